Background: an optimization exercise with open tools, aiming at small area and few clock cycles. Do not read the settings as production practice.
Only simulation tests tie the RTL to the original design; equivalence was not proved.
Runs are listed by start time; runs that overlapped did not see each other's results, and the first one shown may already differ from the original design.
The series may have gaps, and a smaller design here may also do less where the tests do not look.

==> design/flow/config.mk <==
export PLATFORM = sky130hd
export DESIGN_NAME = lasc_ctrl
export DESIGN_NICKNAME = lasc_ctrl
export VERILOG_FILES = /design/flow/design.v
export SDC_FILE = /design/flow/constraint.sdc
export NUM_CORES = 4
export LEC_CHECK = 0
export CAP_MARGIN = 20
export CORE_MARGIN = 2
export CORE_UTILIZATION = 40
export PLACE_DENSITY = 0.6
export SLEW_MARGIN = 20
==> design/flow/design.v <==
module lasc_ctrl (
    input  wire        clk,
    input  wire        rst,           
    input  wire        op_valid,
    input  wire [31:0] op_word,
    output wire        op_ready,
    output reg         rsp_valid,
    output reg  [1:0]  rsp_code,      
    output reg         act_valid,
    output reg  [3:0]  act_kind,
    output reg  [15:0] act_data,
    input  wire [7:0]  st_rdata,
    input  wire        st_wfail,
    output reg         booted,
    output reg  [2:0]  mode,
    output reg         scan_active,
    output reg         scan_done,
    output reg  [1:0]  scan_result,
    output reg         flash_armed,
    output reg  [7:0]  intensity,
    output reg         ind,
    output reg         cfg_err,
    output reg  [13:0] patch,
    output reg  [13:0] work,
    output reg  [3:0]  channel,
    output reg  [2:0]  range,
    output reg         zero_based
);
    localparam W              = 16;
    localparam DEBOUNCE_MS    = 20;
    localparam SLOW_MS        = 500;
    localparam FAST_MS        = 100;
    localparam ACCEL_MS       = 2000;
    localparam FLASH_TOGGLE_MS= 250;
    localparam INT_MIN        = 1;
    localparam INT_MAX        = 15;
    localparam STARTUP_WAIT_MS= 100;
    localparam CONFIG_IDLE_MS = 3000;
    localparam ACTIVITY_MS    = 50;
    localparam OP_TICK   = 8'h01, OP_DLOAD = 8'h02, OP_DWAIT = 8'h03;
    localparam OP_SBEGIN = 8'h10, OP_EVAL  = 8'h11, OP_PEND  = 8'h12;
    localparam OP_FSTART = 8'h20, OP_FSTOP = 8'h21, OP_ACT   = 8'h22;
    localparam OP_BOOT   = 8'h30, OP_EVENT = 8'h31, OP_FSTEP = 8'h32;
    localparam M_STARTUP = 3'd0, M_CFGCH = 3'd1, M_CFGDISP = 3'd2,
               M_NORMAL  = 3'd3, M_MODE2 = 3'd4;
    localparam EV_NONE = 2'd0, EV_UP = 2'd1, EV_DOWN = 2'd2, EV_MODE = 2'd3;
    localparam SW_REL = 2'd0, SW_UNC = 2'd1, SW_CONF = 2'd2;
    localparam A_INIT = 4'd1, A_SETINT = 4'd2, A_SHOWCR = 4'd3, A_SHOWP = 4'd4,
               A_SHOWZB = 4'd5, A_MIDI = 4'd6, A_UNLOCK = 4'd7, A_LOCK = 4'd8,
               A_READ = 4'd9, A_WRITE = 4'd10;
    localparam R_DONE = 2'd0, R_HOLD = 2'd1, R_REFUSED = 2'd2;
    localparam S_IDLE    = 6'd0;
    localparam S_BT_INIT = 6'd1,  S_BT_R0 = 6'd2,  S_BT_R1 = 6'd3,  S_BT_R4 = 6'd4,
               S_BT_R2   = 6'd5,  S_BT_R3 = 6'd6;
    localparam S_CX_INT  = 6'd7,  S_CX_R0 = 6'd8,  S_CX_R1 = 6'd9,  S_CX_R4 = 6'd10,
               S_CX_UNL  = 6'd11, S_CX_W0 = 6'd12, S_CX_W1 = 6'd13, S_CX_W4 = 6'd14,
               S_CX_LOCK = 6'd15;
    localparam S_TX_B0   = 6'd16, S_TX_B1 = 6'd17, S_TX_B2 = 6'd18, S_TX_PC = 6'd19,
               S_TX_PN   = 6'd20;
    localparam S_SL_R2   = 6'd21, S_SL_R3 = 6'd22, S_SL_UNL = 6'd23, S_SL_W2 = 6'd24,
               S_SL_W3   = 6'd25, S_SL_LOCK = 6'd26;
    localparam S_SHOWP   = 6'd27, S_STOPINT = 6'd28, S_SHOWCR = 6'd29, S_SHOWZB = 6'd30,
               S_SHOWW   = 6'd31, S_PENDINT = 6'd32;
    reg [W-1:0]  ms;                  
    reg [15:0]   delay_cnt;
    reg [1:0]    sw_st   [0:2];
    reg [W-1:0]  sw_down [0:2];       
    reg [W-1:0]  sw_first[0:2];       
    reg [1:0]    scan_idx;
    reg [W-1:0]  scan_start;
    reg [15:0]   scan_timeout;
    reg          scan_ar;
    reg          period_acc;
    reg [15:0]   flash_cnt;
    reg [15:0]   act_cnt;
    reg [5:0]    seq;                 
    reg          seq_commit;          
    reg          seq_diff;            
    reg [7:0]    seq_byte;            
    assign op_ready = (seq == S_IDLE);
    function [13:0] max_patch;
        input [2:0] r;
        begin
            case (r)
                3'd0:    max_patch = 14'd127;
                3'd1:    max_patch = 14'd255;
                3'd2:    max_patch = 14'd383;
                3'd3:    max_patch = 14'd511;
                default: max_patch = 14'd999;
            endcase
        end
    endfunction
    function [13:0] inc_p;
        input [13:0] p;
        input [2:0]  r;
        begin
            inc_p = (p >= max_patch(r)) ? 14'd0 : p + 14'd1;
        end
    endfunction
    function [13:0] dec_p;
        input [13:0] p;
        input [2:0]  r;
        begin
            dec_p = (p == 14'd0) ? max_patch(r) : p - 14'd1;
        end
    endfunction
    function [14:0] shown;
        input [13:0] p;
        input        zb;
        begin
            shown = zb ? {1'b0, p} : {1'b0, p} + 15'd1;
        end
    endfunction
    wire [7:0] opc = op_word[31:24];
    reg legal;
    always @(*) begin
        case (opc)
            OP_TICK, OP_DWAIT, OP_PEND, OP_FSTART, OP_FSTOP, OP_ACT, OP_BOOT:
                legal = (op_word[23:0] == 24'd0);
            OP_DLOAD:  legal = (op_word[23:16] == 8'd0);
            OP_SBEGIN: legal = (op_word[23:17] == 7'd0);
            OP_EVAL, OP_FSTEP: legal = (op_word[23:3] == 21'd0);
            OP_EVENT:  legal = (op_word[23:2] == 22'd0);
            default:   legal = 1'b0;
        endcase
    end
    wire [2:0] pins = op_word[2:0];
    wire fs_boot   = !booted;
    wire fs_event  = booted && scan_done;
    wire fs_eval   = booted && !scan_done && scan_active && (scan_idx != 2'd3);
    wire fs_pend   = booted && !scan_done && scan_active && (scan_idx == 2'd3);
    wire fs_sbegin = booted && !scan_done && !scan_active;
    wire is_fstep  = (opc == OP_FSTEP);
    wire do_boot   = (opc == OP_BOOT)   || (is_fstep && fs_boot);
    wire do_event  = (opc == OP_EVENT)  || (is_fstep && fs_event);
    wire do_eval   = (opc == OP_EVAL)   || (is_fstep && fs_eval);
    wire do_pend   = (opc == OP_PEND)   || (is_fstep && fs_pend);
    wire do_sbegin = (opc == OP_SBEGIN) || (is_fstep && fs_sbegin);
    reg [15:0] fs_to;
    reg        fs_ar;
    always @(*) begin
        case (mode)
            M_STARTUP:         begin fs_to = STARTUP_WAIT_MS; fs_ar = 1'b0; end
            M_CFGCH, M_CFGDISP:begin fs_to = CONFIG_IDLE_MS;  fs_ar = 1'b0; end
            M_MODE2:           begin fs_to = 16'd0;           fs_ar = 1'b1; end
            default:           begin fs_to = 16'd0;           fs_ar = 1'b0; end
        endcase
    end
    wire [15:0] sb_to = is_fstep ? fs_to : op_word[15:0];
    wire        sb_ar = is_fstep ? fs_ar : op_word[16];
    wire [1:0]  ev = is_fstep ? scan_result : op_word[1:0];
    reg refuse;
    always @(*) begin
        refuse = !legal;
        if (legal) begin
            case (opc)
                OP_DLOAD:  refuse = (delay_cnt != 16'd0);
                OP_SBEGIN: refuse = scan_active;
                OP_EVAL:   refuse = !(scan_active && scan_idx != 2'd3);
                OP_PEND:   refuse = !(scan_active && scan_idx == 2'd3);
                OP_BOOT:   refuse = booted;
                OP_EVENT:  refuse = !(booted && !scan_active);
                default:   refuse = 1'b0;
            endcase
        end
    end
    wire accept = op_valid && op_ready && !rst;
    wire run    = accept && !refuse;
    wire [1:0]   ei      = scan_idx;                  
    wire         ea      = pins[ei];
    wire [1:0]   est     = sw_st[ei];
    wire [W-1:0] el_down = ms - sw_down[ei];
    wire [W-1:0] el_first= ms - sw_first[ei];
    wire         e_fast  = period_acc || (el_first > ACCEL_MS);
    wire [W-1:0] e_per   = e_fast ? FAST_MS : SLOW_MS;
    wire [W-1:0] el_scan  = ms - scan_start;
    wire         p_tmo    = (scan_timeout != 16'd0) && (el_scan >= scan_timeout);
    always @(*) begin
        act_valid = 1'b1;
        act_kind  = 4'd0;
        act_data  = 16'd0;
        case (seq)
            S_BT_INIT: act_kind = A_INIT;
            S_BT_R0, S_CX_R0: begin act_kind = A_READ; act_data = 16'd0; end
            S_BT_R1, S_CX_R1: begin act_kind = A_READ; act_data = 16'd1; end
            S_BT_R4, S_CX_R4: begin act_kind = A_READ; act_data = 16'd4; end
            S_BT_R2, S_SL_R2: begin act_kind = A_READ; act_data = 16'd2; end
            S_BT_R3, S_SL_R3: begin act_kind = A_READ; act_data = 16'd3; end
            S_CX_INT, S_STOPINT: begin act_kind = A_SETINT; act_data = INT_MAX; end
            S_PENDINT: begin act_kind = A_SETINT; act_data = {8'd0, intensity}; end
            S_CX_UNL, S_SL_UNL: act_kind = A_UNLOCK;
            S_CX_LOCK, S_SL_LOCK: act_kind = A_LOCK;
            S_CX_W0: begin act_kind = A_WRITE; act_data = {8'd0, 4'd0, channel}; end
            S_CX_W1: begin act_kind = A_WRITE; act_data = {8'd1, 5'd0, range}; end
            S_CX_W4: begin act_kind = A_WRITE; act_data = {8'd4, 7'd0, zero_based}; end
            S_SL_W2: begin act_kind = A_WRITE; act_data = {8'd2, 2'd0, patch[13:8]}; end
            S_SL_W3: begin act_kind = A_WRITE; act_data = {8'd3, patch[7:0]}; end
            S_TX_B0: begin act_kind = A_MIDI; act_data = {8'd0, 4'hB, channel}; end
            S_TX_B1: begin act_kind = A_MIDI; act_data = 16'd0; end
            S_TX_B2: begin act_kind = A_MIDI; act_data = {8'd0, 1'b0, patch[13:7]}; end
            S_TX_PC: begin act_kind = A_MIDI; act_data = {8'd0, 4'hC, channel}; end
            S_TX_PN: begin act_kind = A_MIDI; act_data = {8'd0, 1'b0, patch[6:0]}; end
            S_SHOWP: begin act_kind = A_SHOWP; act_data = {1'b0, shown(patch, zero_based)}; end
            S_SHOWW: begin act_kind = A_SHOWP; act_data = {1'b0, shown(work, zero_based)}; end
            S_SHOWCR:begin act_kind = A_SHOWCR; act_data = {5'd0, range, 4'd0, channel}; end
            S_SHOWZB:begin act_kind = A_SHOWZB; act_data = {15'd0, zero_based}; end
            default: act_valid = 1'b0;
        endcase
    end
    integer k;
    always @(posedge clk) begin
        if (accept && legal && opc == OP_TICK)
            ms <= ms + 1'b1;
    end
    always @(posedge clk) begin
        if (run && do_sbegin)
            scan_start <= ms;
        if (run && do_eval && ea && est == SW_REL) begin
            sw_down[ei]  <= ms;
            sw_first[ei] <= ms;
        end
        if (run && do_eval && ea && est == SW_CONF && scan_ar && (el_down > e_per))
            sw_down[ei] <= ms;
        if (run && opc == OP_FSTART)
            flash_cnt <= FLASH_TOGGLE_MS;
        else if (run && do_event && ((mode == M_STARTUP && ev != EV_NONE) ||
                                     (mode == M_NORMAL && ev == EV_MODE)))
            flash_cnt <= FLASH_TOGGLE_MS;
        else if (accept && legal && opc == OP_TICK && flash_armed)
            flash_cnt <= (flash_cnt == 16'd1) ? FLASH_TOGGLE_MS : flash_cnt - 16'd1;
    end
    always @(posedge clk) begin
        if (rst) begin
            delay_cnt    <= 16'd0;
            for (k = 0; k < 3; k = k + 1) sw_st[k] <= SW_REL;
            scan_active  <= 1'b0;
            scan_done    <= 1'b0;
            scan_idx     <= 2'd0;
            scan_result  <= EV_NONE;
            scan_timeout <= 16'd0;
            scan_ar      <= 1'b0;
            period_acc   <= 1'b0;
            flash_armed  <= 1'b0;
            intensity    <= INT_MAX;
            ind          <= 1'b0;
            act_cnt      <= 16'd0;
            booted       <= 1'b0;
            mode         <= M_STARTUP;
            patch        <= 14'd0;
            work         <= 14'd0;
            channel      <= 4'd0;
            range        <= 3'd0;
            zero_based   <= 1'b0;
            cfg_err      <= 1'b0;
            seq          <= S_IDLE;
            seq_commit   <= 1'b0;
            seq_diff     <= 1'b0;
            seq_byte     <= 8'd0;
            rsp_valid    <= 1'b0;
            rsp_code     <= R_DONE;
        end else begin
            rsp_valid <= 1'b0;
            if (accept) begin
                if (refuse) begin
                    rsp_valid <= 1'b1;
                    rsp_code  <= R_REFUSED;
                end else begin
                    rsp_valid <= 1'b1;
                    rsp_code  <= R_DONE;
                    case (opc)
                        OP_TICK: begin
                            if (delay_cnt != 16'd0)
                                delay_cnt <= delay_cnt - 16'd1;
                            if (flash_armed) begin
                                if (flash_cnt == 16'd1) begin
                                    intensity <= (intensity == INT_MAX) ? INT_MIN : INT_MAX;
                                    ind       <= (intensity == INT_MAX);
                                end
                            end else if (act_cnt != 16'd0) begin
                                act_cnt <= act_cnt - 16'd1;
                                if (act_cnt == 16'd1)
                                    ind <= 1'b0;
                            end
                        end
                        OP_DLOAD:
                            delay_cnt <= op_word[15:0];
                        OP_DWAIT:
                            if (delay_cnt != 16'd0)
                                rsp_code <= R_HOLD;
                        OP_FSTART: begin
                            flash_armed <= 1'b1;
                            intensity   <= INT_MAX;
                            act_cnt     <= 16'd0;
                            ind         <= 1'b0;
                        end
                        OP_FSTOP: begin
                            flash_armed <= 1'b0;
                            intensity   <= INT_MAX;
                            ind         <= 1'b0;
                            rsp_valid   <= 1'b0;
                            seq         <= S_STOPINT;
                        end
                        OP_ACT: begin
                            if (!flash_armed) begin
                                ind     <= 1'b1;
                                act_cnt <= ACTIVITY_MS;
                            end
                        end
                        default: ;
                    endcase
                    if (do_boot) begin
                        rsp_valid <= 1'b0;
                        seq       <= S_BT_INIT;
                        work      <= 14'd0;
                        mode      <= M_STARTUP;
                        booted    <= 1'b1;
                    end
                    if (do_sbegin) begin
                        scan_timeout <= sb_to;
                        scan_ar      <= sb_ar;
                        scan_idx     <= 2'd0;
                        period_acc   <= 1'b0;
                        scan_done    <= 1'b0;
                        scan_active  <= 1'b1;
                    end
                    if (do_eval) begin
                        if (!ea) begin                               
                            sw_st[ei]  <= SW_REL;
                            period_acc <= 1'b0;
                            scan_idx   <= scan_idx + 2'd1;
                        end else if (est == SW_REL) begin            
                            sw_st[ei]  <= SW_UNC;
                            scan_idx   <= scan_idx + 2'd1;
                        end else if (est == SW_UNC) begin            
                            if (el_down > DEBOUNCE_MS) begin
                                sw_st[ei]   <= SW_CONF;
                                scan_result <= ei + 2'd1;
                                scan_done   <= 1'b1;
                                scan_active <= 1'b0;
                            end else begin
                                scan_idx <= scan_idx + 2'd1;
                            end
                        end else if (scan_ar) begin                  
                            period_acc <= e_fast;
                            if (el_down > e_per) begin
                                scan_result <= ei + 2'd1;
                                scan_done   <= 1'b1;
                                scan_active <= 1'b0;
                            end else begin
                                scan_idx <= scan_idx + 2'd1;
                            end
                        end else begin                               
                            scan_idx <= scan_idx + 2'd1;
                        end
                    end
                    if (do_pend) begin
                        if (flash_armed) begin
                            rsp_valid <= 1'b0;
                            seq       <= S_PENDINT;
                        end
                        if (p_tmo) begin
                            scan_result <= EV_NONE;
                            scan_done   <= 1'b1;
                            scan_active <= 1'b0;
                        end else begin
                            scan_idx   <= 2'd0;
                            period_acc <= 1'b0;
                        end
                    end
                    if (do_event) begin
                        scan_done <= 1'b0;
                        case ({mode, ev})
                            {M_STARTUP, EV_NONE}: begin
                                mode <= M_NORMAL;
                                rsp_valid <= 1'b0; seq <= S_SHOWP;
                            end
                            {M_STARTUP, EV_UP}, {M_STARTUP, EV_MODE}: begin
                                mode <= M_CFGCH;
                                flash_armed <= 1'b1; intensity <= INT_MAX;
                                act_cnt <= 16'd0; ind <= 1'b0;
                                rsp_valid <= 1'b0; seq <= S_SHOWCR;
                            end
                            {M_STARTUP, EV_DOWN}: begin
                                mode <= M_CFGDISP;
                                flash_armed <= 1'b1; intensity <= INT_MAX;
                                act_cnt <= 16'd0; ind <= 1'b0;
                                rsp_valid <= 1'b0; seq <= S_SHOWZB;
                            end
                            {M_CFGCH, EV_UP}: begin
                                channel <= channel + 4'd1;
                                rsp_valid <= 1'b0; seq <= S_SHOWCR;
                            end
                            {M_CFGCH, EV_DOWN}: begin
                                channel <= channel - 4'd1;
                                rsp_valid <= 1'b0; seq <= S_SHOWCR;
                            end
                            {M_CFGCH, EV_MODE}: begin
                                range <= (range == 3'd4) ? 3'd0 : range + 3'd1;
                                if (patch > max_patch((range == 3'd4) ? 3'd0 : range + 3'd1))
                                    patch <= max_patch((range == 3'd4) ? 3'd0 : range + 3'd1);
                                rsp_valid <= 1'b0; seq <= S_SHOWCR;
                            end
                            {M_CFGDISP, EV_UP}, {M_CFGDISP, EV_DOWN}: begin
                                zero_based <= !zero_based;
                                rsp_valid <= 1'b0; seq <= S_SHOWZB;
                            end
                            {M_CFGCH, EV_NONE}, {M_CFGDISP, EV_NONE}, {M_CFGDISP, EV_MODE}: begin
                                flash_armed <= 1'b0; intensity <= INT_MAX; ind <= 1'b0;
                                mode <= M_NORMAL;
                                rsp_valid <= 1'b0; seq <= S_CX_INT;
                            end
                            {M_NORMAL, EV_UP}, {M_NORMAL, EV_DOWN}: begin
                                patch <= (ev == EV_UP) ? inc_p(patch, range) : dec_p(patch, range);
                                if (!flash_armed) begin
                                    ind <= 1'b1; act_cnt <= ACTIVITY_MS;
                                end
                                seq_commit <= 1'b0;
                                rsp_valid <= 1'b0;
                                seq <= (range != 3'd0) ? S_TX_B0 : S_TX_PC;
                            end
                            {M_NORMAL, EV_MODE}: begin
                                work <= patch;
                                flash_armed <= 1'b1; intensity <= INT_MAX;
                                act_cnt <= 16'd0; ind <= 1'b0;
                                mode <= M_MODE2;
                            end
                            {M_MODE2, EV_UP}, {M_MODE2, EV_DOWN}: begin
                                work <= (ev == EV_UP) ? inc_p(work, range) : dec_p(work, range);
                                rsp_valid <= 1'b0; seq <= S_SHOWW;
                            end
                            {M_MODE2, EV_MODE}: begin
                                patch <= work;
                                if (!flash_armed)
                                    act_cnt <= ACTIVITY_MS;
                                flash_armed <= 1'b0; intensity <= INT_MAX; ind <= 1'b0;
                                mode <= M_NORMAL;
                                seq_commit <= 1'b1;
                                rsp_valid <= 1'b0;
                                seq <= (range != 3'd0) ? S_TX_B0 : S_TX_PC;
                            end
                            default: ;    
                        endcase
                    end
                end
            end
            case (seq)
                S_BT_INIT: seq <= S_BT_R0;
                S_BT_R0: begin channel <= st_rdata[3:0]; seq <= S_BT_R1; end
                S_BT_R1: begin range <= 3'(st_rdata % 8'd5); seq <= S_BT_R4; end
                S_BT_R4: begin zero_based <= (st_rdata != 8'd0); seq <= S_BT_R2; end
                S_BT_R2: begin seq_byte <= st_rdata; seq <= S_BT_R3; end
                S_BT_R3: begin
                    if ({seq_byte, st_rdata} > {2'd0, max_patch(range)}) begin
                        patch <= max_patch(range);
                        work  <= max_patch(range);
                    end else begin
                        patch <= {seq_byte[5:0], st_rdata};
                        work  <= {seq_byte[5:0], st_rdata};
                    end
                    seq <= S_IDLE; rsp_valid <= 1'b1; rsp_code <= R_DONE;
                end
                S_CX_INT: begin seq_diff <= 1'b0; seq <= S_CX_R0; end
                S_CX_R0: begin
                    seq_diff <= (st_rdata != {4'd0, channel});
                    seq <= S_CX_R1;
                end
                S_CX_R1: begin
                    seq_diff <= seq_diff || (st_rdata != {5'd0, range});
                    seq <= S_CX_R4;
                end
                S_CX_R4: begin
                    if (seq_diff || (st_rdata != {7'd0, zero_based}))
                        seq <= S_CX_UNL;
                    else
                        seq <= S_SHOWP;
                end
                S_CX_UNL: seq <= S_CX_W0;
                S_CX_W0: begin if (st_wfail) cfg_err <= 1'b1; seq <= S_CX_W1; end
                S_CX_W1: begin if (st_wfail) cfg_err <= 1'b1; seq <= S_CX_W4; end
                S_CX_W4: begin if (st_wfail) cfg_err <= 1'b1; seq <= S_CX_LOCK; end
                S_CX_LOCK: seq <= S_SHOWP;
                S_TX_B0: seq <= S_TX_B1;
                S_TX_B1: seq <= S_TX_B2;
                S_TX_B2: seq <= S_TX_PC;
                S_TX_PC: seq <= S_TX_PN;
                S_TX_PN: seq <= S_SL_R2;
                S_SL_R2: begin seq_byte <= st_rdata; seq <= S_SL_R3; end
                S_SL_R3: begin
                    if ({seq_byte, st_rdata} != {2'd0, patch})
                        seq <= S_SL_UNL;
                    else
                        seq <= S_SHOWP;
                end
                S_SL_UNL: seq <= S_SL_W2;
                S_SL_W2: begin if (st_wfail) cfg_err <= 1'b1; seq <= S_SL_W3; end
                S_SL_W3: begin if (st_wfail) cfg_err <= 1'b1; seq <= S_SL_LOCK; end
                S_SL_LOCK: seq <= S_SHOWP;
                S_SHOWP: begin
                    if (seq_commit) begin
                        seq_commit <= 1'b0;
                        seq <= S_STOPINT;
                    end else begin
                        seq <= S_IDLE; rsp_valid <= 1'b1; rsp_code <= R_DONE;
                    end
                end
                S_STOPINT, S_SHOWCR, S_SHOWZB, S_SHOWW, S_PENDINT: begin
                    seq <= S_IDLE; rsp_valid <= 1'b1; rsp_code <= R_DONE;
                end
                default: ;
            endcase
        end
    end
endmodule
==> design/flow/run.sh <==
#!/bin/bash
# synth_recipe.tcl (not shown) runs the flow's synth.tcl, then flattens the netlist and writes it again
# the make line also repeats each setting of config.mk as NAME=value (left out here)
make -C /OpenROAD-flow-scripts/flow DESIGN_CONFIG=/design/flow/config.mk WORK_HOME=/design/flow/orfs CLKGATE_MAP_FILE= SYNTH_SCRIPT=/design/flow/synth_recipe.tcl finish
==> design/flow/constraint.sdc <==
create_clock -name core_clock -period 10.0 [get_ports {clk}]
set_input_delay 2.0000 -clock core_clock [delete_from_list [all_inputs] [get_ports {clk}]]
set_output_delay 2.0000 -clock core_clock [all_outputs]
set_load 0.01 [all_outputs]
==> flow_metrics.env, run 1 <==
export IMPL_status="timing/DRC/antenna clean"
export IMPL_arrival_ps=6940
export IMPL_synth_common_cells="nor2_1 (235), nand2_1 (203), a21oi_1 (201)"
export IMPL_synth_area_um2=20000
export IMPL_hold_violations=0
export IMPL_core_area_um2=49200
export IMPL_end_kind="register"
export IMPL_initial_utilization=0.407
export IMPL_yosysSeqAreaShare=0.348
export IMPL_portBuffers=122
export IMPL_tns_ps=0
export IMPL_drv_cap=0
export IMPL_critPathTopFamily="simple AND/OR/NAND/NOR gates"
export IMPL_die_x_um=228
export IMPL_relSlewSlack=0.202
export IMPL_place_gp_congestion=0.964
export IMPL_hold_buffers=0
export IMPL_final_nets=2623
export IMPL_synth_area_top_cells="edfxtp_1 (20%), dfxtp_1 (14%), ha_1 (6.8%)"
export IMPL_synth_adder_area_share=0.0726
export IMPL_track_usage=0.253
export IMPL_synth_compound_area_frac=0.230
export IMPL_syn_inst=2414
export IMPL_hold_path_class="reg2reg"
export IMPL_muxShareOfSynthArea=0.0314
export IMPL_die_y_um=228
export IMPL_cpPeakStageDelay_ps=890
export IMPL_dieArea_um2=51800
export IMPL_grt_pass1_vias=18173
export IMPL_cts_clk_slew_worst_paths_ps=60
export IMPL_grt_setup_unrepaired="false"
export IMPL_crit_type="in2reg"
export IMPL_grt_pass1_wl_um=103000
export IMPL_cts_sinks=280
export IMPL_cts_inserted_buffers=34
export IMPL_first_pass_iters=5
export IMPL_synth_top_cell_area_share=0.204
export IMPL_grt_ovfl_total=0
export IMPL_synth_comb_area_leader="compound AO/OA/AOI/OAI gates"
export IMPL_synth_seq_cells=280
export IMPL_postRouteWirelength_um=66000
export IMPL_io_pins=124
export IMPL_fmax_ghz=0.154
export IMPL_ys_async_sr_fraction=0
export IMPL_synthDistinctLibCells=91
export IMPL_cts_tree="built"
export IMPL_fin_crit_ps=6480
export IMPL_worstPathCellList="clkdlybuf4s50_1 -> nor4bb_1 -> nand2_1 -> o21ai_0 -> nand3_1 -> inv_1 -> ha_1 -> a21o_1 -> a21oi_1 -> xnor2_1 -> or3_1 -> a311oi_1"
export IMPL_postCtsSetupRepairBufs=0
export IMPL_antenna_found_initial=6
export IMPL_synth_edff_count=136
export IMPL_drive_gt1_frac=0.0538
export IMPL_ys_warnings_count=1
export IMPL_clock_root_buffer="clkbuf_16"
export IMPL_tightestPinTransition_ps=1190
export IMPL_fin_crit_sh=0.648
export IMPL_cts_buffer_depth=3
export IMPL_cp_required_ps=10460
export IMPL_cp_num_buf_inv=2
export IMPL_ant_nets=0
export IMPL_drt_iter0_drc=1699
export IMPL_syn_area_per_cell_um2=8.29
export IMPL_wl_per_cell_um=20.9
export IMPL_setup_viol=0
export IMPL_drc=0
export IMPL_synth_ff_type="dfxtp_1"
export IMPL_yosys_area_share_simple=0.216
export IMPL_yosys_area_top_type="edfxtp_1"
export IMPL_synth_xor_area_frac=0.0538
export IMPL_h_tree_depth=2
export IMPL_num_vias=19127
export IMPL_synthMostInstantiatedCell="nor2_1"
export IMPL_clk_latency_ps=550
export IMPL_crit_path_start_kind="input pin"
export IMPL_crit_slowest_cell="clkdlybuf4s50_1"
export IMPL_cts_resized=0
export IMPL_syn2layout_area_growth_pct=14.5
export IMPL_fin_worst_skew_ps=12.7
export IMPL_via_per_inst=6.06
export IMPL_dpl_hpwl_um=47500
export IMPL_path_max_fanout=25
export IMPL_rows=81
export IMPL_grt_max_degree=67
export IMPL_drv_slew=0
==> final timing paths <==
check / from / endpoint / slack [ps] / cells past startpoint
worst min register to register: delay_cnt[1] / delay_cnt[1] / 470 / 2
worst max register to register: register / sw_down[0][5] / 3660 / 21
worst max-delay path: op_word[29] / channel[3] / 3520 / 12
worst min-delay path: delay_cnt[1] / delay_cnt[1] / 470 / 2
==> worst min-delay path, stage by stage, from the launching register on <==
cell and delay (ps):
dfxtp_1 320, nand2_1 50, a21oi_1 50
==> sequential cells by signal, indices dropped and copies added (netlist names), 8 cells and up, named ones only <==
register      count
intensity         8
work             14
ms               16
act_cnt          16
sw_first         48
scan_timeout     16
delay_cnt        16
sw_down          48
seq_byte          8
flash_cnt        16
sw_st             8
patch            14
scan_start       16
==> cells in the final DEF, fill, tap and decap left out, types with 24 or more instances in the layout <==
master / instances
xor2_1: 27
nor2b_1: 25
a22oi_1: 24
clkbuf_16: 34
edfxtp_1: 136
buf_4: 33
a21oi_1: 201
a31oi_1: 29
nand2_1: 203
xnor2_1: 96
nor2_1: 234
inv_1: 105
nand4_1: 26
and2_1: 25
nor3_1: 75
o21ai_0: 165
dfxtp_1: 142
a211oi_1: 45
nand3_1: 81
mux2i_1: 54
nor4_1: 42
a221oi_1: 29
nand2b_1: 37
clkdlybuf4s50_1: 121
and3_1: 33
ha_1: 109
o211ai_1: 27
==> cells by family after synthesis <==
kind of cell	Yosys count
muxes	60
xor gates and xnor gates	123
AOI/OAI and AO/OA	715
DFF	280
adders and majority gates	114
other	1
and+or+nand+nor	874
buffers and inverters	247
==> metal layers <==
layer,track usage,part of all wire,vias to the layer above
met1,0.332,0.43,9154
met4,0.109,0.040,10
met5,0,0.00097,-
met2,0.399,0.45,732
met3,0.0576,0.084,174
li1,-,-,9057
==> metrics by stage <==
stage	hold slack, ps	instance area (um2)	worst slack [ps]	cells	utilization
floorplan	445	20000	4360	2416	-
global placement	458	21800	3160	3094	0.443
detailed placement	467	21800	3050	3094	0.443
CTS	472	22900	3320	3156	0.466
global route	496	22900	3000	3157	0.466
finish	467	22900	3520	3157	0.466
==> layout make-up <==
| class | instances | area [um2] |
|---|---|---|
| Antenna cell | 1 | 2.50 |
| Clock buffer | 45 | 922 |
| Clock inverter | 17 | 210 |
| Fill cell | 4786 | 26200 |
| Inverter | 107 | 402 |
| Multi-Input combinational cell | 1889 | 12100 |
| Sequential cell | 280 | 6970 |
| Tap cell | 664 | 831 |
| Timing Repair Buffer | 154 | 1460 |
Testbench counts, summed over its fixed seeds: cycles 317,661.
Power of run 1 is not shown: the default activity estimate is doubtful for this run.
==> run 2: changes to the inputs <==
==> design/flow/design.v (replaced) <==
module lasc_ctrl (
    input  wire        clk,
    input  wire        rst,           
    input  wire        op_valid,
    input  wire [31:0] op_word,
    output wire        op_ready,
    output wire        rsp_valid,
    output wire [1:0]  rsp_code,      
    output reg         act_valid,
    output reg  [3:0]  act_kind,
    output reg  [15:0] act_data,
    input  wire [7:0]  st_rdata,
    input  wire        st_wfail,
    output reg         booted,
    output reg  [2:0]  mode,
    output reg         scan_active,
    output reg         scan_done,
    output reg  [1:0]  scan_result,
    output reg         flash_armed,
    output wire [7:0]  intensity,
    output reg         ind,
    output reg         cfg_err,
    output wire [13:0] patch,
    output wire [13:0] work,
    output reg  [3:0]  channel,
    output reg  [2:0]  range,
    output reg         zero_based
);
    localparam [15:0] DEBOUNCE_MS = 16'd20;
    localparam [15:0] SLOW_MS     = 16'd500;
    localparam [15:0] FAST_MS     = 16'd100;
    localparam [15:0] ACCEL_MS    = 16'd2000;
    localparam [7:0]  FLASH_TOGGLE_MS = 8'd250;
    localparam [15:0] STARTUP_WAIT_MS = 16'd100;
    localparam [15:0] CONFIG_IDLE_MS  = 16'd3000;
    localparam [7:0]  ACTIVITY_MS = 8'd50;
    localparam OP_TICK   = 8'h01, OP_DLOAD = 8'h02, OP_DWAIT = 8'h03;
    localparam OP_SBEGIN = 8'h10, OP_EVAL  = 8'h11, OP_PEND  = 8'h12;
    localparam OP_FSTART = 8'h20, OP_FSTOP = 8'h21, OP_ACT   = 8'h22;
    localparam OP_BOOT   = 8'h30, OP_EVENT = 8'h31, OP_FSTEP = 8'h32;
    localparam M_STARTUP = 3'd0, M_CFGCH = 3'd1, M_CFGDISP = 3'd2,
               M_NORMAL  = 3'd3, M_MODE2 = 3'd4;
    localparam EV_NONE = 2'd0, EV_UP = 2'd1, EV_DOWN = 2'd2, EV_MODE = 2'd3;
    localparam SW_REL = 2'd0, SW_UNC = 2'd1, SW_CONF = 2'd2;
    localparam A_INIT = 4'd1, A_SETINT = 4'd2, A_SHOWCR = 4'd3, A_SHOWP = 4'd4,
               A_SHOWZB = 4'd5, A_MIDI = 4'd6, A_UNLOCK = 4'd7, A_LOCK = 4'd8,
               A_READ = 4'd9, A_WRITE = 4'd10;
    localparam R_DONE = 2'd0, R_HOLD = 2'd1, R_REFUSED = 2'd2;
    localparam S_IDLE   = 5'd0,
               S_INIT   = 5'd1,
               S_R0     = 5'd2,  S_R1 = 5'd3, S_R4 = 5'd4, S_R2 = 5'd5, S_R3 = 5'd6,
               S_CXINT  = 5'd7,
               S_UNL0   = 5'd8,  S_W0 = 5'd9, S_W1 = 5'd10, S_W4 = 5'd11,
               S_UNL2   = 5'd12, S_W2 = 5'd13, S_W3 = 5'd14, S_LOCK = 5'd15,
               S_B0     = 5'd16, S_B1 = 5'd17, S_B2 = 5'd18, S_PC = 5'd19, S_PN = 5'd20,
               S_SHOWP  = 5'd21,
               S_INTL   = 5'd22, S_SHOWCR = 5'd23, S_SHOWZB = 5'd24, S_SHOWW = 5'd25;
    function [15:0] inc16;
        input [15:0] a;
        input        ci;
        integer i;
        reg c;
        begin
            c = ci;
            for (i = 0; i < 16; i = i + 1) begin
                inc16[i] = a[i] ^ c;
                c = c & a[i];
            end
        end
    endfunction
    function [15:0] dec16;
        input [15:0] a;
        input        bi;
        integer i;
        reg b;
        begin
            b = bi;
            for (i = 0; i < 16; i = i + 1) begin
                dec16[i] = a[i] ^ b;
                b = b & ~a[i];
            end
        end
    endfunction
    function [15:0] sub16;
        input [15:0] a;
        input [15:0] b;
        integer i;
        reg br;
        begin
            br = 1'b0;
            for (i = 0; i < 16; i = i + 1) begin
                sub16[i] = a[i] ^ b[i] ^ br;
                br = (~a[i] & b[i]) | (~(a[i] ^ b[i]) & br);
            end
        end
    endfunction
    function gtc16;
        input [15:0] a;
        input [15:0] k;
        integer i;
        reg g;
        begin
            g = 1'b0;
            for (i = 0; i < 16; i = i + 1)
                g = k[i] ? (a[i] & g) : (a[i] | g);
            gtc16 = g;
        end
    endfunction
    function ge16;
        input [15:0] a;
        input [15:0] b;
        integer i;
        reg g;
        begin
            g = 1'b1;
            for (i = 0; i < 16; i = i + 1)
                g = (a[i] & ~b[i]) | (~(a[i] ^ b[i]) & g);
            ge16 = g;
        end
    endfunction
    reg [15:0] ms;                    
    reg [15:0] delay_cnt;
    reg [1:0]  sw_st0, sw_st1, sw_st2;
    reg [15:0] sw_down0, sw_down1, sw_down2;      
    reg [15:0] sw_first0, sw_first1, sw_first2;   
    reg [1:0]  scan_idx;
    reg [15:0] scan_el;               
    reg [15:0] scan_timeout;
    reg        scan_ar;
    reg        period_acc;
    reg [7:0]  cnt;                   
    reg [9:0]  patch_r, work_r;       
    reg [4:0]  seq;
    reg        seq_commit;
    reg        seq_diff;
    reg        rsp_r;
    reg [1:0]  rsp_code_r;
    wire int_lo = flash_armed & ind;
    assign intensity = {4'd0, ~int_lo, ~int_lo, ~int_lo, 1'b1};
    assign patch = {4'd0, patch_r};
    assign work  = {4'd0, work_r};
    wire [7:0] opc = op_word[31:24];
    wire z_23_17 = (op_word[23:17] == 7'd0);
    wire z_16    = !op_word[16];
    wire z_15_3  = (op_word[15:3] == 13'd0);
    wire z_2     = !op_word[2];
    wire z_1_0   = (op_word[1:0] == 2'd0);
    wire o_tick   = (opc == OP_TICK);
    wire o_dload  = (opc == OP_DLOAD);
    wire o_dwait  = (opc == OP_DWAIT);
    wire o_sbegin = (opc == OP_SBEGIN);
    wire o_eval   = (opc == OP_EVAL);
    wire o_pend   = (opc == OP_PEND);
    wire o_fstart = (opc == OP_FSTART);
    wire o_fstop  = (opc == OP_FSTOP);
    wire o_act    = (opc == OP_ACT);
    wire o_boot   = (opc == OP_BOOT);
    wire o_event  = (opc == OP_EVENT);
    wire o_fstep  = (opc == OP_FSTEP);
    wire z_all = z_23_17 && z_16 && z_15_3 && z_2 && z_1_0;
    wire legal = ((o_tick || o_dwait || o_pend || o_fstart || o_fstop || o_act || o_boot) && z_all) ||
                 (o_dload && z_23_17 && z_16) ||
                 (o_sbegin && z_23_17) ||
                 ((o_eval || o_fstep) && z_23_17 && z_16 && z_15_3) ||
                 (o_event && z_23_17 && z_16 && z_15_3 && z_2);
    wire [2:0] pins = op_word[2:0];
    wire idx3 = scan_idx[1] & scan_idx[0];
    wire fs       = o_fstep && booted && !scan_done;
    wire do_boot  = o_boot   || (o_fstep && !booted);
    wire do_event = o_event  || (o_fstep && booted && scan_done);
    wire do_eval  = o_eval   || (fs && scan_active && !idx3);
    wire do_pend  = o_pend   || (fs && scan_active && idx3);
    wire do_sbegin= o_sbegin || (fs && !scan_active);
    wire in_m2 = (mode == M_MODE2);
    wire in_st = (mode == M_STARTUP);
    wire in_cfg = (mode == M_CFGCH) || (mode == M_CFGDISP);
    wire [15:0] fs_to = in_st ? STARTUP_WAIT_MS : in_cfg ? CONFIG_IDLE_MS : 16'd0;
    wire [15:0] sb_to = o_fstep ? fs_to : op_word[15:0];
    wire        sb_ar = o_fstep ? in_m2 : op_word[16];
    wire [1:0]  ev = o_fstep ? scan_result : op_word[1:0];
    wire dly_nz = (delay_cnt != 16'd0);
    wire refuse = !legal ||
                  (o_dload && dly_nz) ||
                  (o_sbegin && scan_active) ||
                  (o_eval && !(scan_active && !idx3)) ||
                  (o_pend && !(scan_active && idx3)) ||
                  (o_boot && booted) ||
                  (o_event && !(booted && !scan_active));
    wire s_show = (seq == S_SHOWP) || (seq == S_SHOWW);
    wire seq_last = (seq == S_SHOWP && !seq_commit) || seq == S_INTL || seq == S_SHOWCR ||
                    seq == S_SHOWZB || seq == S_SHOWW;
    assign op_ready  = (seq == S_IDLE) || (seq_last && !(s_show && o_event));
    assign rsp_valid = rsp_r || seq_last;
    assign rsp_code  = rsp_code_r;
    wire accept = op_valid && op_ready && !rst;
    wire run    = accept && !refuse;
    wire r_tick   = run && o_tick;
    wire r_dload  = run && o_dload;
    wire r_fstart = run && o_fstart;
    wire r_fstop  = run && o_fstop;
    wire r_act    = run && o_act;
    wire r_boot   = run && do_boot;
    wire r_event  = run && do_event;
    wire r_eval   = run && do_eval;
    wire r_pend   = run && do_pend;
    wire r_sbegin = run && do_sbegin;
    wire [1:0]  ei  = scan_idx;
    wire        e0  = (ei == 2'd0), e1 = (ei == 2'd1), e2 = ei[1];
    wire        ea  = (e0 & pins[0]) | (e1 & pins[1]) | (e2 & pins[2]);
    wire [1:0]  est = ({2{e0}} & sw_st0) | ({2{e1}} & sw_st1) | ({2{e2}} & sw_st2);
    wire [15:0] sd  = ({16{e0}} & sw_down0) | ({16{e1}} & sw_down1) | ({16{e2}} & sw_down2);
    wire [15:0] sf  = ({16{e0}} & sw_first0) | ({16{e1}} & sw_first1) | ({16{e2}} & sw_first2);
    wire [15:0] el_down  = sub16(ms, sd);
    wire [15:0] el_first = sub16(ms, sf);
    wire        e_fast   = period_acc || gtc16(el_first, ACCEL_MS);
    wire        e_deb    = gtc16(el_down, DEBOUNCE_MS);
    wire        e_rep    = e_fast ? gtc16(el_down, FAST_MS) : gtc16(el_down, SLOW_MS);
    wire ev_rel   = !ea;
    wire ev_press = ea && est == SW_REL;
    wire ev_conf  = ea && est == SW_UNC && e_deb;
    wire ev_rpt   = ea && est[1] && scan_ar;
    wire ev_fire  = ev_conf || (ev_rpt && e_rep);
    wire ev_down  = ev_press || (ev_rpt && e_rep);    
    wire [1:0] ei_inc = {ei[1] ^ ei[0], ~ei[0]};
    wire p_tmo = (scan_timeout != 16'd0) && ge16(scan_el, scan_timeout);
    wire [9:0] p_op  = in_m2 ? work_r : patch_r;     
    wire       p_up  = s_show || (ev == EV_UP);
    wire       p_ci  = !(s_show && zero_based);
    reg  [9:0] p_sum;
    reg        p_c;
    integer    pi;
    always @(*) begin
        p_c = p_ci;
        for (pi = 0; pi < 10; pi = pi + 1) begin
            p_sum[pi] = p_op[pi] ^ p_c;
            p_c = p_c & (p_up ? p_op[pi] : ~p_op[pi]);
        end
    end
    reg [9:0] pmax;
    always @(*) begin
        case (range)
            3'd0:    pmax = 10'd127;
            3'd1:    pmax = 10'd255;
            3'd2:    pmax = 10'd383;
            3'd3:    pmax = 10'd511;
            default: pmax = 10'd999;
        endcase
    end
    wire ones60 = &p_op[6:0];
    wire p_atmax = (range == 3'd0) ? ones60 :
                   (range == 3'd1) ? ones60 & p_op[7] :
                   (range == 3'd2) ? ones60 & p_op[8] :
                   (range == 3'd3) ? ones60 & p_op[8] & p_op[7] :
                                     (&p_op[9:5]) & (&p_op[2:0]);
    wire [9:0] p_step = p_up ? (p_atmax ? 10'd0 : p_sum) : (p_c ? pmax : p_sum);
    wire [9:0] shown  = p_sum;
    reg [2:0] s_off;
    always @(*) begin
        case (seq)
            S_R0, S_W0: s_off = 3'd0;
            S_R1, S_W1: s_off = 3'd1;
            S_R2, S_W2: s_off = 3'd2;
            S_R3, S_W3: s_off = 3'd3;
            default:    s_off = 3'd4;
        endcase
    end
    reg [7:0] s_byte;
    always @(*) begin
        case (s_off)
            3'd0:    s_byte = {4'd0, channel};
            3'd1:    s_byte = {5'd0, range};
            3'd2:    s_byte = {6'd0, patch_r[9:8]};
            3'd3:    s_byte = patch_r[7:0];
            default: s_byte = {7'd0, zero_based};
        endcase
    end
    wire rd_ne = (st_rdata != s_byte);
    wire [4:0] m5s = {1'b0, st_rdata[7:4]} + {1'b0, st_rdata[3:0]};
    reg  [2:0] m5;
    always @(*) begin
        case (m5s)
            5'd0, 5'd5, 5'd10, 5'd15, 5'd20, 5'd25, 5'd30: m5 = 3'd0;
            5'd1, 5'd6, 5'd11, 5'd16, 5'd21, 5'd26, 5'd31: m5 = 3'd1;
            5'd2, 5'd7, 5'd12, 5'd17, 5'd22, 5'd27:        m5 = 3'd2;
            5'd3, 5'd8, 5'd13, 5'd18, 5'd23, 5'd28:        m5 = 3'd3;
            default:                                       m5 = 3'd4;
        endcase
    end
    wire [9:0] bv = {patch_r[9:8], st_rdata};
    wire b_over = seq_diff ||
                  ((range == 3'd0) ? (bv[9:7] != 3'd0) :
                   (range == 3'd1) ? (bv[9:8] != 2'd0) :
                   (range == 3'd2) ? (bv[9] | (bv[8] & bv[7])) :
                   (range == 3'd3) ? bv[9] :
                                     ((&bv[9:5]) & (bv[4] | bv[3])));
    always @(*) begin
        act_valid = 1'b1;
        act_kind  = 4'd0;
        act_data  = 16'd0;
        case (seq)
            S_INIT: act_kind = A_INIT;
            S_R0, S_R1, S_R2, S_R3, S_R4: begin act_kind = A_READ; act_data = {13'd0, s_off}; end
            S_W0, S_W1, S_W2, S_W3, S_W4: begin act_kind = A_WRITE; act_data = {5'd0, s_off, s_byte}; end
            S_CXINT, S_INTL: begin act_kind = A_SETINT; act_data = {8'd0, intensity}; end
            S_UNL0, S_UNL2: act_kind = A_UNLOCK;
            S_LOCK: act_kind = A_LOCK;
            S_B0: begin act_kind = A_MIDI; act_data = {8'd0, 4'hB, channel}; end
            S_B1: begin act_kind = A_MIDI; act_data = 16'd0; end
            S_B2: begin act_kind = A_MIDI; act_data = {13'd0, patch_r[9:7]}; end
            S_PC: begin act_kind = A_MIDI; act_data = {8'd0, 4'hC, channel}; end
            S_PN: begin act_kind = A_MIDI; act_data = {9'd0, patch_r[6:0]}; end
            S_SHOWP, S_SHOWW: begin act_kind = A_SHOWP; act_data = {6'd0, shown}; end
            S_SHOWCR: begin act_kind = A_SHOWCR; act_data = {5'd0, range, 4'd0, channel}; end
            S_SHOWZB: begin act_kind = A_SHOWZB; act_data = {15'd0, zero_based}; end
            default: act_valid = 1'b0;
        endcase
    end
    always @(posedge clk)
        ms <= inc16(ms, r_tick);
    always @(posedge clk)
        scan_el <= r_sbegin ? 16'd0 : inc16(scan_el, r_tick);
    always @(posedge clk) begin
        if (r_eval && e0 && ev_down) sw_down0 <= ms;
        if (r_eval && e1 && ev_down) sw_down1 <= ms;
        if (r_eval && e2 && ev_down) sw_down2 <= ms;
        if (r_eval && e0 && ev_press) sw_first0 <= ms;
        if (r_eval && e1 && ev_press) sw_first1 <= ms;
        if (r_eval && e2 && ev_press) sw_first2 <= ms;
    end
    always @(posedge clk) begin
        if (rst)
            delay_cnt <= 16'd0;
        else
            delay_cnt <= dec16(delay_cnt, r_tick && dly_nz) | ({16{r_dload}} & op_word[15:0]);
    end
    wire ev_arm = (in_st && ev != EV_NONE) || (mode == M_NORMAL && ev == EV_MODE);
    wire cnt_one = (cnt == 8'd1);
    always @(posedge clk) begin
        if (rst) begin
            sw_st0       <= SW_REL;
            sw_st1       <= SW_REL;
            sw_st2       <= SW_REL;
            scan_active  <= 1'b0;
            scan_done    <= 1'b0;
            scan_idx     <= 2'd0;
            scan_result  <= EV_NONE;
            scan_timeout <= 16'd0;
            scan_ar      <= 1'b0;
            period_acc   <= 1'b0;
            flash_armed  <= 1'b0;
            ind          <= 1'b0;
            cnt          <= 8'd0;
            booted       <= 1'b0;
            mode         <= M_STARTUP;
            patch_r      <= 10'd0;
            work_r       <= 10'd0;
            channel      <= 4'd0;
            range        <= 3'd0;
            zero_based   <= 1'b0;
            cfg_err      <= 1'b0;
            seq          <= S_IDLE;
            seq_commit   <= 1'b0;
            seq_diff     <= 1'b0;
            rsp_r        <= 1'b0;
            rsp_code_r   <= R_DONE;
        end else begin
            rsp_r <= 1'b0;
            case (seq)
                S_INIT: seq <= S_R0;
                S_R0: begin
                    if (in_st) channel <= st_rdata[3:0];
                    seq_diff <= rd_ne;
                    seq <= S_R1;
                end
                S_R1: begin
                    if (in_st) range <= m5;
                    seq_diff <= seq_diff || rd_ne;
                    seq <= S_R4;
                end
                S_R4: begin
                    if (in_st) begin
                        zero_based <= (st_rdata != 8'd0);
                        seq <= S_R2;
                    end else if (seq_diff || rd_ne)
                        seq <= S_UNL0;
                    else
                        seq <= S_SHOWP;
                end
                S_R2: begin
                    if (in_st) begin
                        patch_r[9:8] <= st_rdata[1:0];
                        seq_diff <= (st_rdata[7:2] != 6'd0);
                    end else
                        seq_diff <= rd_ne;
                    seq <= S_R3;
                end
                S_R3: begin
                    if (in_st) begin
                        if (b_over) begin
                            patch_r <= pmax;
                            work_r  <= pmax;
                        end else begin
                            patch_r[7:0] <= st_rdata;
                            work_r  <= bv;
                        end
                        seq <= S_IDLE; rsp_r <= 1'b1;
                    end else if (seq_diff || rd_ne)
                        seq <= S_UNL2;
                    else
                        seq <= S_SHOWP;
                end
                S_CXINT: seq <= S_R0;
                S_UNL0: seq <= S_W0;
                S_W0: begin if (st_wfail) cfg_err <= 1'b1; seq <= S_W1; end
                S_W1: begin if (st_wfail) cfg_err <= 1'b1; seq <= S_W4; end
                S_W4: begin if (st_wfail) cfg_err <= 1'b1; seq <= S_LOCK; end
                S_UNL2: seq <= S_W2;
                S_W2: begin if (st_wfail) cfg_err <= 1'b1; seq <= S_W3; end
                S_W3: begin if (st_wfail) cfg_err <= 1'b1; seq <= S_LOCK; end
                S_LOCK: seq <= S_SHOWP;
                S_B0: seq <= S_B1;
                S_B1: seq <= S_B2;
                S_B2: seq <= S_PC;
                S_PC: seq <= S_PN;
                S_PN: seq <= S_R2;
                S_SHOWP: begin
                    seq_commit <= 1'b0;
                    seq <= seq_commit ? S_INTL : S_IDLE;
                end
                default: seq <= S_IDLE;
            endcase
            if (accept) begin
                rsp_r      <= 1'b1;
                rsp_code_r <= refuse ? R_REFUSED : (o_dwait && dly_nz) ? R_HOLD : R_DONE;
            end
            if (r_tick) begin
                if (flash_armed || cnt != 8'd0) begin
                    cnt <= (flash_armed && cnt_one) ? FLASH_TOGGLE_MS : cnt - 8'd1;
                    if (cnt_one)
                        ind <= flash_armed && !ind;
                end
            end
            if (r_fstart) begin
                flash_armed <= 1'b1;
                ind         <= 1'b0;
                cnt         <= FLASH_TOGGLE_MS;
            end
            if (r_fstop) begin
                flash_armed <= 1'b0;
                ind         <= 1'b0;
                if (flash_armed) cnt <= 8'd0;
                rsp_r       <= 1'b0;
                seq         <= S_INTL;
            end
            if (r_act && !flash_armed) begin
                ind <= 1'b1;
                cnt <= ACTIVITY_MS;
            end
            if (r_boot) begin
                rsp_r  <= 1'b0;
                seq    <= S_INIT;
                booted <= 1'b1;
            end
            if (r_sbegin) begin
                scan_timeout <= sb_to;
                scan_ar      <= sb_ar;
                scan_idx     <= 2'd0;
                period_acc   <= 1'b0;
                scan_done    <= 1'b0;
                scan_active  <= 1'b1;
            end
            if (r_eval) begin
                if (!ev_fire)
                    scan_idx <= ei_inc;
                if (ev_rel)
                    period_acc <= 1'b0;
                else if (ev_rpt)
                    period_acc <= e_fast;
                if (ev_fire) begin
                    scan_result <= ei_inc;
                    scan_done   <= 1'b1;
                    scan_active <= 1'b0;
                end
                if (e0) begin
                    if (ev_rel) sw_st0 <= SW_REL;
                    else if (ev_press) sw_st0 <= SW_UNC;
                    else if (ev_conf) sw_st0 <= SW_CONF;
                end
                if (e1) begin
                    if (ev_rel) sw_st1 <= SW_REL;
                    else if (ev_press) sw_st1 <= SW_UNC;
                    else if (ev_conf) sw_st1 <= SW_CONF;
                end
                if (e2) begin
                    if (ev_rel) sw_st2 <= SW_REL;
                    else if (ev_press) sw_st2 <= SW_UNC;
                    else if (ev_conf) sw_st2 <= SW_CONF;
                end
            end
            if (r_pend) begin
                if (flash_armed) begin
                    rsp_r <= 1'b0;
                    seq   <= S_INTL;
                end
                if (p_tmo) begin
                    scan_result <= EV_NONE;
                    scan_done   <= 1'b1;
                    scan_active <= 1'b0;
                end else begin
                    scan_idx   <= 2'd0;
                    period_acc <= 1'b0;
                end
            end
            if (r_event) begin
                scan_done <= 1'b0;
                if (ev_arm) begin
                    flash_armed <= 1'b1;
                    ind         <= 1'b0;
                    cnt         <= FLASH_TOGGLE_MS;
                end
                case ({mode, ev})
                    {M_STARTUP, EV_NONE}: begin
                        mode <= M_NORMAL;
                        rsp_r <= 1'b0; seq <= S_SHOWP;
                    end
                    {M_STARTUP, EV_UP}, {M_STARTUP, EV_MODE}: begin
                        mode <= M_CFGCH;
                        rsp_r <= 1'b0; seq <= S_SHOWCR;
                    end
                    {M_STARTUP, EV_DOWN}: begin
                        mode <= M_CFGDISP;
                        rsp_r <= 1'b0; seq <= S_SHOWZB;
                    end
                    {M_CFGCH, EV_UP}: begin
                        channel <= {channel[3] ^ (&channel[2:0]), channel[2] ^ (&channel[1:0]),
                                    channel[1] ^ channel[0], ~channel[0]};
                        rsp_r <= 1'b0; seq <= S_SHOWCR;
                    end
                    {M_CFGCH, EV_DOWN}: begin
                        channel <= {channel[3] ^ ~(|channel[2:0]), channel[2] ^ ~(|channel[1:0]),
                                    channel[1] ^ ~channel[0], ~channel[0]};
                        rsp_r <= 1'b0; seq <= S_SHOWCR;
                    end
                    {M_CFGCH, EV_MODE}: begin
                        case (range)
                            3'd0: range <= 3'd1;
                            3'd1: range <= 3'd2;
                            3'd2: range <= 3'd3;
                            3'd3: range <= 3'd4;
                            default: begin
                                range <= 3'd0;
                                if (patch_r[9:7] != 3'd0)
                                    patch_r <= 10'd127;
                            end
                        endcase
                        rsp_r <= 1'b0; seq <= S_SHOWCR;
                    end
                    {M_CFGDISP, EV_UP}, {M_CFGDISP, EV_DOWN}: begin
                        zero_based <= !zero_based;
                        rsp_r <= 1'b0; seq <= S_SHOWZB;
                    end
                    {M_CFGCH, EV_NONE}, {M_CFGDISP, EV_NONE}, {M_CFGDISP, EV_MODE}: begin
                        flash_armed <= 1'b0; ind <= 1'b0;
                        if (flash_armed) cnt <= 8'd0;
                        mode <= M_NORMAL;
                        rsp_r <= 1'b0; seq <= S_CXINT;
                    end
                    {M_NORMAL, EV_UP}, {M_NORMAL, EV_DOWN}: begin
                        patch_r <= p_step;
                        if (!flash_armed) begin
                            ind <= 1'b1; cnt <= ACTIVITY_MS;
                        end
                        seq_commit <= 1'b0;
                        rsp_r <= 1'b0;
                        seq <= (range != 3'd0) ? S_B0 : S_PC;
                    end
                    {M_NORMAL, EV_MODE}: begin
                        work_r <= patch_r;
                        mode <= M_MODE2;
                    end
                    {M_MODE2, EV_UP}, {M_MODE2, EV_DOWN}: begin
                        work_r <= p_step;
                        rsp_r <= 1'b0; seq <= S_SHOWW;
                    end
                    {M_MODE2, EV_MODE}: begin
                        patch_r <= work_r;
                        cnt <= flash_armed ? 8'd0 : ACTIVITY_MS;
                        flash_armed <= 1'b0; ind <= 1'b0;
                        mode <= M_NORMAL;
                        seq_commit <= 1'b1;
                        rsp_r <= 1'b0;
                        seq <= (range != 3'd0) ? S_B0 : S_PC;
                    end
                    default: ;    
                endcase
            end
        end
    end
endmodule
==> run 2 against run 1 <==
Against the previous run:
- sequential share of layout area rose by 3.7 points
- clock skew grew 16 ps
- utilization grew 0.47 points
- critical path depth up 17
- synthesized cell count is 37% lower
- clock-buffer cell count shrank 11
- via count decreased by 37%
- highest routed layer unchanged
==> flow_metrics.env, run 2 <==
export IMPL_postCtsSetupRepairBufs=0
export IMPL_path_max_fanout=11
export IMPL_die_y_um=192
export IMPL_dpl_hpwl_um=29900
export IMPL_clk_latency_ps=560
export IMPL_hold_violations=0
export IMPL_drv_cap=0
export IMPL_synth_seq_cells=230
export IMPL_hold_buffers=0
export IMPL_antenna_found_initial=3
export IMPL_drv_slew=0
export IMPL_dp_cells=2017
export IMPL_clock_root_buffer="clkbuf_16"
export IMPL_crit_path_start_kind="register"
export IMPL_yosysSeqAreaShare=0.394
export IMPL_top_layer="met5"
export IMPL_crit_type="reg2reg"
export IMPL_dr_wl_met3_um=2980
export IMPL_die_x_um=192
export IMPL_tns_ps=0
export IMPL_syn_inst=1519
export IMPL_relSlewSlack=0.215
export IMPL_synth_ff_type="dfxtp_1"
export IMPL_grt_pass1_wl_um=64100
export IMPL_cpPeakStageDelay_ps=500
export IMPL_cts_resized=0
export IMPL_via_per_inst=5.87
export IMPL_setup_viol=0
export IMPL_end_kind="register"
export IMPL_rows=68
export IMPL_wl_per_cell_um=19.9
export IMPL_place_gp_congestion=0.949
export IMPL_first_pass_iters=9
export IMPL_pre_cts_slack_ps=1490
export IMPL_drt_iter0_drc=1248
export IMPL_final_nets=1741
export IMPL_timing_final_ws_setup_ps=1580
export IMPL_cts_clk_slew_worst_paths_ps=60
export IMPL_synth_edff_count=96
export IMPL_stdcell_count=2066
export IMPL_final_common_cell="nand2_1"
export IMPL_track_usage=0.221
export IMPL_ys_warnings_count=1
export IMPL_ys_async_sr_fraction=0
export IMPL_grt_pass1_vias=11455
export IMPL_synth_area_top_cells="edfxtp_1 (20%), dfxtp_1 (19%), ha_1 (6.8%)"
export IMPL_grt_max_degree=64
export IMPL_tightestPinTransition_ps=1180
export IMPL_portBuffers=105
export IMPL_cts_sinks=230
export IMPL_synth_area_um2=14100
export IMPL_final_cell_mix="nand2_1 (145), dfxtp_1 (134), nor2_1 (126), a21oi_1 (122), clkdlybuf4s50_1 (104)"
export IMPL_fin_worst_skew_ps=28.6
export IMPL_postRouteWirelength_um=41100
export IMPL_fin_crit_ps=8420
export IMPL_dieArea_um2=36800
export IMPL_fmax_ghz=0.119
export IMPL_yosys_area_top_type="edfxtp_1"
export IMPL_synth_top_cell_area_share=0.204
export IMPL_h_tree_depth=1
export IMPL_num_vias=12124
export IMPL_cts_buffer_depth=3
export IMPL_synth_common_cells="nand2_1 (145), dfxtp_1 (134), nor2_1 (127)"
export IMPL_cts_tree="built"
export IMPL_ant_nets=0
export IMPL_core_area_um2=34600
export IMPL_final_core_util=0.471
export IMPL_drt_met1_wl_um=19100
export IMPL_cts_inserted_buffers=27
export IMPL_arrival_ps=8680
export IMPL_status="timing/DRC/antenna clean"
export IMPL_syn2layout_area_growth_pct=15.6
export IMPL_grt_setup_unrepaired="false"
export IMPL_grt_ovfl_total=0
export IMPL_cp_required_ps=10250
export IMPL_initial_utilization=0.408
export IMPL_fin_crit_sh=0.842
export IMPL_crit_slowest_cell="nor2b_1"
export IMPL_crit_path_frequent_cell="fa_1"
export IMPL_synthMostInstantiatedCell="nand2_1"
export IMPL_syn_area_per_cell_um2=9.29
export IMPL_synthDistinctLibCells=100
export IMPL_drc=0
export IMPL_io_pins=124
export IMPL_dr_wl_met2_um=17900
export IMPL_hold_path_class="reg2reg"
export IMPL_drive_gt1_frac=0.0696
run 2: cell count changes in the layout (fill, tap and decap cells not counted), moves of 26 or more:
cell      change
nor2_1      -108
o21ai_0     -100
a21oi_1      -79
xnor2_1      -70
nand2_1      -58
nand3_1      -50
nor3_1       -42
edfxtp_1     -40
ha_1         -32
a222oi_1     +31
nand2b_1     -28
inv_1        -26
run 2: metal layers:
layer / up-vias / global-route usage
li1: 5753 / -
met1: 5800 / 0.317
met2: 496 / 0.335
met3: 73 / 0.0411
met4: 2 / 0.0713
met5: - / 0
run 2: worst paths after layout:
path / end / slack (ps) / cells past startpoint / startpoint
setup / recovery: sw_down2[11] / 1580 / 29 / scan_idx[0]
hold / removal: scan_ar / 470 / 2 / scan_ar
setup reg to reg: sw_down2[11] / 1580 / 29 / scan_idx[0]
hold reg to reg: scan_ar / 470 / 2 / scan_ar
run 2: stage by stage:
stage | instance area (um2) | hold WS [ps]
after global placement | 15400 | 448
after CTS | 16300 | 475
final | 16300 | 471
after floorplan | 14200 | 427
after global routing | 16300 | 499
after detailed placement | 15400 | 466
run 2: cell type report:
| cell class | instances | area [um2] |
|---|---|---|
| clock buffer | 34 | 712 |
| tap | 455 | 569 |
| clock inverter | 14 | 156 |
| inverter | 79 | 297 |
| antenna | 1 | 2.50 |
| multi-input combinational | 1126 | 7800 |
| timing repair buffer | 127 | 1210 |
| fill | 3290 | 18300 |
| sequential | 230 | 5570 |
run 2: cell families (layout without fill, tap and decap cells):
family	after synthesis	in the layout	share of synthesized area
muxes	37	37	0.0296
AOI/OAI and AO/OA	428	428	0.205
other	2	19	0.000532
xor gates and xnor gates	40	40	0.0248
adders and majority gates	107	107	0.110
and+or+nand+nor	496	496	0.177
buffers and inverters	179	254	0.0589
DFF	230	230	0.394
run 2: critical path, delay by kind of cell (launching register included):
kind	cells	cell delay, ps
adder cells (fa/ha/maj)	16	5760
XOR/XNOR	2	290
AND/OR/NAND/NOR	2	630
buffers and inverters	5	600
flip-flops	1	410
AO/OA/AOI/OAI	4	420
Testbench counts for the RTL of run 2, summed over its fixed seeds: cycles 277,456.
Power of run 2 is not shown: the default activity estimate is doubtful for this run.
==> run 3: changes to the inputs <==
--- a/design/flow/design.v
+++ b/design/flow/design.v
@@ -81,19 +81,6 @@
             end
         end
     endfunction
-    function [15:0] sub16;
-        input [15:0] a;
-        input [15:0] b;
-        integer i;
-        reg br;
-        begin
-            br = 1'b0;
-            for (i = 0; i < 16; i = i + 1) begin
-                sub16[i] = a[i] ^ b[i] ^ br;
-                br = (~a[i] & b[i]) | (~(a[i] ^ b[i]) & br);
-            end
-        end
-    endfunction
     function gtc16;
         input [15:0] a;
         input [15:0] k;
@@ -118,17 +105,16 @@
             ge16 = g;
         end
     endfunction
-    reg [15:0] ms;                    
     reg [15:0] delay_cnt;
     reg [1:0]  sw_st0, sw_st1, sw_st2;
-    reg [15:0] sw_down0, sw_down1, sw_down2;      
-    reg [15:0] sw_first0, sw_first1, sw_first2;   
+    reg [15:0] sw_down0, sw_down1, sw_down2;
+    reg [15:0] sw_first0, sw_first1, sw_first2;
     reg [1:0]  scan_idx;
     reg [15:0] scan_el;               
     reg [15:0] scan_timeout;
     reg        scan_ar;
     reg        period_acc;
-    reg [7:0]  cnt;                   
+    reg [7:0]  cnt;
     reg [9:0]  patch_r, work_r;       
     reg [4:0]  seq;
     reg        seq_commit;
@@ -171,13 +157,20 @@
     wire do_eval  = o_eval   || (fs && scan_active && !idx3);
     wire do_pend  = o_pend   || (fs && scan_active && idx3);
     wire do_sbegin= o_sbegin || (fs && !scan_active);
-    wire in_m2 = (mode == M_MODE2);
-    wire in_st = (mode == M_STARTUP);
-    wire in_cfg = (mode == M_CFGCH) || (mode == M_CFGDISP);
-    wire [15:0] fs_to = in_st ? STARTUP_WAIT_MS : in_cfg ? CONFIG_IDLE_MS : 16'd0;
+    wire in_st  = (mode == M_STARTUP);
+    wire in_ch  = (mode == M_CFGCH);
+    wire in_dp  = (mode == M_CFGDISP);
+    wire in_nm  = (mode == M_NORMAL);
+    wire in_m2  = (mode == M_MODE2);
+    wire [15:0] fs_to = in_st ? STARTUP_WAIT_MS : (in_ch || in_dp) ? CONFIG_IDLE_MS : 16'd0;
     wire [15:0] sb_to = o_fstep ? fs_to : op_word[15:0];
     wire        sb_ar = o_fstep ? in_m2 : op_word[16];
     wire [1:0]  ev = o_fstep ? scan_result : op_word[1:0];
+    wire ev_none = (ev == EV_NONE);
+    wire ev_up   = (ev == EV_UP);
+    wire ev_dn   = (ev == EV_DOWN);
+    wire ev_mode = (ev == EV_MODE);
+    wire ev_ud   = ev_up || ev_dn;
     wire dly_nz = (delay_cnt != 16'd0);
     wire refuse = !legal ||
                   (o_dload && dly_nz) ||
@@ -208,10 +201,8 @@
     wire        e0  = (ei == 2'd0), e1 = (ei == 2'd1), e2 = ei[1];
     wire        ea  = (e0 & pins[0]) | (e1 & pins[1]) | (e2 & pins[2]);
     wire [1:0]  est = ({2{e0}} & sw_st0) | ({2{e1}} & sw_st1) | ({2{e2}} & sw_st2);
-    wire [15:0] sd  = ({16{e0}} & sw_down0) | ({16{e1}} & sw_down1) | ({16{e2}} & sw_down2);
-    wire [15:0] sf  = ({16{e0}} & sw_first0) | ({16{e1}} & sw_first1) | ({16{e2}} & sw_first2);
-    wire [15:0] el_down  = sub16(ms, sd);
-    wire [15:0] el_first = sub16(ms, sf);
+    wire [15:0] el_down  = ({16{e0}} & sw_down0) | ({16{e1}} & sw_down1) | ({16{e2}} & sw_down2);
+    wire [15:0] el_first = ({16{e0}} & sw_first0) | ({16{e1}} & sw_first1) | ({16{e2}} & sw_first2);
     wire        e_fast   = period_acc || gtc16(el_first, ACCEL_MS);
     wire        e_deb    = gtc16(el_down, DEBOUNCE_MS);
     wire        e_rep    = e_fast ? gtc16(el_down, FAST_MS) : gtc16(el_down, SLOW_MS);
@@ -223,9 +214,15 @@
     wire ev_down  = ev_press || (ev_rpt && e_rep);    
     wire [1:0] ei_inc = {ei[1] ^ ei[0], ~ei[0]};
     wire p_tmo = (scan_timeout != 16'd0) && ge16(scan_el, scan_timeout);
+    wire ev_arm  = (in_st && !ev_none) || (in_nm && ev_mode);
+    wire evc_cx  = (in_ch && ev_none) || (in_dp && (ev_none || ev_mode));
+    wire evc_nud = in_nm && ev_ud;
+    wire evc_m2u = in_m2 && ev_ud;
+    wire evc_m2c = in_m2 && ev_mode;
+    wire evc_clamp = in_ch && ev_mode && range[2] && (patch_r[9:7] != 3'd0);
     wire [9:0] p_op  = in_m2 ? work_r : patch_r;     
-    wire       p_up  = s_show || (ev == EV_UP);
-    wire       p_ci  = !(s_show && zero_based);
+    wire       p_up  = s_show || ev_up;
+    wire       p_ci  = s_show ? !zero_based : !ev_mode;
     reg  [9:0] p_sum;
     reg        p_c;
     integer    pi;
@@ -236,9 +233,10 @@
             p_c = p_c & (p_up ? p_op[pi] : ~p_op[pi]);
         end
     end
-    reg [9:0] pmax;
+    wire [2:0] pm_r = in_ch ? 3'd0 : range;
+    reg  [9:0] pmax;
     always @(*) begin
-        case (range)
+        case (pm_r)
             3'd0:    pmax = 10'd127;
             3'd1:    pmax = 10'd255;
             3'd2:    pmax = 10'd383;
@@ -246,14 +244,36 @@
             default: pmax = 10'd999;
         endcase
     end
-    wire ones60 = &p_op[6:0];
+    wire ones60  = &p_op[6:0];
     wire p_atmax = (range == 3'd0) ? ones60 :
                    (range == 3'd1) ? ones60 & p_op[7] :
                    (range == 3'd2) ? ones60 & p_op[8] :
                    (range == 3'd3) ? ones60 & p_op[8] & p_op[7] :
                                      (&p_op[9:5]) & (&p_op[2:0]);
-    wire [9:0] p_step = p_up ? (p_atmax ? 10'd0 : p_sum) : (p_c ? pmax : p_sum);
-    wire [9:0] shown  = p_sum;
+    wire [9:0] bv = {patch_r[1:0], st_rdata};
+    wire b_over = (patch_r[7:2] != 6'd0) ||
+                  ((range == 3'd0) ? (bv[9:7] != 3'd0) :
+                   (range == 3'd1) ? (bv[9:8] != 2'd0) :
+                   (range == 3'd2) ? (bv[9] | (bv[8] & bv[7])) :
+                   (range == 3'd3) ? bv[9] :
+                                     ((&bv[9:5]) & (bv[4] | bv[3])));
+    wire boot_r2 = (seq == S_R2) && in_st;
+    wire boot_r3 = (seq == S_R3) && in_st;
+    wire sel_bv   = boot_r2 || boot_r3;
+    wire sel_pmax = (boot_r3 && b_over) || (!sel_bv && (evc_clamp || (!ev_up && p_c)));
+    wire sel_zero = ev_up && p_atmax;
+    wire [9:0] p_new = sel_pmax ? pmax : sel_bv ? bv : (p_sum & ~{10{sel_zero}});
+    wire we_patch = boot_r2 || boot_r3 || (r_event && (evc_nud || evc_m2c || evc_clamp));
+    wire we_work  = boot_r3 || (r_event && ((in_nm && ev_mode) || evc_m2u));
+    always @(posedge clk) begin
+        if (rst) begin
+            patch_r <= 10'd0;
+            work_r  <= 10'd0;
+        end else begin
+            if (we_patch) patch_r <= p_new;
+            if (we_work)  work_r  <= p_new;
+        end
+    end
     reg [2:0] s_off;
     always @(*) begin
         case (seq)
@@ -275,7 +295,18 @@
         endcase
     end
     wire rd_ne = (st_rdata != s_byte);
-    wire [4:0] m5s = {1'b0, st_rdata[7:4]} + {1'b0, st_rdata[3:0]};
+    wire [3:0] m5h = st_rdata[7:4], m5l = st_rdata[3:0];
+    wire [4:0] m5s;
+    wire [4:0] m5c;
+    assign m5c[0] = 1'b0;
+    genvar gi;
+    generate
+        for (gi = 0; gi < 4; gi = gi + 1) begin : g_m5
+            assign m5s[gi]   = m5h[gi] ^ m5l[gi] ^ m5c[gi];
+            assign m5c[gi+1] = (m5h[gi] & m5l[gi]) | (m5c[gi] & (m5h[gi] ^ m5l[gi]));
+        end
+    endgenerate
+    assign m5s[4] = m5c[4];
     reg  [2:0] m5;
     always @(*) begin
         case (m5s)
@@ -286,13 +317,15 @@
             default:                                       m5 = 3'd4;
         endcase
     end
-    wire [9:0] bv = {patch_r[9:8], st_rdata};
-    wire b_over = seq_diff ||
-                  ((range == 3'd0) ? (bv[9:7] != 3'd0) :
-                   (range == 3'd1) ? (bv[9:8] != 2'd0) :
-                   (range == 3'd2) ? (bv[9] | (bv[8] & bv[7])) :
-                   (range == 3'd3) ? bv[9] :
-                                     ((&bv[9:5]) & (bv[4] | bv[3])));
+    wire [3:0] ch_step;
+    wire [4:0] ch_c;
+    assign ch_c[0] = 1'b1;
+    generate
+        for (gi = 0; gi < 4; gi = gi + 1) begin : g_ch
+            assign ch_step[gi] = channel[gi] ^ ch_c[gi];
+            assign ch_c[gi+1]  = ch_c[gi] & (ev_up ? channel[gi] : ~channel[gi]);
+        end
+    endgenerate
     always @(*) begin
         act_valid = 1'b1;
         act_kind  = 4'd0;
@@ -309,23 +342,21 @@
             S_B2: begin act_kind = A_MIDI; act_data = {13'd0, patch_r[9:7]}; end
             S_PC: begin act_kind = A_MIDI; act_data = {8'd0, 4'hC, channel}; end
             S_PN: begin act_kind = A_MIDI; act_data = {9'd0, patch_r[6:0]}; end
-            S_SHOWP, S_SHOWW: begin act_kind = A_SHOWP; act_data = {6'd0, shown}; end
+            S_SHOWP, S_SHOWW: begin act_kind = A_SHOWP; act_data = {6'd0, p_sum}; end
             S_SHOWCR: begin act_kind = A_SHOWCR; act_data = {5'd0, range, 4'd0, channel}; end
             S_SHOWZB: begin act_kind = A_SHOWZB; act_data = {15'd0, zero_based}; end
             default: act_valid = 1'b0;
         endcase
     end
     always @(posedge clk)
-        ms <= inc16(ms, r_tick);
-    always @(posedge clk)
         scan_el <= r_sbegin ? 16'd0 : inc16(scan_el, r_tick);
     always @(posedge clk) begin
-        if (r_eval && e0 && ev_down) sw_down0 <= ms;
-        if (r_eval && e1 && ev_down) sw_down1 <= ms;
-        if (r_eval && e2 && ev_down) sw_down2 <= ms;
-        if (r_eval && e0 && ev_press) sw_first0 <= ms;
-        if (r_eval && e1 && ev_press) sw_first1 <= ms;
-        if (r_eval && e2 && ev_press) sw_first2 <= ms;
+        sw_down0  <= (r_eval && e0 && ev_down)  ? 16'd0 : inc16(sw_down0, r_tick);
+        sw_down1  <= (r_eval && e1 && ev_down)  ? 16'd0 : inc16(sw_down1, r_tick);
+        sw_down2  <= (r_eval && e2 && ev_down)  ? 16'd0 : inc16(sw_down2, r_tick);
+        sw_first0 <= (r_eval && e0 && ev_press) ? 16'd0 : inc16(sw_first0, r_tick);
+        sw_first1 <= (r_eval && e1 && ev_press) ? 16'd0 : inc16(sw_first1, r_tick);
+        sw_first2 <= (r_eval && e2 && ev_press) ? 16'd0 : inc16(sw_first2, r_tick);
     end
     always @(posedge clk) begin
         if (rst)
@@ -333,8 +364,47 @@
         else
             delay_cnt <= dec16(delay_cnt, r_tick && dly_nz) | ({16{r_dload}} & op_word[15:0]);
     end
-    wire ev_arm = (in_st && ev != EV_NONE) || (mode == M_NORMAL && ev == EV_MODE);
     wire cnt_one = (cnt == 8'd1);
+    wire cnt_l250 = r_fstart || (r_event && ev_arm) || (r_tick && cnt_one);
+    wire cnt_l50  = (r_act || (r_event && evc_nud)) && !flash_armed;
+    reg [7:0] cnt_dec;
+    reg       cnt_b;
+    integer   ci;
+    always @(*) begin
+        cnt_b = r_tick;
+        for (ci = 0; ci < 8; ci = ci + 1) begin
+            cnt_dec[ci] = cnt[ci] ^ cnt_b;
+            cnt_b = cnt_b & ~cnt[ci];
+        end
+    end
+    always @(posedge clk)
+        cnt <= cnt_l250 ? FLASH_TOGGLE_MS : cnt_l50 ? ACTIVITY_MS : cnt_dec;
+    always @(posedge clk) begin
+        if (accept)
+            rsp_code_r <= refuse ? R_REFUSED : (o_dwait && dly_nz) ? R_HOLD : R_DONE;
+        case (seq)
+            S_R0: seq_diff <= rd_ne;
+            S_R1: seq_diff <= seq_diff || rd_ne;
+            S_R2: seq_diff <= rd_ne;
+            default: ;
+        endcase
+        if (r_sbegin) begin
+            scan_timeout <= sb_to;
+            scan_ar      <= sb_ar;
+        end
+        if (r_sbegin || (r_pend && !p_tmo)) begin
+            scan_idx   <= 2'd0;
+            period_acc <= 1'b0;
+        end
+        if (r_eval) begin
+            if (!ev_fire)
+                scan_idx <= ei_inc;
+            if (ev_rel)
+                period_acc <= 1'b0;
+            else if (ev_rpt)
+                period_acc <= e_fast;
+        end
+    end
     always @(posedge clk) begin
         if (rst) begin
             sw_st0       <= SW_REL;
@@ -342,39 +412,28 @@
             sw_st2       <= SW_REL;
             scan_active  <= 1'b0;
             scan_done    <= 1'b0;
-            scan_idx     <= 2'd0;
             scan_result  <= EV_NONE;
-            scan_timeout <= 16'd0;
-            scan_ar      <= 1'b0;
-            period_acc   <= 1'b0;
             flash_armed  <= 1'b0;
             ind          <= 1'b0;
-            cnt          <= 8'd0;
             booted       <= 1'b0;
             mode         <= M_STARTUP;
-            patch_r      <= 10'd0;
-            work_r       <= 10'd0;
             channel      <= 4'd0;
             range        <= 3'd0;
             zero_based   <= 1'b0;
             cfg_err      <= 1'b0;
             seq          <= S_IDLE;
             seq_commit   <= 1'b0;
-            seq_diff     <= 1'b0;
             rsp_r        <= 1'b0;
-            rsp_code_r   <= R_DONE;
         end else begin
             rsp_r <= 1'b0;
             case (seq)
                 S_INIT: seq <= S_R0;
                 S_R0: begin
                     if (in_st) channel <= st_rdata[3:0];
-                    seq_diff <= rd_ne;
                     seq <= S_R1;
                 end
                 S_R1: begin
                     if (in_st) range <= m5;
-                    seq_diff <= seq_diff || rd_ne;
                     seq <= S_R4;
                 end
                 S_R4: begin
@@ -386,23 +445,9 @@
                     else
                         seq <= S_SHOWP;
                 end
-                S_R2: begin
-                    if (in_st) begin
-                        patch_r[9:8] <= st_rdata[1:0];
-                        seq_diff <= (st_rdata[7:2] != 6'd0);
-                    end else
-                        seq_diff <= rd_ne;
-                    seq <= S_R3;
-                end
+                S_R2: seq <= S_R3;
                 S_R3: begin
                     if (in_st) begin
-                        if (b_over) begin
-                            patch_r <= pmax;
-                            work_r  <= pmax;
-                        end else begin
-                            patch_r[7:0] <= st_rdata;
-                            work_r  <= bv;
-                        end
                         seq <= S_IDLE; rsp_r <= 1'b1;
                     end else if (seq_diff || rd_ne)
                         seq <= S_UNL2;
@@ -429,53 +474,32 @@
                 end
                 default: seq <= S_IDLE;
             endcase
-            if (accept) begin
-                rsp_r      <= 1'b1;
-                rsp_code_r <= refuse ? R_REFUSED : (o_dwait && dly_nz) ? R_HOLD : R_DONE;
-            end
-            if (r_tick) begin
-                if (flash_armed || cnt != 8'd0) begin
-                    cnt <= (flash_armed && cnt_one) ? FLASH_TOGGLE_MS : cnt - 8'd1;
-                    if (cnt_one)
-                        ind <= flash_armed && !ind;
-                end
-            end
+            if (accept)
+                rsp_r <= 1'b1;
+            if (r_tick && cnt_one)
+                ind <= flash_armed && !ind;
             if (r_fstart) begin
                 flash_armed <= 1'b1;
                 ind         <= 1'b0;
-                cnt         <= FLASH_TOGGLE_MS;
             end
             if (r_fstop) begin
                 flash_armed <= 1'b0;
                 ind         <= 1'b0;
-                if (flash_armed) cnt <= 8'd0;
                 rsp_r       <= 1'b0;
                 seq         <= S_INTL;
             end
-            if (r_act && !flash_armed) begin
+            if (r_act && !flash_armed)
                 ind <= 1'b1;
-                cnt <= ACTIVITY_MS;
-            end
             if (r_boot) begin
                 rsp_r  <= 1'b0;
                 seq    <= S_INIT;
                 booted <= 1'b1;
             end
             if (r_sbegin) begin
-                scan_timeout <= sb_to;
-                scan_ar      <= sb_ar;
-                scan_idx     <= 2'd0;
-                period_acc   <= 1'b0;
                 scan_done    <= 1'b0;
                 scan_active  <= 1'b1;
             end
             if (r_eval) begin
-                if (!ev_fire)
-                    scan_idx <= ei_inc;
-                if (ev_rel)
-                    period_acc <= 1'b0;
-                else if (ev_rpt)
-                    period_acc <= e_fast;
                 if (ev_fire) begin
                     scan_result <= ei_inc;
                     scan_done   <= 1'b1;
@@ -506,9 +530,6 @@
                     scan_result <= EV_NONE;
                     scan_done   <= 1'b1;
                     scan_active <= 1'b0;
-                end else begin
-                    scan_idx   <= 2'd0;
-                    period_acc <= 1'b0;
                 end
             end
             if (r_event) begin
@@ -516,83 +537,40 @@
                 if (ev_arm) begin
                     flash_armed <= 1'b1;
                     ind         <= 1'b0;
-                    cnt         <= FLASH_TOGGLE_MS;
                 end
-                case ({mode, ev})
-                    {M_STARTUP, EV_NONE}: begin
-                        mode <= M_NORMAL;
-                        rsp_r <= 1'b0; seq <= S_SHOWP;
-                    end
-                    {M_STARTUP, EV_UP}, {M_STARTUP, EV_MODE}: begin
-                        mode <= M_CFGCH;
-                        rsp_r <= 1'b0; seq <= S_SHOWCR;
-                    end
-                    {M_STARTUP, EV_DOWN}: begin
-                        mode <= M_CFGDISP;
-                        rsp_r <= 1'b0; seq <= S_SHOWZB;
-                    end
-                    {M_CFGCH, EV_UP}: begin
-                        channel <= {channel[3] ^ (&channel[2:0]), channel[2] ^ (&channel[1:0]),
-                                    channel[1] ^ channel[0], ~channel[0]};
-                        rsp_r <= 1'b0; seq <= S_SHOWCR;
-                    end
-                    {M_CFGCH, EV_DOWN}: begin
-                        channel <= {channel[3] ^ ~(|channel[2:0]), channel[2] ^ ~(|channel[1:0]),
-                                    channel[1] ^ ~channel[0], ~channel[0]};
-                        rsp_r <= 1'b0; seq <= S_SHOWCR;
-                    end
-                    {M_CFGCH, EV_MODE}: begin
-                        case (range)
-                            3'd0: range <= 3'd1;
-                            3'd1: range <= 3'd2;
-                            3'd2: range <= 3'd3;
-                            3'd3: range <= 3'd4;
-                            default: begin
-                                range <= 3'd0;
-                                if (patch_r[9:7] != 3'd0)
-                                    patch_r <= 10'd127;
-                            end
-                        endcase
-                        rsp_r <= 1'b0; seq <= S_SHOWCR;
-                    end
-                    {M_CFGDISP, EV_UP}, {M_CFGDISP, EV_DOWN}: begin
-                        zero_based <= !zero_based;
-                        rsp_r <= 1'b0; seq <= S_SHOWZB;
-                    end
-                    {M_CFGCH, EV_NONE}, {M_CFGDISP, EV_NONE}, {M_CFGDISP, EV_MODE}: begin
-                        flash_armed <= 1'b0; ind <= 1'b0;
-                        if (flash_armed) cnt <= 8'd0;
-                        mode <= M_NORMAL;
-                        rsp_r <= 1'b0; seq <= S_CXINT;
-                    end
-                    {M_NORMAL, EV_UP}, {M_NORMAL, EV_DOWN}: begin
-                        patch_r <= p_step;
-                        if (!flash_armed) begin
-                            ind <= 1'b1; cnt <= ACTIVITY_MS;
-                        end
-                        seq_commit <= 1'b0;
-                        rsp_r <= 1'b0;
-                        seq <= (range != 3'd0) ? S_B0 : S_PC;
-                    end
-                    {M_NORMAL, EV_MODE}: begin
-                        work_r <= patch_r;
-                        mode <= M_MODE2;
-                    end
-                    {M_MODE2, EV_UP}, {M_MODE2, EV_DOWN}: begin
-                        work_r <= p_step;
-                        rsp_r <= 1'b0; seq <= S_SHOWW;
-                    end
-                    {M_MODE2, EV_MODE}: begin
-                        patch_r <= work_r;
-                        cnt <= flash_armed ? 8'd0 : ACTIVITY_MS;
-                        flash_armed <= 1'b0; ind <= 1'b0;
-                        mode <= M_NORMAL;
-                        seq_commit <= 1'b1;
-                        rsp_r <= 1'b0;
-                        seq <= (range != 3'd0) ? S_B0 : S_PC;
-                    end
-                    default: ;    
-                endcase
+                if (evc_cx || evc_m2c) begin
+                    flash_armed <= 1'b0;
+                    ind         <= 1'b0;
+                    mode        <= M_NORMAL;
+                end
+                if (evc_nud && !flash_armed)
+                    ind <= 1'b1;
+                if (evc_nud || evc_m2c) begin
+                    seq_commit <= evc_m2c;
+                    seq <= (range != 3'd0) ? S_B0 : S_PC;
+                end
+                if (in_st)
+                    mode <= ev_none ? M_NORMAL : ev_dn ? M_CFGDISP : M_CFGCH;
+                if (in_nm && ev_mode)
+                    mode <= M_MODE2;
+                if (in_ch && ev_ud)
+                    channel <= ch_step;
+                if (in_ch && ev_mode)
+                    range <= range[2] ? 3'd0 : {range[1] & range[0], range[1] ^ range[0], ~range[0]};
+                if (in_dp && ev_ud)
+                    zero_based <= !zero_based;
+                if (!((in_nm || in_m2) && ev_none) && !(in_nm && ev_mode))
+                    rsp_r <= 1'b0;
+                if ((in_st && ev_none))
+                    seq <= S_SHOWP;
+                if ((in_st && (ev_up || ev_mode)) || (in_ch && !ev_none))
+                    seq <= S_SHOWCR;
+                if ((in_st && ev_dn) || (in_dp && ev_ud))
+                    seq <= S_SHOWZB;
+                if (evc_cx)
+                    seq <= S_CXINT;
+                if (evc_m2u)
+                    seq <= S_SHOWW;
             end
         end
     end
==> run 3 against run 2 <==
Against the previous run:
- cell count down 2.8%
- register-to-register slack better by 2500 ps
- clock-buffer cell count up 1
- routed wire length down 11%
- area after synthesis down 6.3%
- fmax down 8.9%
- utilization up 0.21 points
- synthesized cell count down 2.8%
- clock skew down 19 ps
- die area down 6.2%
==> flow_metrics.env, run 3 <==
export IMPL_use_met2=0.344
export IMPL_fin_crit_ps=9240
export IMPL_ant_nets=0
export IMPL_syn2layout_area_growth_pct=16.4
export IMPL_drc=0
export IMPL_drv_slew=0
export IMPL_ys_warnings_count=1
export IMPL_core_area_um2=32500
export IMPL_die_x_um=186
export IMPL_cp_required_ps=8000
export IMPL_grt_busiest_layer="met2"
export IMPL_yosysSeqAreaShare=0.339
export IMPL_final_cell_mix="dfxtp_1 (194), ha_1 (160), and2_1 (109), nand2_1 (105), clkdlybuf4s50_1 (104)"
export IMPL_grtUsageMet1=0.294
export IMPL_portBuffers=105
export IMPL_path_max_fanout=21
export IMPL_wl_per_cell_um=18.3
export IMPL_fin_worst_skew_ps=10.1
export IMPL_end_kind="output port"
export IMPL_cts_inserted_buffers=25
export IMPL_place_gp_congestion=0.937
export IMPL_yosys_area_top_type="dfxtp_1"
export IMPL_cts_tree="built"
export IMPL_relSlewSlack=0.357
export IMPL_grt_pass1_vias=10587
export IMPL_worstPathCellList="clkdlybuf4s50_1 -> nor4b_4 -> nand2_1 -> buf_4 -> and2_1 -> a31oi_1 -> inv_1 -> ha_1 -> inv_1 -> o31a_1 -> mux2i_1 -> mux2_2 -> nor4_1 -> xor2_1 -> o221ai_1 -> clkdlybuf4s50_1"
export IMPL_initial_utilization=0.407
export IMPL_clock_root_buffer="clkbuf_16"
export IMPL_postRouteWirelength_um=36800
export IMPL_io_pins=124
export IMPL_grt_max_degree=73
export IMPL_cts_sinks=214
export IMPL_ff2ff_path_depth=26
export IMPL_status="timing/DRC/antenna clean"
export IMPL_drv_cap=0
export IMPL_clk_latency_ps=540
export IMPL_cts_resized=0
export IMPL_h_tree_depth=1
export IMPL_dieArea_um2=34500
export IMPL_synth_area_top_cells="dfxtp_1 (29%), ha_1 (15%), and2_1 (5.2%)"
export IMPL_postCtsSetupRepairBufs=0
export IMPL_crit_path_start_kind="input pin"
export IMPL_synth_common_cells="dfxtp_1 (194), ha_1 (160), and2_1 (109)"
export IMPL_min_path_cells=2
export IMPL_syn_inst=1477
export IMPL_hold_violations=0
export IMPL_tightestPinTransition_ps=957
export IMPL_grt_setup_unrepaired="false"
export IMPL_cts_buffer_depth=3
export IMPL_num_vias=11224
export IMPL_first_pass_iters=9
export IMPL_fin_crit_sh=0.924
export IMPL_drt_iter0_drc=1069
export IMPL_grt_ovfl_total=0
export IMPL_pre_cts_slack_ps=850
export IMPL_final_common_cell="dfxtp_1"
export IMPL_drive_gt1_frac=0.0670
export IMPL_arrival_ps=7240
export IMPL_diodes=0
export IMPL_final_nets=1756
export IMPL_setup_viol=0
export IMPL_timing_final_ws_setup_ps=756
export IMPL_fmax_ghz=0.108
export IMPL_die_y_um=186
export IMPL_hold_path_class="reg2reg"
export IMPL_syn_area_per_cell_um2=8.95
export IMPL_tns_ps=0
export IMPL_final_core_util=0.473
export IMPL_synthDistinctLibCells=94
export IMPL_synth_top_cell_area_share=0.294
export IMPL_via_per_inst=5.59
export IMPL_antenna_found_initial=0
export IMPL_synth_seq_cells=214
export IMPL_track_usage=0.213
export IMPL_ys_async_sr_fraction=0
export IMPL_cts_clk_slew_worst_paths_ps=60
export IMPL_reg2reg_slack_ps=4100
export IMPL_grt_use_met3=0.0337
export IMPL_grt_pass1_wl_um=58300
export IMPL_cpPeakStageDelay_ps=790
export IMPL_synth_edff_count=20
export IMPL_rows=66
export IMPL_crit_type="in2out"
export IMPL_hold_buffers=0
export IMPL_synthMostInstantiatedCell="dfxtp_1"
export IMPL_crit_slowest_cell="clkdlybuf4s50_1"
export IMPL_synth_area_um2=13200
export IMPL_dpl_hpwl_um=27700
export IMPL_synth_ff_type="dfxtp_1"
==> run 3: final timing paths <==
check,startpoint,end
worst max-delay path,op_word[25],act_data[8]
worst min register to register,seq_commit,seq_commit
worst max register to register,scan_idx[1],sw_down0[15]
worst min-delay path,seq_commit,seq_commit
==> run 3: cell families after synthesis <==
family	after synthesis	synth area share
AND/OR/NAND/NOR	525	0.224
XOR/XNOR	37	0.0245
flip-flops	214	0.339
AO/OA/AOI/OAI	331	0.168
multiplexers	38	0.0311
buffers and inverters	167	0.0568
other	2	0.000568
adder cells (fa/ha/maj)	163	0.156
==> run 3: cell type report <==
class	count	area [um2]
well taps	442	553
clock inverters	10	119
fillers	3158	17100
inverters	74	278
multi-input cells	1112	8060
clock buffers	35	724
repair buffers	122	1170
flip-flops and latches	214	4480
==> run 3: critical path: cells and delay by family <==
family                   cells  cell delay (ps)
buffers and inverters        5             1850
AND/OR/NAND/NOR              4             1270
AO/OA/AOI/OAI                3             1130
multiplexers                 2              510
adder cells (fa/ha/maj)      1              340
XOR/XNOR                     1              130
==> run 3: layer usage <==
| layer | part of all wire | vias up |
|---|---|---|
| li1 | - | 5457 |
| met4 | 0.028 | 0 |
| met3 | 0.067 | 70 |
| met1 | 0.45 | 5319 |
| met5 | 0 | - |
| met2 | 0.45 | 378 |
==> run 3: metrics by stage <==
stage | instances | hold WS (ps) | area [um2]
finish | 2009 | 483 | 15400
global route | 2009 | 508 | 15400
CTS | 2009 | 479 | 15400
detailed placement | 1964 | 471 | 14600
global placement | 1964 | 453 | 14600
floorplan | 1493 | 448 | 13300
Testbench counts for the RTL of run 3, summed over its fixed seeds: cycles 277,456.
Power of run 3 is not shown: the default activity estimate is doubtful for this run.
==> run 4: changes to the inputs <==
--- a/design/flow/config.mk
+++ b/design/flow/config.mk
@@ -8,5 +8,6 @@
 export CAP_MARGIN = 20
 export CORE_MARGIN = 2
 export CORE_UTILIZATION = 40
+export CTS_BUF_LIST = sky130_fd_sc_hd__clkbuf_4
 export PLACE_DENSITY = 0.6
 export SLEW_MARGIN = 20
==> run 4 against run 3 <==
Against the previous run:
- non-clock buffer count stayed put
- synthesized cell count stayed put
- via count is 2.0% higher
- area after synthesis stayed put
- sequential share of layout area is 0.11 points higher
- hold slack better by 1.1 ps
- clock skew is 47 ps higher
- routed wire length is 0.38% higher
- critical path type unchanged
- largest cell class unchanged
- highest routed layer unchanged
==> flow_metrics.env, run 4 <==
export IMPL_synth_common_cells="dfxtp_1 (194), ha_1 (160), and2_1 (109)"
export IMPL_final_cell_mix="dfxtp_1 (194), ha_1 (160), and2_1 (109), nand2_1 (105), clkdlybuf4s50_1 (104)"
export IMPL_synthMostInstantiatedCell="dfxtp_1"
export IMPL_dr_wl_met2_um=16600
export IMPL_syn_inst=1477
export IMPL_ys_warnings_count=1
export IMPL_cts_tree="built"
export IMPL_critPathTopFamily="buffers and inverters"
export IMPL_synth_top_cell_area_share=0.294
export IMPL_cts_resized=0
export IMPL_clock_root_buffer="clkbuf_4"
export IMPL_postRouteWirelength_um=36900
export IMPL_final_nets=1791
export IMPL_wl_per_cell_um=17.8
export IMPL_track_usage=0.215
export IMPL_yosysSeqAreaShare=0.339
export IMPL_worstPathCellList="clkdlybuf4s50_1 -> nor4b_4 -> nand2_1 -> buf_4 -> and2_1 -> a31oi_1 -> inv_1 -> ha_1 -> inv_1 -> o31a_1 -> mux2i_1 -> mux2_2 -> nor4_1 -> xor2_1 -> o221ai_1 -> clkdlybuf4s50_1"
export IMPL_portBuffers=105
export IMPL_die_x_um=186
export IMPL_tns_ps=0
export IMPL_synth_area_um2=13200
export IMPL_via_per_inst=5.52
export IMPL_rows=66
export IMPL_cpPeakStageDelay_ps=800
export IMPL_grt_pass1_vias=10932
export IMPL_drt_iter0_drc=893
export IMPL_drv_slew=0
export IMPL_cts_inserted_buffers=60
export IMPL_arrival_ps=7200
export IMPL_cts_clk_slew_worst_paths_ps=60
export IMPL_dieArea_um2=34500
export IMPL_tightestPinTransition_ps=973
export IMPL_drive_gt1_frac=0.102
export IMPL_drc=0
export IMPL_whs_ps=484
export IMPL_synth_area_top_cells="dfxtp_1 (29%), ha_1 (15%), and2_1 (5.2%)"
export IMPL_setup_viol=0
export IMPL_drt_met1_wl_um=16400
export IMPL_syn_area_per_cell_um2=8.95
export IMPL_syn2layout_area_growth_pct=16.0
export IMPL_initial_utilization=0.407
export IMPL_final_common_cell="dfxtp_1"
export IMPL_clk_latency_ps=740
export IMPL_crit_type="in2out"
export IMPL_num_vias=11443
export IMPL_crit_slowest_cell="clkdlybuf4s50_1"
export IMPL_grt_ovfl_total=0
export IMPL_yosys_area_top_type="dfxtp_1"
export IMPL_hold_path_class="reg2reg"
export IMPL_path_max_fanout=21
export IMPL_drv_cap=0
export IMPL_fin_crit_sh=0.920
export IMPL_antenna_found_initial=1
export IMPL_ant_nets=0
export IMPL_fmax_ghz=0.109
export IMPL_grt_pass1_wl_um=58600
export IMPL_core_area_um2=32500
export IMPL_dr_wl_met3_um=2840
export IMPL_cp_num_buf_inv=5
export IMPL_h_tree_depth=2
export IMPL_hold_violations=0
export IMPL_postCtsSetupRepairBufs=0
export IMPL_dpl_hpwl_um=27700
export IMPL_grt_max_degree=73
export IMPL_synth_edff_count=20
export IMPL_fillers=3201
export IMPL_ys_async_sr_fraction=0
export IMPL_synth_seq_cells=214
export IMPL_cts_sinks=214
export IMPL_first_pass_iters=7
export IMPL_place_gp_congestion=0.937
export IMPL_relSlewSlack=0.346
export IMPL_crit_path_start_kind="input pin"
export IMPL_fin_crit_ps=9200
export IMPL_cp_required_ps=8000
export IMPL_synth_ff_type="dfxtp_1"
export IMPL_end_kind="output port"
export IMPL_status="timing/DRC/antenna clean"
export IMPL_hold_buffers=0
export IMPL_final_core_util=0.471
export IMPL_fin_worst_skew_ps=57.1
export IMPL_synthDistinctLibCells=94
export IMPL_die_y_um=186
export IMPL_io_pins=124
export IMPL_cts_buffer_depth=3
export IMPL_top_layer="met4"
export IMPL_grt_setup_unrepaired="false"
run 4: kinds of logic after synthesis:
logic type,count (synthesis),synth area share
AND/OR/NAND/NOR,525,0.224
AO/OA/AOI/OAI,331,0.168
flip-flops,214,0.339
buffers and inverters,167,0.0568
adder cells (fa/ha/maj),163,0.156
multiplexers,38,0.0311
XOR/XNOR,37,0.0245
other,2,0.000568
run 4: routing by layer:
layer	track usage	vias to the layer above
li1	-	5547
met1	0.286	5385
met2	0.342	425
met3	0.0456	86
met4	0.0825	0
met5	0	-
run 4: layout make-up:
| type | instances | area, um2 | share of cell area |
|---|---|---|---|
| Clock inverter | 12 | 62.6 | 0.00408 |
| Inverter | 74 | 278 | 0.0181 |
| Antenna cell | 1 | 2.50 | 0.000163 |
| Sequential cell | 214 | 4480 | 0.292 |
| Multi-Input combinational cell | 1112 | 8060 | 0.526 |
| Clock buffer | 96 | 721 | 0.0470 |
| Timing Repair Buffer | 122 | 1170 | 0.0765 |
| Tap cell | 442 | 553 | 0.0361 |
run 4: final timing paths:
kind                    to         from  cells past startpoint  slack, ps
min             seq_commit   seq_commit                      2        480
min reg2reg     seq_commit   seq_commit                      2        480
max reg2reg  delay_cnt[15]       seq[2]                     26       4110
max            act_data[8]  op_word[25]                     16        800
run 4: worst reg2reg max path: cells and delay by family, from the launching register on:
kind | cells | cell delay (ps)
compound gates | 2 | 600
xor+xnor | 2 | 360
fa+ha+maj | 15 | 2750
buf+inv | 2 | 540
flops | 1 | 310
simple gates | 5 | 1160
run 4: per-stage QoR:
step / area, um2 / setup WS (ps) / std cells
floorplan: 13300 / 2650 / 1493
global placement: 14600 / 978 / 1964
detailed placement: 14600 / 850 / 1964
CTS: 15300 / 838 / 2072
global route: 15300 / 481 / 2073
finish: 15300 / 802 / 2073
Power of run 4 is not shown: the default activity estimate is doubtful for this run.
==> run 5: changes to the inputs <==
==> design/flow/flow/run.sh (new file) <==
#!/bin/bash
# The standard layout (standard.sh), with two changes to how the layout is made:
#  - ABC maps the logic for area (flow/abc_map.script) instead of the speed script;
#    registers are mapped before ABC runs, so they are the standard synthesis's own;
#  - the port buffers are the smallest buffer cell.
set -euo pipefail
cd "$(dirname "$0")/.."
rm -rf scripts_area
cp -r "$FLOW_HOME/scripts" scripts_area
cp flow/abc_map.script scripts_area/abc_speed.script
export SCRIPTS_DIR="$PWD/scripts_area"
export BUFFER_PORTS_ARGS="-buffer_cell sky130_fd_sc_hd__buf_1"
bash standard.sh > standard_flow.log 2>&1
==> design/flow/flow/abc_map.script (new file) <==
&get -n
&st
&dc2
&dch -f
&nf -R 1000 -p -F 8 -A 8 -C 32
&st
&dc2
&dch -f
&nf -R 1000 -p -F 8 -A 8 -C 32
&put
==> design/flow/standard.sh (new file) <==
#!/bin/bash
# synth_recipe.tcl (not shown) runs the flow's synth.tcl, then flattens the netlist and writes it again
# the make line also repeats each setting of config.mk as NAME=value (left out here)
make -C /OpenROAD-flow-scripts/flow DESIGN_CONFIG=/design/flow/config.mk WORK_HOME=/design/flow/orfs CLKGATE_MAP_FILE= SYNTH_SCRIPT=/design/flow/synth_recipe.tcl "${@:-finish}"
--- a/design/flow/config.mk
+++ b/design/flow/config.mk
@@ -8,6 +8,6 @@
 export CAP_MARGIN = 20
 export CORE_MARGIN = 2
 export CORE_UTILIZATION = 40
-export CTS_BUF_LIST = sky130_fd_sc_hd__clkbuf_4
+export CTS_BUF_LIST = sky130_fd_sc_hd__clkbuf_8
 export PLACE_DENSITY = 0.6
 export SLEW_MARGIN = 20
removed: design/flow/run.sh
==> run 5 against run 4 <==
Against the previous run:
- still clean on timing, DRC and antenna
- first-iteration DRC count decreased by 22%
- register-to-register slack got worse by 240 ps
- critical path depth grew 4
- critical endpoint is now act_data[9]
==> flow_metrics.env, run 5 <==
export IMPL_die_x_um=177
export IMPL_fin_crit_sh=0.851
export IMPL_setup_viol=0
export IMPL_fillers=2957
export IMPL_cts_resized=0
export IMPL_final_cell_mix="dfxtp_1 (194), ha_1 (159), nand2_1 (124), and2_0 (122), buf_1 (104)"
export IMPL_synth_common_cells="dfxtp_1 (194), ha_1 (160), nand2_1 (124)"
export IMPL_initial_utilization=0.406
export IMPL_hold_path_class="reg2reg"
export IMPL_dieArea_um2=31400
export IMPL_tns_ps=0
export IMPL_relSlewSlack=0.352
export IMPL_wl_per_cell_um=16.6
export IMPL_pre_cts_slack_ps=1560
export IMPL_synthDistinctLibCells=61
export IMPL_synth_ff_type="dfxtp_1"
export IMPL_drc=0
export IMPL_syn_inst=1317
export IMPL_cpPeakStageDelay_ps=560
export IMPL_track_usage=0.201
export IMPL_cp_num_buf_inv=4
export IMPL_drt_iter0_drc=698
export IMPL_synthMostInstantiatedCell="dfxtp_1"
export IMPL_path_max_fanout=22
export IMPL_clock_root_buffer="clkbuf_8"
export IMPL_first_pass_iters=6
export IMPL_cts_inserted_buffers=39
export IMPL_yosys_area_top_type="dfxtp_1"
export IMPL_end_kind="output port"
export IMPL_drive_gt1_frac=0.0454
export IMPL_antenna_found_initial=0
export IMPL_crit_path_start_kind="input pin"
export IMPL_ys_async_sr_fraction=0
export IMPL_grt_ovfl_total=0
export IMPL_arrival_ps=6510
export IMPL_synth_edff_count=20
export IMPL_fin_crit_ps=8510
export IMPL_synth_area_um2=12000
export IMPL_postRouteWirelength_um=31400
export IMPL_finalInstanceArea_um2=13600
export IMPL_grt_max_degree=48
export IMPL_grt_pass1_vias=9806
export IMPL_postCtsSetupRepairBufs=0
export IMPL_cts_buffer_depth=3
export IMPL_ant_nets=0
export IMPL_tightestPinTransition_ps=968
export IMPL_crit_slowest_cell="nor2_1"
export IMPL_ys_warnings_count=1
export IMPL_critPathTopFamily="simple AND/OR/NAND/NOR gates"
export IMPL_fin_worst_skew_ps=19.3
export IMPL_rows=63
export IMPL_final_nets=1679
export IMPL_whs_ps=481
export IMPL_cp_required_ps=8000
export IMPL_core_area_um2=29600
export IMPL_final_common_cell="dfxtp_1"
export IMPL_hold_violations=0
export IMPL_io_pins=124
export IMPL_syn2layout_area_growth_pct=13.5
export IMPL_portBuffers=105
export IMPL_die_y_um=177
export IMPL_cts_sinks=214
export IMPL_syn_area_per_cell_um2=9.10
export IMPL_timing_final_ws_setup_ps=1490
export IMPL_h_tree_depth=2
export IMPL_cts_clk_slew_worst_paths_ps=60
export IMPL_clk_latency_ps=540
export IMPL_cts_tree="built"
export IMPL_drv_slew=0
export IMPL_worstPathCellList="buf_1 -> nor3_1 -> nand2_1 -> or2_0 -> buf_4 -> and2_0 -> a21oi_1 -> clkinv_1 -> ha_1 -> nor2_1 -> and2_0 -> mux2_1 -> nand3_1 -> nor2_1 -> nand2_1 -> nor2_1 -> nand2_1 -> xnor2_1 -> a221o_1 -> buf_1"
export IMPL_seq_area_um2=4480
export IMPL_dpl_hpwl_um=23100
export IMPL_grt_pass1_wl_um=50900
export IMPL_placed_cell_area_um2=12900
export IMPL_grt_setup_unrepaired="false"
export IMPL_num_vias=10282
export IMPL_synth_top_cell_area_share=0.324
export IMPL_synth_area_top_cells="dfxtp_1 (32%), ha_1 (17%), and2_0 (6.4%)"
export IMPL_hold_buffers=0
export IMPL_place_gp_congestion=0.935
export IMPL_crit_type="in2out"
export IMPL_multi_input_area_um2=7190
export IMPL_diodes=0
export IMPL_fmax_ghz=0.118
export IMPL_synth_seq_cells=214
export IMPL_via_per_inst=5.45
export IMPL_drv_cap=0
export IMPL_status="timing/DRC/antenna clean"
export IMPL_yosysSeqAreaShare=0.374
## run 5: cell count changes after synthesis, sizes merged, moves of 7 or more
| cell | delta |
|---|---|
| a21oi | -16 |
| a222oi | +8 |
| a31o | -7 |
| and2 | +11 |
| buf | -23 |
| clkbuf | -50 |
| clkinv | +64 |
| inv | -73 |
| mux2i | -14 |
| nand2 | +18 |
| nor2b | -9 |
| o21ai | -8 |
## run 5: worst reg2reg max path: stages, from the launching register on
cell      delay [ps]
dfxtp_1          800
clkinv_1         440
or3_1            540
o221ai_1         300
a22o_1           250
and3_1           360
nand2_1          260
nor3_1           230
buf_4            240
and2_0           150
ha_1             140
ha_1             140
ha_1             150
ha_1             140
ha_1             140
ha_1             150
ha_1             150
ha_1             140
ha_1             140
ha_1             140
ha_1             140
ha_1             140
ha_1             140
ha_1             160
ha_1             160
xor2_1           160
a21oi_1           60
nor2_1           120
## run 5: cells by family after synthesis
| family | share of synthesized area |
|---|---|
| XOR/XNOR | 0.0248 |
| adder cells (fa/ha/maj) | 0.172 |
| flip-flops | 0.374 |
| AND/OR/NAND/NOR | 0.221 |
| buffers and inverters | 0.0329 |
| AO/OA/AOI/OAI | 0.158 |
| multiplexers | 0.0170 |
| other | 0.000627 |
## run 5: final cells by class
type                            instances  share of cell area
Multi-Input combinational cell       1034               0.528
Sequential cell                       214               0.330
Clock buffer                           45              0.0455
Timing Repair Buffer                  118              0.0362
Tap cell                              390              0.0359
Inverter                               65              0.0179
Clock inverter                         21             0.00690
## run 5: per-stage QoR
step,std cells,utilization
after CTS,1887,0.460
final,1887,0.460
after global routing,1887,0.460
after global placement,1821,0.436
after floorplan,1333,-
after detailed placement,1821,0.436
## run 5: layer usage
| metal | up-vias | global-route usage | routed length (um) |
|---|---|---|---|
| li1 | 5116 | - | - |
| met1 | 4766 | 0.274 | 14500 |
| met2 | 347 | 0.322 | 14100 |
| met3 | 53 | 0.0367 | 2170 |
| met4 | 0 | 0.0603 | 629 |
| met5 | - | 0 | 0 |
## run 5: final timing paths
kind                from       endpoint  slack [ps]  cells past startpoint
min reg2reg      cfg_err        cfg_err         480                      2
min              cfg_err        cfg_err         480                      2
max reg2reg       seq[4]  delay_cnt[15]        3870                     27
max          op_word[24]    act_data[9]        1490                     20
Power of run 5 is not shown: the default activity estimate is doubtful for this run.
==> run 6: changes to the inputs <==
--- a/design/flow/config.mk
+++ b/design/flow/config.mk
@@ -9,5 +9,7 @@
 export CORE_MARGIN = 2
 export CORE_UTILIZATION = 40
 export CTS_BUF_LIST = sky130_fd_sc_hd__clkbuf_8
+export CTS_CLUSTER_DIAMETER = 80
+export CTS_CLUSTER_SIZE = 20
 export PLACE_DENSITY = 0.6
 export SLEW_MARGIN = 20
==> run 6 against run 5 <==
Against the previous run:
- via count is 1.2% lower
- register-to-register slack worse by 20 ps
- utilization decreased by 1.4 points
- non-clock buffer count is the same
- final area down 3.0%
- critical path type unchanged
==> flow_metrics.env, run 6 <==
export IMPL_status="timing/DRC/antenna clean"
export IMPL_grt_max_degree=48
export IMPL_fin_worst_skew_ps=25.2
export IMPL_ant_nets=0
export IMPL_relSlewSlack=0.264
export IMPL_cts_buffer_depth=3
export IMPL_multi_input_area_um2=7180
export IMPL_diodes=0
export IMPL_cp_required_ps=8000
export IMPL_stdcell_count=1847
export IMPL_drt_iter0_drc=751
export IMPL_yosys_area_top_type="dfxtp_1"
export IMPL_grt_pass1_vias=9561
export IMPL_cts_tree="built"
export IMPL_synth_area_top_cells="dfxtp_1 (32%), ha_1 (17%), and2_0 (6.4%)"
export IMPL_cts_resized=0
export IMPL_core_area_um2=29600
export IMPL_crit_path_start_kind="input pin"
export IMPL_drive_gt1_frac=0.0275
export IMPL_rows=63
export IMPL_syn_inst=1317
export IMPL_drv_cap=0
export IMPL_synth_edff_count=20
export IMPL_first_pass_iters=8
export IMPL_path_max_fanout=22
export IMPL_synth_top_cell_area_share=0.324
export IMPL_fin_crit_ps=8580
export IMPL_dpl_hpwl_um=23100
export IMPL_synth_ff_type="dfxtp_1"
export IMPL_portBuffers=105
export IMPL_hold_path_class="reg2reg"
export IMPL_h_tree_depth=1
export IMPL_synth_area_um2=12000
export IMPL_dp_cells=1821
export IMPL_synthDistinctLibCells=61
export IMPL_grt_ovfl_total=0
export IMPL_track_usage=0.196
export IMPL_dieArea_um2=31400
export IMPL_final_common_cell="dfxtp_1"
export IMPL_antenna_found_initial=0
export IMPL_fmax_ghz=0.117
export IMPL_place_gp_congestion=0.935
export IMPL_seq_area_um2=4480
export IMPL_synthMostInstantiatedCell="dfxtp_1"
export IMPL_final_nets=1656
export IMPL_pre_cts_slack_ps=1560
export IMPL_ys_warnings_count=1
export IMPL_via_per_inst=5.50
export IMPL_arrival_ps=6580
export IMPL_io_pins=124
export IMPL_clock_root_buffer="clkbuf_8"
export IMPL_postCtsSetupRepairBufs=0
export IMPL_die_x_um=177
export IMPL_grt_pass1_wl_um=50000
export IMPL_drv_slew=0
export IMPL_end_kind="output port"
export IMPL_postRouteWirelength_um=30900
export IMPL_synth_common_cells="dfxtp_1 (194), ha_1 (160), nand2_1 (124)"
export IMPL_cts_sinks=214
export IMPL_cts_clk_slew_worst_paths_ps=110
export IMPL_whs_ps=487
export IMPL_hold_violations=0
export IMPL_num_vias=10159
export IMPL_timing_final_ws_setup_ps=1420
export IMPL_initial_utilization=0.406
export IMPL_hold_buffers=0
export IMPL_tightestPinTransition_ps=1100
export IMPL_tns_ps=0
export IMPL_yosysSeqAreaShare=0.374
export IMPL_cts_inserted_buffers=16
export IMPL_wl_per_cell_um=16.7
export IMPL_fillers=2977
export IMPL_die_y_um=177
export IMPL_setup_viol=0
export IMPL_grt_setup_unrepaired="false"
export IMPL_syn_area_per_cell_um2=9.10
export IMPL_syn2layout_area_growth_pct=10.1
export IMPL_ys_async_sr_fraction=0
export IMPL_drc=0
export IMPL_clk_latency_ps=530
export IMPL_fin_crit_sh=0.858
export IMPL_crit_type="in2out"
export IMPL_final_cell_mix="dfxtp_1 (194), ha_1 (160), nand2_1 (124), and2_0 (122), buf_1 (104)"
export IMPL_synth_seq_cells=214
run 6: path summary, 6_finish.rpt:
path,startpoint,endpoint,slack [ps],depth (start not counted)
hold / removal,cfg_err,cfg_err,490,2
setup / recovery,op_word[24],act_data[9],1420,20
setup reg to reg,seq[4],delay_cnt[15],3850,27
hold reg to reg,cfg_err,cfg_err,490,2
run 6: layout make-up:
type,instances,area share
inverter,65,0.0185
timing repair buffer,118,0.0374
clock buffer,17,0.0177
multi-input combinational,1034,0.544
tap,390,0.0370
clock inverter,9,0.00512
sequential,214,0.340
run 6: cells by family after synthesis:
logic type / synth area share
compound gates: 0.158
xor+xnor: 0.0248
fa+ha+maj: 0.172
buf+inv: 0.0329
flops: 0.374
mux: 0.0170
other cells: 0.000627
simple gates: 0.221
run 6: metal layers:
metal,share of wire,up-vias,global-route usage
met5,0,-,0
met4,0.020,0,0.0417
met3,0.060,48,0.0268
met2,0.45,316,0.321
met1,0.47,4751,0.273
li1,-,5044,-
run 6: critical path, stage by stage:
cell	delay (ps)
buf_1	110
nor3_1	340
nand2_1	200
or2_0	230
buf_4	200
and2_0	190
a21oi_1	360
clkinv_1	180
ha_1	330
nor2_1	560
and2_0	250
mux2_1	160
nand3_1	110
nor2_1	210
nand2_1	130
nor2_1	250
nand2_1	130
xnor2_1	180
a221o_1	310
buf_1	130
run 6: per-stage QoR:
step | util | instance area (um2)
floorplan | - | 12000
global placement | 0.436 | 12900
detailed placement | 0.436 | 12900
CTS | 0.446 | 13200
global route | 0.446 | 13200
finish | 0.446 | 13200
Power of run 6 is not shown: the default activity estimate is doubtful for this run.
==> run 7: changes to the inputs <==
--- a/design/flow/design.v
+++ b/design/flow/design.v
@@ -46,15 +46,15 @@
                A_SHOWZB = 4'd5, A_MIDI = 4'd6, A_UNLOCK = 4'd7, A_LOCK = 4'd8,
                A_READ = 4'd9, A_WRITE = 4'd10;
     localparam R_DONE = 2'd0, R_HOLD = 2'd1, R_REFUSED = 2'd2;
-    localparam S_IDLE   = 5'd0,
-               S_INIT   = 5'd1,
-               S_R0     = 5'd2,  S_R1 = 5'd3, S_R4 = 5'd4, S_R2 = 5'd5, S_R3 = 5'd6,
-               S_CXINT  = 5'd7,
-               S_UNL0   = 5'd8,  S_W0 = 5'd9, S_W1 = 5'd10, S_W4 = 5'd11,
-               S_UNL2   = 5'd12, S_W2 = 5'd13, S_W3 = 5'd14, S_LOCK = 5'd15,
-               S_B0     = 5'd16, S_B1 = 5'd17, S_B2 = 5'd18, S_PC = 5'd19, S_PN = 5'd20,
-               S_SHOWP  = 5'd21,
-               S_INTL   = 5'd22, S_SHOWCR = 5'd23, S_SHOWZB = 5'd24, S_SHOWW = 5'd25;
+    localparam S_IDLE   = 5'b00000,
+               S_INIT   = 5'b00001,
+               S_R0     = 5'b01000, S_R1 = 5'b01001, S_R2 = 5'b01010, S_R3 = 5'b01011, S_R4 = 5'b01100,
+               S_W0     = 5'b10000, S_W1 = 5'b10001, S_W2 = 5'b10010, S_W3 = 5'b10011, S_W4 = 5'b10100,
+               S_CXINT  = 5'b00010,
+               S_UNL0   = 5'b00011, S_UNL2 = 5'b00100, S_LOCK = 5'b00101,
+               S_B0     = 5'b11000, S_B1 = 5'b11001, S_B2 = 5'b11010, S_PC = 5'b11011, S_PN = 5'b11100,
+               S_SHOWP  = 5'b00110,
+               S_INTL   = 5'b00111, S_SHOWCR = 5'b01101, S_SHOWZB = 5'b01110, S_SHOWW = 5'b01111;
     function [15:0] inc16;
         input [15:0] a;
         input        ci;
@@ -274,16 +274,7 @@
             if (we_work)  work_r  <= p_new;
         end
     end
-    reg [2:0] s_off;
-    always @(*) begin
-        case (seq)
-            S_R0, S_W0: s_off = 3'd0;
-            S_R1, S_W1: s_off = 3'd1;
-            S_R2, S_W2: s_off = 3'd2;
-            S_R3, S_W3: s_off = 3'd3;
-            default:    s_off = 3'd4;
-        endcase
-    end
+    wire [2:0] s_off = seq[2:0];
     reg [7:0] s_byte;
     always @(*) begin
         case (s_off)
@@ -295,26 +286,41 @@
         endcase
     end
     wire rd_ne = (st_rdata != s_byte);
-    wire [3:0] m5h = st_rdata[7:4], m5l = st_rdata[3:0];
-    wire [4:0] m5s;
-    wire [4:0] m5c;
+    wire [7:0] x5 = st_rdata;
+    wire ca = x5[0] & x5[4];
+    wire [2:0] m5a = {(x5[1] & x5[5]) | (ca & (x5[1] ^ x5[5])), x5[1] ^ x5[5] ^ ca, x5[0] ^ x5[4]};
+    wire cb = x5[2] & x5[6];
+    wire [2:0] m5b = ~{(x5[3] & x5[7]) | (cb & (x5[3] ^ x5[7])), x5[3] ^ x5[7] ^ cb, x5[2] ^ x5[6]};
+    wire [3:0] m5v;
+    wire [3:0] m5c;
     assign m5c[0] = 1'b0;
     genvar gi;
     generate
-        for (gi = 0; gi < 4; gi = gi + 1) begin : g_m5
-            assign m5s[gi]   = m5h[gi] ^ m5l[gi] ^ m5c[gi];
-            assign m5c[gi+1] = (m5h[gi] & m5l[gi]) | (m5c[gi] & (m5h[gi] ^ m5l[gi]));
+        for (gi = 0; gi < 3; gi = gi + 1) begin : g_m5
+            assign m5v[gi]   = m5a[gi] ^ m5b[gi] ^ m5c[gi];
+            assign m5c[gi+1] = (m5a[gi] & m5b[gi]) | (m5c[gi] & (m5a[gi] ^ m5b[gi]));
         end
     endgenerate
-    assign m5s[4] = m5c[4];
+    assign m5v[3] = m5c[3];
     reg  [2:0] m5;
     always @(*) begin
-        case (m5s)
-            5'd0, 5'd5, 5'd10, 5'd15, 5'd20, 5'd25, 5'd30: m5 = 3'd0;
-            5'd1, 5'd6, 5'd11, 5'd16, 5'd21, 5'd26, 5'd31: m5 = 3'd1;
-            5'd2, 5'd7, 5'd12, 5'd17, 5'd22, 5'd27:        m5 = 3'd2;
-            5'd3, 5'd8, 5'd13, 5'd18, 5'd23, 5'd28:        m5 = 3'd3;
-            default:                                       m5 = 3'd4;
+        case (m5v)
+            4'd0: m5 = 3'd3;
+            4'd1: m5 = 3'd4;
+            4'd2: m5 = 3'd0;
+            4'd3: m5 = 3'd1;
+            4'd4: m5 = 3'd2;
+            4'd5: m5 = 3'd3;
+            4'd6: m5 = 3'd4;
+            4'd7: m5 = 3'd0;
+            4'd8: m5 = 3'd1;
+            4'd9: m5 = 3'd2;
+            4'd10: m5 = 3'd3;
+            4'd11: m5 = 3'd4;
+            4'd12: m5 = 3'd0;
+            4'd13: m5 = 3'd1;
+            4'd14: m5 = 3'd2;
+            4'd15: m5 = 3'd3;
         endcase
     end
     wire [3:0] ch_step;
==> design/flow/flow/run.sh (replaced) <==
#!/bin/bash
# The standard layout (standard.sh), with these changes to how the layout is made:
#  - ABC maps all logic, adders included, for area (flow/abc_map.script) instead of
#    the speed script and the adder cell map; registers are mapped before ABC runs,
#    so they are the standard synthesis's own;
#  - the port buffers are the smallest buffer cell.
set -euo pipefail
cd "$(dirname "$0")/.."
rm -rf scripts_area
cp -r "$FLOW_HOME/scripts" scripts_area
cp flow/abc_map.script scripts_area/abc_speed.script
export SCRIPTS_DIR="$PWD/scripts_area"
export ADDER_MAP_FILE=
export BUFFER_PORTS_ARGS="-buffer_cell sky130_fd_sc_hd__buf_1"
bash standard.sh > standard_flow.log 2>&1
--- a/design/flow/config.mk
+++ b/design/flow/config.mk
@@ -8,8 +8,5 @@
 export CAP_MARGIN = 20
 export CORE_MARGIN = 2
 export CORE_UTILIZATION = 40
-export CTS_BUF_LIST = sky130_fd_sc_hd__clkbuf_8
-export CTS_CLUSTER_DIAMETER = 80
-export CTS_CLUSTER_SIZE = 20
 export PLACE_DENSITY = 0.6
 export SLEW_MARGIN = 20
==> run 7 against run 6 <==
Against the previous run:
- still clean on timing, DRC and antenna
- sequential cell count is 3 lower
- setup slack worse by 490 ps
- cell count is 1.4% higher
- area after synthesis is 9.0% lower
- synthesized cell count is 4.1% higher
- routed wire length is 5.3% higher
- critical endpoint unchanged
- highest routed layer unchanged
==> flow_metrics.env, run 7 <==
export IMPL_status="timing/DRC/antenna clean"
export IMPL_critPathTopFamily="simple AND/OR/NAND/NOR gates"
export IMPL_synthDistinctLibCells=57
export IMPL_fillers=2645
export IMPL_synth_common_cells="nor2_1 (200), dfxtp_1 (191), nand2_1 (127)"
export IMPL_crit_type="in2out"
export IMPL_muxShareOfSynthArea=0.0158
export IMPL_synth_comb_area_leader="simple AND/OR/NAND/NOR gates"
export IMPL_core_area_um2=26900
export IMPL_cp_num_buf_inv=4
export IMPL_tns_ps=0
export IMPL_cts_buffer_depth=3
export IMPL_end_kind="output port"
export IMPL_drc=0
export IMPL_hold_violations=0
export IMPL_synthMostInstantiatedCell="nor2_1"
export IMPL_synth_compound_area_frac=0.194
export IMPL_syn_area_per_cell_um2=7.96
export IMPL_wl_per_cell_um=17.3
export IMPL_initial_utilization=0.406
export IMPL_ys_warnings_count=1
export IMPL_crit_slowest_cell="nor2b_1"
export IMPL_yosys_area_top_type="dfxtp_1"
export IMPL_h_tree_depth=1
export IMPL_grt_pass1_wl_um=51800
export IMPL_final_common_cell="nor2_1"
export IMPL_die_x_um=169
export IMPL_synth_seq_cells=211
export IMPL_synth_edff_count=20
export IMPL_cts_clk_slew_worst_paths_ps=60
export IMPL_grt_pass1_vias=9957
export IMPL_arrival_ps=7060
export IMPL_diodes=0
export IMPL_crit_path_frequent_cell="a21oi_1"
export IMPL_grt_setup_unrepaired="false"
export IMPL_synth_ff_type="dfxtp_1"
export IMPL_clock_root_buffer="clkbuf_16"
export IMPL_final_core_util=0.469
export IMPL_drv_slew=0
export IMPL_rows=60
export IMPL_synth_top_cell_area_share=0.350
export IMPL_grt_ovfl_total=0
export IMPL_cts_sinks=211
export IMPL_num_vias=10677
export IMPL_pre_cts_slack_ps=1080
export IMPL_grt_max_degree=67
export IMPL_dpl_hpwl_um=23900
export IMPL_fmax_ghz=0.110
export IMPL_first_pass_iters=5
export IMPL_crit_path_start_kind="input pin"
export IMPL_relSlewSlack=0.301
export IMPL_place_gp_congestion=0.966
export IMPL_ys_async_sr_fraction=0
export IMPL_drt_iter0_drc=784
export IMPL_via_per_inst=5.70
export IMPL_syn2layout_area_growth_pct=15.4
export IMPL_postCtsSetupRepairBufs=0
export IMPL_postRouteWirelength_um=32500
export IMPL_whs_ps=467
export IMPL_drv_cap=0
export IMPL_track_usage=0.222
export IMPL_hold_buffers=0
export IMPL_cts_resized=0
export IMPL_drive_gt1_frac=0.0418
export IMPL_tightestPinTransition_ps=1050
export IMPL_clk_latency_ps=530
export IMPL_hold_path_class="reg2reg"
export IMPL_die_y_um=169
export IMPL_fin_worst_skew_ps=24.5
export IMPL_path_max_fanout=24
export IMPL_cp_required_ps=8000
export IMPL_syn_inst=1371
export IMPL_synth_adder_area_share=0.00734
export IMPL_antenna_found_initial=0
export IMPL_cpPeakStageDelay_ps=570
export IMPL_fin_crit_ps=9060
export IMPL_io_pins=124
export IMPL_cts_inserted_buffers=24
export IMPL_final_cell_mix="nor2_1 (197), dfxtp_1 (191), nand2_1 (127), a21oi_1 (125), nor3_1 (110)"
export IMPL_synth_area_top_cells="dfxtp_1 (35%), nor2_1 (6.9%), a21oi_1 (5.7%)"
export IMPL_fin_crit_sh=0.906
export IMPL_final_nets=1558
export IMPL_portBuffers=105
export IMPL_yosysSeqAreaShare=0.405
export IMPL_synth_area_um2=10900
export IMPL_ant_nets=0
export IMPL_cts_tree="built"
export IMPL_dieArea_um2=28600
export IMPL_setup_viol=0
export IMPL_worstPathCellList="buf_1 -> nor4b_1 -> nand4_1 -> buf_4 -> and2_0 -> a21oi_1 -> nor2b_1 -> or2_0 -> o21ai_0 -> a21oi_1 -> nand2_1 -> nor2_1 -> nand2_1 -> a21oi_1 -> o21ai_0 -> xor2_1 -> a222oi_1 -> clkinv_1 -> buf_1"
export IMPL_timing_final_ws_setup_ps=936
export IMPL_yosys_area_share_simple=0.301
export IMPL_synth_xor_area_frac=0.0506
==> run 7: kinds of logic after synthesis <==
| family | Yosys count |
|---|---|
| buf+inv | 53 |
| mux | 17 |
| simple gates | 676 |
| xor+xnor | 63 |
| compound gates | 341 |
| flops | 211 |
| other cells | 2 |
| fa+ha+maj | 8 |
==> run 7: final timing paths <==
check	slack, ps	endpoint	start	cells past startpoint
max	940	act_data[9]	op_word[25]	19
min	470	delay_cnt[15]	delay_cnt[15]	2
max reg2reg	4240	sw_first2[15]	seq[2]	22
min reg2reg	470	delay_cnt[15]	delay_cnt[15]	2
==> run 7: per-layer routing <==
| metal | global-route usage | part of all wire |
|---|---|---|
| met1 | 0.281 | 0.43 |
| met5 | 0 | 0 |
| met4 | 0.0799 | 0.033 |
| met2 | 0.382 | 0.48 |
| met3 | 0.0354 | 0.060 |
==> run 7: cell type report <==
type                       count  area [um2]  area share
multi-input combinational   1123        6290       0.499
clock buffer                  29         659      0.0524
tap                          341         427      0.0339
clock inverter                15         158      0.0125
timing repair buffer         121         515      0.0409
inverter                      33         124     0.00984
sequential                   211        4420       0.351
==> run 7: through the flow <==
stage,cell area (um2),instances
final,12600,1873
after global routing,12600,1873
after CTS,12600,1873
after detailed placement,11800,1829
after global placement,11800,1829
after floorplan,11000,1387
==> run 7: worst min-delay path, delay by kind of cell (launching register included) <==
| family | cells | cell delay [ps] |
|---|---|---|
| flip-flops | 1 | 320 |
| AO/OA/AOI/OAI | 1 | 50 |
| AND/OR/NAND/NOR | 1 | 60 |
Testbench counts for the RTL of run 7, summed over its fixed seeds: cycles 277,456.
Power of run 7 is not shown: the default activity estimate is doubtful for this run.
==> run 8: changes to the inputs <==
--- a/design/flow/config.mk
+++ b/design/flow/config.mk
@@ -8,5 +8,8 @@
 export CAP_MARGIN = 20
 export CORE_MARGIN = 2
 export CORE_UTILIZATION = 40
+export CTS_BUF_LIST = sky130_fd_sc_hd__clkbuf_8
+export CTS_CLUSTER_DIAMETER = 60
+export CTS_CLUSTER_SIZE = 16
 export PLACE_DENSITY = 0.6
 export SLEW_MARGIN = 20
==> run 8 against run 7 <==
Against the previous run:
- still clean on timing, DRC and antenna
- global-route usage fell by 0.17 points
- setup slack better by 10 ps
- sequential cell count is the same
- utilization down 1.1 points
- routed wire length is 0.48% lower
==> flow_metrics.env, run 8 <==
export IMPL_status="timing/DRC/antenna clean"
export IMPL_yosysSeqAreaShare=0.405
export IMPL_dr_wl_met3_um=1840
export IMPL_end_kind="output port"
export IMPL_die_y_um=169
export IMPL_fin_crit_ps=9050
export IMPL_path_max_fanout=24
export IMPL_core_area_um2=26900
export IMPL_ys_async_sr_fraction=0
export IMPL_syn_inst=1371
export IMPL_place_gp_congestion=0.966
export IMPL_grt_pass1_vias=9863
export IMPL_synth_seq_cells=211
export IMPL_fin_crit_sh=0.905
export IMPL_arrival_ps=7050
export IMPL_crit_path_start_kind="input pin"
export IMPL_wl_per_cell_um=17.3
export IMPL_track_usage=0.220
export IMPL_portBuffers=105
export IMPL_h_tree_depth=1
export IMPL_fin_worst_skew_ps=20.0
export IMPL_num_vias=10632
export IMPL_synthDistinctLibCells=57
export IMPL_drive_gt1_frac=0.0386
export IMPL_postRouteWirelength_um=32300
export IMPL_relSlewSlack=0.288
export IMPL_postCtsSetupRepairBufs=0
export IMPL_synth_edff_count=20
export IMPL_dieArea_um2=28600
export IMPL_ant_nets=0
export IMPL_cts_buffer_depth=3
export IMPL_synth_area_um2=10900
export IMPL_cp_required_ps=8000
export IMPL_grt_pass1_wl_um=51400
export IMPL_final_common_cell="nor2_1"
export IMPL_initial_utilization=0.406
export IMPL_cts_clk_slew_worst_paths_ps=90
export IMPL_clock_root_buffer="clkbuf_8"
export IMPL_synthMostInstantiatedCell="nor2_1"
export IMPL_via_per_inst=5.69
export IMPL_cts_sinks=211
export IMPL_synth_ff_type="dfxtp_1"
export IMPL_final_nets=1557
export IMPL_hold_buffers=0
export IMPL_io_pins=124
export IMPL_cts_tree="built"
export IMPL_drc=0
export IMPL_tns_ps=0
export IMPL_drv_cap=0
export IMPL_first_pass_iters=6
export IMPL_hold_path_class="reg2reg"
export IMPL_drt_iter0_drc=789
export IMPL_yosys_area_top_type="dfxtp_1"
export IMPL_diodes=0
export IMPL_clk_latency_ps=550
export IMPL_synth_common_cells="nor2_1 (200), dfxtp_1 (191), nand2_1 (127)"
export IMPL_dr_wl_met2_um=15300
export IMPL_hold_violations=0
export IMPL_fmax_ghz=0.110
export IMPL_final_cell_mix="nor2_1 (197), dfxtp_1 (191), nand2_1 (127), a21oi_1 (125), nor3_1 (110)"
export IMPL_setup_viol=0
export IMPL_crit_type="in2out"
export IMPL_die_x_um=169
export IMPL_grt_setup_unrepaired="false"
export IMPL_pre_cts_slack_ps=1080
export IMPL_top_layer="met4"
export IMPL_syn_area_per_cell_um2=7.96
export IMPL_rows=60
export IMPL_antenna_found_initial=0
export IMPL_synth_area_top_cells="dfxtp_1 (35%), nor2_1 (6.9%), a21oi_1 (5.7%)"
export IMPL_dpl_hpwl_um=23900
export IMPL_cts_inserted_buffers=23
export IMPL_cts_resized=0
export IMPL_final_core_util=0.458
export IMPL_ys_warnings_count=1
export IMPL_drv_slew=0
export IMPL_timing_final_ws_setup_ps=946
export IMPL_grt_max_degree=67
export IMPL_drt_met1_wl_um=14200
export IMPL_synth_top_cell_area_share=0.350
export IMPL_tightestPinTransition_ps=1060
export IMPL_syn2layout_area_growth_pct=12.8
export IMPL_grt_ovfl_total=0
==> run 8: changes by cell type in the layout (fill, tap and decap cells not counted) <==
cell        previous run  this run
clkbuf_16             24         0
clkbuf_8               4        23
clkinv_2               6         2
inv_1                  0         2
inv_6                  0         2
bufinv_16              2         3
clkbuf_1               1         0
clkinv_8               1         2
clkinvlp_4             3         2
inv_8                  1         2
==> run 8: worst paths after layout <==
check / from / end / slack, ps / depth (start not counted)
max: op_word[25] / act_data[9] / 950 / 19
min: delay_cnt[15] / delay_cnt[15] / 470 / 2
max reg2reg: seq[2] / sw_first2[15] / 4190 / 22
min reg2reg: delay_cnt[15] / delay_cnt[15] / 470 / 2
==> run 8: layer usage <==
layer | vias up | global-route usage
met5 | - | 0
met4 | 0 | 0.0695
met3 | 75 | 0.0357
met2 | 313 | 0.378
met1 | 4947 | 0.283
li1 | 5297 | -
==> run 8: per-stage QoR <==
step           cell area, um2  std cells  hold WS, ps
6_report                12300       1869          468
3_3_place_gp            11800       1829          452
5_1_grt                 12300       1869          505
3_5_place_dp            11800       1829          458
2_1_floorplan           11000       1387          426
4_1_cts                 12300       1869          473
==> run 8: kinds of logic after synthesis <==
family | Yosys count | synth area share
and+or+nand+nor | 676 | 0.301
xor gates and xnor gates | 63 | 0.0506
AOI/OAI and AO/OA | 341 | 0.194
other | 2 | 0.000688
buffers and inverters | 53 | 0.0251
muxes | 17 | 0.0158
adders and majority gates | 8 | 0.00734
DFF | 211 | 0.405
==> run 8: area by class of cell <==
cell class                 count  area [um2]
clock buffer                  23         317
clock inverter                17         213
fill                        2686       14600
inverter                      33         124
multi-input combinational   1123        6290
sequential                   211        4420
tap                          341         427
timing repair buffer         121         515
==> run 8: critical path, stage by stage <==
cell and delay (ps):
buf_1 210, nor4b_1 540, nand4_1 160, buf_4 230
and2_0 200, a21oi_1 470, nor2b_1 570, or2_0 390
o21ai_0 170, a21oi_1 230, nand2_1 120, nor2_1 180
nand2_1 140, a21oi_1 290, o21ai_0 210, xor2_1 220
a222oi_1 450, clkinv_1 110, buf_1 140
Power of run 8 is not shown: the default activity estimate is doubtful for this run.
==> run 9: changes to the inputs <==
==> design/flow/flow/abc_map.script (replaced) <==
&get -n
&st
&deepsyn -T 20
&dc2
&dch -f
&nf -R 1000 -p -F 8 -A 8 -C 32
&st
&dc2
&dch -f
&nf -R 1000 -p -F 8 -A 8 -C 32
&put
==> run 9 against run 8 <==
Against the previous run:
- still clean on timing, DRC and antenna
- fmax grew 4.3%
- first-iteration DRC count grew 12%
- utilization grew 0.12 points
- die area shrank 1.9%
- largest cell class unchanged
==> flow_metrics.env, run 9 <==
export IMPL_status="timing/DRC/antenna clean"
export IMPL_dpl_hpwl_um=23400
export IMPL_cts_clk_slew_worst_paths_ps=100
export IMPL_path_max_fanout=15
export IMPL_syn_area_per_cell_um2=8.15
export IMPL_cts_resized=0
export IMPL_ff2ff_path_depth=26
export IMPL_synth_area_top_cells="dfxtp_1 (36%), edfxtp_1 (5.6%), nor2_1 (5.3%)"
export IMPL_min_path_cells=2
export IMPL_ys_async_sr_fraction=0
export IMPL_fillers=2651
export IMPL_final_nets=1495
export IMPL_ys_warnings_count=1
export IMPL_ant_nets=0
export IMPL_synth_compound_area_frac=0.223
export IMPL_grt_max_degree=38
export IMPL_synth_comb_area_leader="simple AND/OR/NAND/NOR gates"
export IMPL_cts_inserted_buffers=21
export IMPL_drive_gt1_frac=0.0355
export IMPL_cp_required_ps=8000
export IMPL_yosys_area_top_type="dfxtp_1"
export IMPL_final_common_cell="dfxtp_1"
export IMPL_end_kind="output port"
export IMPL_grt_pass1_wl_um=51300
export IMPL_synthMostInstantiatedCell="dfxtp_1"
export IMPL_die_x_um=168
export IMPL_synth_ff_type="dfxtp_1"
export IMPL_antenna_found_initial=0
export IMPL_initial_utilization=0.409
export IMPL_fin_worst_skew_ps=22.8
export IMPL_syn2layout_area_growth_pct=12.2
export IMPL_grtUsageMet1=0.315
export IMPL_synth_edff_count=20
export IMPL_use_met2=0.353
export IMPL_fin_crit_ps=8680
export IMPL_arrival_ps=6680
export IMPL_synth_adder_area_share=0.00187
export IMPL_core_area_um2=26100
export IMPL_synth_area_um2=10700
export IMPL_clock_root_buffer="clkbuf_8"
export IMPL_tns_ps=0
export IMPL_postCtsSetupRepairBufs=0
export IMPL_yosys_area_share_simple=0.268
export IMPL_crit_type="in2out"
export IMPL_reg2reg_slack_ps=3160
export IMPL_grt_setup_unrepaired="false"
export IMPL_via_per_inst=5.81
export IMPL_drv_slew=0
export IMPL_muxShareOfSynthArea=0.0159
export IMPL_tightestPinTransition_ps=1050
export IMPL_synth_common_cells="dfxtp_1 (191), nor2_1 (150), nand2_1 (141)"
export IMPL_cts_tree="built"
export IMPL_cts_buffer_depth=3
export IMPL_synth_seq_cells=211
export IMPL_holdPathEnd="sw_st2[1]"
export IMPL_first_pass_iters=17
export IMPL_wl_per_cell_um=17.7
export IMPL_track_usage=0.224
export IMPL_rows=59
export IMPL_relSlewSlack=0.299
export IMPL_h_tree_depth=1
export IMPL_io_pins=124
export IMPL_setup_viol=0
export IMPL_grt_pass1_vias=9593
export IMPL_cts_sinks=211
export IMPL_hold_path_class="reg2reg"
export IMPL_diodes=0
export IMPL_grt_use_met3=0.0312
export IMPL_fin_crit_sh=0.868
export IMPL_hold_buffers=0
export IMPL_fmax_ghz=0.115
export IMPL_crit_path_start_kind="input pin"
export IMPL_grt_ovfl_total=0
export IMPL_reg2reg_to="sw_first1[15]"
export IMPL_clk_latency_ps=550
export IMPL_num_vias=10459
export IMPL_hold_start="sw_st2[1]"
export IMPL_dieArea_um2=28100
export IMPL_dp_cells=1762
export IMPL_synthDistinctLibCells=59
export IMPL_drc=0
export IMPL_place_gp_congestion=0.996
export IMPL_final_cell_mix="dfxtp_1 (191), nor2_1 (147), nand2_1 (141), a21oi_1 (106), buf_1 (105)"
export IMPL_postRouteWirelength_um=31900
export IMPL_hold_violations=0
export IMPL_synth_xor_area_frac=0.0491
export IMPL_grt_busiest_layer="met2"
export IMPL_r2r_start="seq[2]"
export IMPL_portBuffers=105
export IMPL_drt_iter0_drc=881
export IMPL_synth_top_cell_area_share=0.357
export IMPL_die_y_um=168
export IMPL_drv_cap=0
export IMPL_stdcell_count=1801
export IMPL_yosysSeqAreaShare=0.414
export IMPL_syn_inst=1313
-- run 9: logic make-up (layout without fill, tap and decap cells) --
family	Yosys count	count (layout)
and+or+nand+nor	592	592
AOI/OAI and AO/OA	370	370
DFF	211	211
xor gates and xnor gates	60	60
buffers and inverters	59	196
muxes	17	17
adders and majority gates	2	2
other	2	18
-- run 9: worst max-delay path by stage --
stage	slack (ps)	from	to
5_1_grt	830	op_word[27]	act_data[9]
2_1_floorplan	2590	op_word[27]	act_data[9]
3_3_place_gp	1600	op_word[27]	act_data[9]
4_1_cts	1430	op_word[27]	act_data[9]
6_report	1320	op_word[27]	act_data[9]
3_5_place_dp	1450	op_word[27]	act_data[9]
-- run 9: cell type report --
type / instances / area [um2] / area share
Clock buffer: 21 / 289 / 0.0241
Clock inverter: 17 / 158 / 0.0131
Inverter: 39 / 146 / 0.0122
Multi-Input combinational cell: 1059 / 6060 / 0.505
Tap cell: 335 / 419 / 0.0349
Timing Repair Buffer: 119 / 499 / 0.0416
Sequential cell: 211 / 4420 / 0.369
-- run 9: per-stage QoR --
step	setup WS (ps)	cell area, um2	hold WS [ps]	utilization
global placement	1600	11500	438	0.441
detailed placement	1450	11500	441	0.441
global route	827	12000	481	0.459
floorplan	2590	10800	425	-
CTS	1430	12000	464	0.458
finish	1320	12000	466	0.459
-- run 9: per-layer routing --
layer / vias up / share of wire
met4: 0 / 0.034
met1: 4822 / 0.45
li1: 5121 / -
met3: 89 / 0.071
met5: - / 0
met2: 427 / 0.44
-- run 9: worst max-delay path: stages --
cell	delay, ps
buf_1	70
nor4_1	500
and3_1	300
nand2_1	300
and2_0	300
a21oi_1	610
nor2_1	290
mux2i_1	310
nand3_1	190
nand2b_1	220
nor2_1	260
nand2_1	140
nor4_1	410
mux2i_1	180
xnor2_1	180
o21ai_0	210
buf_1	190
Power of run 9 is not shown: the default activity estimate is doubtful for this run.
==> run 10: changes to the inputs <==
==> design/flow/flow/abc_map.script (replaced) <==
&get -n
&st
&dc2
&dch -f
&nf -R 1000 -p -F 8 -A 8 -C 32
&st
&dc2
&dch -f
&nf -R 1000 -p -F 8 -A 8 -C 32
&put
--- a/design/flow/config.mk
+++ b/design/flow/config.mk
@@ -10,6 +10,6 @@
 export CORE_UTILIZATION = 40
 export CTS_BUF_LIST = sky130_fd_sc_hd__clkbuf_8
 export CTS_CLUSTER_DIAMETER = 60
-export CTS_CLUSTER_SIZE = 16
+export CTS_CLUSTER_SIZE = 24
 export PLACE_DENSITY = 0.6
 export SLEW_MARGIN = 20
==> run 10 against run 9 <==
Against the previous run:
- final area up 2.5%
- sequential cell count is the same
- fmax is 4.4% lower
- critical path type unchanged
==> flow_metrics.env, run 10 <==
export IMPL_hold_start="delay_cnt[15]"
export IMPL_cpPeakStageDelay_ps=570
export IMPL_setup_viol=0
export IMPL_cts_tree="built"
export IMPL_end_kind="output port"
export IMPL_final_common_cell="nor2_1"
export IMPL_drive_gt1_frac=0.0399
export IMPL_ff2ff_path_depth=22
export IMPL_portBuffers=105
export IMPL_drv_cap=0
export IMPL_antenna_found_initial=0
export IMPL_syn_inst=1371
export IMPL_postCtsSetupRepairBufs=0
export IMPL_r2r_start="seq[2]"
export IMPL_synth_common_cells="nor2_1 (200), dfxtp_1 (191), nand2_1 (127)"
export IMPL_stdcell_count=1870
export IMPL_reg2reg_to="sw_first2[15]"
export IMPL_cts_sinks=211
export IMPL_finalInstanceArea_um2=12300
export IMPL_synthDistinctLibCells=57
export IMPL_track_usage=0.220
export IMPL_cp_depth=19
export IMPL_crit_type="in2out"
export IMPL_dpl_hpwl_um=23900
export IMPL_first_pass_iters=5
export IMPL_reg2reg_slack_ps=4210
export IMPL_fin_worst_skew_ps=21.0
export IMPL_crit_path_start_kind="input pin"
export IMPL_fmax_ghz=0.110
export IMPL_crit_path_frequent_cell="a21oi_1"
export IMPL_synth_area_um2=10900
export IMPL_synth_area_top_cells="dfxtp_1 (35%), nor2_1 (6.9%), a21oi_1 (5.7%)"
export IMPL_initial_utilization=0.406
export IMPL_cp_num_buf_inv=4
export IMPL_grt_pass1_wl_um=51400
export IMPL_grt_max_degree=67
export IMPL_final_nets=1557
export IMPL_crit_start="op_word[25]"
export IMPL_hold_violations=0
export IMPL_placed_cell_area_um2=11800
export IMPL_ys_warnings_count=1
export IMPL_crit_slowest_cell="nor2b_1"
export IMPL_final_core_util=0.458
export IMPL_synthMostInstantiatedCell="nor2_1"
export IMPL_grt_ovfl_total=0
export IMPL_final_cell_mix="nor2_1 (197), dfxtp_1 (191), nand2_1 (127), a21oi_1 (125), nor3_1 (110)"
export IMPL_fin_crit_sh=0.909
export IMPL_grt_pass1_vias=9869
export IMPL_worstPathCellList="buf_1 -> nor4b_1 -> nand4_1 -> buf_4 -> and2_0 -> a21oi_1 -> nor2b_1 -> or2_0 -> o21ai_0 -> a21oi_1 -> nand2_1 -> nor2_1 -> nand2_1 -> a21oi_1 -> o21ai_0 -> xor2_1 -> a222oi_1 -> clkinv_1 -> buf_1"
export IMPL_cts_resized=0
export IMPL_syn_area_per_cell_um2=7.96
export IMPL_tns_ps=0
export IMPL_relSlewSlack=0.307
export IMPL_postRouteWirelength_um=32300
export IMPL_cts_inserted_buffers=23
export IMPL_status="timing/DRC/antenna clean"
export IMPL_critPathTopFamily="simple AND/OR/NAND/NOR gates"
export IMPL_dp_cells=1829
export IMPL_dieArea_um2=28600
export IMPL_die_y_um=169
export IMPL_hold_buffers=0
export IMPL_yosysSeqAreaShare=0.405
export IMPL_synth_seq_cells=211
export IMPL_hold_path_class="reg2reg"
export IMPL_via_per_inst=5.68
export IMPL_rows=60
export IMPL_ys_async_sr_fraction=0
export IMPL_synth_ff_type="dfxtp_1"
export IMPL_drt_iter0_drc=875
export IMPL_arrival_ps=7090
export IMPL_ant_nets=0
export IMPL_synth_edff_count=20
export IMPL_path_max_fanout=24
export IMPL_place_gp_congestion=0.966
export IMPL_clock_root_buffer="clkbuf_8"
export IMPL_clk_latency_ps=550
export IMPL_drc=0
export IMPL_fin_crit_ps=9090
export IMPL_num_vias=10617
export IMPL_h_tree_depth=1
export IMPL_core_area_um2=26900
export IMPL_synth_top_cell_area_share=0.350
export IMPL_tightestPinTransition_ps=1040
export IMPL_wl_per_cell_um=17.3
export IMPL_yosys_area_top_type="dfxtp_1"
export IMPL_syn2layout_area_growth_pct=12.7
export IMPL_cts_buffer_depth=3
export IMPL_grt_setup_unrepaired="false"
export IMPL_cp_required_ps=8000
export IMPL_diodes=0
export IMPL_crit_path_end="act_data[9]"
export IMPL_die_x_um=169
export IMPL_cts_clk_slew_worst_paths_ps=80
export IMPL_io_pins=124
export IMPL_drv_slew=0
run 10: cell count changes after synthesis, moves of 9 or more:
cell      previous run  this run
nor2_1             150       200
nor3_1              84       110
a21oi_1            106       125
o21a_1              24         9
nand2_1            141       127
nor4_1              18        32
o21ai_0             87        74
a221oi_1            13         2
xnor2_1             31        42
a222oi_1             6        15
run 10: worst min path at each step:
stage / cells past startpoint / endpoint / slack [ps]
6_report: 2 / delay_cnt[15] / 470
2_1_floorplan: 2 / delay_cnt[15] / 430
3_3_place_gp: 2 / delay_cnt[15] / 450
4_1_cts: 2 / delay_cnt[15] / 470
5_1_grt: 2 / sw_st2[0] / 510
3_5_place_dp: 2 / delay_cnt[15] / 460
run 10: tightest hold or removal path, stage by stage, from the launching register on:
cell	delay [ps]
dfxtp_1	330
nand2_1	50
a21oi_1	50
run 10: cells by family (layout without fill, tap and decap cells):
logic type,Yosys count,count (layout),share of synthesized area
xor gates and xnor gates,63,63,0.0506
other,2,18,0.000688
and+or+nand+nor,676,676,0.301
buffers and inverters,53,195,0.0251
AOI/OAI and AO/OA,341,341,0.194
muxes,17,17,0.0158
DFF,211,211,0.405
adders and majority gates,8,8,0.00734
run 10: cell type report:
type,count,area [um2]
Clock buffer,23,317
Clock inverter,18,205
Fill cell,2690,14600
Inverter,33,124
Multi-Input combinational cell,1123,6290
Sequential cell,211,4420
Tap cell,341,427
Timing Repair Buffer,121,515
run 10: through the flow:
step | hold slack (ps) | setup slack, ps
6_report | 468 | 911
4_1_cts | 473 | 1050
3_3_place_gp | 452 | 1070
5_1_grt | 505 | 471
3_5_place_dp | 458 | 1080
2_1_floorplan | 426 | 1710
run 10: layer usage:
layer | GRT usage | share of wire | up-vias
met1 | 0.283 | 0.43 | 4912
met2 | 0.379 | 0.47 | 336
met5 | 0 | 0 | -
li1 | - | - | 5295
met3 | 0.0338 | 0.060 | 74
met4 | 0.0713 | 0.032 | 0
Power of run 10 is not shown: the default activity estimate is doubtful for this run.
==> run 11: changes to the inputs <==
--- a/design/flow/flow/run.sh
+++ b/design/flow/flow/run.sh
@@ -3,7 +3,8 @@
 #  - ABC maps all logic, adders included, for area (flow/abc_map.script) instead of
 #    the speed script and the adder cell map; registers are mapped before ABC runs,
 #    so they are the standard synthesis's own;
-#  - the port buffers are the smallest buffer cell.
+#  - the port buffers are the smallest buffer cell;
+#  - clock tree: clkbuf_8 buffers, small sink clusters, no dummy loads.
 set -euo pipefail
 cd "$(dirname "$0")/.."
 rm -rf scripts_area
@@ -12,4 +13,5 @@
 export SCRIPTS_DIR="$PWD/scripts_area"
 export ADDER_MAP_FILE=
 export BUFFER_PORTS_ARGS="-buffer_cell sky130_fd_sc_hd__buf_1"
+export CTS_ARGS="-sink_clustering_enable -repair_clock_nets -dont_use_dummy_load -sink_clustering_size 16 -sink_clustering_max_diameter 60 -buf_list sky130_fd_sc_hd__clkbuf_8"
 bash standard.sh > standard_flow.log 2>&1
==> design/flow/flow/abc_map.script (replaced) <==
&get -n
&st
&deepsyn -T 20
&dc2
&dch -f
&nf -R 1000 -p -F 8 -A 8 -C 32
&st
&dc2
&dch -f
&nf -R 1000 -p -F 8 -A 8 -C 32
&put
--- a/design/flow/config.mk
+++ b/design/flow/config.mk
@@ -8,8 +8,6 @@
 export CAP_MARGIN = 20
 export CORE_MARGIN = 2
 export CORE_UTILIZATION = 40
-export CTS_BUF_LIST = sky130_fd_sc_hd__clkbuf_8
-export CTS_CLUSTER_DIAMETER = 60
-export CTS_CLUSTER_SIZE = 24
+export GPL_TIMING_DRIVEN = 0
 export PLACE_DENSITY = 0.6
 export SLEW_MARGIN = 20
==> run 11 against run 10 <==
Against the previous run:
- register-to-register slack got worse by 1400 ps
- clock skew increased by 30 ps
- final area decreased by 2.3%
- largest cell class unchanged
==> flow_metrics.env, run 11 <==
export IMPL_status="timing/DRC/antenna clean"
export IMPL_die_y_um=168
export IMPL_cts_resized=0
export IMPL_cts_clk_slew_worst_paths_ps=70
export IMPL_setup_viol=0
export IMPL_grt_max_degree=34
export IMPL_rows=59
export IMPL_crit_type="in2out"
export IMPL_final_common_cell="dfxtp_1"
export IMPL_grt_setup_unrepaired="false"
export IMPL_dpl_hpwl_um=22200
export IMPL_via_per_inst=5.67
export IMPL_io_pins=124
export IMPL_end_kind="output port"
export IMPL_path_max_fanout=15
export IMPL_reg2reg_to="sw_down1[15]"
export IMPL_cts_sinks=211
export IMPL_drc=0
export IMPL_relSlewSlack=0.241
export IMPL_cts_tree="built"
export IMPL_synth_common_cells="dfxtp_1 (191), nor2_1 (150), nand2_1 (141)"
export IMPL_ys_async_sr_fraction=0
export IMPL_initial_utilization=0.409
export IMPL_cp_required_ps=8000
export IMPL_hold_violations=0
export IMPL_diodes=0
export IMPL_holdPathEnd="sw_st1[0]"
export IMPL_first_pass_iters=18
export IMPL_hold_start="sw_st1[0]"
export IMPL_synth_top_cell_area_share=0.357
export IMPL_synth_seq_cells=211
export IMPL_num_vias=10214
export IMPL_clock_root_buffer="clkbuf_8"
export IMPL_track_usage=0.210
export IMPL_drv_slew=0
export IMPL_yosysSeqAreaShare=0.414
export IMPL_crit_slowest_cell="a21oi_1"
export IMPL_fin_worst_skew_ps=51.0
export IMPL_fillers=2641
export IMPL_fmax_ghz=0.106
export IMPL_tightestPinTransition_ps=1140
export IMPL_synth_area_um2=10700
export IMPL_grt_ovfl_total=0
export IMPL_final_cell_mix="dfxtp_1 (191), nor2_1 (146), nand2_1 (141), a21oi_1 (106), buf_1 (104)"
export IMPL_syn_area_per_cell_um2=8.15
export IMPL_hold_buffers=0
export IMPL_grt_pass1_wl_um=48800
export IMPL_postRouteWirelength_um=29800
export IMPL_synth_area_top_cells="dfxtp_1 (36%), edfxtp_1 (5.6%), nor2_1 (5.3%)"
export IMPL_tns_ps=0
export IMPL_fin_crit_sh=0.945
export IMPL_clk_latency_ps=550
export IMPL_synthMostInstantiatedCell="dfxtp_1"
export IMPL_synth_ff_type="dfxtp_1"
export IMPL_die_x_um=168
export IMPL_yosys_area_top_type="dfxtp_1"
export IMPL_hold_path_class="reg2reg"
export IMPL_min_path_cells=1
export IMPL_ff2ff_path_depth=25
export IMPL_wl_per_cell_um=16.5
export IMPL_crit_path_start_kind="input pin"
export IMPL_cts_inserted_buffers=22
export IMPL_place_gp_congestion=0.952
export IMPL_dieArea_um2=28100
export IMPL_ant_nets=0
export IMPL_grt_pass1_vias=9517
export IMPL_r2r_start="seq[2]"
export IMPL_synthDistinctLibCells=59
export IMPL_drive_gt1_frac=0.0430
export IMPL_syn_inst=1313
export IMPL_drv_cap=0
export IMPL_synth_edff_count=20
export IMPL_antenna_found_initial=0
export IMPL_reg2reg_slack_ps=2820
export IMPL_cts_buffer_depth=3
export IMPL_worstPathCellList="buf_1 -> nor4_1 -> and3_1 -> nand2_1 -> and2_0 -> a21oi_1 -> nor2_1 -> mux2i_1 -> nand3_1 -> nand2b_1 -> nor2_1 -> nand2_1 -> nor4_1 -> mux2i_1 -> xnor2_1 -> o21ai_0 -> buf_1"
export IMPL_cpPeakStageDelay_ps=870
export IMPL_syn2layout_area_growth_pct=12.3
export IMPL_drt_iter0_drc=900
export IMPL_final_core_util=0.460
export IMPL_arrival_ps=7450
export IMPL_postCtsSetupRepairBufs=0
export IMPL_h_tree_depth=1
export IMPL_final_nets=1512
export IMPL_core_area_um2=26100
export IMPL_ys_warnings_count=1
export IMPL_fin_crit_ps=9450
export IMPL_portBuffers=105
-- run 11: logic make-up (layout without fill, tap and decap cells) --
kind of cell / after synthesis / in the layout / synth area share
AOI/OAI and AO/OA: 370 / 370 / 0.223
xor gates and xnor gates: 60 / 60 / 0.0491
adders and majority gates: 2 / 2 / 0.00187
buffers and inverters: 59 / 196 / 0.0277
DFF: 211 / 211 / 0.414
muxes: 17 / 17 / 0.0159
other: 2 / 18 / 0.000702
and+or+nand+nor: 592 / 592 / 0.268
-- run 11: area by class of cell --
type	count	area, um2	share of cell area
multi-input combinational	1059	6070	0.506
sequential	211	4420	0.368
timing repair buffer	115	493	0.0410
tap	335	419	0.0349
clock buffer	22	303	0.0252
buffer	20	150	0.0125
inverter	39	146	0.0122
-- run 11: how the worst max path moves through the flow --
stage	depth (start not counted)	slack (ps)	start	to
floorplan	15	2590	op_word[27]	act_data[9]
global placement	21	620	op_word[27]	sw_first1[15]
detailed placement	17	730	op_word[27]	act_data[9]
CTS	17	710	op_word[27]	act_data[9]
global route	17	320	op_word[27]	act_data[9]
finish	17	550	op_word[27]	act_data[9]
-- run 11: metal layers --
layer / vias up / routed length [um] / global-route usage
met5: - / 0 / 0
met4: 0 / 1020 / 0.0684
met3: 64 / 2120 / 0.0340
met2: 366 / 12800 / 0.335
met1: 4665 / 13800 / 0.291
li1: 5119 / - / -
-- run 11: worst max-delay path, delay by kind of cell --
kind                      cells  cell delay, ps
AOI/OAI and AO/OA             2            1200
muxes                         2             600
buffers and inverters         2             260
and+or+nand+nor              10            3170
xor gates and xnor gates      1             190
-- run 11: stage by stage --
stage / area [um2] / setup slack [ps] / cells / hold slack, ps
final: 12000 / 550 / 1801 / 459
after global routing: 12000 / 321 / 1801 / 481
after CTS: 12000 / 707 / 1799 / 464
after detailed placement: 11700 / 731 / 1777 / 447
after global placement: 11600 / 616 / 1769 / 437
after floorplan: 10800 / 2590 / 1329 / 425
Power of run 11 is not shown: the default activity estimate is doubtful for this run.
==> run 12: changes to the inputs <==
--- a/design/flow/config.mk
+++ b/design/flow/config.mk
@@ -8,6 +8,5 @@
 export CAP_MARGIN = 20
 export CORE_MARGIN = 2
 export CORE_UTILIZATION = 40
-export GPL_TIMING_DRIVEN = 0
 export PLACE_DENSITY = 0.6
 export SLEW_MARGIN = 20
==> run 12 against run 11 <==
Against the previous run:
- via count up 1.6%
- area after synthesis unchanged
- synthesized cell count unchanged
- register-to-register slack better by 300 ps
- sequential share of layout area up 0.53 points
- critical endpoint unchanged
==> flow_metrics.env, run 12 <==
export IMPL_final_common_cell="dfxtp_1"
export IMPL_initial_utilization=0.409
export IMPL_synth_area_top_cells="dfxtp_1 (36%), edfxtp_1 (5.6%), nor2_1 (5.3%)"
export IMPL_postCtsSetupRepairBufs=0
export IMPL_rows=59
export IMPL_synth_edff_count=20
export IMPL_final_nets=1495
export IMPL_crit_path_start_kind="input pin"
export IMPL_dpl_hpwl_um=23400
export IMPL_tns_ps=0
export IMPL_cts_sinks=211
export IMPL_drt_iter0_drc=868
export IMPL_crit_type="in2out"
export IMPL_crit_start="op_word[27]"
export IMPL_synthMostInstantiatedCell="dfxtp_1"
export IMPL_cts_resized=0
export IMPL_fillers=2650
export IMPL_synth_top_cell_area_share=0.357
export IMPL_setup_viol=0
export IMPL_crit_path_end="act_data[9]"
export IMPL_grt_ovfl_total=0
export IMPL_io_pins=124
export IMPL_fin_worst_skew_ps=49.1
export IMPL_reg2reg_to="sw_first1[15]"
export IMPL_fin_crit_sh=0.869
export IMPL_drive_gt1_frac=0.0283
export IMPL_fmax_ghz=0.115
export IMPL_arrival_ps=6690
export IMPL_hold_buffers=0
export IMPL_synth_area_um2=10700
export IMPL_cts_clk_slew_worst_paths_ps=100
export IMPL_first_pass_iters=17
export IMPL_fin_crit_ps=8690
export IMPL_synth_common_cells="dfxtp_1 (191), nor2_1 (150), nand2_1 (141)"
export IMPL_drc=0
export IMPL_clock_root_buffer="clkbuf_8"
export IMPL_ant_nets=0
export IMPL_syn_inst=1313
export IMPL_tightestPinTransition_ps=1190
export IMPL_grt_pass1_wl_um=51200
export IMPL_hold_path_class="reg2reg"
export IMPL_path_max_fanout=15
export IMPL_via_per_inst=5.81
export IMPL_grt_max_degree=38
export IMPL_yosys_area_top_type="dfxtp_1"
export IMPL_die_y_um=168
export IMPL_portBuffers=105
export IMPL_synth_seq_cells=211
export IMPL_num_vias=10375
export IMPL_wl_per_cell_um=17.8
export IMPL_synth_ff_type="dfxtp_1"
export IMPL_cts_tree="built"
export IMPL_cp_required_ps=8000
export IMPL_dieArea_um2=28100
export IMPL_place_gp_congestion=0.996
export IMPL_syn2layout_area_growth_pct=10.7
export IMPL_h_tree_depth=1
export IMPL_status="timing/DRC/antenna clean"
export IMPL_cts_buffer_depth=3
export IMPL_syn_area_per_cell_um2=8.15
export IMPL_grt_setup_unrepaired="false"
export IMPL_yosysSeqAreaShare=0.414
export IMPL_end_kind="output port"
export IMPL_synthDistinctLibCells=59
export IMPL_track_usage=0.223
export IMPL_hold_violations=0
export IMPL_ys_warnings_count=1
export IMPL_ff2ff_path_depth=26
export IMPL_r2r_start="seq[2]"
export IMPL_relSlewSlack=0.196
export IMPL_reg2reg_slack_ps=3120
export IMPL_final_cell_mix="dfxtp_1 (191), nor2_1 (147), nand2_1 (141), a21oi_1 (106), buf_1 (105)"
export IMPL_clk_latency_ps=540
export IMPL_grt_pass1_vias=9553
export IMPL_postRouteWirelength_um=31800
export IMPL_drv_cap=0
export IMPL_ys_async_sr_fraction=0
export IMPL_antenna_found_initial=1
export IMPL_core_area_um2=26100
export IMPL_drv_slew=0
export IMPL_die_x_um=168
export IMPL_cts_inserted_buffers=21
export IMPL_whs_ps=466
==> run 12: cell families after synthesis <==
family                     share of synthesized area
xor gates and xnor gates                      0.0491
DFF                                            0.414
adders and majority gates                    0.00187
other                                       0.000702
and+or+nand+nor                                0.268
muxes                                         0.0159
AOI/OAI and AO/OA                              0.223
buffers and inverters                         0.0277
==> run 12: cell type report <==
cell class                      instances  area (um2)  area share
Multi-Input combinational cell       1059        6060       0.512
Sequential cell                       211        4420       0.374
Timing Repair Buffer                  119         499      0.0422
Tap cell                              335         419      0.0354
Clock buffer                           21         289      0.0244
Inverter                               39         146      0.0124
Antenna cell                            1        2.50    0.000211
==> run 12: routing by layer <==
| layer | part of all wire | routed length, um | global-route usage | vias to the layer above |
|---|---|---|---|---|
| met5 | 0 | 0 | 0 | - |
| met1 | 0.46 | 14700 | 0.313 | 4824 |
| li1 | - | - | - | 5088 |
| met4 | 0.035 | 1120 | 0.0752 | 0 |
| met2 | 0.44 | 13900 | 0.350 | 380 |
| met3 | 0.066 | 2110 | 0.0355 | 83 |
==> run 12: worst min path at each step <==
stage / startpoint / cells past startpoint / endpoint / slack [ps]
final: sw_st2[1] / 2 / sw_st2[1] / 470
after global routing: sw_st2[0] / 1 / sw_st2[0] / 480
after CTS: sw_st2[1] / 2 / sw_st2[1] / 460
after detailed placement: sw_st2[1] / 2 / sw_st2[1] / 440
after global placement: sw_st1[1] / 2 / sw_st1[1] / 440
after floorplan: sw_st2[1] / 2 / sw_st2[1] / 420
==> run 12: critical path, stage by stage <==
cell and delay [ps]:
buf_1 70, nor4_1 500, and3_1 300, nand2_1 300, and2_0 300, a21oi_1 610, nor2_1 290, mux2i_1 320
nand3_1 200, nand2b_1 220, nor2_1 260, nand2_1 140, nor4_1 410, mux2i_1 190, xnor2_1 180, o21ai_0 200
buf_1 190
==> run 12: metrics by stage <==
step           instances  instance area [um2]  utilization  setup slack [ps]
3_5_place_dp        1762                11500        0.441              1450
3_3_place_gp        1762                11500        0.441              1600
5_1_grt             1784                11800        0.453               823
4_1_cts             1783                11800        0.452              1440
6_report            1785                11800        0.453              1310
2_1_floorplan       1329                10800            -              2590
Power of run 12 is not shown: the default activity estimate is doubtful for this run.
==> run 13: changes to the inputs <==
--- a/design/flow/config.mk
+++ b/design/flow/config.mk
@@ -7,6 +7,6 @@
 export LEC_CHECK = 0
 export CAP_MARGIN = 20
 export CORE_MARGIN = 2
-export CORE_UTILIZATION = 40
-export PLACE_DENSITY = 0.6
+export CORE_UTILIZATION = 60
+export PLACE_DENSITY = 0.75
 export SLEW_MARGIN = 20
==> run 13 against run 12 <==
Against the previous run:
- fmax increased by 1.3%
- global-route usage grew 8.8 points
- first-iteration DRC count is 12% higher
- clock-buffer cell count is 3 lower
- highest routed layer unchanged
==> flow_metrics.env, run 13 <==
export IMPL_crit_type="in2out"
export IMPL_path_max_fanout=15
export IMPL_hold_start="sw_st2[0]"
export IMPL_whs_ps=470
export IMPL_grt_pass1_wl_um=46900
export IMPL_cp_required_ps=8000
export IMPL_track_usage=0.311
export IMPL_cts_tree="built"
export IMPL_drc=0
export IMPL_portBuffers=105
export IMPL_drive_gt1_frac=0.0249
export IMPL_yosysSeqAreaShare=0.414
export IMPL_synth_seq_cells=211
export IMPL_diodes=0
export IMPL_r2r_start="seq[2]"
export IMPL_final_nets=1490
export IMPL_grt_ovfl_total=0
export IMPL_relSlewSlack=0.262
export IMPL_status="timing/DRC/antenna clean"
export IMPL_ant_nets=0
export IMPL_dp_cells=1650
export IMPL_final_cell_mix="dfxtp_1 (191), nor2_1 (148), nand2_1 (141), a21oi_1 (106), buf_1 (104)"
export IMPL_fin_worst_skew_ps=32.1
export IMPL_cts_inserted_buffers=18
export IMPL_clock_root_buffer="clkbuf_8"
export IMPL_drv_slew=0
export IMPL_synthDistinctLibCells=59
export IMPL_wl_per_cell_um=17.8
export IMPL_synth_common_cells="dfxtp_1 (191), nor2_1 (150), nand2_1 (141)"
export IMPL_place_gp_congestion=1.03
export IMPL_cts_clk_slew_worst_paths_ps=100
export IMPL_postRouteWirelength_um=29600
export IMPL_synth_edff_count=20
export IMPL_hold_path_class="reg2reg"
export IMPL_postCtsSetupRepairBufs=0
export IMPL_crit_start="op_word[27]"
export IMPL_cts_buffer_depth=3
export IMPL_arrival_ps=6580
export IMPL_dpl_hpwl_um=21900
export IMPL_rows=48
export IMPL_syn_inst=1313
export IMPL_synth_top_cell_area_share=0.357
export IMPL_fin_crit_sh=0.858
export IMPL_synth_area_um2=10700
export IMPL_synthMostInstantiatedCell="dfxtp_1"
export IMPL_hold_buffers=0
export IMPL_drt_iter0_drc=972
export IMPL_cts_sinks=211
export IMPL_crit_path_start_kind="input pin"
export IMPL_setup_viol=0
export IMPL_synth_area_top_cells="dfxtp_1 (36%), edfxtp_1 (5.6%), nor2_1 (5.3%)"
export IMPL_end_kind="output port"
export IMPL_grt_pass1_vias=9168
export IMPL_yosys_area_top_type="dfxtp_1"
export IMPL_first_pass_iters=6
export IMPL_die_y_um=138
export IMPL_finalInstanceArea_um2=11600
export IMPL_fin_crit_ps=8580
export IMPL_syn_area_per_cell_um2=8.15
export IMPL_clk_latency_ps=520
export IMPL_tns_ps=0
export IMPL_num_vias=10411
export IMPL_dieArea_um2=18900
export IMPL_fmax_ghz=0.117
export IMPL_initial_utilization=0.616
export IMPL_core_area_um2=17400
export IMPL_hold_violations=0
export IMPL_drv_cap=0
export IMPL_stdcell_count=1669
export IMPL_ys_warnings_count=1
export IMPL_synth_ff_type="dfxtp_1"
export IMPL_tightestPinTransition_ps=1100
export IMPL_grt_max_degree=38
export IMPL_antenna_found_initial=0
export IMPL_syn2layout_area_growth_pct=8.86
export IMPL_grt_setup_unrepaired="false"
export IMPL_final_common_cell="dfxtp_1"
export IMPL_io_pins=124
export IMPL_via_per_inst=6.24
export IMPL_ys_async_sr_fraction=0
export IMPL_cts_resized=0
export IMPL_die_x_um=138
export IMPL_reg2reg_slack_ps=2940
export IMPL_h_tree_depth=1
export IMPL_placed_cell_area_um2=11400
run 13: cell counts after synthesis:
Identical to the previous run, type by type.
run 13: path summary, 6_finish.rpt:
| path | end | cells past startpoint |
|---|---|---|
| worst max register to register | sw_first1[15] | 26 |
| worst min register to register | sw_st2[0] | 1 |
| worst max-delay path | act_data[9] | 17 |
| worst min-delay path | sw_st2[0] | 1 |
run 13: per-layer routing:
metal  wire length, um  track usage  part of all wire
met3              2330       0.0585             0.079
met5                 0            0                 0
met4               871       0.0974             0.029
met1             13500        0.444              0.46
met2             12900        0.477              0.44
run 13: worst max-delay path, stage by stage:
cell and delay, ps:
buf_1 70, nor4_1 520, and3_1 320, nand2_1 320
and2_0 300, a21oi_1 550, nor2_1 300, mux2i_1 330
nand3_1 180, nand2b_1 210, nor2_1 260, nand2_1 140
nor4_1 350, mux2i_1 180, xnor2_1 290, o21ai_0 120
buf_1 150
run 13: layout make-up:
cell class | count | area (um2)
multi-input cells | 1059 | 6060
fillers | 1518 | 5710
flip-flops and latches | 211 | 4420
repair buffers | 117 | 485
well taps | 225 | 282
clock buffers | 18 | 248
inverters | 39 | 146
run 13: kinds of logic (layout without fill, tap and decap cells):
logic type	after synthesis	count (layout)	synth area share
adder cells (fa/ha/maj)	2	2	0.00187
buffers and inverters	59	174	0.0277
AND/OR/NAND/NOR	592	592	0.268
other	2	18	0.000702
XOR/XNOR	60	60	0.0491
flip-flops	211	211	0.414
multiplexers	17	17	0.0159
AO/OA/AOI/OAI	370	370	0.223
run 13: per-stage QoR:
step,utilization,setup slack (ps)
4_1_cts,0.670,1480
2_1_floorplan,-,2590
5_1_grt,0.671,839
3_3_place_gp,0.656,1610
3_5_place_dp,0.656,1510
6_report,0.671,1420
Power of run 13 is not shown: the default activity estimate is doubtful for this run.
==> run 14: changes to the inputs <==
--- a/design/flow/config.mk
+++ b/design/flow/config.mk
@@ -5,8 +5,8 @@
 export SDC_FILE = /design/flow/constraint.sdc
 export NUM_CORES = 4
 export LEC_CHECK = 0
-export CAP_MARGIN = 20
+export CAP_MARGIN = 0
 export CORE_MARGIN = 2
 export CORE_UTILIZATION = 60
 export PLACE_DENSITY = 0.75
-export SLEW_MARGIN = 20
+export SLEW_MARGIN = 0
==> run 14 against run 13 <==
Against the previous run:
- sequential cell count unchanged
- clock skew is 2.3 ps higher
- die area did not move
- critical path depth unchanged
- sequential share of layout area about the same
- final area fell by 0.11%
- largest cell class unchanged
==> flow_metrics.env, run 14 <==
export IMPL_final_common_cell="dfxtp_1"
export IMPL_multi_input_area_um2=6050
export IMPL_syn_inst=1313
export IMPL_synthMostInstantiatedCell="dfxtp_1"
export IMPL_syn2layout_area_growth_pct=8.74
export IMPL_yosysSeqAreaShare=0.414
export IMPL_synth_ff_type="dfxtp_1"
export IMPL_synth_area_top_cells="dfxtp_1 (36%), edfxtp_1 (5.6%), nor2_1 (5.3%)"
export IMPL_postRouteWirelength_um=29700
export IMPL_cts_sinks=211
export IMPL_ys_warnings_count=1
export IMPL_cts_resized=0
export IMPL_wl_per_cell_um=17.8
export IMPL_yosys_area_top_type="dfxtp_1"
export IMPL_fin_crit_ps=8580
export IMPL_ant_nets=0
export IMPL_rows=48
export IMPL_tightestPinTransition_ps=1160
export IMPL_placed_cell_area_um2=11400
export IMPL_cp_required_ps=8000
export IMPL_synth_area_um2=10700
export IMPL_status="timing/DRC/antenna clean"
export IMPL_h_tree_depth=1
export IMPL_syn_area_per_cell_um2=8.15
export IMPL_final_cell_mix="dfxtp_1 (191), nor2_1 (150), nand2_1 (141), a21oi_1 (106), buf_1 (104)"
export IMPL_use_met2=0.477
export IMPL_seq_area_um2=4420
export IMPL_tns_ps=0
export IMPL_fin_crit_sh=0.858
export IMPL_ys_async_sr_fraction=0
export IMPL_place_gp_congestion=1.03
export IMPL_drv_slew=0
export IMPL_drv_cap=0
export IMPL_arrival_ps=6580
export IMPL_drt_iter0_drc=981
export IMPL_cts_clk_slew_worst_paths_ps=100
export IMPL_crit_type="in2out"
export IMPL_final_nets=1489
export IMPL_dieArea_um2=18900
export IMPL_grt_pass1_vias=9168
export IMPL_crit_path_start_kind="input pin"
export IMPL_grt_busiest_layer="met2"
export IMPL_first_pass_iters=5
export IMPL_synth_edff_count=20
export IMPL_via_per_inst=6.25
export IMPL_portBuffers=105
export IMPL_track_usage=0.311
export IMPL_timing_final_ws_setup_ps=1420
export IMPL_setup_viol=0
export IMPL_grt_setup_unrepaired="false"
export IMPL_hold_buffers=0
export IMPL_diodes=0
export IMPL_synth_seq_cells=211
export IMPL_die_y_um=138
export IMPL_clock_root_buffer="clkbuf_8"
export IMPL_clk_latency_ps=520
export IMPL_synth_common_cells="dfxtp_1 (191), nor2_1 (150), nand2_1 (141)"
export IMPL_drive_gt1_frac=0.0229
export IMPL_num_vias=10424
export IMPL_io_pins=124
export IMPL_hold_violations=0
export IMPL_core_area_um2=17400
export IMPL_fin_worst_skew_ps=34.4
export IMPL_cts_inserted_buffers=18
export IMPL_cts_buffer_depth=3
export IMPL_drc=0
export IMPL_grt_use_met3=0.0585
export IMPL_antenna_found_initial=0
export IMPL_dpl_hpwl_um=21900
export IMPL_reg2reg_slack_ps=2900
export IMPL_initial_utilization=0.616
export IMPL_relSlewSlack=0.225
export IMPL_finalInstanceArea_um2=11600
export IMPL_end_kind="output port"
export IMPL_synthDistinctLibCells=59
export IMPL_fmax_ghz=0.117
export IMPL_grtUsageMet1=0.444
export IMPL_postCtsSetupRepairBufs=0
export IMPL_cts_tree="built"
export IMPL_synth_top_cell_area_share=0.357
export IMPL_grt_pass1_wl_um=46900
export IMPL_grt_max_degree=38
export IMPL_path_max_fanout=15
export IMPL_grt_ovfl_total=0
export IMPL_hold_path_class="reg2reg"
export IMPL_die_x_um=138
export IMPL_pre_cts_slack_ps=1510
export IMPL_fillers=1516
export IMPL_whs_ps=467
-- run 14: cell counts after synthesis --
Identical to the previous run, type by type.
-- run 14: layer usage --
| layer | up-vias | part of all wire |
|---|---|---|
| li1 | 5075 | - |
| met1 | 4839 | 0.45 |
| met5 | - | 0 |
| met4 | 0 | 0.029 |
| met2 | 438 | 0.44 |
| met3 | 72 | 0.082 |
-- run 14: cell families (layout without fill, tap and decap cells) --
logic type / Yosys count / after routing / share of synthesized area
multiplexers: 17 / 17 / 0.0159
adder cells (fa/ha/maj): 2 / 2 / 0.00187
buffers and inverters: 59 / 173 / 0.0277
other: 2 / 18 / 0.000702
flip-flops: 211 / 211 / 0.414
AND/OR/NAND/NOR: 592 / 592 / 0.268
XOR/XNOR: 60 / 60 / 0.0491
AO/OA/AOI/OAI: 370 / 370 / 0.223
-- run 14: final cells by class --
class / count / area share
multi-input cells: 1059 / 0.520
flip-flops and latches: 211 / 0.380
repair buffers: 116 / 0.0411
well taps: 225 / 0.0242
clock buffers: 18 / 0.0213
inverters: 39 / 0.0126
-- run 14: worst max-delay path, cell delays in order --
cell	delay (ps)
buf_1	70
nor4_1	520
and3_1	310
nand2_1	310
and2_0	300
a21oi_1	540
nor2_1	300
mux2i_1	330
nand3_1	180
nand2b_1	210
nor2_1	260
nand2_1	150
nor4_1	350
mux2i_1	180
xnor2_1	290
o21ai_0	120
buf_1	150
-- run 14: path summary, 6_finish.rpt --
kind               start       endpoint  depth (start not counted)
max          op_word[27]    act_data[9]                         17
min            sw_st1[0]      sw_st1[0]                          1
max reg2reg       seq[2]  sw_first1[15]                         26
min reg2reg    sw_st1[0]      sw_st1[0]                          1
-- run 14: through the flow --
step / cells / utilization
final: 1668 / 0.670
after global routing: 1668 / 0.670
after CTS: 1668 / 0.670
after detailed placement: 1650 / 0.656
after global placement: 1650 / 0.656
after floorplan: 1329 / -
Power of run 14 is not shown: the default activity estimate is doubtful for this run.
==> run 15: changes to the inputs <==
==> design/flow/config.mk (replaced) <==
export PLATFORM = sky130hd
export DESIGN_NAME = lasc_ctrl
export DESIGN_NICKNAME = lasc_ctrl
export VERILOG_FILES = /design/flow/design.v
export SDC_FILE = /design/flow/constraint.sdc
export NUM_CORES = 4
export LEC_CHECK = 0
export CAP_MARGIN = 20
export CORE_MARGIN = 2
export CORE_UTILIZATION = 70
export PLACE_DENSITY = 0.85
export SLEW_MARGIN = 20
==> run 15 against run 14 <==
Against the previous run:
- still clean
- fmax is essentially flat
- area after synthesis stayed put
- register-to-register slack gained 130 ps
- utilization is 9.6 points higher
- cell count fell by 2.3%
- critical endpoint unchanged
- highest routed layer unchanged
==> flow_metrics.env, run 15 <==
export IMPL_finalInstanceArea_um2=11600
export IMPL_die_y_um=128
export IMPL_cts_tree="built"
export IMPL_min_path_cells=2
export IMPL_arrival_ps=6580
export IMPL_portBuffers=105
export IMPL_synth_area_top_cells="dfxtp_1 (36%), edfxtp_1 (5.6%), nor2_1 (5.3%)"
export IMPL_synthMostInstantiatedCell="dfxtp_1"
export IMPL_final_common_cell="dfxtp_1"
export IMPL_crit_path_start_kind="input pin"
export IMPL_clk_latency_ps=520
export IMPL_grt_pass1_vias=9626
export IMPL_hold_buffers=0
export IMPL_grt_max_degree=38
export IMPL_first_pass_iters=7
export IMPL_core_area_um2=15100
export IMPL_via_per_inst=6.54
export IMPL_status="timing/DRC/antenna clean"
export IMPL_ant_nets=0
export IMPL_relSlewSlack=0.302
export IMPL_fin_worst_skew_ps=55.9
export IMPL_grt_ovfl_total=0
export IMPL_yosysSeqAreaShare=0.414
export IMPL_final_core_util=0.767
export IMPL_drc=0
export IMPL_dpl_hpwl_um=21600
export IMPL_tightestPinTransition_ps=1040
export IMPL_synth_seq_cells=211
export IMPL_num_vias=10646
export IMPL_ys_async_sr_fraction=0
export IMPL_initial_utilization=0.709
export IMPL_drt_iter0_drc=1177
export IMPL_fmax_ghz=0.117
export IMPL_postRouteWirelength_um=29400
export IMPL_h_tree_depth=1
export IMPL_path_max_fanout=15
export IMPL_wl_per_cell_um=18.1
export IMPL_drv_slew=0
export IMPL_syn_area_per_cell_um2=8.15
export IMPL_synth_area_um2=10700
export IMPL_final_cell_mix="dfxtp_1 (191), nor2_1 (148), nand2_1 (141), a21oi_1 (106), buf_1 (105)"
export IMPL_fin_crit_sh=0.858
export IMPL_cts_clk_slew_worst_paths_ps=70
export IMPL_postCtsSetupRepairBufs=0
export IMPL_ff2ff_path_depth=26
export IMPL_placed_cell_area_um2=11300
export IMPL_die_x_um=128
export IMPL_dieArea_um2=16300
export IMPL_cts_sinks=211
export IMPL_ys_warnings_count=1
export IMPL_synth_edff_count=20
export IMPL_cp_required_ps=8000
export IMPL_synthDistinctLibCells=59
export IMPL_place_gp_congestion=0.993
export IMPL_synth_ff_type="dfxtp_1"
export IMPL_yosys_area_top_type="dfxtp_1"
export IMPL_cts_inserted_buffers=17
export IMPL_drv_cap=0
export IMPL_diodes=0
export IMPL_fin_crit_ps=8580
export IMPL_cts_buffer_depth=3
export IMPL_synth_top_cell_area_share=0.357
export IMPL_synth_common_cells="dfxtp_1 (191), nor2_1 (150), nand2_1 (141)"
export IMPL_end_kind="output port"
export IMPL_setup_viol=0
export IMPL_final_nets=1487
export IMPL_cts_resized=0
export IMPL_antenna_found_initial=0
export IMPL_rows=45
export IMPL_tns_ps=0
export IMPL_stdcell_count=1629
export IMPL_track_usage=0.351
export IMPL_syn_inst=1313
export IMPL_grt_pass1_wl_um=47000
export IMPL_hold_violations=0
export IMPL_fillers=1159
export IMPL_crit_type="in2out"
export IMPL_clock_root_buffer="clkbuf_8"
export IMPL_syn2layout_area_growth_pct=8.14
export IMPL_drive_gt1_frac=0.0222
export IMPL_io_pins=124
export IMPL_hold_path_class="reg2reg"
export IMPL_dp_cells=1611
export IMPL_grt_setup_unrepaired="false"
[run 15: cell counts after synthesis]
No cell type changed its count.
[run 15: logic make-up after synthesis]
family                   after synthesis  synth area share
AND/OR/NAND/NOR                      592             0.268
AO/OA/AOI/OAI                        370             0.223
flip-flops                           211             0.414
XOR/XNOR                              60            0.0491
buffers and inverters                 59            0.0277
multiplexers                          17            0.0159
adder cells (fa/ha/maj)                2           0.00187
other                                  2          0.000702
[run 15: worst paths after layout]
kind,slack (ps),endpoint,startpoint
min reg2reg,470,seq_commit,seq_commit
max reg2reg,3030,sw_first1[15],seq[2]
max,1420,act_data[9],op_word[27]
min,470,seq_commit,seq_commit
[run 15: worst max-delay path, cell delays in order]
cell	delay (ps)
buf_1	70
nor4_1	460
and3_1	300
nand2_1	300
and2_0	310
a21oi_1	570
nor2_1	290
mux2i_1	320
nand3_1	190
nand2b_1	220
nor2_1	280
nand2_1	140
nor4_1	370
mux2i_1	170
xnor2_1	320
o21ai_0	130
buf_1	150
[run 15: through the flow]
step,hold slack (ps),setup WS (ps)
detailed placement,445,1610
global placement,435,1780
global route,500,1060
floorplan,425,2590
finish,469,1420
CTS,467,1590
[run 15: layout make-up]
class,count,area [um2],area share
Clock buffer,17,234,0.0202
Inverter,39,146,0.0127
Multi-Input combinational cell,1059,6060,0.524
Sequential cell,211,4420,0.382
Tap cell,188,235,0.0203
Timing Repair Buffer,115,469,0.0406
[run 15: routing by layer]
metal	GRT usage	vias up	wire [um]
li1	-	5054	-
met1	0.466	4895	12100
met2	0.577	568	13400
met3	0.0511	129	2570
met4	0.144	0	1300
met5	0	-	0
Power of run 15 is not shown: the default activity estimate is doubtful for this run.
==> run 16: changes to the inputs <==
--- a/design/flow/config.mk
+++ b/design/flow/config.mk
@@ -5,8 +5,8 @@
 export SDC_FILE = /design/flow/constraint.sdc
 export NUM_CORES = 4
 export LEC_CHECK = 0
-export CAP_MARGIN = 20
+export CAP_MARGIN = 0
 export CORE_MARGIN = 2
 export CORE_UTILIZATION = 70
 export PLACE_DENSITY = 0.85
-export SLEW_MARGIN = 20
+export SLEW_MARGIN = 0
==> run 16 against run 15 <==
Against the previous run:
- final area fell by 0.11%
- setup slack improved by 140 ps
- register-to-register slack better by 40 ps
- routed wire length about the same
- die area did not move
- via count fell by 0.55%
- utilization is 0.083 points lower
- clock-buffer cell count stayed put
==> flow_metrics.env, run 16 <==
export IMPL_status="timing/DRC/antenna clean"
export IMPL_synth_xor_area_frac=0.0491
export IMPL_drv_cap=0
export IMPL_yosys_area_share_simple=0.268
export IMPL_drv_slew=0
export IMPL_antenna_found_initial=0
export IMPL_ys_warnings_count=1
export IMPL_die_x_um=128
export IMPL_hold_violations=0
export IMPL_synthDistinctLibCells=59
export IMPL_syn_area_per_cell_um2=8.15
export IMPL_ff2ff_path_depth=26
export IMPL_drive_gt1_frac=0.0201
export IMPL_fillers=1150
export IMPL_grt_max_degree=38
export IMPL_first_pass_iters=5
export IMPL_cts_resized=0
export IMPL_drt_iter0_drc=1175
export IMPL_end_kind="output port"
export IMPL_setup_viol=0
export IMPL_synth_edff_count=20
export IMPL_wl_per_cell_um=18.0
export IMPL_synthMostInstantiatedCell="dfxtp_1"
export IMPL_hold_path_class="reg2reg"
export IMPL_path_max_fanout=15
export IMPL_crit_type="in2out"
export IMPL_grt_setup_unrepaired="false"
export IMPL_dieArea_um2=16300
export IMPL_crit_start="op_word[27]"
export IMPL_cts_tree="built"
export IMPL_fin_crit_sh=0.844
export IMPL_io_pins=124
export IMPL_h_tree_depth=1
export IMPL_place_gp_congestion=0.993
export IMPL_synth_adder_area_share=0.00187
export IMPL_synth_common_cells="dfxtp_1 (191), nor2_1 (150), nand2_1 (141)"
export IMPL_synth_seq_cells=211
export IMPL_syn_inst=1313
export IMPL_reg2reg_slack_ps=3070
export IMPL_fin_worst_skew_ps=39.7
export IMPL_min_path_cells=2
export IMPL_syn2layout_area_growth_pct=8.02
export IMPL_grt_pass1_vias=9555
export IMPL_hold_buffers=0
export IMPL_final_nets=1486
export IMPL_reg2reg_to="sw_first1[15]"
export IMPL_core_area_um2=15100
export IMPL_ant_nets=0
export IMPL_portBuffers=105
export IMPL_synth_comb_area_leader="simple AND/OR/NAND/NOR gates"
export IMPL_postRouteWirelength_um=29400
export IMPL_initial_utilization=0.709
export IMPL_diodes=0
export IMPL_fin_crit_ps=8440
export IMPL_hold_start="seq_commit"
export IMPL_cts_inserted_buffers=17
export IMPL_drc=0
export IMPL_grt_ovfl_total=0
export IMPL_die_y_um=128
export IMPL_track_usage=0.349
export IMPL_r2r_start="seq[2]"
export IMPL_final_cell_mix="dfxtp_1 (191), nor2_1 (150), nand2_1 (141), a21oi_1 (106), buf_1 (105)"
export IMPL_relSlewSlack=0.225
export IMPL_final_common_cell="dfxtp_1"
export IMPL_postCtsSetupRepairBufs=0
export IMPL_muxShareOfSynthArea=0.0159
export IMPL_top_layer="met4"
export IMPL_ys_async_sr_fraction=0
export IMPL_yosysSeqAreaShare=0.414
export IMPL_crit_path_start_kind="input pin"
export IMPL_yosys_area_top_type="dfxtp_1"
export IMPL_fmax_ghz=0.118
export IMPL_tightestPinTransition_ps=1160
export IMPL_synth_top_cell_area_share=0.357
export IMPL_arrival_ps=6440
export IMPL_tns_ps=0
export IMPL_cts_clk_slew_worst_paths_ps=70
export IMPL_dr_wl_met2_um=13400
export IMPL_synth_compound_area_frac=0.223
export IMPL_dpl_hpwl_um=21800
export IMPL_via_per_inst=6.50
export IMPL_cts_buffer_depth=3
export IMPL_synth_ff_type="dfxtp_1"
export IMPL_num_vias=10587
export IMPL_rows=45
export IMPL_dr_wl_met3_um=2730
export IMPL_cts_sinks=211
export IMPL_clk_latency_ps=510
export IMPL_drt_met1_wl_um=12100
export IMPL_cp_required_ps=8000
export IMPL_clock_root_buffer="clkbuf_8"
export IMPL_synth_area_um2=10700
export IMPL_synth_area_top_cells="dfxtp_1 (36%), edfxtp_1 (5.6%), nor2_1 (5.3%)"
export IMPL_holdPathEnd="seq_commit"
export IMPL_grt_pass1_wl_um=46900
## run 16: stage by stage
step | cells | worst slack [ps] | hold WS (ps) | util | instance area, um2
6_report | 1628 | 1560 | 470 | 0.766 | 11600
3_5_place_dp | 1611 | 1680 | 445 | 0.750 | 11300
2_1_floorplan | 1329 | 2590 | 425 | - | 10800
3_3_place_gp | 1611 | 1780 | 435 | 0.750 | 11300
4_1_cts | 1628 | 1670 | 467 | 0.766 | 11600
5_1_grt | 1628 | 1130 | 495 | 0.766 | 11600
## run 16: cells by family after synthesis
family                     after synthesis
buffers and inverters                   59
adders and majority gates                2
AOI/OAI and AO/OA                      370
and+or+nand+nor                        592
DFF                                    211
muxes                                   17
other                                    2
xor gates and xnor gates                60
## run 16: worst max-delay path, cell delays in order
cell      delay (ps)
buf_1             70
nor4_1           450
and3_1           290
nand2_1          300
and2_0           300
a21oi_1          510
nor2_1           270
mux2i_1          310
nand3_1          180
nand2b_1         220
nor2_1           270
nand2_1          140
nor4_1           370
mux2i_1          180
xnor2_1          310
o21ai_0          120
buf_1            150
## run 16: layer usage
layer / track usage / vias up
li1: - / 5063
met1: 0.469 / 4864
met2: 0.573 / 552
met3: 0.0532 / 108
met4: 0.130 / 0
met5: 0 / -
## run 16: worst max path at each step
stage	slack (ps)	end	cells past startpoint
floorplan	2590	act_data[9]	15
global placement	1780	act_data[9]	17
detailed placement	1680	act_data[9]	17
CTS	1670	act_data[9]	17
global route	1130	act_data[9]	17
finish	1560	act_data[9]	17
## run 16: cell type report
type,count,area (um2),share of cell area
Clock buffer,17,234,0.0202
Inverter,39,146,0.0127
Multi-Input combinational cell,1059,6050,0.524
Sequential cell,211,4420,0.383
Tap cell,188,235,0.0204
Timing Repair Buffer,114,462,0.0400
Power of run 16 is not shown: the default activity estimate is doubtful for this run.
==> run 17: changes to the inputs <==
==> design/flow/flow/run.sh (replaced) <==
#!/bin/bash
# The standard layout (standard.sh), with these changes to how the layout is made:
#  - ABC maps all logic, adders included, for area (flow/abc_map.script) instead of
#    the speed script and the adder cell map; registers are mapped before ABC runs,
#    so they are the standard synthesis's own;
#  - the port buffers are the smallest buffer cell;
#  - clock tree: clkbuf_4 buffers under a clkbuf_8 root, small sink clusters, no dummy loads.
set -euo pipefail
cd "$(dirname "$0")/.."
rm -rf scripts_area
cp -r "$FLOW_HOME/scripts" scripts_area
cp flow/abc_map.script scripts_area/abc_speed.script
export SCRIPTS_DIR="$PWD/scripts_area"
export ADDER_MAP_FILE=
export BUFFER_PORTS_ARGS="-buffer_cell sky130_fd_sc_hd__buf_1"
export CTS_ARGS="-sink_clustering_enable -repair_clock_nets -dont_use_dummy_load -sink_clustering_size 12 -sink_clustering_max_diameter 40 -buf_list sky130_fd_sc_hd__clkbuf_4 -root_buf sky130_fd_sc_hd__clkbuf_8"
bash standard.sh > standard_flow.log 2>&1
==> run 17 against run 16 <==
Against the previous run:
- non-clock buffer count is the same
- setup slack got worse by 19 ps
- critical path type unchanged
- final area is 0.11% lower
- register-to-register slack hardly changed
- sequential cell count did not move
- area after synthesis unchanged
- via count rose by 0.63%
- global-route usage is essentially flat
- hold slack got worse by 1.1 ps
- first-iteration DRC count fell by 0.68%
==> flow_metrics.env, run 17 <==
export IMPL_synthMostInstantiatedCell="dfxtp_1"
export IMPL_antenna_found_initial=0
export IMPL_num_vias=10654
export IMPL_diodes=0
export IMPL_grt_max_degree=38
export IMPL_setup_viol=0
export IMPL_whs_ps=469
export IMPL_drive_gt1_frac=0.0269
export IMPL_syn2layout_area_growth_pct=7.91
export IMPL_grt_ovfl_total=0
export IMPL_place_gp_congestion=0.993
export IMPL_synth_ff_type="dfxtp_1"
export IMPL_die_y_um=128
export IMPL_final_common_cell="dfxtp_1"
export IMPL_cts_clk_slew_worst_paths_ps=70
export IMPL_tightestPinTransition_ps=1150
export IMPL_hold_path_class="reg2reg"
export IMPL_initial_utilization=0.709
export IMPL_ant_nets=0
export IMPL_die_x_um=128
export IMPL_arrival_ps=6460
export IMPL_synth_edff_count=20
export IMPL_grt_pass1_vias=9614
export IMPL_ys_warnings_count=1
export IMPL_grt_pass1_wl_um=46800
export IMPL_crit_slowest_cell="a21oi_1"
export IMPL_ys_async_sr_fraction=0
export IMPL_tns_ps=0
export IMPL_reg2reg_to="sw_first1[15]"
export IMPL_core_area_um2=15100
export IMPL_rows=45
export IMPL_postCtsSetupRepairBufs=0
export IMPL_cts_resized=0
export IMPL_postRouteWirelength_um=29200
export IMPL_clk_latency_ps=540
export IMPL_syn_area_per_cell_um2=8.15
export IMPL_portBuffers=105
export IMPL_drv_slew=0
export IMPL_io_pins=124
export IMPL_yosysSeqAreaShare=0.414
export IMPL_grt_setup_unrepaired="false"
export IMPL_fin_worst_skew_ps=52.6
export IMPL_final_cell_mix="dfxtp_1 (191), nor2_1 (150), nand2_1 (141), a21oi_1 (106), buf_1 (105)"
export IMPL_via_per_inst=6.50
export IMPL_dieArea_um2=16300
export IMPL_synth_common_cells="dfxtp_1 (191), nor2_1 (150), nand2_1 (141)"
export IMPL_cts_inserted_buffers=27
export IMPL_cts_buffer_depth=3
export IMPL_timing_final_ws_setup_ps=1540
export IMPL_hold_buffers=0
export IMPL_cts_tree="built"
export IMPL_drv_cap=0
export IMPL_fillers=1169
export IMPL_drc=0
export IMPL_fmax_ghz=0.118
export IMPL_clock_root_buffer="clkbuf_8"
export IMPL_pre_cts_slack_ps=1680
export IMPL_hold_start="seq_commit"
export IMPL_reg2reg_slack_ps=3070
export IMPL_relSlewSlack=0.234
export IMPL_worstPathCellList="buf_1 -> nor4_1 -> and3_1 -> nand2_1 -> and2_0 -> a21oi_1 -> nor2_1 -> mux2i_1 -> nand3_1 -> nand2b_1 -> nor2_1 -> nand2_1 -> nor4_1 -> mux2i_1 -> xnor2_1 -> o21ai_0 -> buf_1"
export IMPL_syn_inst=1313
export IMPL_synth_seq_cells=211
export IMPL_path_max_fanout=15
export IMPL_holdPathEnd="seq_commit"
export IMPL_critPathTopFamily="simple AND/OR/NAND/NOR gates"
export IMPL_crit_type="in2out"
export IMPL_h_tree_depth=1
export IMPL_synth_top_cell_area_share=0.357
export IMPL_cp_required_ps=8000
export IMPL_finalInstanceArea_um2=11500
export IMPL_cts_sinks=211
export IMPL_cp_num_buf_inv=2
export IMPL_yosys_area_top_type="dfxtp_1"
export IMPL_crit_path_start_kind="input pin"
export IMPL_r2r_start="seq[2]"
export IMPL_wl_per_cell_um=17.8
export IMPL_status="timing/DRC/antenna clean"
export IMPL_synthDistinctLibCells=59
export IMPL_synth_area_um2=10700
export IMPL_drt_iter0_drc=1167
export IMPL_synth_area_top_cells="dfxtp_1 (36%), edfxtp_1 (5.6%), nor2_1 (5.3%)"
export IMPL_end_kind="output port"
export IMPL_fin_crit_ps=8460
export IMPL_first_pass_iters=7
export IMPL_placed_cell_area_um2=11300
export IMPL_dpl_hpwl_um=21800
export IMPL_ff2ff_path_depth=26
export IMPL_fin_crit_sh=0.846
export IMPL_hold_violations=0
export IMPL_min_path_cells=2
export IMPL_track_usage=0.349
export IMPL_final_nets=1496
export IMPL_cpPeakStageDelay_ps=510
==> run 17: cell counts after synthesis <==
Identical to the previous run, type by type.
==> run 17: cell families (layout without fill, tap and decap cells) <==
group,count (synthesis),count (layout),share of synthesized area
AND/OR/NAND/NOR,592,592,0.268
buffers and inverters,59,180,0.0277
adder cells (fa/ha/maj),2,2,0.00187
AO/OA/AOI/OAI,370,370,0.223
multiplexers,17,17,0.0159
other,2,18,0.000702
XOR/XNOR,60,60,0.0491
flip-flops,211,211,0.414
==> run 17: metrics by stage <==
| stage | instances | utilization |
|---|---|---|
| floorplan | 1329 | - |
| detailed placement | 1611 | 0.750 |
| global placement | 1611 | 0.750 |
| CTS | 1638 | 0.765 |
| global route | 1638 | 0.765 |
| finish | 1638 | 0.765 |
==> run 17: cell type report <==
cell class,instances,area (um2),area share
timing repair buffer,114,462,0.0400
tap,188,235,0.0204
multi-input combinational,1059,6050,0.524
inverter,39,146,0.0127
sequential,211,4420,0.383
clock buffer,27,221,0.0192
==> run 17: worst max path at each step <==
stage,from,to,slack [ps],depth (start not counted)
final,op_word[27],act_data[9],1540,17
after global placement,op_word[27],act_data[9],1780,17
after CTS,op_word[27],act_data[9],1670,17
after global routing,op_word[27],act_data[9],1140,17
after floorplan,op_word[27],act_data[9],2590,15
after detailed placement,op_word[27],act_data[9],1680,17
==> run 17: routing by layer <==
| layer | share of wire | vias up | global-route usage |
|---|---|---|---|
| met3 | 0.089 | 112 | 0.0540 |
| met5 | 0 | - | 0 |
| li1 | - | 5087 | - |
| met2 | 0.46 | 564 | 0.574 |
| met4 | 0.039 | 0 | 0.136 |
| met1 | 0.41 | 4891 | 0.464 |
==> run 17: worst reg2reg max path: stages, from the launching register on <==
cell and delay (ps):
dfxtp_1 690, clkinv_1 360, nor2_1 280, nor2_1 70
a32o_1 270, or3_1 400, o21ai_0 340, nor3_1 80
buf_4 190, clkinv_1 140, nor2_1 90, o21ai_0 250
nand3_1 440, nor4_2 370, buf_4 290, and3_1 240
and2_0 250, and3_1 240, and2_0 280, and3_1 250
and2_0 270, and3_1 240, and2_0 260, and3_1 240
nand2_1 90, xor2_1 140, nor2_1 50
Power of run 17 is not shown: the default activity estimate is doubtful for this run.

==> separate check: timing with driven ports <==
Ports are ideal in the flow. The routed layouts listed here were re-timed in OpenROAD. Step 1 assumes that a clkbuf_16 drives the clock port and a buf_2 every other input. Step 2, shift: input delay + t, output delay - t, t = (earliest + latest rising clock arrival at the registers) / 2. This alone moves slack from input paths to output paths. a / b / c = ideal / step 1 / step 2; a / b = the first two.
run	shift t [ns]	slack for setup (ns)	worst hold slack (ns)	worst setup path after step 2	cell pins on the clock port's net
run 1	0.605	3.518 / 3.498 / 2.892	0.467 / 0.467 / 0.467	input to register	1
run 2	0.599	1.577 / 1.577 / 1.577	0.471 / 0.471 / 0.471	register to register	1
run 3	0.588	0.756 / 0.732 / 0.732	0.483 / 0.483 / 0.483	input to output	1
run 4	0.758	0.802 / 0.779 / 0.779	0.484 / 0.484 / 0.484	input to output	1
run 5	0.579	1.491 / 1.470 / 1.470	0.481 / 0.481 / 0.481	input to output	1
run 6	0.563	1.424 / 1.402 / 1.402	0.487 / 0.487 / 0.487	input to output	1
run 7	0.565	0.936 / 0.914 / 0.914	0.467 / 0.467 / 0.467	input to output	1
run 8	0.581	0.946 / 0.925 / 0.925	0.468 / 0.468 / 0.468	input to output	1
run 9	0.585	1.316 / 1.295 / 1.295	0.466 / 0.466 / 0.466	input to output	1
run 10	0.584	0.911 / 0.889 / 0.889	0.468 / 0.468 / 0.468	input to output	1
run 11	0.564	0.550 / 0.530 / 0.530	0.459 / 0.459 / 0.459	input to output	1
run 12	0.561	1.308 / 1.288 / 1.288	0.466 / 0.466 / 0.466	input to output	1
run 13	0.542	1.417 / 1.396 / 1.396	0.470 / 0.470 / 0.470	input to output	1
run 14	0.543	1.421 / 1.401 / 1.401	0.467 / 0.467 / 0.467	input to output	1
run 15	0.535	1.418 / 1.397 / 1.397	0.469 / 0.469 / 0.469	input to output	1
run 16	0.532	1.560 / 1.539 / 1.539	0.470 / 0.470 / 0.470	input to output	1
run 17	0.558	1.541 / 1.520 / 1.520	0.469 / 0.469 / 0.469	input to output	1
After both steps every run listed still meets setup and hold. The setup slack of run 1, which loses most, moves by -0.020 ns with the drivers and by -0.626 ns with both steps.
